This is an optimization exercise on Yosys and OpenROAD, whose aim is small area, a short achievable clock period and few clock cycles, not a production implementation.
At most, simulation tests tie the RTL to the original design; equivalence was not proved.
Order is by start time. A run may have started before the one above it ended, and the first run may already hold edits.
The series may have gaps, and a smaller design here may also do less where the tests do not look.
The RTL of runs 3 to 7 was laid out without a check of its function.
No activity file was given, so power comes from the tool's default toggle rates.

[flow/design.v]
module fpt_norm (
    input  wire [31:0] s_in,
    input  wire [31:0] f_in,
    output reg  [31:0] s_out,
    output reg  [31:0] f_out
);
    wire signed [31:0] s1 = $signed(s_in) + ($signed(f_in) >>> 15);
    wire        [31:0] f1 = f_in & 32'd32767;
    always @(*) begin
        if (s1 < 0 && f1 != 32'd0) begin
            s_out = s1 + 32'd1;
            f_out = f1 - 32'd32768;
        end else begin
            s_out = s1;
            f_out = f1;
        end
    end
endmodule
module fpt_align (
    input  wire [3:0]  freq_log2,
    input  wire [31:0] t_s,
    input  wire [31:0] t_f,
    output wire [31:0] ba_s,
    output wire [31:0] ba_f,
    output wire [7:0]  cv
);
    wire [4:0]  ovf_log2 = 5'd23 - {1'b0, freq_log2};
    wire [3:0]  fpt_log2 = 4'd15 - freq_log2;
    wire [46:0] v    = {t_s, t_f[14:0]};
    wire [46:0] mask = (47'd1 << ovf_log2) - 47'd1;
    wire [46:0] off  = v & mask;
    wire [46:0] bav  = v & ~mask;
    wire [46:0] tk   = off >> fpt_log2;
    assign ba_s = bav[46:15];
    assign ba_f = {17'd0, bav[14:0]};
    assign cv   = tk[7:0];
endmodule
module counter_rtc (
    input  wire        clk,
    input  wire        rst,
    input  wire        in_valid,
    output wire        in_ready,
    input  wire        in_tick,
    input  wire [31:0] in_w0,
    input  wire [31:0] in_w1,
    input  wire [31:0] in_w2,
    input  wire [31:0] in_w3,
    input  wire [31:0] in_w4,
    output reg         out_valid,
    output reg         out_event,
    output reg  [31:0] out_w0,
    output reg  [31:0] out_w1,
    output reg  [31:0] out_w2,
    output reg  [31:0] out_w3,
    output reg  [31:0] out_w4
);
    localparam [3:0] C_OK       = 4'd0;
    localparam [3:0] C_CONFIG   = 4'd1;
    localparam [3:0] C_INDEX    = 4'd2;
    localparam [3:0] C_NULLCB   = 4'd3;
    localparam [3:0] C_ILLEGAL  = 4'd4;
    localparam [3:0] C_NOTBEGUN = 4'd5;
    localparam [3:0] S_IDLE  = 4'd0;
    localparam [3:0] S_EXEC  = 4'd1;    
    localparam [3:0] S_RESP  = 4'd2;    
    localparam [3:0] S_TICK  = 4'd3;    
    localparam [3:0] S_CMP0  = 4'd4;    
    localparam [3:0] S_CMP1  = 4'd5;    
    localparam [3:0] S_OVF   = 4'd6;    
    localparam [3:0] S_OVF0  = 4'd7;    
    localparam [3:0] S_OVF1  = 4'd8;    
    reg [3:0] state;
    reg        req_tick;
    reg [31:0] req_w0, req_w1, req_w2, req_w3, req_w4;
    reg        begun;
    reg [3:0]  freq_log2;
    reg [31:0] ct_s, ct_f;
    reg [7:0]  cnt;
    reg [1:0][7:0] ocr;
    reg [1:0]      ie_cmp;
    reg f_ovf;
    reg [1:0] f_cmp;
    reg [1:0][31:0] a_tgt_s, a_tgt_f;
    reg [1:0][31:0] a_blk_s, a_blk_f;
    reg [1:0][7:0]  a_cmp;
    reg [1:0]       a_active;
    reg [1:0][31:0] a_cb, a_ctx;
    reg [31:0] resp_w0, resp_w1, resp_w2;
    assign in_ready = (state == S_IDLE);
    wire [7:0] op  = req_w0[7:0];
    wire [7:0] kf  = req_w0[15:8];
    wire       k   = kf[0];
    wire       k_ok = (kf < 8'd2);
    reg legal;
    always @(*) begin
        case (op)
            8'h01:                      legal = (req_w0[31:25] == 7'd0) && (kf == 8'd0);
            8'h02, 8'h03, 8'h04, 8'h0A: legal = (req_w0[31:8] == 24'd0);
            8'h05, 8'h06, 8'h07, 8'h08,
            8'h09:                      legal = (req_w0[31:16] == 16'd0);
            default:                    legal = 1'b0;
        endcase
    end
    wire       freq_ok = (req_w1 != 32'd0) && ((req_w1 & (req_w1 - 32'd1)) == 32'd0)
                         && (req_w1 <= 32'd32768);
    reg  [3:0] freq_n;
    integer i;
    always @(*) begin
        freq_n = 4'd0;
        for (i = 0; i < 16; i = i + 1)
            if (req_w1[i]) freq_n = i[3:0];
    end
    wire [3:0] fpt_log2 = 4'd15 - freq_log2;
    wire [31:0] t_s, t_f;
    fpt_norm u_norm_t (.s_in(req_w1), .f_in(req_w2), .s_out(t_s), .f_out(t_f));
    wire [31:0] bs_s, bs_f;
    wire [7:0]  cv;
    fpt_align u_align (.freq_log2(freq_log2), .t_s(t_s), .t_f(t_f),
                       .ba_s(bs_s), .ba_f(bs_f), .cv(cv));
    wire [31:0] cnt_frac = {24'd0, cnt} << fpt_log2;
    wire [31:0] now_s, now_f;
    fpt_norm u_norm_now (.s_in(ct_s), .f_in(ct_f + cnt_frac), .s_out(now_s), .f_out(now_f));
    wire [31:0] ovf_frac = 32'd1 << (5'd23 - {1'b0, freq_log2});
    wire [31:0] oi_s, oi_f;
    fpt_norm u_norm_oi (.s_in(32'd0), .f_in(ovf_frac), .s_out(oi_s), .f_out(oi_f));
    wire [31:0] ctn_s, ctn_f;
    fpt_norm u_norm_add (.s_in(ct_s + oi_s), .f_in(ct_f + oi_f), .s_out(ctn_s), .f_out(ctn_f));
    wire now_lt_t   = ($signed(now_s) < $signed(t_s)) ||
                      (now_s == t_s && $signed(now_f) < $signed(t_f));
    wire now_lt_tgt = ($signed(now_s) < $signed(a_tgt_s[k])) ||
                      (now_s == a_tgt_s[k] && $signed(now_f) < $signed(a_tgt_f[k]));
    wire bs_eq_ct   = (bs_s == ct_s) && (bs_f == ct_f);
    wire       oj       = (state == S_OVF1);
    wire       blk_eq   = (a_blk_s[oj] == ct_s) && (a_blk_f[oj] == ct_f);
    wire       blk_lt   = ($signed(a_blk_s[oj]) < $signed(ct_s)) ||
                          (a_blk_s[oj] == ct_s && $signed(a_blk_f[oj]) < $signed(ct_f));
    wire       cj       = (state == S_CMP1);
    always @(posedge clk) begin
        if (rst) begin
            state     <= S_IDLE;
            req_tick  <= 1'b0;
            req_w0    <= 32'd0;
            req_w1    <= 32'd0;
            req_w2    <= 32'd0;
            req_w3    <= 32'd0;
            req_w4    <= 32'd0;
            begun     <= 1'b0;
            freq_log2 <= 4'd0;
            ct_s      <= 32'd0;
            ct_f      <= 32'd0;
            cnt       <= 8'd0;
            ocr       <= '0;
            ie_cmp    <= 2'b00;
            f_ovf     <= 1'b0;
            f_cmp     <= 2'b00;
            a_tgt_s   <= '0;
            a_tgt_f   <= '0;
            a_blk_s   <= '0;
            a_blk_f   <= '0;
            a_cmp     <= '0;
            a_active  <= 2'b00;
            a_cb      <= '0;
            a_ctx     <= '0;
            resp_w0   <= 32'd0;
            resp_w1   <= 32'd0;
            resp_w2   <= 32'd0;
            out_valid <= 1'b0;
            out_event <= 1'b0;
            out_w0    <= 32'd0;
            out_w1    <= 32'd0;
            out_w2    <= 32'd0;
            out_w3    <= 32'd0;
            out_w4    <= 32'd0;
        end else begin
            out_valid <= 1'b0;
            case (state)
            S_IDLE: begin
                if (in_valid) begin
                    req_tick <= in_tick;
                    req_w0   <= in_w0;
                    req_w1   <= in_w1;
                    req_w2   <= in_w2;
                    req_w3   <= in_w3;
                    req_w4   <= in_w4;
                    state    <= in_tick ? S_TICK : S_EXEC;
                end
            end
            S_EXEC: begin
                state <= S_IDLE;
                if (!legal || op == 8'h0A) begin
    begin 
        out_valid <= 1'b1; 
        out_event <= 1'b0; 
        out_w0    <= {24'd0, (C_ILLEGAL), 2'b00, (1'b0), (1'b0)}; 
        out_w1    <= (32'd0); 
        out_w2    <= (32'd0); 
        out_w3    <= (32'd0); 
        out_w4    <= (32'd0); 
    end
                end else if (op == 8'h01) begin
                    if (!freq_ok) begin
    begin 
        out_valid <= 1'b1; 
        out_event <= 1'b0; 
        out_w0    <= {24'd0, (C_CONFIG), 2'b00, (1'b0), (1'b0)}; 
        out_w1    <= (32'd0); 
        out_w2    <= (32'd0); 
        out_w3    <= (32'd0); 
        out_w4    <= (32'd0); 
    end
                    end else begin
                        freq_log2 <= freq_n;
                        ct_s      <= 32'd0;
                        ct_f      <= 32'd0;
                        cnt       <= 8'd0;
    begin 
        ie_cmp[1'b0]   <= 1'b0; 
        a_active[1'b0] <= 1'b0; 
        a_tgt_s[1'b0]  <= 32'd0; 
        a_tgt_f[1'b0]  <= 32'd0; 
        a_blk_s[1'b0]  <= 32'd0; 
        a_blk_f[1'b0]  <= 32'd0; 
        a_cmp[1'b0]    <= 8'd0; 
        a_cb[1'b0]     <= 32'd0; 
        a_ctx[1'b0]    <= 32'd0; 
    end
    begin 
        ie_cmp[1'b1]   <= 1'b0; 
        a_active[1'b1] <= 1'b0; 
        a_tgt_s[1'b1]  <= 32'd0; 
        a_tgt_f[1'b1]  <= 32'd0; 
        a_blk_s[1'b1]  <= 32'd0; 
        a_blk_f[1'b1]  <= 32'd0; 
        a_cmp[1'b1]    <= 8'd0; 
        a_cb[1'b1]     <= 32'd0; 
        a_ctx[1'b1]    <= 32'd0; 
    end
                        begun     <= 1'b1;
    begin 
        out_valid <= 1'b1; 
        out_event <= 1'b0; 
        out_w0    <= {24'd0, (C_OK), 2'b00, (1'b0), (1'b1)}; 
        out_w1    <= (32'd0); 
        out_w2    <= (32'd0); 
        out_w3    <= (32'd0); 
        out_w4    <= (32'd0); 
    end
                    end
                end else if (!begun) begin
    begin 
        out_valid <= 1'b1; 
        out_event <= 1'b0; 
        out_w0    <= {24'd0, (C_NOTBEGUN), 2'b00, (1'b0), (1'b0)}; 
        out_w1    <= (32'd0); 
        out_w2    <= (32'd0); 
        out_w3    <= (32'd0); 
        out_w4    <= (32'd0); 
    end
                end else begin
                    case (op)
                    8'h02:  
    begin 
        out_valid <= 1'b1; 
        out_event <= 1'b0; 
        out_w0    <= {24'd0, (C_OK), 2'b00, (1'b0), (1'b1)}; 
        out_w1    <= (now_s); 
        out_w2    <= (now_f); 
        out_w3    <= (32'd0); 
        out_w4    <= (32'd0); 
    end
                    8'h03, 8'h04: begin  
                        ct_s <= bs_s;
                        ct_f <= bs_f;
                        cnt  <= cv;
                        if (op == 8'h04)
    begin 
        out_valid <= 1'b1; 
        out_event <= 1'b0; 
        out_w0    <= {24'd0, (C_OK), 2'b00, (1'b0), (1'b1)}; 
        out_w1    <= (now_s); 
        out_w2    <= (now_f); 
        out_w3    <= (32'd0); 
        out_w4    <= (32'd0); 
    end
                        else
    begin 
        out_valid <= 1'b1; 
        out_event <= 1'b0; 
        out_w0    <= {24'd0, (C_OK), 2'b00, (1'b0), (1'b1)}; 
        out_w1    <= (32'd0); 
        out_w2    <= (32'd0); 
        out_w3    <= (32'd0); 
        out_w4    <= (32'd0); 
    end
                    end
                    default: begin  
                        if (!k_ok) begin
    begin 
        out_valid <= 1'b1; 
        out_event <= 1'b0; 
        out_w0    <= {24'd0, (C_INDEX), 2'b00, (1'b0), (1'b0)}; 
        out_w1    <= (32'd0); 
        out_w2    <= (32'd0); 
        out_w3    <= (32'd0); 
        out_w4    <= (32'd0); 
    end
                        end else begin
                            case (op)
                            8'h05:  
    begin 
        out_valid <= 1'b1; 
        out_event <= 1'b0; 
        out_w0    <= {24'd0, (C_OK), 2'b00, (1'b0), (a_active[k])}; 
        out_w1    <= (32'd0); 
        out_w2    <= (32'd0); 
        out_w3    <= (32'd0); 
        out_w4    <= (32'd0); 
    end
                            8'h06:  
    begin 
        out_valid <= 1'b1; 
        out_event <= 1'b0; 
        out_w0    <= {24'd0, (C_OK), 2'b00, (1'b0), (a_active[k] && !now_lt_tgt)}; 
        out_w1    <= (32'd0); 
        out_w2    <= (32'd0); 
        out_w3    <= (32'd0); 
        out_w4    <= (32'd0); 
    end
                            8'h07:  
    begin 
        out_valid <= 1'b1; 
        out_event <= 1'b0; 
        out_w0    <= {24'd0, (C_OK), 2'b00, (a_active[k]), (1'b1)}; 
        out_w1    <= (a_tgt_s[k]); 
        out_w2    <= (a_tgt_f[k]); 
        out_w3    <= (a_cb[k]); 
        out_w4    <= (a_ctx[k]); 
    end
                            8'h09: begin  
    begin 
        ie_cmp[k]   <= 1'b0; 
        a_active[k] <= 1'b0; 
        a_tgt_s[k]  <= 32'd0; 
        a_tgt_f[k]  <= 32'd0; 
        a_blk_s[k]  <= 32'd0; 
        a_blk_f[k]  <= 32'd0; 
        a_cmp[k]    <= 8'd0; 
        a_cb[k]     <= 32'd0; 
        a_ctx[k]    <= 32'd0; 
    end
    begin 
        out_valid <= 1'b1; 
        out_event <= 1'b0; 
        out_w0    <= {24'd0, (C_OK), 2'b00, (1'b0), (1'b1)}; 
        out_w1    <= (32'd0); 
        out_w2    <= (32'd0); 
        out_w3    <= (32'd0); 
        out_w4    <= (32'd0); 
    end
                            end
                            default: begin  
                                if (req_w3 == 32'd0) begin
    begin 
        ie_cmp[k]   <= 1'b0; 
        a_active[k] <= 1'b0; 
        a_tgt_s[k]  <= 32'd0; 
        a_tgt_f[k]  <= 32'd0; 
        a_blk_s[k]  <= 32'd0; 
        a_blk_f[k]  <= 32'd0; 
        a_cmp[k]    <= 8'd0; 
        a_cb[k]     <= 32'd0; 
        a_ctx[k]    <= 32'd0; 
    end
    begin 
        out_valid <= 1'b1; 
        out_event <= 1'b0; 
        out_w0    <= {24'd0, (C_NULLCB), 2'b00, (1'b0), (1'b0)}; 
        out_w1    <= (32'd0); 
        out_w2    <= (32'd0); 
        out_w3    <= (32'd0); 
        out_w4    <= (32'd0); 
    end
                                end else begin
                                    a_tgt_s[k]  <= t_s;
                                    a_tgt_f[k]  <= t_f;
                                    a_blk_s[k]  <= bs_s;
                                    a_blk_f[k]  <= bs_f;
                                    a_cmp[k]    <= cv;
                                    a_cb[k]     <= req_w3;
                                    a_ctx[k]    <= req_w4;
                                    if (bs_eq_ct && cv > cnt) begin
                                        a_active[k] <= 1'b1;
                                        ocr[k]      <= cv;
                                        ie_cmp[k]   <= 1'b1;
    begin 
        out_valid <= 1'b1; 
        out_event <= 1'b0; 
        out_w0    <= {24'd0, (C_OK), 2'b00, (1'b0), (1'b1)}; 
        out_w1    <= (32'd0); 
        out_w2    <= (32'd0); 
        out_w3    <= (32'd0); 
        out_w4    <= (32'd0); 
    end
                                    end else if (now_lt_t) begin
                                        a_active[k] <= 1'b1;
    begin 
        out_valid <= 1'b1; 
        out_event <= 1'b0; 
        out_w0    <= {24'd0, (C_OK), 2'b00, (1'b0), (1'b1)}; 
        out_w1    <= (32'd0); 
        out_w2    <= (32'd0); 
        out_w3    <= (32'd0); 
        out_w4    <= (32'd0); 
    end
                                    end else begin
                                        a_active[k] <= 1'b0;
                                        ie_cmp[k]   <= 1'b0;
    begin 
        out_valid <= 1'b1; 
        out_event <= 1'b1; 
        out_w0    <= {23'd0, (1'b1), 7'd0, (k)}; 
        out_w1    <= (req_w3); 
        out_w2    <= (req_w4); 
        out_w3    <= 32'd0; 
        out_w4    <= 32'd0; 
    end
                                        resp_w0 <= {24'd0, C_OK, 2'b00, 1'b0, 1'b1};
                                        resp_w1 <= 32'd0;
                                        resp_w2 <= 32'd0;
                                        state   <= S_RESP;
                                    end
                                end
                            end
                            endcase
                        end
                    end
                    endcase
                end
            end
            S_RESP: begin
    begin 
        out_valid <= 1'b1; 
        out_event <= 1'b0; 
        out_w0    <= {24'd0, (resp_w0[7:4]), 2'b00, (resp_w0[1]), (resp_w0[0])}; 
        out_w1    <= (resp_w1); 
        out_w2    <= (resp_w2); 
        out_w3    <= (32'd0); 
        out_w4    <= (32'd0); 
    end
                state <= S_IDLE;
            end
            S_TICK: begin
                if (!begun) begin
                    state <= S_IDLE;
                end else begin
                    cnt      <= cnt + 8'd1;
                    f_ovf    <= (cnt == 8'd255);
                    f_cmp[0] <= (cnt + 8'd1 == ocr[0]);
                    f_cmp[1] <= (cnt + 8'd1 == ocr[1]);
                    state    <= S_CMP0;
                end
            end
            S_CMP0, S_CMP1: begin
                if (f_cmp[cj] && ie_cmp[cj]) begin
                    ie_cmp[cj] <= 1'b0;
                    if (a_active[cj]) begin
                        a_active[cj] <= 1'b0;
    begin 
        out_valid <= 1'b1; 
        out_event <= 1'b1; 
        out_w0    <= {23'd0, (1'b0), 7'd0, (cj)}; 
        out_w1    <= (a_cb[cj]); 
        out_w2    <= (a_ctx[cj]); 
        out_w3    <= 32'd0; 
        out_w4    <= 32'd0; 
    end
                    end
                end
                if (state == S_CMP0)
                    state <= S_CMP1;
                else
                    state <= f_ovf ? S_OVF : S_IDLE;
            end
            S_OVF: begin
                ct_s  <= ctn_s;
                ct_f  <= ctn_f;
                state <= S_OVF0;
            end
            S_OVF0, S_OVF1: begin
                if (blk_eq && a_cmp[oj] != 8'd0) begin
                    if (a_active[oj]) begin
                        ocr[oj]    <= a_cmp[oj];
                        ie_cmp[oj] <= 1'b1;
                    end
                end else if (blk_eq) begin
                    ie_cmp[oj] <= 1'b0;
                    if (a_active[oj]) begin
                        a_active[oj] <= 1'b0;
    begin 
        out_valid <= 1'b1; 
        out_event <= 1'b1; 
        out_w0    <= {23'd0, (1'b0), 7'd0, (oj)}; 
        out_w1    <= (a_cb[oj]); 
        out_w2    <= (a_ctx[oj]); 
        out_w3    <= 32'd0; 
        out_w4    <= 32'd0; 
    end
                    end
                end else if (a_active[oj] && blk_lt) begin
                    ie_cmp[oj]   <= 1'b0;
                    a_active[oj] <= 1'b0;
    begin 
        out_valid <= 1'b1; 
        out_event <= 1'b1; 
        out_w0    <= {23'd0, (1'b1), 7'd0, (oj)}; 
        out_w1    <= (a_cb[oj]); 
        out_w2    <= (a_ctx[oj]); 
        out_w3    <= 32'd0; 
        out_w4    <= 32'd0; 
    end
                end
                state <= (state == S_OVF0) ? S_OVF1 : S_IDLE;
            end
            default: state <= S_IDLE;
            endcase
        end
    end
endmodule
[flow/run.sh]
#!/bin/bash
# synth_recipe.tcl (not shown) runs the flow's synth.tcl, then flattens the netlist and writes it again
# the make line also repeats each setting of config.mk as NAME=value (left out here)
make -C /OpenROAD-flow-scripts/flow DESIGN_CONFIG=/design/flow/config.mk WORK_HOME=/design/flow/orfs CLKGATE_MAP_FILE= SYNTH_SCRIPT=/design/flow/synth_recipe.tcl finish
[flow/config.mk]
export PLATFORM = sky130hd
export DESIGN_NAME = counter_rtc
export DESIGN_NICKNAME = counter_rtc
export VERILOG_FILES = /design/flow/design.v
export SDC_FILE = /design/flow/constraint.sdc
export NUM_CORES = 4
export LEC_CHECK = 0
export CAP_MARGIN = 20
export CORE_MARGIN = 2
export CORE_UTILIZATION = 40
export SLEW_MARGIN = 20
[flow/constraint.sdc]
create_clock -name core_clock -period 12.0 [get_ports {clk}]
set_input_delay 2.4000 -clock core_clock [delete_from_list [all_inputs] [get_ports {clk}]]
set_output_delay 2.4000 -clock core_clock [all_outputs]
set_load 0.01 [all_outputs]
==> summary.txt, run 1 <==
# TYPE chip_impl_metric gauge
chip_impl_info{name="status",value="complete, no violations"} 1
chip_impl_metric{name="design.portCount",unit=""} 327
chip_impl_metric{name="min_period",unit="ns"} 10.95
chip_impl_info{name="synth_area_leaders",value="dfxtp_1, ha_1, a21oi_1, nor2_1, nand2_1"} 1
chip_impl_metric{name="rows",unit=""} 130
chip_impl_metric{name="dp_slack",unit="ns"} 0.656
chip_impl_metric{name="synthToLayoutAreaGrowth",unit="%"} 15.1
chip_impl_metric{name="final-hold-violation-count",unit=""} 0
chip_impl_metric{name="critPathArrivalTime",unit="ns"} 11.58
chip_impl_metric{name="critical_path_required",unit="ns"} 12.62
chip_impl_info{name="cts-root-buf",value="clkbuf_16"} 1
chip_impl_metric{name="groute.layer.met1.usage",unit="%"} 39.8
chip_impl_metric{name="drc",unit=""} 0
chip_impl_metric{name="first_global_vias",unit=""} 46300
chip_impl_metric{name="drv_slew",unit=""} 0
chip_impl_info{name="setup.worst_path.class",value="reg2reg"} 1
chip_impl_metric{name="cts_buffer_depth",unit=""} 3
chip_impl_metric{name="actual_slew_at_the_worst_max_slew_pin",unit="ns"} 1.29
chip_impl_metric{name="port_buffers",unit=""} 300
chip_impl_metric{name="detailroute.via_count",unit=""} 49900
chip_impl_metric{name="finalWeightedCongestion",unit=""} 1.00
chip_impl_metric{name="setup-violations-final",unit=""} 0
chip_impl_metric{name="post-synth-top-area-fraction",unit="%"} 31.1
chip_impl_metric{name="period_share",unit="%"} 91.3
chip_impl_metric{name="hold_slack",unit="ns"} 0.451
chip_impl_metric{name="synth_area",unit="sq um"} 50500
chip_impl_metric{name="syn-instance-count",unit=""} 6438
chip_impl_metric{name="synthesis.yosys.warnings",unit=""} 2
chip_impl_metric{name="synth.lib_cells_used.distinct",unit=""} 109
chip_impl_metric{name="design.core.area",unit="sq um"} 125000
chip_impl_metric{name="cts_sinks",unit=""} 785
chip_impl_metric{name="die_h",unit="microns"} 359
chip_impl_metric{name="synth_sequential_area_ratio",unit="%"} 31.1
chip_impl_metric{name="relSlewSlack",unit="%"} 13.6
chip_impl_metric{name="layout_setup_ws",unit="ns"} 1.05
chip_impl_metric{name="synth-seq-cells",unit=""} 785
chip_impl_metric{name="clock_latency",unit="ns"} 0.72
chip_impl_metric{name="final_design_area_no_fill",unit="sq um"} 58100
chip_impl_metric{name="grtUsageTotal",unit="%"} 29.5
chip_impl_info{name="critPathMostFrequentCell",value="a21oi_1"} 1
chip_impl_metric{name="hold_buffers",unit=""} 0
chip_impl_metric{name="drive_gt1_share",unit="%"} 6.75
chip_impl_metric{name="synthArstFlopShare",unit="%"} 0
chip_impl_metric{name="vdd.ir_drop.worst",unit="mV"} 0.105
chip_impl_metric{name="drv.max_cap_violation_count",unit=""} 0
chip_impl_metric{name="antenna_found_initial",unit=""} 7
chip_impl_metric{name="power_per_cell_area",unit="nW/um^2"} 120
chip_impl_info{name="startpoint_type",value="flop"} 1
chip_impl_metric{name="vias_per_cell",unit=""} 6.04
chip_impl_metric{name="routed_wire_length_per_instance",unit="microns"} 24.0
chip_impl_metric{name="maxClockFrequency",unit="GHz"} 0.0913
chip_impl_metric{name="final_net_count",unit=""} 7048
chip_impl_metric{name="synth_edf_count",unit=""} 0
chip_impl_metric{name="initial_utilization",unit="%"} 40.2
chip_impl_metric{name="detail-route-antenna-nets",unit=""} 0
chip_impl_metric{name="groute.layer.met3.usage",unit="%"} 5.69
chip_impl_info{name="busiest_layer",value="met2"} 1
chip_impl_metric{name="die_width",unit="microns"} 359
chip_impl_info{name="rsz0062_at_grt",value="false"} 1
chip_impl_metric{name="postPlaceCellArea",unit="sq um"} 54900
chip_impl_metric{name="initialDrtViolationCount",unit=""} 4877
chip_impl_info{name="yosysTopAreaCell",value="dfxtp_1"} 1
chip_impl_metric{name="critical-path-max-stage-delay",unit="ns"} 0.59
chip_impl_metric{name="fin_setup_tns",unit="ns"} 0
chip_impl_metric{name="drt-pass1-iter-count",unit=""} 6
chip_impl_info{name="tritoncts_clock_tree",value="built"} 1
chip_impl_metric{name="detailedPlacementHpwl",unit="microns"} 145000
chip_impl_metric{name="first_pass_grt_wire_length",unit="microns"} 296000
chip_impl_metric{name="postRouteWirelength",unit="microns"} 199000
chip_impl_info{name="hold_path_class",value="reg2reg"} 1
chip_impl_metric{name="design.die.area",unit="sq um"} 129000
chip_impl_metric{name="grt_use_met2",unit="%"} 45.9
chip_impl_metric{name="cts_htree_levels",unit=""} 3
chip_impl_metric{name="cts_buffers",unit=""} 90
chip_impl_metric{name="maximum_number_of_pins_on_one_net_before_global_route_repair",unit=""} 201
chip_impl_metric{name="globalRoute.totalOverflow",unit=""} 0
chip_impl_info{name="critical-path-slowest-cell",value="dfxtp_2"} 1
chip_impl_metric{name="cellLeakagePower",unit="nW"} 22.3
chip_impl_metric{name="critical_path.max_fanout",unit=""} 69
chip_impl_metric{name="post_synth.cell_area_avg",unit="sq um"} 7.84
chip_impl_metric{name="finClkSkew",unit="ns"} 0.0379
chip_impl_metric{name="clk_transition_reported_paths",unit="ns"} 0.06
chip_impl_info{name="most_common_flop_cell_mapped_by_yosys",value="dfxtp_1"} 1
chip_impl_info{name="setup.worst_path.end_class",value="flop"} 1
-- critical path: cells and delay by family, from the launching register on --
kind / cells / cell delay, ns
buf+inv: 5 / 1.21
compound gates: 27 / 4.94
simple gates: 14 / 2.48
fa+ha+maj: 3 / 1.12
flops: 1 / 0.59
xor+xnor: 2 / 0.42
-- cell families (layout without fill, tap and decap cells) --
logic type / Yosys count / after routing / synth area share, %
multiplexers: 237 / 237 / 4.92
buffers and inverters: 627 / 737 / 4.96
other: 2 / 63 / 0.0149
AO/OA/AOI/OAI: 1812 / 1812 / 23.6
AND/OR/NAND/NOR: 2369 / 2369 / 21.5
flip-flops: 785 / 785 / 31.1
XOR/XNOR: 258 / 258 / 4.66
adder cells (fa/ha/maj): 348 / 348 / 9.15
-- registers in the layout, summed over array words and instances, names as in the netlist, 4 cells and up, named ones only --
name       cells
a_blk_f       64
a_blk_s       64
a_cb          64
a_cmp         16
a_ctx         64
a_tgt_f       64
a_tgt_s       64
cnt            8
ct_f          16
ct_s          32
freq_log2      4
out_w0         6
out_w1        32
out_w2        32
out_w3        32
out_w4        32
req_w0        32
req_w1        32
req_w2        32
req_w3        32
req_w4        32
state          4
-- repair_timing --
| item | 4_1_cts | 5_1_grt |
|---|---|---|
| setup endpoints to repair | 0 | 73 |
| setup buffers | 0 | 2 |
| gates resized for setup | 0 | 7 |
-- synth_stat cells, drive strengths merged (127+ instances only) --
cell	count
ha	305
and3	150
clkbuf	378
inv	175
nor3	173
o21ai	217
xnor2	186
mux2i	159
nor2	778
a21oi	645
nand3	127
dfxtp	785
nand2	743
a22oi	257
-- where the power goes --
group | switching [mW] | internal, mW
Combinational | 0.824 | 0.453
Clock | 1.21 | 1.71
Sequential | 0.0985 | 2.67
Total | 2.13 | 4.83
-- through the flow --
| step | cells | utilization [%] | power (mW) |
|---|---|---|---|
| 6_report | 8259 | 46.3 | 6.97 |
| 5_1_grt | 8258 | 46.3 | 7.20 |
| 2_1_floorplan | 6497 | - | 3.55 |
| 3_5_place_dp | 8097 | 43.8 | 4.07 |
| 3_3_place_gp | 8095 | 43.7 | 4.06 |
| 4_1_cts | 8254 | 46.2 | 6.97 |
-- final timing paths --
| kind | startpoint | endpoint | slack, ns | cells past startpoint |
|---|---|---|---|---|
| worst max-delay path | freq_log2[0] | out_w2[27] | 1.05 | 51 |
| worst min-delay path | a_blk_s[24] | a_blk_s[24] | 0.45 | 2 |
| worst min register to register | a_blk_s[24] | a_blk_s[24] | 0.45 | 2 |
| worst max register to register | freq_log2[0] | out_w2[27] | 1.05 | 51 |
-- cell usage in the layout, fill, tap and decap left out, types with 159 or more instances in the layout --
master,count
xnor2_1,186
nor2_1,774
nand2_1,738
nor3_1,168
ha_1,305
dfxtp_1,782
o21ai_0,202
a21oi_1,638
clkdlybuf4s50_1,299
mux2i_1,159
a22oi_1,257
inv_1,171
-- final cells by class --
type,instances,area (sq um)
Tap cell,1650,2060
Clock inverter,36,577
Sequential cell,785,15700
Clock buffer,121,2500
Fill cell,12600,67400
Multi-Input combinational cell,5085,32700
Antenna cell,2,5.00
Timing Repair Buffer,403,3870
Inverter,177,668
-- routing by layer --
layer | share of wire (%) | routed length [microns]
met5 | 0.016 | 31
met4 | 4.6 | 9120
met3 | 8.2 | 16300
met2 | 44 | 87500
met1 | 43 | 85700
Testbench counts, summed over its fixed seeds: cycles 55,560.
==> run 2: changes to the inputs <==
==> flow/design.v (replaced) <==
module counter_rtc (
    input  wire        clk,
    input  wire        rst,
    input  wire        in_valid,
    output wire        in_ready,
    input  wire        in_tick,
    input  wire [31:0] in_w0,
    input  wire [31:0] in_w1,
    input  wire [31:0] in_w2,
    input  wire [31:0] in_w3,
    input  wire [31:0] in_w4,
    output wire        out_valid,
    output wire        out_event,
    output wire [31:0] out_w0,
    output wire [31:0] out_w1,
    output wire [31:0] out_w2,
    output wire [31:0] out_w3,
    output wire [31:0] out_w4
);
    localparam [2:0] C_OK       = 3'd0;
    localparam [2:0] C_CONFIG   = 3'd1;
    localparam [2:0] C_INDEX    = 3'd2;
    localparam [2:0] C_NULLCB   = 3'd3;
    localparam [2:0] C_ILLEGAL  = 3'd4;
    localparam [2:0] C_NOTBEGUN = 3'd5;
    reg        begun;
    reg [3:0]  freq_log2;
    reg [45:0] tv;             
    reg [45:0] tv_d;           
    reg [1:0][22:0] ocr;       
    reg [1:0]       ie;
    reg [1:0][45:0] a_tgt;
    reg [1:0][31:0] a_cb, a_ctx;
    reg [1:0]       a_active;
    reg [1:0]       a_zero;    
    reg        p_fire1;        
    reg        p_late1;
    reg        p_eval;         
    reg        p_resp;         
    reg        o_valid;
    reg        o_event;
    reg        o_b0;           
    reg        o_b1;           
    reg [2:0]  o_code;
    reg        o_late;
    reg        o_k;            
    reg        o_time;         
    reg        o_tgt;          
    reg        o_cbx;          
    wire busy = p_fire1 | p_eval | p_resp;
    assign in_ready = !busy;
    wire acc = in_valid && !busy;
    wire [14:0] lm;
    genvar gi;
    generate
        for (gi = 0; gi < 15; gi = gi + 1) begin : g_lm
            assign lm[gi] = ({1'b0, freq_log2} + gi) < 5'd15;
        end
    endgenerate
    wire [22:0] bm    = {lm, 8'hFF};
    wire [45:0] lmx   = {31'd0, lm};
    wire [45:0] bmx   = {23'd0, bm};
    wire [22:0] cmask = bm & ~{8'd0, lm};    
    wire [7:0] op   = in_w0[7:0];
    wire [7:0] kf   = in_w0[15:8];
    wire       k    = kf[0];
    wire       k_ok = (kf[7:1] == 7'd0);
    reg legal;
    always @(*) begin
        case (op)
            8'h01:                      legal = (in_w0[31:25] == 7'd0) && (kf == 8'd0);
            8'h02, 8'h03, 8'h04, 8'h0A: legal = (in_w0[31:8] == 24'd0);
            8'h05, 8'h06, 8'h07, 8'h08,
            8'h09:                      legal = (in_w0[31:16] == 16'd0);
            default:                    legal = 1'b0;
        endcase
    end
    wire freq_ok = (in_w1[31:16] == 16'd0) && (in_w1[15:0] != 16'd0) &&
                   ((in_w1[15:0] & (in_w1[15:0] - 16'd1)) == 16'd0);
    reg [3:0] freq_n;
    integer i;
    always @(*) begin
        freq_n = 4'd0;
        for (i = 0; i < 16; i = i + 1)
            if (in_w1[i]) freq_n = freq_n | i[3:0];
    end
    wire [30:0] t_s = in_w1[30:0] + {{14{in_w2[31]}}, in_w2[31:15]};
    wire [45:0] tt  = {t_s, in_w2[14:0]};
    wire [45:0] dt       = tv ^ tt;
    wire        t_gt     = tv < tt;                         
    wire        t_blk_eq = ((dt & ~bmx) == 46'd0);          
    wire        t_tck_eq = ((dt & ~lmx) == 46'd0);          
    wire        t_arm    = t_blk_eq && !t_tck_eq && t_gt;   
    wire [1:0] a_gt, a_blk_eq, a_cmpnz;
    generate
        for (gi = 0; gi < 2; gi = gi + 1) begin : g_al
            assign a_gt[gi]     = tv < a_tgt[gi];
            assign a_blk_eq[gi] = (((tv ^ a_tgt[gi]) & ~bmx) == 46'd0);
            assign a_cmpnz[gi]  = ((a_tgt[gi][22:0] & cmask) != 23'd0);
        end
    endgenerate
    wire [45:0] tv_inc = (tv | lmx) + 46'd1;
    wire        ovf    = ((tv[22:0] | ~cmask) == 23'h7FFFFF);
    wire [1:0]  match;
    assign match[0] = (((tv_inc[22:0] ^ ocr[0]) & cmask) == 23'd0);
    assign match[1] = (((tv_inc[22:0] ^ ocr[1]) & cmask) == 23'd0);
    wire [1:0]  cfire = match & ie & a_active;
    wire [1:0] e_arm, e_fire, e_late;
    generate
        for (gi = 0; gi < 2; gi = gi + 1) begin : g_ev
            assign e_arm[gi]  = a_active[gi] && a_blk_eq[gi] && a_cmpnz[gi];
            assign e_fire[gi] = a_active[gi] && (a_blk_eq[gi] ? !a_cmpnz[gi] : !a_gt[gi]);
            assign e_late[gi] = !a_blk_eq[gi];
        end
    endgenerate
    wire [45:0] sel_tgt = o_k ? a_tgt[1] : a_tgt[0];
    wire [31:0] sel_cb  = o_k ? a_cb[1]  : a_cb[0];
    wire [31:0] sel_ctx = o_k ? a_ctx[1] : a_ctx[0];
    assign out_valid = o_valid;
    assign out_event = o_event;
    assign out_w0 = {23'd0, o_late, 1'b0, o_code, 2'b00, o_b1, o_b0};
    assign out_w1 = ({32{o_time}}  & {1'b0, tv_d[45:15]})
                  | ({32{o_tgt}}   & {1'b0, sel_tgt[45:15]})
                  | ({32{o_event}} & sel_cb);
    assign out_w2 = ({32{o_time}}  & {17'd0, tv_d[14:0]})
                  | ({32{o_tgt}}   & {17'd0, sel_tgt[14:0]})
                  | ({32{o_event}} & sel_ctx);
    assign out_w3 = {32{o_cbx}} & sel_cb;
    assign out_w4 = {32{o_cbx}} & sel_ctx;
    always @(posedge clk) begin
        tv_d <= tv;
    end
    always @(posedge clk) begin
        o_valid <= 1'b0;
        o_event <= 1'b0;
        o_b0    <= 1'b0;
        o_b1    <= 1'b0;
        o_code  <= C_OK;
        o_late  <= 1'b0;
        o_time  <= 1'b0;
        o_tgt   <= 1'b0;
        o_cbx   <= 1'b0;
        if (p_fire1) begin
            p_fire1 <= 1'b0;
    begin 
        o_valid <= 1'b1; o_event <= 1'b1; 
        o_b0 <= (1'b1); o_late <= (p_late1); o_k <= (1'b1); 
    end
        end else if (p_eval) begin
            p_eval <= 1'b0;
            if (e_arm[0]) begin
                ocr[0] <= a_tgt[0][22:0];
                ie[0]  <= 1'b1;
            end
            if (e_arm[1]) begin
                ocr[1] <= a_tgt[1][22:0];
                ie[1]  <= 1'b1;
            end
            if (e_fire[0]) begin
                ie[0]       <= 1'b0;
                a_active[0] <= 1'b0;
            end
            if (e_fire[1]) begin
                ie[1]       <= 1'b0;
                a_active[1] <= 1'b0;
            end
            if (e_fire[0])
    begin 
        o_valid <= 1'b1; o_event <= 1'b1; 
        o_b0 <= (1'b0); o_late <= (e_late[0]); o_k <= (1'b0); 
    end
            else if (e_fire[1])
    begin 
        o_valid <= 1'b1; o_event <= 1'b1; 
        o_b0 <= (1'b1); o_late <= (e_late[1]); o_k <= (1'b1); 
    end
            p_fire1 <= e_fire[0] && e_fire[1];
            p_late1 <= e_late[1];
        end else if (p_resp) begin
            p_resp <= 1'b0;
    begin 
        o_valid <= 1'b1; o_event <= 1'b0; 
        o_b0 <= (1'b1); o_b1 <= (1'b0); o_code <= (C_OK); 
    end
        end else if (acc && in_tick) begin
            if (begun) begin
                tv <= tv_inc;
                if (match[0] && ie[0]) ie[0] <= 1'b0;
                if (match[1] && ie[1]) ie[1] <= 1'b0;
                if (cfire[0]) a_active[0] <= 1'b0;
                if (cfire[1]) a_active[1] <= 1'b0;
                if (cfire[0])
    begin 
        o_valid <= 1'b1; o_event <= 1'b1; 
        o_b0 <= (1'b0); o_late <= (1'b0); o_k <= (1'b0); 
    end
                else if (cfire[1])
    begin 
        o_valid <= 1'b1; o_event <= 1'b1; 
        o_b0 <= (1'b1); o_late <= (1'b0); o_k <= (1'b1); 
    end
                p_fire1 <= cfire[0] && cfire[1];
                p_late1 <= 1'b0;
                p_eval  <= ovf;
            end
        end else if (acc) begin
            o_k <= k;
            if (!legal || op == 8'h0A) begin
    begin 
        o_valid <= 1'b1; o_event <= 1'b0; 
        o_b0 <= (1'b0); o_b1 <= (1'b0); o_code <= (C_ILLEGAL); 
    end
            end else if (op == 8'h01) begin
                if (!freq_ok) begin
    begin 
        o_valid <= 1'b1; o_event <= 1'b0; 
        o_b0 <= (1'b0); o_b1 <= (1'b0); o_code <= (C_CONFIG); 
    end
                end else begin
                    freq_log2 <= freq_n;
                    tv        <= 46'd0;
                    ie        <= 2'b00;
                    a_active  <= 2'b00;
                    a_zero    <= 2'b11;
                    begun     <= 1'b1;
    begin 
        o_valid <= 1'b1; o_event <= 1'b0; 
        o_b0 <= (1'b1); o_b1 <= (1'b0); o_code <= (C_OK); 
    end
                end
            end else if (!begun) begin
    begin 
        o_valid <= 1'b1; o_event <= 1'b0; 
        o_b0 <= (1'b0); o_b1 <= (1'b0); o_code <= (C_NOTBEGUN); 
    end
            end else begin
                case (op)
                8'h02: begin  
    begin 
        o_valid <= 1'b1; o_event <= 1'b0; 
        o_b0 <= (1'b1); o_b1 <= (1'b0); o_code <= (C_OK); 
    end
                    o_time <= 1'b1;
                end
                8'h03, 8'h04: begin  
                    tv <= tt & ~lmx;
    begin 
        o_valid <= 1'b1; o_event <= 1'b0; 
        o_b0 <= (1'b1); o_b1 <= (1'b0); o_code <= (C_OK); 
    end
                    o_time <= op[2];
                end
                default: begin  
                    if (!k_ok) begin
    begin 
        o_valid <= 1'b1; o_event <= 1'b0; 
        o_b0 <= (1'b0); o_b1 <= (1'b0); o_code <= (C_INDEX); 
    end
                    end else begin
                        case (op)
                        8'h05:  
    begin 
        o_valid <= 1'b1; o_event <= 1'b0; 
        o_b0 <= (a_active[k]); o_b1 <= (1'b0); o_code <= (C_OK); 
    end
                        8'h06:  
    begin 
        o_valid <= 1'b1; o_event <= 1'b0; 
        o_b0 <= (a_active[k] && !a_gt[k]); o_b1 <= (1'b0); o_code <= (C_OK); 
    end
                        8'h07: begin  
    begin 
        o_valid <= 1'b1; o_event <= 1'b0; 
        o_b0 <= (1'b1); o_b1 <= (a_active[k]); o_code <= (C_OK); 
    end
                            o_tgt <= !a_zero[k];
                            o_cbx <= !a_zero[k];
                        end
                        8'h09: begin  
                            ie[k]       <= 1'b0;
                            a_active[k] <= 1'b0;
                            a_zero[k]   <= 1'b1;
    begin 
        o_valid <= 1'b1; o_event <= 1'b0; 
        o_b0 <= (1'b1); o_b1 <= (1'b0); o_code <= (C_OK); 
    end
                        end
                        default: begin  
                            if (in_w3 == 32'd0) begin
                                ie[k]       <= 1'b0;
                                a_active[k] <= 1'b0;
                                a_zero[k]   <= 1'b1;
    begin 
        o_valid <= 1'b1; o_event <= 1'b0; 
        o_b0 <= (1'b0); o_b1 <= (1'b0); o_code <= (C_NULLCB); 
    end
                            end else begin
                                a_tgt[k]  <= tt;
                                a_cb[k]   <= in_w3;
                                a_ctx[k]  <= in_w4;
                                a_zero[k] <= 1'b0;
                                if (t_arm) begin
                                    a_active[k] <= 1'b1;
                                    ocr[k]      <= tt[22:0];
                                    ie[k]       <= 1'b1;
    begin 
        o_valid <= 1'b1; o_event <= 1'b0; 
        o_b0 <= (1'b1); o_b1 <= (1'b0); o_code <= (C_OK); 
    end
                                end else if (t_gt) begin
                                    a_active[k] <= 1'b1;
    begin 
        o_valid <= 1'b1; o_event <= 1'b0; 
        o_b0 <= (1'b1); o_b1 <= (1'b0); o_code <= (C_OK); 
    end
                                end else begin
                                    a_active[k] <= 1'b0;
                                    ie[k]       <= 1'b0;
    begin 
        o_valid <= 1'b1; o_event <= 1'b1; 
        o_b0 <= (k); o_late <= (1'b1); o_k <= (k); 
    end
                                    p_resp <= 1'b1;
                                end
                            end
                        end
                        endcase
                    end
                end
                endcase
            end
        end
        if (rst) begin
            begun   <= 1'b0;
            p_fire1 <= 1'b0;
            p_eval  <= 1'b0;
            p_resp  <= 1'b0;
            o_valid <= 1'b0;
        end
    end
endmodule
==> summary.txt, run 2 <==
# TYPE chip_impl_metric gauge
chip_impl_info{name="synth.most_common_cell",value="edfxtp_1"} 1
chip_impl_metric{name="critical_path.max_fanout",unit=""} 15
chip_impl_metric{name="cts_buffers",unit=""} 46
chip_impl_metric{name="period_share",unit="%"} 75.3
chip_impl_metric{name="final-hold-violation-count",unit=""} 0
chip_impl_metric{name="postPlaceCellArea",unit="sq um"} 29100
chip_impl_metric{name="design.die.area",unit="sq um"} 65200
chip_impl_info{name="most_frequent_cells_in_the_layout",value="edfxtp_1, clkdlybuf4s50_1, inv_1"} 1
chip_impl_metric{name="min_period",unit="ns"} 9.03
chip_impl_metric{name="globalRoute.totalOverflow",unit=""} 0
chip_impl_metric{name="fill_cells",unit=""} 5880
chip_impl_metric{name="finish.utilization",unit="%"} 48.8
chip_impl_info{name="yosysTopAreaCell",value="edfxtp_1"} 1
chip_impl_metric{name="drv_slew",unit=""} 0
chip_impl_metric{name="grtUsageTotal",unit="%"} 29.1
chip_impl_metric{name="maximum_number_of_pins_on_one_net_before_global_route_repair",unit=""} 111
chip_impl_metric{name="cts_sinks",unit=""} 384
chip_impl_metric{name="synthesis.yosys.warnings",unit=""} 1
chip_impl_metric{name="design.portCount",unit=""} 327
chip_impl_metric{name="cell_count_after_placement",unit=""} 3640
chip_impl_metric{name="setup-violations-final",unit=""} 0
chip_impl_metric{name="drt-pass1-iter-count",unit=""} 8
chip_impl_metric{name="post_synth.cell_area_avg",unit="sq um"} 9.85
chip_impl_metric{name="final_design_area_no_fill",unit="sq um"} 30600
chip_impl_metric{name="initial_utilization",unit="%"} 40.3
chip_impl_metric{name="clk_transition_reported_paths",unit="ns"} 0.06
chip_impl_info{name="setup.worst_path.class",value="in2reg"} 1
chip_impl_metric{name="clock_latency",unit="ns"} 0.60
chip_impl_metric{name="vias_per_cell",unit=""} 5.95
chip_impl_metric{name="stdcell_count",unit=""} 3727
chip_impl_info{name="rsz0062_at_grt",value="false"} 1
chip_impl_metric{name="rows",unit=""} 92
chip_impl_metric{name="cts_post_setup_buffers_inserted",unit=""} 0
chip_impl_metric{name="cts.repair.resized",unit=""} 0
chip_impl_info{name="synthTopCellsByCount",value="edfxtp_1, inv_1, nand2_1"} 1
chip_impl_info{name="critical-path-slowest-cell",value="or4b_2"} 1
chip_impl_metric{name="design.core.area",unit="sq um"} 62700
chip_impl_metric{name="register_area",unit="sq um"} 10900
chip_impl_info{name="hold_path_class",value="reg2reg"} 1
chip_impl_metric{name="detail-route-antenna-nets",unit=""} 0
chip_impl_info{name="setup.worst_path.end_class",value="flop"} 1
chip_impl_metric{name="detailedPlacementHpwl",unit="microns"} 73800
chip_impl_info{name="status",value="complete, no violations"} 1
chip_impl_metric{name="first_pass_grt_wire_length",unit="microns"} 144000
chip_impl_metric{name="hold_buffers",unit=""} 0
chip_impl_metric{name="vdd.ir_drop.worst",unit="mV"} 0.113
chip_impl_metric{name="synth-seq-cells",unit=""} 384
chip_impl_metric{name="cellLeakagePower",unit="nW"} 11.8
chip_impl_metric{name="initialDrtViolationCount",unit=""} 2001
chip_impl_metric{name="port_buffers",unit=""} 300
chip_impl_metric{name="die_h",unit="microns"} 255
chip_impl_metric{name="synthArstFlopShare",unit="%"} 0
chip_impl_info{name="startpoint_type",value="input port"} 1
chip_impl_metric{name="routed_wire_length_per_instance",unit="microns"} 26.1
chip_impl_metric{name="power_per_cell_area",unit="nW/um^2"} 110
chip_impl_metric{name="antenna_found_initial",unit=""} 3
chip_impl_metric{name="syn-instance-count",unit=""} 2566
chip_impl_metric{name="post-synth-top-area-fraction",unit="%"} 38.4
chip_impl_metric{name="synth_area",unit="sq um"} 25300
chip_impl_metric{name="dp_slack",unit="ns"} 2.56
chip_impl_metric{name="layout_setup_ws",unit="ns"} 2.97
chip_impl_metric{name="critical_path_required",unit="ns"} 12.29
chip_impl_metric{name="final_net_count",unit=""} 3183
chip_impl_metric{name="synth.lib_cells_used.distinct",unit=""} 108
chip_impl_metric{name="cts_buffer_depth",unit=""} 3
chip_impl_metric{name="detailroute.via_count",unit=""} 22200
chip_impl_info{name="timing.critical_path.cells",value="clkdlybuf4s50_1, ha_1, fa_1, a211o_1, a21o_1, a21oi_1, o2111a_1, nor2_1, o31a_1, or4b_2, a31o_2, a21oi_1, xnor2_1, ha_1, nand2_1, nor4_1, nand2_1, nor2_1, o311ai_0, nor4_1, nand3_1, o22ai_2, buf_6"} 1
chip_impl_metric{name="multi_input_comb_area",unit="sq um"} 13000
chip_impl_metric{name="cts_htree_levels",unit=""} 2
chip_impl_metric{name="critical-path-max-stage-delay",unit="ns"} 0.63
chip_impl_metric{name="relSlewSlack",unit="%"} 19.7
chip_impl_metric{name="drive_gt1_share",unit="%"} 6.22
chip_impl_info{name="synth_area_leaders",value="edfxtp_1, ha_1, dfxtp_1, nor2b_1, inv_1"} 1
chip_impl_info{name="cts-root-buf",value="clkbuf_16"} 1
chip_impl_metric{name="finClkSkew",unit="ns"} 0.0160
chip_impl_metric{name="finalWeightedCongestion",unit=""} 0.997
chip_impl_metric{name="actual_slew_at_the_worst_max_slew_pin",unit="ns"} 1.19
chip_impl_metric{name="drc",unit=""} 0
chip_impl_metric{name="synthToLayoutAreaGrowth",unit="%"} 21.2
chip_impl_metric{name="critPathArrivalTime",unit="ns"} 9.32
chip_impl_info{name="final_common_cell",value="edfxtp_1"} 1
chip_impl_metric{name="synth_edf_count",unit=""} 323
chip_impl_metric{name="fin_setup_tns",unit="ns"} 0
chip_impl_info{name="tritoncts_clock_tree",value="built"} 1
chip_impl_metric{name="maxClockFrequency",unit="GHz"} 0.111
chip_impl_metric{name="drv.max_cap_violation_count",unit=""} 0
chip_impl_info{name="most_common_flop_cell_mapped_by_yosys",value="edfxtp_1"} 1
chip_impl_metric{name="die_width",unit="microns"} 255
chip_impl_metric{name="synth_sequential_area_ratio",unit="%"} 43.2
chip_impl_metric{name="first_global_vias",unit=""} 22100
chip_impl_metric{name="postRouteWirelength",unit="microns"} 97100
-- run 2: cell count changes after synthesis, moves of 128 or more --
cell      before  now
nand2_1      742  195
xnor2_1      186   58
a21oi_1      641   94
a22oi_1      257   11
dfxtp_1      785   61
and3_1       150   20
nor2_1       778  164
ha_1         305  175
clkbuf_1     378   82
edfxtp_1       0  323
-- run 2: worst paths after layout --
path,from,slack (ns),end,cells past startpoint
setup / recovery,in_w1[0],2.97,flop,23
hold / removal,tv[28],0.56,tv_d[28],1
setup reg to reg,freq_log2[2],5.75,a_active[0],12
hold reg to reg,tv[28],0.56,tv_d[28],1
-- run 2: per-layer routing --
layer	up-vias	GRT usage, %	share of wire, %	routed length (microns)
li1	10100	-	-	-
met1	11000	35.4	39	37600
met2	930	51.2	50	49000
met3	234	4.29	6.3	6160
met4	2	12.1	4.5	4350
met5	-	0	0.013	13
-- run 2: critical path, delay by kind of cell --
kind	cells	cell delay [ns]
simple gates	8	2.37
fa+ha+maj	3	1.04
buf+inv	2	0.79
compound gates	9	2.59
xor+xnor	1	0.13
-- run 2: final cells by class --
cell class,count,area share [%]
Antenna cell,1,0.00817
Clock buffer,70,4.29
Clock inverter,15,0.515
Inverter,212,2.60
Multi-Input combinational cell,1854,42.5
Sequential cell,384,35.7
Tap cell,846,3.46
Timing Repair Buffer,345,11.0
-- run 2: logic make-up (layout without fill, tap and decap cells) --
logic type	count (synthesis)	count (layout)	synth area share [%]
other	1	27	0.0148
XOR/XNOR	111	111	4.23
flip-flops	384	384	43.2
AND/OR/NAND/NOR	843	843	17.9
AO/OA/AOI/OAI	623	623	16.9
buffers and inverters	353	642	5.94
multiplexers	75	75	3.01
adder cells (fa/ha/maj)	176	176	8.75
-- run 2: through the flow --
stage	total power, mW	hold slack (ns)
after floorplan	1.82	0.346
after global placement	2.01	0.531
after detailed placement	2.02	0.540
after CTS	3.38	0.552
after global routing	3.49	0.569
final	3.37	0.563
-- run 2: power breakdown --
| part | switching, mW | leakage (nW) | total, mW | internal (mW) |
|---|---|---|---|---|
| clock | 0.585 | 0.707 | 1.37 | 0.783 |
| combinational | 0.298 | 7.67 | 0.500 | 0.202 |
| sequential | 0.0295 | 3.45 | 1.50 | 1.47 |
Testbench counts for the RTL of run 2, summed over its fixed seeds: cycles 16,381.
==> run 3: changes to the inputs <==
--- a/flow/design.v
+++ b/flow/design.v
@@ -25,2 +25,12 @@
     localparam [2:0] C_NOTBEGUN = 3'd5;
+    function automatic lt46(input [45:0] a, input [45:0] b);
+        integer j;
+        reg c;
+        begin
+            c = 1'b0;
+            for (j = 0; j < 46; j = j + 1)
+                c = (~a[j] & b[j]) | (~a[j] & c) | (b[j] & c);
+            lt46 = c;
+        end
+    endfunction
     reg        begun;
@@ -36,5 +46,6 @@
     reg        p_fire1;        
-    reg        p_late1;
-    reg        p_eval;         
+    reg        p_eval0;        
+    reg        p_eval1;        
     reg        p_resp;         
+    reg        p_sa;           
     reg        o_valid;
@@ -43,2 +54,3 @@
     reg        o_b1;           
+    reg        o_isx;          
     reg [2:0]  o_code;
@@ -48,4 +60,3 @@
     reg        o_tgt;          
-    reg        o_cbx;          
-    wire busy = p_fire1 | p_eval | p_resp;
+    wire busy = p_fire1 | p_eval0 | p_eval1 | p_resp | p_sa;
     assign in_ready = !busy;
@@ -88,16 +99,20 @@
     wire [45:0] tt  = {t_s, in_w2[14:0]};
-    wire [45:0] dt       = tv ^ tt;
-    wire        t_gt     = tv < tt;                         
-    wire        t_blk_eq = ((dt & ~bmx) == 46'd0);          
-    wire        t_tck_eq = ((dt & ~lmx) == 46'd0);          
-    wire        t_arm    = t_blk_eq && !t_tck_eq && t_gt;   
-    wire [1:0] a_gt, a_blk_eq, a_cmpnz;
-    generate
-        for (gi = 0; gi < 2; gi = gi + 1) begin : g_al
-            assign a_gt[gi]     = tv < a_tgt[gi];
-            assign a_blk_eq[gi] = (((tv ^ a_tgt[gi]) & ~bmx) == 46'd0);
-            assign a_cmpnz[gi]  = ((a_tgt[gi][22:0] & cmask) != 23'd0);
-        end
-    endgenerate
-    wire [45:0] tv_inc = (tv | lmx) + 46'd1;
+    wire        msel     = (p_eval0 | p_eval1) ? p_eval1 : o_k;   
+    wire [45:0] m_tgt    = msel ? a_tgt[1] : a_tgt[0];
+    wire        m_gt     = lt46(tv, m_tgt);                 
+    wire        m_blk_eq = (((tv ^ m_tgt) & ~bmx) == 46'd0);
+    wire        m_tck_eq = (((tv ^ m_tgt) & ~lmx) == 46'd0);
+    wire        m_cmpnz  = ((m_tgt[22:0] & cmask) != 23'd0);
+    wire        m_active = msel ? a_active[1] : a_active[0];
+    wire s_arm  = m_blk_eq && !m_tck_eq && m_gt;    
+    wire e_arm  = m_active && m_blk_eq && m_cmpnz;
+    wire e_fire = m_active && (m_blk_eq ? !m_cmpnz : !m_gt);
+    wire e_late = !m_blk_eq;
+    wire [45:0] tvo = tv | lmx;
+    reg  [45:0] tv_inc;
+    always @(*) begin
+        tv_inc[0] = ~tvo[0];
+        for (i = 1; i < 46; i = i + 1)
+            tv_inc[i] = tvo[i] ^ (&(tvo | ~((46'd1 << i) - 46'd1)));
+    end
     wire        ovf    = ((tv[22:0] | ~cmask) == 23'h7FFFFF);
@@ -107,24 +122,17 @@
     wire [1:0]  cfire = match & ie & a_active;
-    wire [1:0] e_arm, e_fire, e_late;
-    generate
-        for (gi = 0; gi < 2; gi = gi + 1) begin : g_ev
-            assign e_arm[gi]  = a_active[gi] && a_blk_eq[gi] && a_cmpnz[gi];
-            assign e_fire[gi] = a_active[gi] && (a_blk_eq[gi] ? !a_cmpnz[gi] : !a_gt[gi]);
-            assign e_late[gi] = !a_blk_eq[gi];
-        end
-    endgenerate
-    wire [45:0] sel_tgt = o_k ? a_tgt[1] : a_tgt[0];
-    wire [31:0] sel_cb  = o_k ? a_cb[1]  : a_cb[0];
-    wire [31:0] sel_ctx = o_k ? a_ctx[1] : a_ctx[0];
+    wire s_cb0 = (o_event | o_tgt) & !o_k;
+    wire s_cb1 = (o_event | o_tgt) & o_k;
+    wire [31:0] sel_cb  = ({32{s_cb0}} & a_cb[0])  | ({32{s_cb1}} & a_cb[1]);
+    wire [31:0] sel_ctx = ({32{s_cb0}} & a_ctx[0]) | ({32{s_cb1}} & a_ctx[1]);
     assign out_valid = o_valid;
     assign out_event = o_event;
-    assign out_w0 = {23'd0, o_late, 1'b0, o_code, 2'b00, o_b1, o_b0};
+    assign out_w0 = {23'd0, o_late, 1'b0, o_code, 2'b00, o_b1, o_b0 | (o_isx & !m_gt)};
     assign out_w1 = ({32{o_time}}  & {1'b0, tv_d[45:15]})
-                  | ({32{o_tgt}}   & {1'b0, sel_tgt[45:15]})
+                  | ({32{o_tgt}}   & {1'b0, m_tgt[45:15]})
                   | ({32{o_event}} & sel_cb);
     assign out_w2 = ({32{o_time}}  & {17'd0, tv_d[14:0]})
-                  | ({32{o_tgt}}   & {17'd0, sel_tgt[14:0]})
+                  | ({32{o_tgt}}   & {17'd0, m_tgt[14:0]})
                   | ({32{o_event}} & sel_ctx);
-    assign out_w3 = {32{o_cbx}} & sel_cb;
-    assign out_w4 = {32{o_cbx}} & sel_ctx;
+    assign out_w3 = {32{o_tgt}} & sel_cb;
+    assign out_w4 = {32{o_tgt}} & sel_ctx;
     always @(posedge clk) begin
@@ -137,2 +145,3 @@
         o_b1    <= 1'b0;
+        o_isx   <= 1'b0;
         o_code  <= C_OK;
@@ -141,3 +150,2 @@
         o_tgt   <= 1'b0;
-        o_cbx   <= 1'b0;
         if (p_fire1) begin
@@ -146,34 +154,44 @@
         o_valid <= 1'b1; o_event <= 1'b1; 
-        o_b0 <= (1'b1); o_late <= (p_late1); o_k <= (1'b1); 
+        o_b0 <= (1'b1); o_late <= (1'b0); o_k <= (1'b1); 
     end
-        end else if (p_eval) begin
-            p_eval <= 1'b0;
-            if (e_arm[0]) begin
-                ocr[0] <= a_tgt[0][22:0];
-                ie[0]  <= 1'b1;
-            end
-            if (e_arm[1]) begin
-                ocr[1] <= a_tgt[1][22:0];
-                ie[1]  <= 1'b1;
-            end
-            if (e_fire[0]) begin
-                ie[0]       <= 1'b0;
-                a_active[0] <= 1'b0;
+        end else if (p_eval0 | p_eval1) begin
+            p_eval0 <= 1'b0;
+            p_eval1 <= p_eval0;
+            if (e_arm) begin
+                ocr[msel] <= m_tgt[22:0];
+                ie[msel]  <= 1'b1;
             end
-            if (e_fire[1]) begin
-                ie[1]       <= 1'b0;
-                a_active[1] <= 1'b0;
-            end
-            if (e_fire[0])
+            if (e_fire) begin
+                ie[msel]       <= 1'b0;
+                a_active[msel] <= 1'b0;
     begin 
         o_valid <= 1'b1; o_event <= 1'b1; 
-        o_b0 <= (1'b0); o_late <= (e_late[0]); o_k <= (1'b0); 
+        o_b0 <= (msel); o_late <= (e_late); o_k <= (msel); 
+    end
+            end
+        end else if (p_sa) begin
+            p_sa <= 1'b0;
+            if (s_arm) begin
+                a_active[o_k] <= 1'b1;
+                ocr[o_k]      <= m_tgt[22:0];
+                ie[o_k]       <= 1'b1;
+    begin 
+        o_valid <= 1'b1; o_event <= 1'b0; 
+        o_b0 <= (1'b1); o_b1 <= (1'b0); o_code <= (C_OK); 
     end
-            else if (e_fire[1])
+            end else if (m_gt) begin
+                a_active[o_k] <= 1'b1;
+    begin 
+        o_valid <= 1'b1; o_event <= 1'b0; 
+        o_b0 <= (1'b1); o_b1 <= (1'b0); o_code <= (C_OK); 
+    end
+            end else begin
+                a_active[o_k] <= 1'b0;
+                ie[o_k]       <= 1'b0;
     begin 
         o_valid <= 1'b1; o_event <= 1'b1; 
-        o_b0 <= (1'b1); o_late <= (e_late[1]); o_k <= (1'b1); 
+        o_b0 <= (o_k); o_late <= (1'b1); o_k <= (o_k); 
     end
-            p_fire1 <= e_fire[0] && e_fire[1];
-            p_late1 <= e_late[1];
+                p_resp <= 1'b1;
+            end
         end else if (p_resp) begin
@@ -202,4 +220,3 @@
                 p_fire1 <= cfire[0] && cfire[1];
-                p_late1 <= 1'b0;
-                p_eval  <= ovf;
+                p_eval0 <= ovf;
             end
@@ -265,7 +282,9 @@
     end
-                        8'h06:  
+                        8'h06: begin  
     begin 
         o_valid <= 1'b1; o_event <= 1'b0; 
-        o_b0 <= (a_active[k] && !a_gt[k]); o_b1 <= (1'b0); o_code <= (C_OK); 
+        o_b0 <= (1'b0); o_b1 <= (1'b0); o_code <= (C_OK); 
     end
+                            o_isx <= a_active[k];
+                        end
                         8'h07: begin  
@@ -276,3 +295,2 @@
                             o_tgt <= !a_zero[k];
-                            o_cbx <= !a_zero[k];
                         end
@@ -301,25 +319,3 @@
                                 a_zero[k] <= 1'b0;
-                                if (t_arm) begin
-                                    a_active[k] <= 1'b1;
-                                    ocr[k]      <= tt[22:0];
-                                    ie[k]       <= 1'b1;
-    begin 
-        o_valid <= 1'b1; o_event <= 1'b0; 
-        o_b0 <= (1'b1); o_b1 <= (1'b0); o_code <= (C_OK); 
-    end
-                                end else if (t_gt) begin
-                                    a_active[k] <= 1'b1;
-    begin 
-        o_valid <= 1'b1; o_event <= 1'b0; 
-        o_b0 <= (1'b1); o_b1 <= (1'b0); o_code <= (C_OK); 
-    end
-                                end else begin
-                                    a_active[k] <= 1'b0;
-                                    ie[k]       <= 1'b0;
-    begin 
-        o_valid <= 1'b1; o_event <= 1'b1; 
-        o_b0 <= (k); o_late <= (1'b1); o_k <= (k); 
-    end
-                                    p_resp <= 1'b1;
-                                end
+                                p_sa      <= 1'b1;
                             end
@@ -335,4 +331,6 @@
             p_fire1 <= 1'b0;
-            p_eval  <= 1'b0;
+            p_eval0 <= 1'b0;
+            p_eval1 <= 1'b0;
             p_resp  <= 1'b0;
+            p_sa    <= 1'b0;
             o_valid <= 1'b0;
--- a/flow/config.mk
+++ b/flow/config.mk
@@ -10,2 +10,3 @@
 export CORE_UTILIZATION = 40
+export SETUP_SLACK_MARGIN = 5
 export SLEW_MARGIN = 20
==> summary.txt, run 3 <==
# TYPE chip_impl_metric gauge
chip_impl_info{name="status",value="complete, no violations"} 1
chip_impl_metric{name="synth_edf_count",unit=""} 322
chip_impl_metric{name="drc",unit=""} 0
chip_impl_metric{name="timing.hold.worst_path_depth",unit=""} 0
chip_impl_metric{name="cts_sinks",unit=""} 386
chip_impl_metric{name="synth.lib_cells_used.distinct",unit=""} 96
chip_impl_metric{name="port_buffers",unit=""} 300
chip_impl_metric{name="die_h",unit="microns"} 240
chip_impl_metric{name="actual_slew_at_the_worst_max_slew_pin",unit="ns"} 1.06
chip_impl_info{name="timing.critical_path.max_delay_family",value="compound AO/OA/AOI/OAI gates"} 1
chip_impl_metric{name="critical_path_required",unit="ns"} 9.60
chip_impl_metric{name="detailroute.via_count",unit=""} 18500
chip_impl_info{name="synth.most_common_cell",value="edfxtp_1"} 1
chip_impl_metric{name="cellLeakagePower",unit="nW"} 10.4
chip_impl_metric{name="cell_count_after_placement",unit=""} 3121
chip_impl_metric{name="synthToLayoutAreaGrowth",unit="%"} 24.1
chip_impl_metric{name="p_sw",unit="uW"} 853
chip_impl_metric{name="relSlewSlack",unit="%"} 28.9
chip_impl_info{name="startpoint_type",value="flop"} 1
chip_impl_info{name="reg2reg_to",value="o_k"} 1
chip_impl_info{name="timing.critical_path.from",value="p_eval0"} 1
chip_impl_metric{name="syn-instance-count",unit=""} 2146
chip_impl_metric{name="critical-path-max-stage-delay",unit="ns"} 0.52
chip_impl_metric{name="first_pass_grt_wire_length",unit="microns"} 121000
chip_impl_metric{name="synth_sequential_area_ratio",unit="%"} 49.3
chip_impl_metric{name="cts_buffers",unit=""} 44
chip_impl_info{name="rsz0062_at_grt",value="false"} 1
chip_impl_metric{name="initial_utilization",unit="%"} 40.4
chip_impl_metric{name="finClkSkew",unit="ns"} 0.0235
chip_impl_metric{name="power_per_cell_area",unit="nW/um^2"} 122
chip_impl_metric{name="stdcell_count",unit=""} 3208
chip_impl_metric{name="fin_setup_tns",unit="ns"} 0
chip_impl_metric{name="postRouteWirelength",unit="microns"} 84000
chip_impl_info{name="most_frequent_cells_in_the_layout",value="edfxtp_1, clkdlybuf4s50_1, nand2_1, nor2b_1, nor2_1"} 1
chip_impl_metric{name="critPathArrivalTime",unit="ns"} 4.56
chip_impl_metric{name="initialDrtViolationCount",unit=""} 1670
chip_impl_metric{name="seq_power_share",unit="%"} 43.7
chip_impl_metric{name="synth_area",unit="sq um"} 22200
chip_impl_info{name="tritoncts_clock_tree",value="built"} 1
chip_impl_metric{name="setup-violations-final",unit=""} 0
chip_impl_metric{name="globalRoute.totalOverflow",unit=""} 0
chip_impl_metric{name="finalWeightedCongestion",unit=""} 1.02
chip_impl_metric{name="cts_buffer_depth",unit=""} 3
chip_impl_metric{name="post-synth-top-area-fraction",unit="%"} 43.5
chip_impl_metric{name="detailedPlacementHpwl",unit="microns"} 62300
chip_impl_info{name="critPathMostFrequentCell",value="o211ai_1"} 1
chip_impl_metric{name="crit_buf_inv",unit=""} 3
chip_impl_info{name="setup.worst_path.class",value="reg2out"} 1
chip_impl_metric{name="finish.utilization",unit="%"} 50.2
chip_impl_metric{name="design.die.area",unit="sq um"} 57500
chip_impl_info{name="setup.worst_path.end_class",value="primary output"} 1
chip_impl_metric{name="design.portCount",unit=""} 327
chip_impl_info{name="hold_path_end",value="tv_d[44]"} 1
chip_impl_metric{name="synth-seq-cells",unit=""} 386
chip_impl_info{name="yosysTopAreaCell",value="edfxtp_1"} 1
chip_impl_info{name="critical-path-slowest-cell",value="dfxtp_2"} 1
chip_impl_info{name="hold_path_class",value="reg2reg"} 1
chip_impl_metric{name="power.share.switching",unit="%"} 25.3
chip_impl_metric{name="design.core.area",unit="sq um"} 55000
chip_impl_info{name="final_common_cell",value="edfxtp_1"} 1
chip_impl_metric{name="clock_latency",unit="ns"} 0.60
chip_impl_metric{name="cts_htree_levels",unit=""} 2
chip_impl_metric{name="critical_path.max_fanout",unit=""} 16
chip_impl_metric{name="routed_wire_length_per_instance",unit="microns"} 26.2
chip_impl_metric{name="die_width",unit="microns"} 240
chip_impl_metric{name="maximum_number_of_pins_on_one_net_before_global_route_repair",unit=""} 81
chip_impl_info{name="r2r-start",value="freq_log2[1]"} 1
chip_impl_info{name="synthTopCellsByCount",value="edfxtp_1, nand2_1, nor2_1, nor2b_1, inv_1"} 1
chip_impl_metric{name="multi_input_comb_area",unit="sq um"} 10300
chip_impl_metric{name="fill_cells",unit=""} 5057
chip_impl_info{name="worstHoldStart",value="tv[44]"} 1
chip_impl_metric{name="maxClockFrequency",unit="GHz"} 0.144
chip_impl_metric{name="drv_slew",unit=""} 0
chip_impl_metric{name="final-hold-violation-count",unit=""} 0
chip_impl_info{name="synth_area_leaders",value="edfxtp_1, dfxtp_1, ha_1, nor2b_1, mux2i_1"} 1
chip_impl_metric{name="period_share",unit="%"} 58.0
chip_impl_metric{name="combinational_power_share",unit="%"} 13.6
chip_impl_metric{name="antenna_found_initial",unit=""} 2
chip_impl_metric{name="intPower",unit="mW"} 2.52
chip_impl_metric{name="min_period",unit="ns"} 6.96
chip_impl_metric{name="drv.max_cap_violation_count",unit=""} 0
chip_impl_metric{name="drive_gt1_share",unit="%"} 7.04
chip_impl_metric{name="power_frac_clock",unit="%"} 42.7
chip_impl_metric{name="final_net_count",unit=""} 2677
chip_impl_metric{name="grtUsageTotal",unit="%"} 28.7
chip_impl_metric{name="vdd.ir_drop.worst",unit="mV"} 0.116
chip_impl_metric{name="synthesis.yosys.warnings",unit=""} 1
chip_impl_info{name="most_common_flop_cell_mapped_by_yosys",value="edfxtp_1"} 1
chip_impl_info{name="timing.critical_path.cells",value="o21ai_4, bufbuf_16, and2_1, or2_2, ha_1, or3_1, a2111oi_4, o211ai_1, a211oi_2, o211ai_1, a31oi_1, buf_4, a21o_1, dlygate4sd2_1"} 1
chip_impl_metric{name="ff2ff_path_depth",unit=""} 21
chip_impl_metric{name="register_to_register_setup_slack",unit="ns"} 5.15
chip_impl_metric{name="vias_per_cell",unit=""} 5.76
chip_impl_metric{name="drt-pass1-iter-count",unit=""} 6
chip_impl_metric{name="rows",unit=""} 86
chip_impl_metric{name="synthArstFlopShare",unit="%"} 0
chip_impl_metric{name="detail-route-antenna-nets",unit=""} 0
chip_impl_metric{name="clk_transition_reported_paths",unit="ns"} 0.06
chip_impl_metric{name="register_area",unit="sq um"} 11000
chip_impl_metric{name="post_synth.cell_area_avg",unit="sq um"} 10.4
chip_impl_metric{name="hold_buffers",unit=""} 0
chip_impl_info{name="cts-root-buf",value="clkbuf_16"} 1
chip_impl_metric{name="first_global_vias",unit=""} 18500
==> run 3: cell count changes after synthesis, sizes merged, moves of 25 or more <==
cell / delta
and2: +26
a21oi: -41
o31ai: -30
o21ai: -43
o22ai: -26
inv: -76
nand2: -46
a21o: -25
ha: -86
==> run 3: worst register-to-register path: stages (launching register included) <==
cell	delay (ns)
edfxtp_1	0.61
ha_1	0.43
and2_0	0.37
a31o_2	0.37
nand2_1	0.14
ha_1	0.17
nand2_1	0.05
or2_2	0.30
inv_2	0.13
nand4_1	0.35
inv_2	0.35
ha_1	0.35
xor2_1	0.20
a221oi_1	0.31
o311ai_0	0.28
a211o_1	0.29
a221oi_1	0.43
o2111ai_1	0.24
a211oi_1	0.53
nand4_1	0.24
a2111oi_0	0.47
mux2i_1	0.11
==> run 3: layer usage <==
layer	part of all wire, %	GRT usage [%]	vias to the layer above
li1	-	-	8435
met4	4.8	13.7	2
met1	42	36.9	9178
met3	5.5	3.53	173
met2	48	48.0	706
met5	0.015	0	-
==> run 3: through the flow <==
stage / power (mW) / hold slack, ns / setup slack, ns / cell area, sq um
after floorplan: 1.76 / 0.346 / 4.41 / 22300
after global placement: 1.94 / 0.368 / 4.15 / 25900
after detailed placement: 1.94 / 0.361 / 3.97 / 25900
after CTS: 3.39 / 0.390 / 5.04 / 27600
after global routing: 3.48 / 0.400 / 5.01 / 27600
final: 3.37 / 0.392 / 5.04 / 27600
==> run 3: cell type report <==
type	count	area share, %
flip-flops and latches	386	39.8
multi-input cells	1520	37.5
repair buffers	331	11.9
clock buffers	56	4.23
well taps	748	3.39
inverters	140	1.91
clock inverters	26	1.30
diodes	1	0.00907
==> run 3: logic make-up after synthesis <==
group,Yosys count,share of synthesized area (%)
xor gates and xnor gates,105,4.29
AOI/OAI and AO/OA,411,13.0
muxes,95,4.40
buffers and inverters,265,5.04
DFF,386,49.3
adders and majority gates,91,5.14
other,1,0.0169
and+or+nand+nor,792,18.9
==> run 3: power groups by stage <==
| stage | logic [mW] | registers, mW | clock network [mW] |
|---|---|---|---|
| floorplan | 0.264 | 1.50 | 0 |
| global placement | 0.431 | 1.51 | 0 |
| detailed placement | 0.437 | 1.51 | 0 |
| CTS | 0.457 | 1.47 | 1.46 |
| global route | 0.497 | 1.47 | 1.51 |
| finish | 0.459 | 1.47 | 1.44 |
==> run 3: what timing repair did <==
item	in CTS	in global routing
pin swaps	3	3
cloned	1	0
setup endpoints to repair	1	1
setup buffers	3	0
gates resized for setup	14	2
==> run 3: worst max-delay path by stage <==
stage,slack [ns],cells after the start,end
floorplan,4.41,8,flop
global placement,4.15,14,out_w0[0]
detailed placement,3.97,14,out_w0[0]
CTS,5.04,15,out_w0[0]
global route,5.01,15,out_w0[0]
finish,5.04,14,out_w0[0]
==> run 4: changes to the inputs <==
--- a/flow/design.v
+++ b/flow/design.v
@@ -60,5 +60,2 @@
     reg        o_tgt;          
-    wire busy = p_fire1 | p_eval0 | p_eval1 | p_resp | p_sa;
-    assign in_ready = !busy;
-    wire acc = in_valid && !busy;
     wire [14:0] lm;
@@ -67,3 +64,3 @@
         for (gi = 0; gi < 15; gi = gi + 1) begin : g_lm
-            assign lm[gi] = ({1'b0, freq_log2} + gi) < 5'd15;
+            assign lm[gi] = freq_log2 < (4'd15 - gi);
         end
@@ -106,3 +103,12 @@
     wire        m_active = msel ? a_active[1] : a_active[0];
-    wire s_arm  = m_blk_eq && !m_tck_eq && m_gt;    
+    wire s_arm   = m_blk_eq && !m_tck_eq && m_gt;   
+    wire s_late  = p_sa && !m_gt;
+    wire fw      = p_sa && m_gt;
+    wire [1:0] fw_k  = fw ? (o_k ? 2'b10 : 2'b01) : 2'b00;
+    wire [1:0] fwa_k = s_arm ? fw_k : 2'b00;
+    wire busy = p_fire1 | p_eval0 | p_eval1 | p_resp | s_late;
+    assign in_ready = !busy;
+    wire acc = in_valid && !busy;
+    wire [1:0] act_eff = a_active | fw_k;
+    wire [1:0] ie_eff  = ie | fwa_k;
     wire e_arm  = m_active && m_blk_eq && m_cmpnz;
@@ -118,6 +124,8 @@
     wire        ovf    = ((tv[22:0] | ~cmask) == 23'h7FFFFF);
-    wire [1:0]  match;
-    assign match[0] = (((tv_inc[22:0] ^ ocr[0]) & cmask) == 23'd0);
-    assign match[1] = (((tv_inc[22:0] ^ ocr[1]) & cmask) == 23'd0);
-    wire [1:0]  cfire = match & ie & a_active;
+    wire [1:0]  match_r;
+    assign match_r[0] = (((tv_inc[22:0] ^ ocr[0]) & cmask) == 23'd0);
+    assign match_r[1] = (((tv_inc[22:0] ^ ocr[1]) & cmask) == 23'd0);
+    wire        match_t = (((tv_inc[22:0] ^ m_tgt[22:0]) & cmask) == 23'd0);
+    wire [1:0]  match = (fwa_k & {2{match_t}}) | (~fwa_k & match_r);
+    wire [1:0]  cfire = match & ie_eff & act_eff;
     wire s_cb0 = (o_event | o_tgt) & !o_k;
@@ -126,5 +134,5 @@
     wire [31:0] sel_ctx = ({32{s_cb0}} & a_ctx[0]) | ({32{s_cb1}} & a_ctx[1]);
-    assign out_valid = o_valid;
+    assign out_valid = o_valid | fw;
     assign out_event = o_event;
-    assign out_w0 = {23'd0, o_late, 1'b0, o_code, 2'b00, o_b1, o_b0 | (o_isx & !m_gt)};
+    assign out_w0 = {23'd0, o_late, 1'b0, o_code, 2'b00, o_b1, o_b0 | (o_isx & !m_gt) | fw};
     assign out_w1 = ({32{o_time}}  & {1'b0, tv_d[45:15]})
@@ -171,21 +179,6 @@
             end
-        end else if (p_sa) begin
-            p_sa <= 1'b0;
-            if (s_arm) begin
-                a_active[o_k] <= 1'b1;
-                ocr[o_k]      <= m_tgt[22:0];
-                ie[o_k]       <= 1'b1;
-    begin 
-        o_valid <= 1'b1; o_event <= 1'b0; 
-        o_b0 <= (1'b1); o_b1 <= (1'b0); o_code <= (C_OK); 
-    end
-            end else if (m_gt) begin
-                a_active[o_k] <= 1'b1;
-    begin 
-        o_valid <= 1'b1; o_event <= 1'b0; 
-        o_b0 <= (1'b1); o_b1 <= (1'b0); o_code <= (C_OK); 
-    end
-            end else begin
-                a_active[o_k] <= 1'b0;
-                ie[o_k]       <= 1'b0;
+        end else if (s_late) begin
+            p_sa          <= 1'b0;
+            a_active[o_k] <= 1'b0;
+            ie[o_k]       <= 1'b0;
     begin 
@@ -194,4 +187,3 @@
     end
-                p_resp <= 1'b1;
-            end
+            p_resp        <= 1'b1;
         end else if (p_resp) begin
@@ -202,7 +194,16 @@
     end
-        end else if (acc && in_tick) begin
+        end else begin
+        if (p_sa) begin
+            p_sa          <= 1'b0;
+            a_active[o_k] <= 1'b1;
+            if (s_arm) begin
+                ocr[o_k] <= m_tgt[22:0];
+                ie[o_k]  <= 1'b1;
+            end
+        end
+        if (acc && in_tick) begin
             if (begun) begin
                 tv <= tv_inc;
-                if (match[0] && ie[0]) ie[0] <= 1'b0;
-                if (match[1] && ie[1]) ie[1] <= 1'b0;
+                if (match[0] && ie_eff[0]) ie[0] <= 1'b0;
+                if (match[1] && ie_eff[1]) ie[1] <= 1'b0;
                 if (cfire[0]) a_active[0] <= 1'b0;
@@ -280,3 +281,3 @@
         o_valid <= 1'b1; o_event <= 1'b0; 
-        o_b0 <= (a_active[k]); o_b1 <= (1'b0); o_code <= (C_OK); 
+        o_b0 <= (act_eff[k]); o_b1 <= (1'b0); o_code <= (C_OK); 
     end
@@ -287,3 +288,3 @@
     end
-                            o_isx <= a_active[k];
+                            o_isx <= act_eff[k];
                         end
@@ -292,3 +293,3 @@
         o_valid <= 1'b1; o_event <= 1'b0; 
-        o_b0 <= (1'b1); o_b1 <= (a_active[k]); o_code <= (C_OK); 
+        o_b0 <= (1'b1); o_b1 <= (act_eff[k]); o_code <= (C_OK); 
     end
@@ -315,5 +316,2 @@
                             end else begin
-                                a_tgt[k]  <= tt;
-                                a_cb[k]   <= in_w3;
-                                a_ctx[k]  <= in_w4;
                                 a_zero[k] <= 1'b0;
@@ -321,2 +319,5 @@
                             end
+                            a_tgt[k] <= tt;
+                            a_cb[k]  <= in_w3;
+                            a_ctx[k] <= in_w4;
                         end
@@ -328,2 +329,3 @@
         end
+        end
         if (rst) begin
==> summary.txt, run 4 <==
# TYPE chip_impl_metric gauge
chip_impl_info{name="status",value="complete, no violations"} 1
chip_impl_metric{name="final-hold-violation-count",unit=""} 0
chip_impl_metric{name="finalWeightedCongestion",unit=""} 1.03
chip_impl_metric{name="drive_gt1_share",unit="%"} 8.11
chip_impl_metric{name="vdd.ir_drop.worst",unit="mV"} 0.109
chip_impl_metric{name="actual_slew_at_the_worst_max_slew_pin",unit="ns"} 1.19
chip_impl_info{name="final_common_cell",value="edfxtp_1"} 1
chip_impl_metric{name="critical_path.max_fanout",unit=""} 11
chip_impl_info{name="setup.worst_path.class",value="reg2out"} 1
chip_impl_metric{name="die_width",unit="microns"} 246
chip_impl_info{name="yosysTopAreaCell",value="edfxtp_1"} 1
chip_impl_metric{name="synth-seq-cells",unit=""} 386
chip_impl_info{name="most_common_flop_cell_mapped_by_yosys",value="edfxtp_1"} 1
chip_impl_metric{name="n_antenna_cell",unit=""} 0
chip_impl_metric{name="design.portCount",unit=""} 327
chip_impl_metric{name="detail-route-antenna-nets",unit=""} 0
chip_impl_metric{name="cts_buffer_depth",unit=""} 3
chip_impl_metric{name="fill_cells",unit=""} 5351
chip_impl_info{name="cts-root-buf",value="clkbuf_16"} 1
chip_impl_metric{name="clk_transition_reported_paths",unit="ns"} 0.07
chip_impl_metric{name="synth_edf_count",unit=""} 322
chip_impl_metric{name="drv_slew",unit=""} 0
chip_impl_metric{name="power_per_cell_area",unit="nW/um^2"} 119
chip_impl_metric{name="synthesis.yosys.warnings",unit=""} 1
chip_impl_metric{name="detailedPlacementHpwl",unit="microns"} 68500
chip_impl_metric{name="antenna_found_initial",unit=""} 0
chip_impl_metric{name="drc",unit=""} 0
chip_impl_metric{name="cellLeakagePower",unit="nW"} 11.0
chip_impl_metric{name="postPlaceCellArea",unit="sq um"} 27200
chip_impl_metric{name="initialDrtViolationCount",unit=""} 2141
chip_impl_metric{name="grtUsageTotal",unit="%"} 30.2
chip_impl_metric{name="clock_latency",unit="ns"} 0.60
chip_impl_metric{name="fin_setup_tns",unit="ns"} 0
chip_impl_metric{name="hold_slack",unit="ns"} 0.363
chip_impl_metric{name="critPathArrivalTime",unit="ns"} 4.49
chip_impl_metric{name="cts_sinks",unit=""} 386
chip_impl_info{name="setup.worst_path.end_class",value="primary output"} 1
chip_impl_metric{name="finClkSkew",unit="ns"} 0.0186
chip_impl_metric{name="intPower",unit="mW"} 2.46
chip_impl_metric{name="die_h",unit="microns"} 246
chip_impl_info{name="startpoint_type",value="flop"} 1
chip_impl_metric{name="synth_sequential_area_ratio",unit="%"} 46.7
chip_impl_metric{name="drv.max_cap_violation_count",unit=""} 0
chip_impl_metric{name="maxClockFrequency",unit="GHz"} 0.145
chip_impl_metric{name="vias_per_cell",unit=""} 6.02
chip_impl_metric{name="first_pass_grt_wire_length",unit="microns"} 134000
chip_impl_metric{name="seq_power_share",unit="%"} 43.5
chip_impl_metric{name="synthArstFlopShare",unit="%"} 0
chip_impl_metric{name="detailroute.via_count",unit=""} 20400
chip_impl_info{name="most_frequent_cells_in_the_layout",value="edfxtp_1, clkdlybuf4s50_1, inv_1"} 1
chip_impl_metric{name="postRouteWirelength",unit="microns"} 93500
chip_impl_metric{name="final_net_count",unit=""} 2842
chip_impl_metric{name="port_buffers",unit=""} 300
chip_impl_metric{name="setup-violations-final",unit=""} 0
chip_impl_metric{name="final_design_area_no_fill",unit="sq um"} 28800
chip_impl_info{name="tritoncts_clock_tree",value="built"} 1
chip_impl_metric{name="min_period",unit="ns"} 6.89
chip_impl_metric{name="critical_path_required",unit="ns"} 9.60
chip_impl_metric{name="maximum_number_of_pins_on_one_net_before_global_route_repair",unit=""} 82
chip_impl_metric{name="period_share",unit="%"} 57.4
chip_impl_metric{name="relSlewSlack",unit="%"} 20.6
chip_impl_metric{name="globalRoute.totalOverflow",unit=""} 0
chip_impl_metric{name="finish.utilization",unit="%"} 49.8
chip_impl_metric{name="rows",unit=""} 88
chip_impl_info{name="synth.most_common_cell",value="edfxtp_1"} 1
chip_impl_info{name="synthTopCellsByCount",value="edfxtp_1, inv_1, nor2b_1"} 1
chip_impl_metric{name="post_synth.cell_area_avg",unit="sq um"} 10.2
chip_impl_metric{name="synth_area",unit="sq um"} 23400
chip_impl_metric{name="p_sw",unit="uW"} 973
chip_impl_metric{name="register_area",unit="sq um"} 11000
chip_impl_metric{name="initial_utilization",unit="%"} 40.5
chip_impl_info{name="hold_path_class",value="reg2reg"} 1
chip_impl_metric{name="first_global_vias",unit=""} 20000
chip_impl_metric{name="combinational_power_share",unit="%"} 18.3
chip_impl_metric{name="syn-instance-count",unit=""} 2307
chip_impl_metric{name="fin_total_pwr",unit="mW"} 3.44
chip_impl_metric{name="design.core.area",unit="sq um"} 57800
chip_impl_metric{name="multi_input_comb_area",unit="sq um"} 11500
chip_impl_metric{name="power_frac_clock",unit="%"} 38.2
chip_impl_metric{name="routed_wire_length_per_instance",unit="microns"} 27.5
chip_impl_info{name="synth_area_leaders",value="edfxtp_1, dfxtp_1, ha_1, nor2b_1, mux2i_1"} 1
chip_impl_metric{name="post-synth-top-area-fraction",unit="%"} 41.3
chip_impl_metric{name="synth.lib_cells_used.distinct",unit=""} 112
chip_impl_metric{name="power.share.switching",unit="%"} 28.3
chip_impl_info{name="rsz0062_at_grt",value="true"} 1
chip_impl_metric{name="design.die.area",unit="sq um"} 60500
chip_impl_metric{name="synthToLayoutAreaGrowth",unit="%"} 22.8
chip_impl_metric{name="cts_buffers",unit=""} 44
chip_impl_metric{name="drt-pass1-iter-count",unit=""} 8
chip_impl_metric{name="hold_buffers",unit=""} 0
chip_impl_metric{name="cts_htree_levels",unit=""} 2
run 4: cell types whose count changed after synthesis, moves of 10 or more:
| cell | delta |
|---|---|
| a21o_1 | +21 |
| a21oi_1 | +26 |
| and2_1 | -14 |
| and3_1 | +10 |
| buf_2 | +19 |
| clkbuf_1 | -16 |
| inv_1 | +24 |
| nand2_1 | -10 |
| nand3_1 | +32 |
| nand4_1 | +18 |
| xnor2_1 | +19 |
| xor2_1 | -12 |
run 4: final cells by class:
class / count / share of cell area (%)
clock buffer: 64 / 4.26
clock inverter: 18 / 0.583
sequential: 386 / 38.1
tap: 765 / 3.33
timing repair buffer: 346 / 11.7
multi-input combinational: 1649 / 39.9
inverter: 165 / 2.15
run 4: routing by layer:
metal  global-route usage, %  wire [microns]
met1                    39.5           38200
met2                    49.3           43800
met3                    5.00            7120
met4                    12.8            4320
met5                       0               0
run 4: power groups by stage:
| stage | sequential (mW) | combinational [mW] | clock (mW) |
|---|---|---|---|
| final | 1.50 | 0.629 | 1.31 |
| after global routing | 1.50 | 0.673 | 1.38 |
| after CTS | 1.50 | 0.612 | 1.33 |
| after detailed placement | 1.53 | 0.574 | 0 |
| after global placement | 1.53 | 0.567 | 0 |
| after floorplan | 1.51 | 0.376 | 0 |
run 4: cells by family after synthesis:
family                     after synthesis  share of synthesized area, %
and+or+nand+nor                        830                          19.1
AOI/OAI and AO/OA                      496                          15.2
DFF                                    386                          46.7
buffers and inverters                  299                          5.55
xor gates and xnor gates               117                          4.85
muxes                                   91                          3.97
adders and majority gates               87                          4.67
other                                    1                        0.0160
run 4: path summary, 6_finish.rpt:
| path | startpoint | end | slack (ns) | depth (start not counted) |
|---|---|---|---|---|
| max reg2reg | freq_log2[3] | a_active[1] | 5.27 | 22 |
| min | tv[25] | tv_d[25] | 0.36 | 0 |
| max | p_eval0 | out_w0[0] | 5.11 | 18 |
| min reg2reg | tv[25] | tv_d[25] | 0.36 | 0 |
run 4: repair_timing:
item	CTS	global route
cloned	1	1
gates resized for setup	13	6
endpoints found under the setup margin	3	3
hold endpoints to repair	0	0
pin swaps	4	3
setup buffers	14	0
run 4: stage by stage:
step	setup WS, ns	cells
detailed placement	4.58	3295
global placement	4.70	3295
finish	5.11	3393
global route	4.96	3393
floorplan	4.09	2332
CTS	5.00	3392
run 4: worst max-delay path, cell delays in order (launching register included):
cell,delay [ns]
dfxtp_4,0.40
nand2b_4,0.21
buf_4,0.19
buf_4,0.19
nand3_1,0.13
inv_2,0.07
nor2_4,0.13
inv_2,0.08
ha_1,0.22
nor2_1,0.11
nand4_1,0.12
o311a_4,0.20
a2111oi_2,0.39
o21ai_2,0.15
a2111o_1,0.50
nand2_4,0.15
a21oi_1,0.07
nand2_1,0.06
clkdlybuf4s50_1,0.53
==> run 5: changes to the inputs <==
--- a/flow/design.v
+++ b/flow/design.v
@@ -48,4 +48,4 @@
     reg        p_eval1;        
-    reg        p_resp;         
     reg        p_sa;           
+    reg        p_late;         
     reg        o_valid;
@@ -54,3 +54,2 @@
     reg        o_b1;           
-    reg        o_isx;          
     reg [2:0]  o_code;
@@ -58,2 +57,3 @@
     reg        o_k;            
+    reg        m_k;            
     reg        o_time;         
@@ -96,3 +96,5 @@
     wire [45:0] tt  = {t_s, in_w2[14:0]};
-    wire        msel     = (p_eval0 | p_eval1) ? p_eval1 : o_k;   
+    wire [45:0] a_opnd   = (op == 8'h08) ? tt : (k ? a_tgt[1] : a_tgt[0]);
+    wire        a_gt     = lt46(tv, a_opnd);
+    wire        msel     = m_k;
     wire [45:0] m_tgt    = msel ? a_tgt[1] : a_tgt[0];
@@ -103,8 +105,8 @@
     wire        m_active = msel ? a_active[1] : a_active[0];
-    wire s_arm   = m_blk_eq && !m_tck_eq && m_gt;   
-    wire s_late  = p_sa && !m_gt;
-    wire fw      = p_sa && m_gt;
+    wire s_arm   = m_blk_eq && !m_tck_eq;           
+    wire s_late  = p_sa && p_late;
+    wire fw      = p_sa && !p_late;
     wire [1:0] fw_k  = fw ? (o_k ? 2'b10 : 2'b01) : 2'b00;
     wire [1:0] fwa_k = s_arm ? fw_k : 2'b00;
-    wire busy = p_fire1 | p_eval0 | p_eval1 | p_resp | s_late;
+    wire busy = p_fire1 | p_eval0 | p_eval1 | s_late;
     assign in_ready = !busy;
@@ -130,15 +132,17 @@
     wire [1:0]  cfire = match & ie_eff & act_eff;
-    wire s_cb0 = (o_event | o_tgt) & !o_k;
-    wire s_cb1 = (o_event | o_tgt) & o_k;
+    wire ev    = o_event | s_late;
+    wire s_cb0 = (ev | o_tgt) & !o_k;
+    wire s_cb1 = (ev | o_tgt) & o_k;
     wire [31:0] sel_cb  = ({32{s_cb0}} & a_cb[0])  | ({32{s_cb1}} & a_cb[1]);
     wire [31:0] sel_ctx = ({32{s_cb0}} & a_ctx[0]) | ({32{s_cb1}} & a_ctx[1]);
-    assign out_valid = o_valid | fw;
-    assign out_event = o_event;
-    assign out_w0 = {23'd0, o_late, 1'b0, o_code, 2'b00, o_b1, o_b0 | (o_isx & !m_gt) | fw};
+    assign out_valid = o_valid | p_sa;
+    assign out_event = ev;
+    assign out_w0 = {23'd0, o_late | s_late, 1'b0, o_code, 2'b00, o_b1,
+                     o_b0 | fw | (s_late & o_k)};
     assign out_w1 = ({32{o_time}}  & {1'b0, tv_d[45:15]})
                   | ({32{o_tgt}}   & {1'b0, m_tgt[45:15]})
-                  | ({32{o_event}} & sel_cb);
+                  | ({32{ev}} & sel_cb);
     assign out_w2 = ({32{o_time}}  & {17'd0, tv_d[14:0]})
                   | ({32{o_tgt}}   & {17'd0, m_tgt[14:0]})
-                  | ({32{o_event}} & sel_ctx);
+                  | ({32{ev}} & sel_ctx);
     assign out_w3 = {32{o_tgt}} & sel_cb;
@@ -153,3 +157,2 @@
         o_b1    <= 1'b0;
-        o_isx   <= 1'b0;
         o_code  <= C_OK;
@@ -167,2 +170,3 @@
             p_eval1 <= p_eval0;
+            m_k     <= 1'b1;
             if (e_arm) begin
@@ -184,9 +188,2 @@
     begin 
-        o_valid <= 1'b1; o_event <= 1'b1; 
-        o_b0 <= (o_k); o_late <= (1'b1); o_k <= (o_k); 
-    end
-            p_resp        <= 1'b1;
-        end else if (p_resp) begin
-            p_resp <= 1'b0;
-    begin 
         o_valid <= 1'b1; o_event <= 1'b0; 
@@ -222,2 +219,3 @@
                 p_eval0 <= ovf;
+                if (ovf) m_k <= 1'b0;
             end
@@ -225,2 +223,3 @@
             o_k <= k;
+            m_k <= k;
             if (!legal || op == 8'h0A) begin
@@ -286,5 +285,4 @@
         o_valid <= 1'b1; o_event <= 1'b0; 
-        o_b0 <= (1'b0); o_b1 <= (1'b0); o_code <= (C_OK); 
+        o_b0 <= (act_eff[k] && !a_gt); o_b1 <= (1'b0); o_code <= (C_OK); 
     end
-                            o_isx <= act_eff[k];
                         end
@@ -318,2 +316,3 @@
                                 p_sa      <= 1'b1;
+                                p_late    <= !a_gt;
                             end
@@ -335,3 +334,2 @@
             p_eval1 <= 1'b0;
-            p_resp  <= 1'b0;
             p_sa    <= 1'b0;
==> summary.txt, run 5 <==
# TYPE chip_impl_metric gauge
chip_impl_metric{name="yosys.area_share.adder",unit="%"} 4.93
chip_impl_metric{name="detail-route-antenna-nets",unit=""} 0
chip_impl_metric{name="finalWeightedCongestion",unit=""} 0.993
chip_impl_info{name="setup.worst_path.class",value="in2reg"} 1
chip_impl_info{name="tritoncts_clock_tree",value="built"} 1
chip_impl_metric{name="register_area",unit="sq um"} 11000
chip_impl_metric{name="hold_slack",unit="ns"} 0.410
chip_impl_metric{name="synth.lib_cells_used.distinct",unit=""} 102
chip_impl_metric{name="drive_gt1_share",unit="%"} 7.72
chip_impl_info{name="synthTopCellsByCount",value="edfxtp_1, nor2_1, nand2_1"} 1
chip_impl_metric{name="grtUsageTotal",unit="%"} 26.9
chip_impl_metric{name="cts_sinks",unit=""} 386
chip_impl_info{name="most_frequent_cells_in_the_layout",value="edfxtp_1, clkdlybuf4s50_1, nor2_1"} 1
chip_impl_info{name="critical-path-slowest-cell",value="or4_4"} 1
chip_impl_metric{name="post-synth-top-area-fraction",unit="%"} 41.2
chip_impl_metric{name="die_h",unit="microns"} 247
chip_impl_metric{name="fraction_of_synthesized_area_in_multiplexers",unit="%"} 6.86
chip_impl_metric{name="synth-xor-area-share",unit="%"} 5.10
chip_impl_metric{name="critical-path-max-stage-delay",unit="ns"} 0.69
chip_impl_metric{name="min_period",unit="ns"} 7.14
chip_impl_metric{name="first_global_vias",unit=""} 19800
chip_impl_metric{name="finish.utilization",unit="%"} 49.5
chip_impl_info{name="cts-root-buf",value="clkbuf_16"} 1
chip_impl_info{name="synth_comb_area_leader",value="compound AO/OA/AOI/OAI gates"} 1
chip_impl_metric{name="drv_slew",unit=""} 0
chip_impl_metric{name="globalRoute.totalOverflow",unit=""} 0
chip_impl_info{name="most_common_flop_cell_mapped_by_yosys",value="edfxtp_1"} 1
chip_impl_metric{name="postRouteWirelength",unit="microns"} 84300
chip_impl_metric{name="maxClockFrequency",unit="GHz"} 0.140
chip_impl_metric{name="post_synth.cell_area_avg",unit="sq um"} 10.1
chip_impl_metric{name="final_design_area_no_fill",unit="sq um"} 29100
chip_impl_info{name="reg2reg_to",value="a_active[1]"} 1
chip_impl_info{name="hold_path_end",value="tv_d[44]"} 1
chip_impl_metric{name="ff2ff_path_depth",unit=""} 19
chip_impl_metric{name="drv.max_cap_violation_count",unit=""} 0
chip_impl_info{name="setup.worst_path.end_class",value="flop"} 1
chip_impl_metric{name="routed_wire_length_per_instance",unit="microns"} 24.5
chip_impl_metric{name="fill_cells",unit=""} 5429
chip_impl_metric{name="synth-seq-cells",unit=""} 386
chip_impl_metric{name="setup-violations-final",unit=""} 0
chip_impl_metric{name="port_buffers",unit=""} 300
chip_impl_metric{name="final_net_count",unit=""} 2882
chip_impl_metric{name="synth_area",unit="sq um"} 23600
chip_impl_metric{name="detailroute.via_count",unit=""} 20100
chip_impl_metric{name="detailedPlacementHpwl",unit="microns"} 62000
chip_impl_metric{name="cts_buffers",unit=""} 45
chip_impl_metric{name="drt-pass1-iter-count",unit=""} 5
chip_impl_info{name="status",value="complete, no violations"} 1
chip_impl_info{name="rsz0062_at_grt",value="true"} 1
chip_impl_metric{name="critical_path_required",unit="ns"} 12.34
chip_impl_metric{name="clk_transition_reported_paths",unit="ns"} 0.06
chip_impl_metric{name="actual_slew_at_the_worst_max_slew_pin",unit="ns"} 1.11
chip_impl_info{name="synth.most_common_cell",value="edfxtp_1"} 1
chip_impl_metric{name="drc",unit=""} 0
chip_impl_metric{name="clock_latency",unit="ns"} 0.59
chip_impl_metric{name="hold_buffers",unit=""} 0
chip_impl_info{name="timing.critical_path.cells",value="clkdlybuf4s50_1, or4_4, nor2_2, buf_8, a211oi_1, maj3_1, a22oi_1, o211ai_1, o211ai_1, a211oi_1, nor4_4, a2111oi_2, or2_1, a2111oi_4, buf_4, nor3_1, o2111ai_1, a211oi_2, o21a_2, o21ai_1, a2bb2oi_1"} 1
chip_impl_metric{name="die_width",unit="microns"} 247
chip_impl_info{name="worstHoldStart",value="tv[44]"} 1
chip_impl_metric{name="cellLeakagePower",unit="nW"} 10.4
chip_impl_metric{name="period_share",unit="%"} 59.5
chip_impl_metric{name="layout_setup_ws",unit="ns"} 4.86
chip_impl_metric{name="dp_slack",unit="ns"} 3.69
chip_impl_metric{name="initial_utilization",unit="%"} 40.3
chip_impl_metric{name="vias_per_cell",unit=""} 5.85
chip_impl_metric{name="power_per_cell_area",unit="nW/um^2"} 114
chip_impl_metric{name="design.core.area",unit="sq um"} 58700
chip_impl_metric{name="first_pass_grt_wire_length",unit="microns"} 124000
chip_impl_metric{name="synth_sequential_area_ratio",unit="%"} 46.4
chip_impl_metric{name="maximum_number_of_pins_on_one_net_before_global_route_repair",unit=""} 89
chip_impl_metric{name="final-hold-violation-count",unit=""} 0
chip_impl_metric{name="critical_path.max_fanout",unit=""} 34
chip_impl_metric{name="antenna_found_initial",unit=""} 6
chip_impl_info{name="startpoint_type",value="input port"} 1
chip_impl_metric{name="synthArstFlopShare",unit="%"} 0
chip_impl_metric{name="register_to_register_setup_slack",unit="ns"} 5.21
chip_impl_metric{name="synth_compound_gate_area_share",unit="%"} 16.5
chip_impl_metric{name="postPlaceCellArea",unit="sq um"} 27400
chip_impl_info{name="yosysTopAreaCell",value="edfxtp_1"} 1
chip_impl_metric{name="synthesis.yosys.warnings",unit=""} 1
chip_impl_metric{name="synth_edf_count",unit=""} 324
chip_impl_metric{name="critPathArrivalTime",unit="ns"} 7.48
chip_impl_info{name="final_common_cell",value="edfxtp_1"} 1
chip_impl_metric{name="syn-instance-count",unit=""} 2348
chip_impl_metric{name="vdd.ir_drop.worst",unit="mV"} 0.0970
chip_impl_metric{name="timing.hold.worst_path_depth",unit=""} 0
chip_impl_metric{name="synthToLayoutAreaGrowth",unit="%"} 23.0
chip_impl_info{name="r2r-start",value="m_k"} 1
chip_impl_metric{name="initialDrtViolationCount",unit=""} 1708
chip_impl_metric{name="multi_input_comb_area",unit="sq um"} 11900
chip_impl_metric{name="synth-simple-area-share",unit="%"} 15.5
chip_impl_metric{name="design.portCount",unit=""} 327
chip_impl_metric{name="finClkSkew",unit="ns"} 0.0155
chip_impl_info{name="hold_path_class",value="reg2reg"} 1
chip_impl_metric{name="cts_buffer_depth",unit=""} 3
chip_impl_metric{name="cts_htree_levels",unit=""} 2
chip_impl_metric{name="fin_setup_tns",unit="ns"} 0
chip_impl_info{name="synth_area_leaders",value="edfxtp_1, mux2i_1, dfxtp_1, ha_1, xnor2_1"} 1
chip_impl_metric{name="rows",unit=""} 89
chip_impl_metric{name="design.die.area",unit="sq um"} 61000
chip_impl_metric{name="relSlewSlack",unit="%"} 24.3
run 5: worst max path at each step:
stage	start	depth (start not counted)	end
finish	in_w0[6]	21	p_late
global route	in_w1[9]	21	p_late
detailed placement	in_w0[1]	20	p_late
CTS	in_w1[0]	21	p_late
global placement	in_w0[1]	20	p_late
floorplan	in_w0[5]	11	flop
run 5: where the power goes:
group	internal (mW)	switching [mW]	total (mW)
Clock	0.784	0.573	1.36
Sequential	1.48	0.0237	1.50
Combinational	0.188	0.255	0.443
run 5: stage by stage:
step / std cells / total power, mW
after floorplan: 2373 / 1.79
after global placement: 3345 / 1.95
after detailed placement: 3345 / 1.96
after CTS: 3430 / 3.31
after global routing: 3442 / 3.41
final: 3444 / 3.30
run 5: repair_timing:
item,in CTS,in global routing
setup buffers,1,11
gates cloned,0,1
gates resized for setup,11,23
setup endpoints to repair,189,188
pin swaps,1,19
run 5: critical path: cells and delay by family:
family          cells  cell delay [ns]
compound gates     12             2.30
simple gates        5             1.51
buf+inv             3             0.88
fa+ha+maj           1             0.38
run 5: cells by family after synthesis:
logic type / count (synthesis)
and+or+nand+nor: 733
AOI/OAI and AO/OA: 586
DFF: 386
buffers and inverters: 255
muxes: 158
xor gates and xnor gates: 135
adders and majority gates: 94
other: 1
run 5: layout make-up:
type | instances | share of cell area, %
diodes | 2 | 0.0172
clock buffers | 60 | 4.21
clock inverters | 24 | 0.736
inverters | 123 | 1.59
multi-input cells | 1733 | 40.8
flip-flops and latches | 386 | 37.8
well taps | 773 | 3.33
repair buffers | 343 | 11.5
run 5: per-layer routing:
layer  wire length, microns  global-route usage, %  vias up
li1                       -                      -     9298
met1                  33700                   33.2     9848
met2                  41100                   46.1      788
met3                   5560                   4.46      204
met4                   3920                   12.3        8
met5                     51                      0        -
==> run 6: changes to the inputs <==
--- a/flow/design.v
+++ b/flow/design.v
@@ -49,3 +49,4 @@
     reg        p_sa;           
-    reg        p_late;         
+    reg        p_isx;          
+    reg        p_resp;         
     reg        o_valid;
@@ -96,4 +97,2 @@
     wire [45:0] tt  = {t_s, in_w2[14:0]};
-    wire [45:0] a_opnd   = (op == 8'h08) ? tt : (k ? a_tgt[1] : a_tgt[0]);
-    wire        a_gt     = lt46(tv, a_opnd);
     wire        msel     = m_k;
@@ -105,12 +104,6 @@
     wire        m_active = msel ? a_active[1] : a_active[0];
-    wire s_arm   = m_blk_eq && !m_tck_eq;           
-    wire s_late  = p_sa && p_late;
-    wire fw      = p_sa && !p_late;
-    wire [1:0] fw_k  = fw ? (o_k ? 2'b10 : 2'b01) : 2'b00;
-    wire [1:0] fwa_k = s_arm ? fw_k : 2'b00;
-    wire busy = p_fire1 | p_eval0 | p_eval1 | s_late;
+    wire s_arm = m_blk_eq && !m_tck_eq && m_gt;     
+    wire busy = p_fire1 | p_eval0 | p_eval1 | p_sa | p_isx | p_resp;
     assign in_ready = !busy;
     wire acc = in_valid && !busy;
-    wire [1:0] act_eff = a_active | fw_k;
-    wire [1:0] ie_eff  = ie | fwa_k;
     wire e_arm  = m_active && m_blk_eq && m_cmpnz;
@@ -126,9 +119,7 @@
     wire        ovf    = ((tv[22:0] | ~cmask) == 23'h7FFFFF);
-    wire [1:0]  match_r;
-    assign match_r[0] = (((tv_inc[22:0] ^ ocr[0]) & cmask) == 23'd0);
-    assign match_r[1] = (((tv_inc[22:0] ^ ocr[1]) & cmask) == 23'd0);
-    wire        match_t = (((tv_inc[22:0] ^ m_tgt[22:0]) & cmask) == 23'd0);
-    wire [1:0]  match = (fwa_k & {2{match_t}}) | (~fwa_k & match_r);
-    wire [1:0]  cfire = match & ie_eff & act_eff;
-    wire ev    = o_event | s_late;
+    wire [1:0]  match;
+    assign match[0] = (((tv_inc[22:0] ^ ocr[0]) & cmask) == 23'd0);
+    assign match[1] = (((tv_inc[22:0] ^ ocr[1]) & cmask) == 23'd0);
+    wire [1:0]  cfire = match & ie & a_active;
+    wire ev    = o_event;
     wire s_cb0 = (ev | o_tgt) & !o_k;
@@ -137,6 +128,5 @@
     wire [31:0] sel_ctx = ({32{s_cb0}} & a_ctx[0]) | ({32{s_cb1}} & a_ctx[1]);
-    assign out_valid = o_valid | p_sa;
+    assign out_valid = o_valid;
     assign out_event = ev;
-    assign out_w0 = {23'd0, o_late | s_late, 1'b0, o_code, 2'b00, o_b1,
-                     o_b0 | fw | (s_late & o_k)};
+    assign out_w0 = {23'd0, o_late, 1'b0, o_code, 2'b00, o_b1, o_b0};
     assign out_w1 = ({32{o_time}}  & {1'b0, tv_d[45:15]})
@@ -183,6 +173,8 @@
             end
-        end else if (s_late) begin
-            p_sa          <= 1'b0;
-            a_active[o_k] <= 1'b0;
-            ie[o_k]       <= 1'b0;
+        end else if (p_sa) begin
+            p_sa <= 1'b0;
+            if (s_arm) begin
+                a_active[m_k] <= 1'b1;
+                ocr[m_k]      <= m_tgt[22:0];
+                ie[m_k]       <= 1'b1;
     begin 
@@ -191,11 +183,30 @@
     end
-        end else begin
-        if (p_sa) begin
-            p_sa          <= 1'b0;
-            a_active[o_k] <= 1'b1;
-            if (s_arm) begin
-                ocr[o_k] <= m_tgt[22:0];
-                ie[o_k]  <= 1'b1;
+            end else if (m_gt) begin
+                a_active[m_k] <= 1'b1;
+    begin 
+        o_valid <= 1'b1; o_event <= 1'b0; 
+        o_b0 <= (1'b1); o_b1 <= (1'b0); o_code <= (C_OK); 
+    end
+            end else begin
+                a_active[m_k] <= 1'b0;
+                ie[m_k]       <= 1'b0;
+    begin 
+        o_valid <= 1'b1; o_event <= 1'b1; 
+        o_b0 <= (m_k); o_late <= (1'b1); o_k <= (m_k); 
+    end
+                p_resp <= 1'b1;
             end
-        end
+        end else if (p_isx) begin
+            p_isx <= 1'b0;
+    begin 
+        o_valid <= 1'b1; o_event <= 1'b0; 
+        o_b0 <= (m_active && !m_gt); o_b1 <= (1'b0); o_code <= (C_OK); 
+    end
+        end else if (p_resp) begin
+            p_resp <= 1'b0;
+    begin 
+        o_valid <= 1'b1; o_event <= 1'b0; 
+        o_b0 <= (1'b1); o_b1 <= (1'b0); o_code <= (C_OK); 
+    end
+        end else begin
         if (acc && in_tick) begin
@@ -203,4 +214,4 @@
                 tv <= tv_inc;
-                if (match[0] && ie_eff[0]) ie[0] <= 1'b0;
-                if (match[1] && ie_eff[1]) ie[1] <= 1'b0;
+                if (match[0] && ie[0]) ie[0] <= 1'b0;
+                if (match[1] && ie[1]) ie[1] <= 1'b0;
                 if (cfire[0]) a_active[0] <= 1'b0;
@@ -280,9 +291,6 @@
         o_valid <= 1'b1; o_event <= 1'b0; 
-        o_b0 <= (act_eff[k]); o_b1 <= (1'b0); o_code <= (C_OK); 
+        o_b0 <= (a_active[k]); o_b1 <= (1'b0); o_code <= (C_OK); 
     end
                         8'h06: begin  
-    begin 
-        o_valid <= 1'b1; o_event <= 1'b0; 
-        o_b0 <= (act_eff[k] && !a_gt); o_b1 <= (1'b0); o_code <= (C_OK); 
-    end
+                            p_isx <= 1'b1;
                         end
@@ -291,3 +299,3 @@
         o_valid <= 1'b1; o_event <= 1'b0; 
-        o_b0 <= (1'b1); o_b1 <= (act_eff[k]); o_code <= (C_OK); 
+        o_b0 <= (1'b1); o_b1 <= (a_active[k]); o_code <= (C_OK); 
     end
@@ -316,3 +324,2 @@
                                 p_sa      <= 1'b1;
-                                p_late    <= !a_gt;
                             end
@@ -335,2 +342,4 @@
             p_sa    <= 1'b0;
+            p_isx   <= 1'b0;
+            p_resp  <= 1'b0;
             o_valid <= 1'b0;
==> summary.txt, run 6 <==
# TYPE chip_impl_metric gauge
chip_impl_metric{name="register_area",unit="sq um"} 11000
chip_impl_metric{name="synthesis.yosys.warnings",unit=""} 1
chip_impl_metric{name="post_synth.cell_area_avg",unit="sq um"} 10.6
chip_impl_metric{name="finalWeightedCongestion",unit=""} 1.00
chip_impl_metric{name="drive_gt1_share",unit="%"} 7.34
chip_impl_info{name="most_frequent_cells_in_the_layout",value="edfxtp_1, clkdlybuf4s50_1, nor2_1"} 1
chip_impl_info{name="setup.worst_path.end_class",value="flop"} 1
chip_impl_metric{name="postRouteWirelength",unit="microns"} 77900
chip_impl_metric{name="fraction_of_synthesized_area_in_multiplexers",unit="%"} 5.57
chip_impl_metric{name="rows",unit=""} 85
chip_impl_info{name="tritoncts_clock_tree",value="built"} 1
chip_impl_metric{name="synth_edf_count",unit=""} 323
chip_impl_metric{name="drv.max_cap_violation_count",unit=""} 0
chip_impl_metric{name="finClkSkew",unit="ns"} 0.0322
chip_impl_metric{name="maxClockFrequency",unit="GHz"} 0.153
chip_impl_metric{name="actual_slew_at_the_worst_max_slew_pin",unit="ns"} 1.11
chip_impl_info{name="synthTopCellsByCount",value="edfxtp_1, nor2_1, nand2_1"} 1
chip_impl_metric{name="synth_compound_gate_area_share",unit="%"} 15.3
chip_impl_metric{name="port_buffers",unit=""} 300
chip_impl_metric{name="n_antenna_cell",unit=""} 0
chip_impl_metric{name="clock_latency",unit="ns"} 0.59
chip_impl_metric{name="synth.lib_cells_used.distinct",unit=""} 97
chip_impl_metric{name="synth-seq-cells",unit=""} 387
chip_impl_metric{name="design.portCount",unit=""} 327
chip_impl_metric{name="fill_cells",unit=""} 4866
chip_impl_metric{name="fin_total_pwr",unit="mW"} 3.15
chip_impl_metric{name="cts_htree_levels",unit=""} 2
chip_impl_metric{name="fin_setup_tns",unit="ns"} 0
chip_impl_metric{name="synth-simple-area-share",unit="%"} 15.0
chip_impl_metric{name="period_share",unit="%"} 54.5
chip_impl_metric{name="synth_area",unit="sq um"} 21700
chip_impl_metric{name="syn-instance-count",unit=""} 2051
chip_impl_metric{name="drt-pass1-iter-count",unit=""} 5
chip_impl_info{name="hold_path_class",value="reg2reg"} 1
chip_impl_metric{name="multi_input_comb_area",unit="sq um"} 9940
chip_impl_metric{name="detailedPlacementHpwl",unit="microns"} 57200
chip_impl_info{name="final_common_cell",value="edfxtp_1"} 1
chip_impl_metric{name="grtUsageTotal",unit="%"} 26.8
chip_impl_metric{name="die_h",unit="microns"} 237
chip_impl_metric{name="initial_utilization",unit="%"} 40.4
chip_impl_metric{name="hold_slack",unit="ns"} 0.378
chip_impl_metric{name="cts_sinks",unit=""} 387
chip_impl_metric{name="cts_buffers",unit=""} 41
chip_impl_info{name="cts-root-buf",value="clkbuf_16"} 1
chip_impl_metric{name="stdcell_count",unit=""} 3054
chip_impl_metric{name="maximum_number_of_pins_on_one_net_before_global_route_repair",unit=""} 65
chip_impl_metric{name="cellLeakagePower",unit="nW"} 9.35
chip_impl_info{name="synth.most_common_cell",value="edfxtp_1"} 1
chip_impl_metric{name="vias_per_cell",unit=""} 5.89
chip_impl_metric{name="first_global_vias",unit=""} 17700
chip_impl_info{name="yosysTopAreaCell",value="edfxtp_1"} 1
chip_impl_info{name="synth_area_leaders",value="edfxtp_1, dfxtp_1, ha_1, nor2_1, mux2i_1"} 1
chip_impl_metric{name="globalRoute.totalOverflow",unit=""} 0
chip_impl_metric{name="critPathArrivalTime",unit="ns"} 6.75
chip_impl_metric{name="detailroute.via_count",unit=""} 18000
chip_impl_info{name="startpoint_type",value="input port"} 1
chip_impl_info{name="most_common_flop_cell_mapped_by_yosys",value="edfxtp_1"} 1
chip_impl_metric{name="clk_transition_reported_paths",unit="ns"} 0.06
chip_impl_metric{name="final_net_count",unit=""} 2578
chip_impl_metric{name="synth_sequential_area_ratio",unit="%"} 50.5
chip_impl_metric{name="drv_slew",unit=""} 0
chip_impl_info{name="synth_comb_area_leader",value="compound AO/OA/AOI/OAI gates"} 1
chip_impl_metric{name="die_width",unit="microns"} 237
chip_impl_metric{name="synth-xor-area-share",unit="%"} 4.25
chip_impl_metric{name="initialDrtViolationCount",unit=""} 1701
chip_impl_metric{name="yosys.area_share.adder",unit="%"} 4.98
chip_impl_metric{name="first_pass_grt_wire_length",unit="microns"} 113000
chip_impl_info{name="status",value="complete, no violations"} 1
chip_impl_metric{name="design.core.area",unit="sq um"} 53800
chip_impl_metric{name="relSlewSlack",unit="%"} 26.0
chip_impl_metric{name="vdd.ir_drop.worst",unit="mV"} 0.0828
chip_impl_metric{name="min_period",unit="ns"} 6.54
chip_impl_metric{name="critical_path_required",unit="ns"} 12.21
chip_impl_info{name="rsz0062_at_grt",value="false"} 1
chip_impl_metric{name="antenna_found_initial",unit=""} 1
chip_impl_metric{name="synthToLayoutAreaGrowth",unit="%"} 23.0
chip_impl_metric{name="routed_wire_length_per_instance",unit="microns"} 25.5
chip_impl_metric{name="final-hold-violation-count",unit=""} 0
chip_impl_metric{name="power_per_cell_area",unit="nW/um^2"} 118
chip_impl_metric{name="design.die.area",unit="sq um"} 56200
chip_impl_metric{name="cts_buffer_depth",unit=""} 3
chip_impl_metric{name="hold_buffers",unit=""} 0
chip_impl_metric{name="synthArstFlopShare",unit="%"} 0
chip_impl_metric{name="drc",unit=""} 0
chip_impl_metric{name="setup-violations-final",unit=""} 0
chip_impl_info{name="setup.worst_path.class",value="in2reg"} 1
chip_impl_metric{name="cell_count_after_placement",unit=""} 2979
chip_impl_metric{name="post-synth-top-area-fraction",unit="%"} 44.6
chip_impl_metric{name="critical_path.max_fanout",unit=""} 56
chip_impl_metric{name="detail-route-antenna-nets",unit=""} 0
run 6: cell types whose count changed after synthesis, sizes merged, moves of 21 or more:
cell    before  now
o21ai      183  131
mux2i      127   79
clkbuf      77   56
o22ai       47   25
xnor2      106   74
inv        123   88
nor2b       92   30
run 6: logic make-up (layout without fill, tap and decap cells):
| family | count (synthesis) | count (layout) |
|---|---|---|
| AOI/OAI and AO/OA | 489 | 489 |
| buffers and inverters | 206 | 486 |
| other | 1 | 26 |
| DFF | 387 | 387 |
| adders and majority gates | 86 | 86 |
| muxes | 116 | 116 |
| and+or+nand+nor | 662 | 664 |
| xor gates and xnor gates | 104 | 104 |
run 6: path summary, 6_finish.rpt:
path                            depth (start not counted)  slack [ns]       end         start
worst max-delay path                                   11        5.46      flop      in_w0[5]
worst max register to register                         20        5.75      flop  freq_log2[3]
worst min register to register                          0        0.38  tv_d[33]        tv[33]
worst min-delay path                                    0        0.38  tv_d[33]        tv[33]
run 6: timing repair:
item / 4_1_cts / 5_1_grt
gates resized for setup: 0 / 3
endpoints found under the setup margin: 0 / 115
setup buffers: 0 / 0
run 6: layout make-up:
| class | count | area share [%] |
|---|---|---|
| inverters | 90 | 1.27 |
| clock buffers | 52 | 4.15 |
| clock inverters | 21 | 1.19 |
| multi-input cells | 1485 | 37.2 |
| well taps | 696 | 3.26 |
| flip-flops and latches | 387 | 41.1 |
| repair buffers | 323 | 11.9 |
run 6: critical path: stages:
cell and delay, ns:
clkdlybuf4s50_1 0.42, or4_1 0.55, a21oi_1 0.19, nand3_1 0.09, nor4_1 0.20, o311ai_0 0.18
a21oi_1 0.49, nand4_1 0.23, a211oi_2 0.76, and2_4 0.60, buf_6 0.53
run 6: per-stage QoR:
step	setup WS, ns	instance area (sq um)	util (%)
after floorplan	5.72	21800	-
after global placement	4.73	25300	47.0
after detailed placement	4.58	25300	47.0
after CTS	5.19	26700	49.6
after global routing	5.13	26700	49.7
final	5.46	26700	49.7
run 6: routing by layer:
| layer | vias up | routed length, microns | global-route usage, % |
|---|---|---|---|
| met5 | - | 0 | 0 |
| met4 | 0 | 1930 | 7.43 |
| met3 | 113 | 5260 | 4.42 |
| met2 | 687 | 36600 | 43.6 |
| met1 | 8941 | 34100 | 37.0 |
| li1 | 8250 | - | - |
run 6: where the power goes:
part           switching (mW)  leakage [nW]  internal [mW]
Sequential            0.00821          3.42           1.46
Combinational           0.178          5.24          0.139
Clock                   0.548         0.692          0.811
==> run 7: changes to the inputs <==
--- a/flow/design.v
+++ b/flow/design.v
@@ -57,6 +57,6 @@
     reg        o_late;
-    reg        o_k;            
     reg        m_k;            
     reg        o_time;         
-    reg        o_tgt;          
+    reg [1:0]  o_ev;           
+    reg [1:0]  o_ga;           
     wire [14:0] lm;
@@ -76,12 +76,22 @@
     wire       k_ok = (kf[7:1] == 7'd0);
-    reg legal;
-    always @(*) begin
-        case (op)
-            8'h01:                      legal = (in_w0[31:25] == 7'd0) && (kf == 8'd0);
-            8'h02, 8'h03, 8'h04, 8'h0A: legal = (in_w0[31:8] == 24'd0);
-            8'h05, 8'h06, 8'h07, 8'h08,
-            8'h09:                      legal = (in_w0[31:16] == 16'd0);
-            default:                    legal = 1'b0;
-        endcase
-    end
+    wire z_hi   = (in_w0[31:16] == 16'd0);
+    wire z_kf   = (in_w0[15:9] == 7'd0);            
+    wire z_mid  = z_kf && !in_w0[8];                 
+    wire z_b    = (in_w0[31:25] == 7'd0);
+    wire op_1   = (op == 8'h01);
+    wire op_2   = (op == 8'h02);
+    wire op_34  = (op == 8'h03) || (op == 8'h04);
+    wire op_8   = (op == 8'h08);
+    wire op_a   = (op == 8'h0A);
+    wire op_5_9 = (op == 8'h05) || (op == 8'h06) || (op == 8'h07) ||
+                  (op == 8'h08) || (op == 8'h09);
+    wire legal  = (op_1 && z_b && z_mid) ||
+                  ((op_2 || op_34 || op_a) && z_hi && z_mid) ||
+                  (op_5_9 && z_hi);
+    wire acc_cmd = acc && !in_tick;
+    wire tv_tick = acc && in_tick && begun;
+    wire tv_set  = acc_cmd && op_34 && z_hi && z_mid && begun;
+    wire [1:0] sa_wr;                                
+    assign sa_wr[0] = acc_cmd && op_8 && z_hi && z_kf && !in_w0[8];
+    assign sa_wr[1] = acc_cmd && op_8 && z_hi && z_kf &&  in_w0[8];
     wire freq_ok = (in_w1[31:16] == 16'd0) && (in_w1[15:0] != 16'd0) &&
@@ -123,18 +133,17 @@
     wire [1:0]  cfire = match & ie & a_active;
-    wire ev    = o_event;
-    wire s_cb0 = (ev | o_tgt) & !o_k;
-    wire s_cb1 = (ev | o_tgt) & o_k;
-    wire [31:0] sel_cb  = ({32{s_cb0}} & a_cb[0])  | ({32{s_cb1}} & a_cb[1]);
-    wire [31:0] sel_ctx = ({32{s_cb0}} & a_ctx[0]) | ({32{s_cb1}} & a_ctx[1]);
     assign out_valid = o_valid;
-    assign out_event = ev;
+    assign out_event = o_event;
     assign out_w0 = {23'd0, o_late, 1'b0, o_code, 2'b00, o_b1, o_b0};
     assign out_w1 = ({32{o_time}}  & {1'b0, tv_d[45:15]})
-                  | ({32{o_tgt}}   & {1'b0, m_tgt[45:15]})
-                  | ({32{ev}} & sel_cb);
+                  | ({32{o_ga[0]}} & {1'b0, a_tgt[0][45:15]})
+                  | ({32{o_ga[1]}} & {1'b0, a_tgt[1][45:15]})
+                  | ({32{o_ev[0]}} & a_cb[0])
+                  | ({32{o_ev[1]}} & a_cb[1]);
     assign out_w2 = ({32{o_time}}  & {17'd0, tv_d[14:0]})
-                  | ({32{o_tgt}}   & {17'd0, m_tgt[14:0]})
-                  | ({32{ev}} & sel_ctx);
-    assign out_w3 = {32{o_tgt}} & sel_cb;
-    assign out_w4 = {32{o_tgt}} & sel_ctx;
+                  | ({32{o_ga[0]}} & {17'd0, a_tgt[0][14:0]})
+                  | ({32{o_ga[1]}} & {17'd0, a_tgt[1][14:0]})
+                  | ({32{o_ev[0]}} & a_ctx[0])
+                  | ({32{o_ev[1]}} & a_ctx[1]);
+    assign out_w3 = ({32{o_ga[0]}} & a_cb[0])  | ({32{o_ga[1]}} & a_cb[1]);
+    assign out_w4 = ({32{o_ga[0]}} & a_ctx[0]) | ({32{o_ga[1]}} & a_ctx[1]);
     always @(posedge clk) begin
@@ -143,2 +152,10 @@
     always @(posedge clk) begin
+        for (i = 0; i < 2; i = i + 1)
+            if (sa_wr[i]) begin
+                a_tgt[i] <= tt;
+                a_cb[i]  <= in_w3;
+                a_ctx[i] <= in_w4;
+            end
+    end
+    always @(posedge clk) begin
         o_valid <= 1'b0;
@@ -150,3 +167,4 @@
         o_time  <= 1'b0;
-        o_tgt   <= 1'b0;
+        o_ev    <= 2'b00;
+        o_ga    <= 2'b00;
         if (p_fire1) begin
@@ -155,3 +173,4 @@
         o_valid <= 1'b1; o_event <= 1'b1; 
-        o_b0 <= (1'b1); o_late <= (1'b0); o_k <= (1'b1); 
+        o_b0 <= (1'b1); o_late <= (1'b0); 
+        o_ev <= (1'b1) ? 2'b10 : 2'b01; 
     end
@@ -170,3 +189,4 @@
         o_valid <= 1'b1; o_event <= 1'b1; 
-        o_b0 <= (msel); o_late <= (e_late); o_k <= (msel); 
+        o_b0 <= (msel); o_late <= (e_late); 
+        o_ev <= (msel) ? 2'b10 : 2'b01; 
     end
@@ -194,3 +214,4 @@
         o_valid <= 1'b1; o_event <= 1'b1; 
-        o_b0 <= (m_k); o_late <= (1'b1); o_k <= (m_k); 
+        o_b0 <= (m_k); o_late <= (1'b1); 
+        o_ev <= (m_k) ? 2'b10 : 2'b01; 
     end
@@ -213,3 +234,2 @@
             if (begun) begin
-                tv <= tv_inc;
                 if (match[0] && ie[0]) ie[0] <= 1'b0;
@@ -221,3 +241,4 @@
         o_valid <= 1'b1; o_event <= 1'b1; 
-        o_b0 <= (1'b0); o_late <= (1'b0); o_k <= (1'b0); 
+        o_b0 <= (1'b0); o_late <= (1'b0); 
+        o_ev <= (1'b0) ? 2'b10 : 2'b01; 
     end
@@ -226,3 +247,4 @@
         o_valid <= 1'b1; o_event <= 1'b1; 
-        o_b0 <= (1'b1); o_late <= (1'b0); o_k <= (1'b1); 
+        o_b0 <= (1'b1); o_late <= (1'b0); 
+        o_ev <= (1'b1) ? 2'b10 : 2'b01; 
     end
@@ -233,5 +255,4 @@
         end else if (acc) begin
-            o_k <= k;
             m_k <= k;
-            if (!legal || op == 8'h0A) begin
+            if (!legal || op_a) begin
     begin 
@@ -248,3 +269,2 @@
                     freq_log2 <= freq_n;
-                    tv        <= 46'd0;
                     ie        <= 2'b00;
@@ -273,3 +293,2 @@
                 8'h03, 8'h04: begin  
-                    tv <= tt & ~lmx;
     begin 
@@ -301,3 +320,3 @@
     end
-                            o_tgt <= !a_zero[k];
+                            if (!a_zero[k]) o_ga <= k ? 2'b10 : 2'b01;
                         end
@@ -325,5 +344,2 @@
                             end
-                            a_tgt[k] <= tt;
-                            a_cb[k]  <= in_w3;
-                            a_ctx[k] <= in_w4;
                         end
@@ -336,2 +352,8 @@
         end
+        if (acc_cmd && op_1 && z_b && z_mid && freq_ok)
+            tv <= 46'd0;
+        else if (tv_set)
+            tv <= tt & ~lmx;
+        else if (tv_tick)
+            tv <= tv_inc;
         if (rst) begin
==> flow/flow/run.sh (new file) <==
#!/bin/bash
# Layout flow: the standard layout (standard.sh: the standard synthesis,
# floorplan, power grid, placement, clock tree and routing at the design's
# clock period and constraints), with two make settings changed:
#  - the buffer put on every input and output port is buf_1 instead of the
#    flow's default choice;
set -euo pipefail
cd "$(dirname "$0")/.."
bash standard.sh \
  BUFFER_PORTS_ARGS="-buffer_cell sky130_fd_sc_hd__buf_1" \
  SETUP_SLACK_MARGIN=7 \
  finish > standard_flow.log 2>&1
==> flow/standard.sh (new file) <==
#!/bin/bash
# synth_recipe.tcl (not shown) runs the flow's synth.tcl, then flattens the netlist and writes it again
# the make line also repeats each setting of config.mk as NAME=value (left out here)
make -C /OpenROAD-flow-scripts/flow DESIGN_CONFIG=/design/flow/config.mk WORK_HOME=/design/flow/orfs CLKGATE_MAP_FILE= SYNTH_SCRIPT=/design/flow/synth_recipe.tcl "${@:-finish}"
removed: flow/run.sh
==> summary.txt, run 7 <==
# TYPE chip_impl_metric gauge
chip_impl_info{name="status",value="complete, no violations"} 1
chip_impl_metric{name="cts_htree_levels",unit=""} 2
chip_impl_info{name="most_frequent_cells_in_the_layout",value="buf_1, edfxtp_1, nand2_1"} 1
chip_impl_info{name="synth_area_leaders",value="edfxtp_1, dfxtp_1, ha_1, a22o_1, nand2_1"} 1
chip_impl_metric{name="cell_count_after_placement",unit=""} 2969
chip_impl_metric{name="drv.max_cap_violation_count",unit=""} 0
chip_impl_metric{name="setup-violations-final",unit=""} 0
chip_impl_metric{name="first_global_vias",unit=""} 18500
chip_impl_metric{name="critPathArrivalTime",unit="ns"} 5.26
chip_impl_metric{name="critical_path_required",unit="ns"} 12.29
chip_impl_info{name="final_common_cell",value="buf_1"} 1
chip_impl_metric{name="grtUsageTotal",unit="%"} 28.7
chip_impl_metric{name="syn-instance-count",unit=""} 2048
chip_impl_metric{name="maxClockFrequency",unit="GHz"} 0.201
chip_impl_metric{name="multi_input_comb_area",unit="sq um"} 10500
chip_impl_info{name="rsz0062_at_grt",value="true"} 1
chip_impl_metric{name="final-hold-violation-count",unit=""} 0
chip_impl_metric{name="synth.lib_cells_used.distinct",unit=""} 103
chip_impl_metric{name="vdd.ir_drop.worst",unit="mV"} 0.0861
chip_impl_metric{name="vias_per_cell",unit=""} 6.18
chip_impl_info{name="synth.most_common_cell",value="edfxtp_1"} 1
chip_impl_metric{name="antenna_found_initial",unit=""} 3
chip_impl_metric{name="post_synth.cell_area_avg",unit="sq um"} 10.6
chip_impl_metric{name="power_per_cell_area",unit="nW/um^2"} 120
chip_impl_metric{name="fin_setup_tns",unit="ns"} 0
chip_impl_metric{name="initial_utilization",unit="%"} 40.3
chip_impl_metric{name="cts_buffer_depth",unit=""} 3
chip_impl_info{name="synthTopCellsByCount",value="edfxtp_1, nand2_1, nor2_1"} 1
chip_impl_metric{name="final_net_count",unit=""} 2603
chip_impl_metric{name="first_pass_grt_wire_length",unit="microns"} 121000
chip_impl_metric{name="cts_buffers",unit=""} 43
chip_impl_metric{name="detail-route-antenna-nets",unit=""} 0
chip_impl_metric{name="detailroute.via_count",unit=""} 19100
chip_impl_metric{name="actual_slew_at_the_worst_max_slew_pin",unit="ns"} 0.973
chip_impl_info{name="timing.critical_path.from",value="in_w0[17]"} 1
chip_impl_metric{name="design.die.area",unit="sq um"} 56000
chip_impl_metric{name="die_h",unit="microns"} 237
chip_impl_metric{name="drc",unit=""} 0
chip_impl_metric{name="drv_slew",unit=""} 0
chip_impl_metric{name="register_to_register_setup_slack",unit="ns"} 7.16
chip_impl_metric{name="cts_sinks",unit=""} 389
chip_impl_info{name="setup.worst_path.class",value="in2reg"} 1
chip_impl_metric{name="clk_transition_reported_paths",unit="ns"} 0.06
chip_impl_metric{name="rows",unit=""} 85
chip_impl_metric{name="ff2ff_path_depth",unit=""} 15
chip_impl_metric{name="globalRoute.totalOverflow",unit=""} 0
chip_impl_info{name="yosysTopAreaCell",value="edfxtp_1"} 1
chip_impl_info{name="setup.worst_path.end_class",value="flop"} 1
chip_impl_info{name="cts-root-buf",value="clkbuf_16"} 1
chip_impl_metric{name="design.core.area",unit="sq um"} 53700
chip_impl_metric{name="postRouteWirelength",unit="microns"} 83800
chip_impl_metric{name="synth_area",unit="sq um"} 21700
chip_impl_info{name="startpoint_type",value="input port"} 1
chip_impl_metric{name="fill_cells",unit=""} 5019
chip_impl_metric{name="n_antenna_cell",unit=""} 0
chip_impl_metric{name="post-synth-top-area-fraction",unit="%"} 38.4
chip_impl_metric{name="design.portCount",unit=""} 327
chip_impl_info{name="tritoncts_clock_tree",value="built"} 1
chip_impl_metric{name="detailedPlacementHpwl",unit="microns"} 60700
chip_impl_metric{name="synthArstFlopShare",unit="%"} 0
chip_impl_metric{name="synth_sequential_area_ratio",unit="%"} 48.8
chip_impl_info{name="most_common_flop_cell_mapped_by_yosys",value="edfxtp_1"} 1
chip_impl_metric{name="initialDrtViolationCount",unit=""} 2023
chip_impl_metric{name="synthesis.yosys.warnings",unit=""} 1
chip_impl_info{name="hold_path_class",value="reg2reg"} 1
chip_impl_metric{name="synth-seq-cells",unit=""} 389
chip_impl_metric{name="stdcell_count",unit=""} 3084
chip_impl_metric{name="period_share",unit="%"} 41.5
chip_impl_info{name="r2r-start",value="m_k"} 1
chip_impl_metric{name="relSlewSlack",unit="%"} 34.9
chip_impl_metric{name="min_period",unit="ns"} 4.98
chip_impl_metric{name="routed_wire_length_per_instance",unit="microns"} 27.2
chip_impl_metric{name="die_width",unit="microns"} 237
chip_impl_metric{name="maximum_number_of_pins_on_one_net_before_global_route_repair",unit=""} 70
chip_impl_metric{name="synthToLayoutAreaGrowth",unit="%"} 19.0
chip_impl_metric{name="clock_latency",unit="ns"} 0.59
chip_impl_metric{name="port_buffers",unit=""} 300
chip_impl_metric{name="register_area",unit="sq um"} 10600
chip_impl_metric{name="cellLeakagePower",unit="nW"} 9.03
chip_impl_metric{name="drive_gt1_share",unit="%"} 11.4
chip_impl_metric{name="drt-pass1-iter-count",unit=""} 7
chip_impl_metric{name="fin_total_pwr",unit="mW"} 3.08
chip_impl_metric{name="finalWeightedCongestion",unit=""} 0.999
chip_impl_metric{name="critical_path.max_fanout",unit=""} 3
chip_impl_metric{name="synth_edf_count",unit=""} 277
chip_impl_metric{name="finClkSkew",unit="ns"} 0.0227
[run 7: layout make-up]
cell class / count / share of cell area [%]
inverters: 112 / 1.65
repair buffers: 358 / 7.29
clock inverters: 23 / 1.09
flip-flops and latches: 389 / 41.0
clock buffers: 57 / 4.82
well taps: 696 / 3.38
multi-input cells: 1449 / 40.7
[run 7: worst min-delay path by stage]
stage / start / endpoint / slack, ns / depth (start not counted)
floorplan: tv[12] / tv_d[12] / 0.33 / 0
global placement: tv[43] / tv_d[43] / 0.35 / 0
detailed placement: tv[43] / tv_d[43] / 0.35 / 0
CTS: tv[43] / tv_d[43] / 0.36 / 0
global route: tv[43] / tv_d[43] / 0.37 / 0
finish: tv[43] / tv_d[43] / 0.36 / 0
[run 7: timing repair]
item	4_1_cts	5_1_grt
resized for setup	58	45
pin swaps	13	13
hold buffers	0	0
setup endpoints to repair	376	151
setup buffers	18	9
gates cloned	5	3
[run 7: stage by stage]
step	setup WS, ns	hold slack (ns)	util, %	area [sq um]
after floorplan	5.49	0.329	-	21800
after CTS	6.99	0.360	47.3	25400
final	7.02	0.358	48.0	25800
after detailed placement	5.30	0.351	43.4	23300
after global placement	5.32	0.351	43.4	23300
after global routing	6.96	0.367	48.0	25800
[run 7: power breakdown]
group | switching [mW] | internal, mW
Combinational | 0.142 | 0.0775
Clock | 0.575 | 0.844
Sequential | 0.000924 | 1.44
[run 7: worst max-delay path, stage by stage]
cell and delay, ns:
buf_1 0.10, or4_1 0.52, or4_1 0.41, or4_4 0.45, a211o_1 0.28, o32ai_4 0.14
and2_4 0.19, a31oi_1 0.13, or4_4 0.48, nor3b_2 0.17
[run 7: metal layers]
metal	global-route usage, %	up-vias	wire [microns]
li1	-	8527	-
met1	40.2	9462	36400
met2	46.2	942	38200
met3	4.46	132	6590
met4	7.96	2	2620
met5	0	-	13
[run 7: kinds of logic after synthesis]
| group | synth area share, % |
|---|---|
| AO/OA/AOI/OAI | 20.9 |
| AND/OR/NAND/NOR | 13.7 |
| flip-flops | 48.8 |
| XOR/XNOR | 3.91 |
| buffers and inverters | 4.99 |
| adder cells (fa/ha/maj) | 5.05 |
| other | 0.0173 |
| multiplexers | 2.64 |
==> run 8: changes to the inputs <==
--- a/flow/design.v
+++ b/flow/design.v
@@ -49,3 +49,2 @@
     reg        p_sa;           
-    reg        p_isx;          
     reg        p_resp;         
@@ -61,2 +60,5 @@
     reg [1:0]  o_ga;           
+    wire busy = p_fire1 | p_eval0 | p_eval1 | p_sa | p_resp;
+    assign in_ready = !busy;
+    wire acc = in_valid && !busy;
     wire [14:0] lm;
@@ -107,3 +109,3 @@
     wire [45:0] tt  = {t_s, in_w2[14:0]};
-    wire        msel     = m_k;
+    wire        msel     = busy ? m_k : in_w0[8];
     wire [45:0] m_tgt    = msel ? a_tgt[1] : a_tgt[0];
@@ -115,5 +117,2 @@
     wire s_arm = m_blk_eq && !m_tck_eq && m_gt;     
-    wire busy = p_fire1 | p_eval0 | p_eval1 | p_sa | p_isx | p_resp;
-    assign in_ready = !busy;
-    wire acc = in_valid && !busy;
     wire e_arm  = m_active && m_blk_eq && m_cmpnz;
@@ -219,8 +218,2 @@
             end
-        end else if (p_isx) begin
-            p_isx <= 1'b0;
-    begin 
-        o_valid <= 1'b1; o_event <= 1'b0; 
-        o_b0 <= (m_active && !m_gt); o_b1 <= (1'b0); o_code <= (C_OK); 
-    end
         end else if (p_resp) begin
@@ -313,3 +306,6 @@
                         8'h06: begin  
-                            p_isx <= 1'b1;
+    begin 
+        o_valid <= 1'b1; o_event <= 1'b0; 
+        o_b0 <= (m_active && !m_gt); o_b1 <= (1'b0); o_code <= (C_OK); 
+    end
                         end
@@ -364,3 +360,2 @@
             p_sa    <= 1'b0;
-            p_isx   <= 1'b0;
             p_resp  <= 1'b0;
==> summary.txt, run 8 <==
# TYPE chip_impl_metric gauge
chip_impl_metric{name="clk_transition_reported_paths",unit="ns"} 0.07
chip_impl_info{name="setup.worst_path.end_class",value="flop"} 1
chip_impl_metric{name="vias_per_cell",unit=""} 6.30
chip_impl_metric{name="grtUsageTotal",unit="%"} 30.7
chip_impl_metric{name="design.portCount",unit=""} 327
chip_impl_metric{name="drc",unit=""} 0
chip_impl_metric{name="finClkSkew",unit="ns"} 0.0396
chip_impl_metric{name="synthToLayoutAreaGrowth",unit="%"} 22.1
chip_impl_metric{name="globalRoute.totalOverflow",unit=""} 0
chip_impl_metric{name="syn-instance-count",unit=""} 2232
chip_impl_info{name="synth_area_leaders",value="edfxtp_1, dfxtp_1, ha_1, a22o_1, nand2_1"} 1
chip_impl_metric{name="maximum_number_of_pins_on_one_net_before_global_route_repair",unit=""} 77
chip_impl_metric{name="cts_htree_levels",unit=""} 2
chip_impl_metric{name="final_net_count",unit=""} 2804
chip_impl_info{name="cts-root-buf",value="clkbuf_16"} 1
chip_impl_metric{name="post-synth-top-area-fraction",unit="%"} 36.9
chip_impl_metric{name="power_per_cell_area",unit="nW/um^2"} 113
chip_impl_metric{name="initial_utilization",unit="%"} 40.6
chip_impl_info{name="critical-path-slowest-cell",value="or4b_4"} 1
chip_impl_metric{name="detail-route-antenna-nets",unit=""} 0
chip_impl_metric{name="clock_latency",unit="ns"} 0.60
chip_impl_info{name="timing.critical_path.from",value="in_w0[8]"} 1
chip_impl_metric{name="first_pass_grt_wire_length",unit="microns"} 131000
chip_impl_metric{name="hold_slack",unit="ns"} 0.376
chip_impl_metric{name="dr_wl_met3",unit="microns"} 7730
chip_impl_metric{name="cts_buffer_depth",unit=""} 3
chip_impl_metric{name="postRouteWirelength",unit="microns"} 91700
chip_impl_info{name="dr.max_layer_used",value="met4"} 1
chip_impl_metric{name="fin_setup_tns",unit="ns"} 0
chip_impl_info{name="most_common_flop_cell_mapped_by_yosys",value="edfxtp_1"} 1
chip_impl_metric{name="synth_area",unit="sq um"} 22500
chip_impl_metric{name="vdd.ir_drop.worst",unit="mV"} 0.0898
chip_impl_info{name="most_frequent_cells_in_the_layout",value="buf_1, edfxtp_1, nand2_1"} 1
chip_impl_info{name="startpoint_type",value="input port"} 1
chip_impl_metric{name="layout_setup_ws",unit="ns"} 5.93
chip_impl_metric{name="maxClockFrequency",unit="GHz"} 0.165
chip_impl_metric{name="cts_sinks",unit=""} 388
chip_impl_metric{name="n_antenna_cell",unit=""} 0
chip_impl_metric{name="relSlewSlack",unit="%"} 33.7
chip_impl_info{name="status",value="complete, no violations"} 1
chip_impl_metric{name="drt-pass1-iter-count",unit=""} 7
chip_impl_metric{name="antenna_found_initial",unit=""} 2
chip_impl_metric{name="cts_buffers",unit=""} 43
chip_impl_metric{name="finish.utilization",unit="%"} 49.6
chip_impl_info{name="timing.critical_path.cells",value="buf_8, buf_12, nor3b_4, buf_12, nand2_8, nand2_8, mux2i_4, inv_1, ha_2, or4b_4, o221ai_2, o21ai_1, a21oi_2, o41ai_1, a211o_1, a211oi_2, o211ai_1, buf_4, buf_6, buf_6, a21oi_4, a211oi_4, nor4b_2"} 1
chip_impl_metric{name="synthesis.yosys.warnings",unit=""} 1
chip_impl_metric{name="detailroute.via_count",unit=""} 21000
chip_impl_metric{name="port_buffers",unit=""} 300
chip_impl_info{name="yosysTopAreaCell",value="edfxtp_1"} 1
chip_impl_metric{name="critPathArrivalTime",unit="ns"} 6.36
chip_impl_metric{name="design.die.area",unit="sq um"} 58200
chip_impl_info{name="synth.most_common_cell",value="edfxtp_1"} 1
chip_impl_metric{name="detailedPlacementHpwl",unit="microns"} 64600
chip_impl_metric{name="routed_wire_length_per_instance",unit="microns"} 27.5
chip_impl_info{name="synthTopCellsByCount",value="edfxtp_1, nand2_1, nor2_1"} 1
chip_impl_metric{name="rows",unit=""} 86
chip_impl_info{name="worstHoldStart",value="tv[37]"} 1
chip_impl_info{name="final_common_cell",value="buf_1"} 1
chip_impl_metric{name="drive_gt1_share",unit="%"} 13.6
chip_impl_metric{name="wl_met1",unit="microns"} 37600
chip_impl_metric{name="actual_slew_at_the_worst_max_slew_pin",unit="ns"} 0.985
chip_impl_info{name="hold_path_class",value="reg2reg"} 1
chip_impl_metric{name="critical-path-max-stage-delay",unit="ns"} 0.57
chip_impl_metric{name="hold_buffers",unit=""} 0
chip_impl_info{name="setup.worst_path.class",value="in2reg"} 1
chip_impl_metric{name="min_period",unit="ns"} 6.07
chip_impl_metric{name="die_width",unit="microns"} 241
chip_impl_metric{name="design.core.area",unit="sq um"} 55400
chip_impl_metric{name="synth.lib_cells_used.distinct",unit=""} 95
chip_impl_metric{name="post_synth.cell_area_avg",unit="sq um"} 10.1
chip_impl_metric{name="synth_sequential_area_ratio",unit="%"} 46.8
chip_impl_metric{name="setup-violations-final",unit=""} 0
chip_impl_metric{name="finalWeightedCongestion",unit=""} 0.989
chip_impl_metric{name="drv_slew",unit=""} 0
chip_impl_metric{name="die_h",unit="microns"} 241
chip_impl_info{name="tritoncts_clock_tree",value="built"} 1
chip_impl_metric{name="critical_path_required",unit="ns"} 12.29
chip_impl_metric{name="first_global_vias",unit=""} 19800
chip_impl_metric{name="met2WireLength",unit="microns"} 42000
chip_impl_metric{name="fill_cells",unit=""} 5121
chip_impl_metric{name="synth-seq-cells",unit=""} 388
chip_impl_info{name="rsz0062_at_grt",value="true"} 1
chip_impl_metric{name="dp_slack",unit="ns"} 3.49
chip_impl_metric{name="critical_path.max_fanout",unit=""} 3
chip_impl_metric{name="synth_edf_count",unit=""} 277
chip_impl_metric{name="cellLeakagePower",unit="nW"} 9.65
chip_impl_metric{name="drv.max_cap_violation_count",unit=""} 0
chip_impl_metric{name="final-hold-violation-count",unit=""} 0
chip_impl_info{name="r2r-start",value="m_k"} 1
chip_impl_metric{name="synthArstFlopShare",unit="%"} 0
chip_impl_metric{name="initialDrtViolationCount",unit=""} 2309
chip_impl_metric{name="period_share",unit="%"} 50.6
==> run 8: cell types whose count changed after synthesis, sizes merged, moves of 11 or more <==
cell,delta
nor4,-11
inv,-18
mux2,-16
a22o,+21
nor2,+25
a211oi,+11
clkbuf,+48
a21oi,+28
buf,-12
o21ai,+18
nand3,+29
o211ai,+25
==> run 8: cells by family after synthesis <==
family	synth area share (%)
and+or+nand+nor	14.3
DFF	46.8
buffers and inverters	4.89
muxes	1.67
AOI/OAI and AO/OA	23.5
other	0.0166
xor gates and xnor gates	3.84
adders and majority gates	4.94
==> run 8: routing by layer <==
metal	global-route usage (%)	vias to the layer above
li1	-	9296
met4	13.9	0
met1	41.2	10400
met2	48.7	1097
met3	4.93	203
met5	0	-
==> run 8: critical path, delay by kind of cell <==
family | cells | cell delay, ns
mux | 1 | 0.24
simple gates | 5 | 1.27
compound gates | 9 | 1.46
fa+ha+maj | 1 | 0.18
buf+inv | 7 | 0.79
==> run 8: area by class of cell <==
cell class	count	area [sq um]	share of cell area (%)
multi-input combinational	1617	11800	42.9
sequential	388	10600	38.4
timing repair buffer	409	2340	8.50
clock buffer	57	1260	4.60
tap	748	936	3.40
inverter	95	362	1.32
clock inverter	22	241	0.878
==> run 8: final timing paths <==
kind / depth (start not counted) / slack [ns] / end
hold / removal: 0 / 0.38 / tv_d[37]
setup reg to reg: 22 / 6.62 / flop
hold reg to reg: 0 / 0.38 / tv_d[37]
setup / recovery: 23 / 5.93 / flop
==> run 8: power breakdown <==
group          total (mW)  switching [mW]  internal (mW)
sequential           1.44        0.000110           1.44
clock                1.40           0.585          0.818
combinational       0.257           0.161         0.0960
==> run 8: what timing repair did <==
item | 4_1_cts | 5_1_grt
resized for setup | 107 | 72
pin swaps | 36 | 44
gates cloned | 9 | 0
setup buffers | 37 | 25
endpoints found under the setup margin | 357 | 219
==> run 8: through the flow <==
stage	power, mW	std cells	cell area [sq um]
3_5_place_dp	1.69	3186	24400
2_1_floorplan	1.61	2257	22800
3_3_place_gp	1.68	3185	24400
5_1_grt	3.19	3336	27500
4_1_cts	3.11	3311	26900
6_report	3.10	3336	27500
Testbench counts for the RTL of run 8, summed over its fixed seeds: cycles 17,324.
==> run 9: changes to the inputs <==
--- a/flow/design.v
+++ b/flow/design.v
@@ -49,2 +49,3 @@
     reg        p_sa;           
+    reg        p_isx;          
     reg        p_resp;         
@@ -60,3 +61,3 @@
     reg [1:0]  o_ga;           
-    wire busy = p_fire1 | p_eval0 | p_eval1 | p_sa | p_resp;
+    wire busy = p_fire1 | p_eval0 | p_eval1 | p_sa | p_isx | p_resp;
     assign in_ready = !busy;
@@ -109,3 +110,3 @@
     wire [45:0] tt  = {t_s, in_w2[14:0]};
-    wire        msel     = busy ? m_k : in_w0[8];
+    wire        msel     = m_k;
     wire [45:0] m_tgt    = msel ? a_tgt[1] : a_tgt[0];
@@ -218,2 +219,8 @@
             end
+        end else if (p_isx) begin
+            p_isx <= 1'b0;
+    begin 
+        o_valid <= 1'b1; o_event <= 1'b0; 
+        o_b0 <= (m_active && !m_gt); o_b1 <= (1'b0); o_code <= (C_OK); 
+    end
         end else if (p_resp) begin
@@ -306,6 +313,3 @@
                         8'h06: begin  
-    begin 
-        o_valid <= 1'b1; o_event <= 1'b0; 
-        o_b0 <= (m_active && !m_gt); o_b1 <= (1'b0); o_code <= (C_OK); 
-    end
+                            p_isx <= 1'b1;
                         end
@@ -360,2 +364,3 @@
             p_sa    <= 1'b0;
+            p_isx   <= 1'b0;
             p_resp  <= 1'b0;
==> summary.txt, run 9 <==
# TYPE chip_impl_metric gauge
chip_impl_info{name="status",value="complete, no violations"} 1
chip_impl_metric{name="cts_buffers",unit=""} 41
chip_impl_metric{name="finalWeightedCongestion",unit=""} 1.01
chip_impl_metric{name="cts_sinks",unit=""} 389
chip_impl_info{name="hold_path_class",value="reg2reg"} 1
chip_impl_metric{name="synth_sequential_area_ratio",unit="%"} 49.1
chip_impl_metric{name="clock_latency",unit="ns"} 0.60
chip_impl_metric{name="routed_wire_length_per_instance",unit="microns"} 26.3
chip_impl_metric{name="vdd.ir_drop.worst",unit="mV"} 0.0853
chip_impl_metric{name="syn-instance-count",unit=""} 2061
chip_impl_metric{name="setup-violations-final",unit=""} 0
chip_impl_info{name="synthTopCellsByCount",value="edfxtp_1, nor2_1, nand2_1"} 1
chip_impl_info{name="critical-path-slowest-cell",value="a222oi_1"} 1
chip_impl_metric{name="synth.lib_cells_used.distinct",unit=""} 101
chip_impl_metric{name="critical_path_required",unit="ns"} 9.60
chip_impl_metric{name="synth-seq-cells",unit=""} 389
chip_impl_metric{name="stdcell_count",unit=""} 3062
chip_impl_info{name="r2r-start",value="m_k"} 1
chip_impl_metric{name="n_antenna_cell",unit=""} 0
chip_impl_metric{name="initial_utilization",unit="%"} 40.2
chip_impl_metric{name="cts_htree_levels",unit=""} 2
chip_impl_info{name="timing.critical_path.cells",value="buf_8, a222oi_1, nand2_1, clkbuf_2"} 1
chip_impl_metric{name="initialDrtViolationCount",unit=""} 2073
chip_impl_metric{name="vias_per_cell",unit=""} 6.20
chip_impl_info{name="tritoncts_clock_tree",value="built"} 1
chip_impl_metric{name="rows",unit=""} 85
chip_impl_metric{name="relSlewSlack",unit="%"} 26.0
chip_impl_metric{name="drc",unit=""} 0
chip_impl_metric{name="cts_buffer_depth",unit=""} 3
chip_impl_metric{name="power_per_cell_area",unit="nW/um^2"} 121
chip_impl_metric{name="synth_area",unit="sq um"} 21500
chip_impl_metric{name="port_buffers",unit=""} 300
chip_impl_metric{name="drv_slew",unit=""} 0
chip_impl_metric{name="detailroute.via_count",unit=""} 19000
chip_impl_metric{name="finish.utilization",unit="%"} 46.8
chip_impl_metric{name="critical-path-max-stage-delay",unit="ns"} 1.05
chip_impl_info{name="final_common_cell",value="buf_1"} 1
chip_impl_metric{name="cell_count_after_placement",unit=""} 2974
chip_impl_metric{name="synth_edf_count",unit=""} 277
chip_impl_metric{name="final_net_count",unit=""} 2583
chip_impl_metric{name="post-synth-top-area-fraction",unit="%"} 38.6
chip_impl_metric{name="critical_path.max_fanout",unit=""} 64
chip_impl_metric{name="finClkSkew",unit="ns"} 0.0276
chip_impl_metric{name="actual_slew_at_the_worst_max_slew_pin",unit="ns"} 1.11
chip_impl_metric{name="drv.max_cap_violation_count",unit=""} 0
chip_impl_metric{name="first_global_vias",unit=""} 18000
chip_impl_metric{name="grtUsageTotal",unit="%"} 27.9
chip_impl_metric{name="synthesis.yosys.warnings",unit=""} 1
chip_impl_metric{name="cellLeakagePower",unit="nW"} 8.83
chip_impl_metric{name="drive_gt1_share",unit="%"} 9.04
chip_impl_metric{name="fin_setup_tns",unit="ns"} 0
chip_impl_metric{name="die_width",unit="microns"} 236
chip_impl_info{name="synth.most_common_cell",value="edfxtp_1"} 1
chip_impl_metric{name="globalRoute.totalOverflow",unit=""} 0
chip_impl_info{name="synth_area_leaders",value="edfxtp_1, dfxtp_1, ha_1, a22o_1, a21oi_1"} 1
chip_impl_metric{name="fin_total_pwr",unit="mW"} 3.04
chip_impl_metric{name="hold_buffers",unit=""} 0
chip_impl_metric{name="antenna_found_initial",unit=""} 3
chip_impl_metric{name="first_pass_grt_wire_length",unit="microns"} 117000
chip_impl_metric{name="period_share",unit="%"} 41.2
chip_impl_metric{name="detail-route-antenna-nets",unit=""} 0
chip_impl_metric{name="design.portCount",unit=""} 327
chip_impl_metric{name="maximum_number_of_pins_on_one_net_before_global_route_repair",unit=""} 74
chip_impl_metric{name="synthToLayoutAreaGrowth",unit="%"} 16.3
chip_impl_info{name="most_common_flop_cell_mapped_by_yosys",value="edfxtp_1"} 1
chip_impl_metric{name="design.die.area",unit="sq um"} 55700
chip_impl_metric{name="postRouteWirelength",unit="microns"} 80600
chip_impl_info{name="cts-root-buf",value="clkbuf_16"} 1
chip_impl_metric{name="detailedPlacementHpwl",unit="microns"} 58500
chip_impl_metric{name="critPathArrivalTime",unit="ns"} 2.55
chip_impl_info{name="rsz0062_at_grt",value="true"} 1
chip_impl_metric{name="die_h",unit="microns"} 236
chip_impl_info{name="worstHoldStart",value="tv[1]"} 1
chip_impl_metric{name="fill_cells",unit=""} 5161
chip_impl_metric{name="register_to_register_setup_slack",unit="ns"} 7.24
chip_impl_info{name="yosysTopAreaCell",value="edfxtp_1"} 1
chip_impl_metric{name="final-hold-violation-count",unit=""} 0
chip_impl_metric{name="design.core.area",unit="sq um"} 53500
chip_impl_info{name="setup.worst_path.end_class",value="primary output"} 1
chip_impl_metric{name="drt-pass1-iter-count",unit=""} 8
chip_impl_metric{name="min_period",unit="ns"} 4.95
chip_impl_metric{name="post_synth.cell_area_avg",unit="sq um"} 10.4
chip_impl_info{name="most_frequent_cells_in_the_layout",value="buf_1, edfxtp_1, nor2_1"} 1
chip_impl_info{name="setup.worst_path.class",value="reg2out"} 1
chip_impl_metric{name="maxClockFrequency",unit="GHz"} 0.202
chip_impl_metric{name="synthArstFlopShare",unit="%"} 0
chip_impl_info{name="timing.critical_path.from",value="o_ev[0]"} 1
chip_impl_metric{name="clk_transition_reported_paths",unit="ns"} 0.07
chip_impl_info{name="startpoint_type",value="flop"} 1
## run 9: cell types whose count changed in the layout (fill, tap and decap cells not counted), sizes merged, moves of 15 or more
cell,delta
o211ai,-30
a211oi,-23
buf,-69
mux2,+20
nor2,-15
nand2,-24
a22o,-20
## run 9: worst max-delay path, delay by kind of cell (launching register included)
| family | cells | cell delay [ns] |
|---|---|---|
| AO/OA/AOI/OAI | 1 | 1.05 |
| buffers and inverters | 2 | 0.39 |
| flip-flops | 1 | 0.32 |
| AND/OR/NAND/NOR | 1 | 0.10 |
## run 9: final timing paths
check                                 end  cells after the start
worst max-delay path            out_w1[5]                      4
worst min-delay path              tv_d[1]                      0
worst max register to register       flop                     13
worst min register to register    tv_d[1]                      0
## run 9: cell families (layout without fill, tap and decap cells)
| kind of cell | count (synthesis) | count (layout) | synth area share [%] |
|---|---|---|---|
| buf+inv | 224 | 504 | 4.61 |
| mux | 57 | 57 | 2.84 |
| flops | 389 | 389 | 49.1 |
| other cells | 1 | 26 | 0.0174 |
| simple gates | 605 | 605 | 14.1 |
| compound gates | 611 | 611 | 20.6 |
| xor+xnor | 87 | 87 | 3.73 |
| fa+ha+maj | 87 | 87 | 5.08 |
## run 9: layer usage
metal  vias up  track usage (%)  part of all wire, %  wire length [microns]
li1       8484                -                    -                      -
met1      9436             40.2                   45                  35900
met2       943             42.0                   43                  34800
met3       123             6.24                  9.5                   7690
met4         0             7.60                  2.7                   2210
met5         -                0                    0                      0
## run 9: stage by stage
step / worst slack [ns] / hold slack, ns / area [sq um]
after floorplan: 6.51 / 0.329 / 21700
after global placement: 6.14 / 0.383 / 23300
after detailed placement: 6.16 / 0.390 / 23300
after CTS: 7.00 / 0.402 / 24800
after global routing: 6.95 / 0.409 / 25000
final: 7.05 / 0.402 / 25000
## run 9: final cells by class
| type | count | area [sq um] | share of cell area [%] |
|---|---|---|---|
| Clock inverter | 18 | 251 | 1.01 |
| Clock buffer | 58 | 1210 | 4.85 |
| Multi-Input combinational cell | 1473 | 10300 | 41.1 |
| Inverter | 89 | 334 | 1.34 |
| Timing Repair Buffer | 339 | 1500 | 6.01 |
| Tap cell | 696 | 871 | 3.48 |
| Sequential cell | 389 | 10600 | 42.2 |
## run 9: power breakdown
group          internal, mW  switching (mW)  total (mW)
logic                0.0758           0.141       0.217
clock network         0.803           0.572        1.37
registers              1.44        0.000560        1.45
total                  2.32           0.713        3.04
## run 9: repair_timing
item / CTS / global route
setup endpoints to repair: 251 / 226
setup buffers: 6 / 6
pin swaps: 3 / 5
resized for setup: 12 / 35
Testbench counts for the RTL of run 9, summed over its fixed seeds: cycles 17,727.
==> run 10: changes to the inputs <==
--- a/flow/design.v
+++ b/flow/design.v
@@ -177,5 +177,8 @@
         end else if (p_eval0 | p_eval1) begin
-            p_eval0 <= 1'b0;
-            p_eval1 <= p_eval0;
-            m_k     <= 1'b1;
+            if (m_k) begin
+                p_eval1 <= 1'b0;
+            end else begin
+                p_eval0 <= 1'b0;
+                m_k     <= 1'b1;
+            end
             if (e_arm) begin
@@ -251,4 +254,5 @@
                 p_fire1 <= cfire[0] && cfire[1];
-                p_eval0 <= ovf;
-                if (ovf) m_k <= 1'b0;
+                p_eval0 <= ovf && a_active[0] && !cfire[0];
+                p_eval1 <= ovf && a_active[1] && !cfire[1];
+                if (ovf) m_k <= !(a_active[0] && !cfire[0]);
             end
@@ -313,3 +317,9 @@
                         8'h06: begin  
-                            p_isx <= 1'b1;
+                            if (a_active[k])
+                                p_isx <= 1'b1;
+                            else
+    begin 
+        o_valid <= 1'b1; o_event <= 1'b0; 
+        o_b0 <= (1'b0); o_b1 <= (1'b0); o_code <= (C_OK); 
+    end
                         end
--- a/flow/config.mk
+++ b/flow/config.mk
@@ -10,2 +10,4 @@
 export CORE_UTILIZATION = 40
+export CTS_CLUSTER_DIAMETER = 60
+export CTS_CLUSTER_SIZE = 30
 export SETUP_SLACK_MARGIN = 5
==> summary.txt, run 10 <==
# TYPE chip_impl_metric gauge
chip_impl_info{name="status",value="complete, no violations"} 1
chip_impl_metric{name="antenna_found_initial",unit=""} 2
chip_impl_info{name="cts-root-buf",value="clkbuf_16"} 1
chip_impl_metric{name="synth_edf_count",unit=""} 277
chip_impl_metric{name="design.portCount",unit=""} 327
chip_impl_metric{name="finalWeightedCongestion",unit=""} 1.00
chip_impl_metric{name="synth-seq-cells",unit=""} 389
chip_impl_metric{name="clock_latency",unit="ns"} 0.59
chip_impl_metric{name="synth_area",unit="sq um"} 21500
chip_impl_info{name="busiest_layer",value="met2"} 1
chip_impl_metric{name="drv_slew",unit=""} 0
chip_impl_metric{name="first_global_vias",unit=""} 18300
chip_impl_info{name="worstHoldStart",value="tv[23]"} 1
chip_impl_metric{name="maxClockFrequency",unit="GHz"} 0.203
chip_impl_metric{name="die_width",unit="microns"} 236
chip_impl_metric{name="cellLeakagePower",unit="nW"} 8.87
chip_impl_metric{name="setup-violations-final",unit=""} 0
chip_impl_metric{name="post-synth-top-area-fraction",unit="%"} 38.8
chip_impl_info{name="synthTopCellsByCount",value="edfxtp_1, nand2_1, nor2_1"} 1
chip_impl_metric{name="design.core.area",unit="sq um"} 52800
chip_impl_metric{name="port_buffers",unit=""} 300
chip_impl_metric{name="detailroute.via_count",unit=""} 18800
chip_impl_metric{name="period_share",unit="%"} 41.0
chip_impl_info{name="most_common_flop_cell_mapped_by_yosys",value="edfxtp_1"} 1
chip_impl_info{name="hold_path_end",value="tv_d[23]"} 1
chip_impl_metric{name="critical_path.max_fanout",unit=""} 6
chip_impl_metric{name="drt-pass1-iter-count",unit=""} 12
chip_impl_metric{name="final-hold-violation-count",unit=""} 0
chip_impl_info{name="setup.worst_path.class",value="reg2reg"} 1
chip_impl_metric{name="power_per_cell_area",unit="nW/um^2"} 116
chip_impl_info{name="most_frequent_cells_in_the_layout",value="buf_1, edfxtp_1, nand2_1"} 1
chip_impl_metric{name="n_antenna_cell",unit=""} 0
chip_impl_metric{name="drc",unit=""} 0
chip_impl_metric{name="critPathArrivalTime",unit="ns"} 5.17
chip_impl_metric{name="fin_setup_tns",unit="ns"} 0
chip_impl_metric{name="layout_setup_ws",unit="ns"} 7.08
chip_impl_metric{name="cts_buffer_depth",unit=""} 3
chip_impl_info{name="setup.worst_path.end_class",value="flop"} 1
chip_impl_info{name="final_common_cell",value="buf_1"} 1
chip_impl_metric{name="synthArstFlopShare",unit="%"} 0
chip_impl_metric{name="maximum_number_of_pins_on_one_net_before_global_route_repair",unit=""} 67
chip_impl_metric{name="rows",unit=""} 84
chip_impl_metric{name="timing.hold.worst_path_depth",unit=""} 0
chip_impl_metric{name="groute.layer.met1.usage",unit="%"} 39.4
chip_impl_info{name="hold_path_class",value="reg2reg"} 1
chip_impl_metric{name="grtUsageTotal",unit="%"} 28.7
chip_impl_metric{name="syn-instance-count",unit=""} 2050
chip_impl_metric{name="first_pass_grt_wire_length",unit="microns"} 120000
chip_impl_metric{name="detail-route-antenna-nets",unit=""} 0
chip_impl_metric{name="postRouteWirelength",unit="microns"} 82400
chip_impl_metric{name="critical_path_required",unit="ns"} 12.25
chip_impl_metric{name="die_h",unit="microns"} 236
chip_impl_metric{name="synth.lib_cells_used.distinct",unit=""} 94
chip_impl_info{name="synth_area_leaders",value="edfxtp_1, dfxtp_1, ha_1, a22o_1, nand2_1"} 1
chip_impl_metric{name="globalRoute.totalOverflow",unit=""} 0
chip_impl_metric{name="cts_htree_levels",unit=""} 2
chip_impl_metric{name="clk_transition_reported_paths",unit="ns"} 0.08
chip_impl_info{name="rsz0062_at_grt",value="true"} 1
chip_impl_metric{name="actual_slew_at_the_worst_max_slew_pin",unit="ns"} 0.945
chip_impl_info{name="tritoncts_clock_tree",value="built"} 1
chip_impl_metric{name="dp_slack",unit="ns"} 5.95
chip_impl_metric{name="relSlewSlack",unit="%"} 37.0
chip_impl_metric{name="register_to_register_setup_slack",unit="ns"} 7.08
chip_impl_metric{name="final_net_count",unit=""} 2578
chip_impl_info{name="synth.most_common_cell",value="edfxtp_1"} 1
chip_impl_metric{name="groute.layer.met3.usage",unit="%"} 5.04
chip_impl_metric{name="post_synth.cell_area_avg",unit="sq um"} 10.5
chip_impl_metric{name="vdd.ir_drop.worst",unit="mV"} 0.0903
chip_impl_metric{name="min_period",unit="ns"} 4.92
chip_impl_metric{name="detailedPlacementHpwl",unit="microns"} 59800
chip_impl_metric{name="initial_utilization",unit="%"} 40.7
chip_impl_metric{name="routed_wire_length_per_instance",unit="microns"} 27.1
chip_impl_metric{name="finClkSkew",unit="ns"} 0.0395
chip_impl_metric{name="initialDrtViolationCount",unit=""} 2016
chip_impl_info{name="startpoint_type",value="flop"} 1
chip_impl_metric{name="cts_buffers",unit=""} 36
chip_impl_metric{name="ff2ff_path_depth",unit=""} 16
chip_impl_metric{name="drv.max_cap_violation_count",unit=""} 0
chip_impl_metric{name="vias_per_cell",unit=""} 6.18
chip_impl_metric{name="synthesis.yosys.warnings",unit=""} 1
chip_impl_metric{name="cts_sinks",unit=""} 389
chip_impl_info{name="yosysTopAreaCell",value="edfxtp_1"} 1
chip_impl_info{name="r2r-start",value="freq_log2[2]"} 1
chip_impl_metric{name="drive_gt1_share",unit="%"} 9.94
chip_impl_metric{name="synth_sequential_area_ratio",unit="%"} 49.2
chip_impl_metric{name="grt_use_met2",unit="%"} 45.4
chip_impl_metric{name="synthToLayoutAreaGrowth",unit="%"} 17.2
chip_impl_metric{name="design.die.area",unit="sq um"} 55500
==> run 10: changes by cell type after synthesis, sizes merged, moves of 8 or more <==
cell     previous run  this run
inv                88       100
mux2               33        23
or4                17         9
o22ai              27        18
nor2              151       125
nand4              33        25
o2111ai             6        14
nand2             144       161
==> run 10: how the worst max path moves through the flow <==
stage | startpoint | end | cells after the start
floorplan | m_k | flop | 15
global placement | freq_log2[3] | flop | 19
detailed placement | in_w0[5] | flop | 11
CTS | freq_log2[1] | flop | 17
global route | in_w1[1] | flop | 12
finish | freq_log2[2] | flop | 16
==> run 10: timing repair <==
| item | in CTS | in global routing |
|---|---|---|
| endpoints found under the setup margin | 144 | 201 |
| hold buffers | 0 | 0 |
| pin swaps | 5 | 12 |
| setup buffers | 14 | 11 |
| cloned | 1 | 0 |
| gates resized for setup | 35 | 53 |
| hold endpoints to repair | 0 | 0 |
==> run 10: report_power, final <==
part | total [mW] | internal (mW) | switching [mW]
Sequential | 1.44 | 1.44 | 0.000271
Clock | 1.26 | 0.621 | 0.640
Combinational | 0.204 | 0.0691 | 0.135
==> run 10: metrics by stage <==
stage / total power, mW / hold slack [ns] / area (sq um) / instances / util (%)
2_1_floorplan: 1.59 / 0.326 / 21600 / 2075 / -
3_5_place_dp: 1.67 / 0.351 / 23200 / 2952 / 43.9
4_1_cts: 2.92 / 0.363 / 24800 / 3032 / 47.0
5_1_grt: 2.99 / 0.365 / 25100 / 3043 / 47.6
6_report: 2.91 / 0.365 / 25100 / 3043 / 47.6
3_3_place_gp: 1.66 / 0.345 / 23200 / 2952 / 43.9
==> run 10: kinds of logic after synthesis <==
kind of cell               after synthesis  synth area share (%)
DFF                                    389                  49.2
adders and majority gates               87                  5.10
AOI/OAI and AO/OA                      607                  20.8
muxes                                   53                  2.67
xor gates and xnor gates                93                  4.12
other                                    1                0.0175
buffers and inverters                  237                  4.76
and+or+nand+nor                        583                  13.4
==> run 10: worst max-delay path, cell delays in order (launching register included) <==
cell and delay [ns]:
edfxtp_1 0.49, inv_1 0.20, ha_2 0.31, nand2b_1 0.11, o221ai_2 0.31, or3_4 0.23, inv_6 0.05, ha_4 0.17
xnor2_2 0.18, xor2_1 0.17, o32ai_1 0.09, a211o_1 0.34, a311o_1 0.30, a2111o_1 0.35, or4_4 0.52, or4b_4 0.57
a211oi_2 0.23
==> run 10: final cells by class <==
| type | count | area, sq um |
|---|---|---|
| Multi-Input combinational cell | 1449 | 10400 |
| Clock inverter | 26 | 389 |
| Clock buffer | 39 | 922 |
| Tap cell | 688 | 861 |
| Sequential cell | 389 | 10600 |
| Fill cell | 4986 | 27600 |
| Timing Repair Buffer | 352 | 1640 |
| Inverter | 100 | 392 |
==> run 10: routing by layer <==
layer	share of wire (%)	wire [microns]
met5	0	0
met4	3.8	3150
met3	8.2	6780
met2	46	37600
met1	42	34900
Testbench counts for the RTL of run 10, summed over its fixed seeds: cycles 17,325.

-- port drivers added, routing unchanged --
In the flow no input, the clock included, has a driving cell. The finished layouts below were timed again as built, in two steps.
Step 1: set_driving_cell puts a clkbuf_16 on clk and a buf_2 on each other input, an assumption about the parent block.
Step 2, shift: input delay + t, output delay - t, t = (earliest + latest rising clock arrival at the registers) / 2. This alone moves slack from input paths to output paths.
Three values: ideal ports, drivers, drivers and shift; two values: the first two.
| run | shift t [ns] | slack for setup (ns) | clock arrival spread, ns |
|---|---|---|---|
| run 1 | 0.784 | 1.045 / 1.045 / 1.045 | 0.038 / 0.038 |
| run 2 | 0.651 | 2.969 / 3.005 / 2.354 | 0.017 / 0.017 |
| run 3 | 0.647 | 5.039 / 4.976 / 4.737 | 0.025 / 0.025 |
| run 4 | 0.650 | 5.112 / 5.052 / 5.222 | 0.018 / 0.018 |
| run 5 | 0.645 | 4.856 / 4.846 / 4.201 | 0.015 / 0.016 |
| run 6 | 0.629 | 5.462 / 5.500 / 4.871 | 0.032 / 0.032 |
| run 7 | 0.637 | 7.022 / 7.035 / 6.422 | 0.022 / 0.023 |
| run 8 | 0.643 | 5.927 / 5.937 / 5.294 | 0.040 / 0.040 |
| run 9 | 0.641 | 7.052 / 6.994 / 6.463 | 0.029 / 0.029 |
| run 10 | 0.631 | 7.076 / 7.055 / 6.559 | 0.040 / 0.040 |
After both steps setup and hold are still met in every run listed. The setup slack of run 5, which loses most, moves by -0.010 ns with the drivers and by -0.655 ns with both steps.
